This design comes from an exercise in tuning for small area, a short achievable clock period and few clock cycles on the open sky130 flow, not from production work. Where RTL was checked, it was by simulation tests only, not by an equivalence proof against the original. Order is by start time. A run may have started before the one above it ended, and the first run may already hold edits. Some runs may be left out. An edit can pass the tests and still lose a function that they never use. Only the layout flow was run in runs 1, 3 to 7, 10, 12, 13 and 15; the RTL was not checked for function there. Power and IR drop assume default switching activity.

===== design/flow/run.sh =====
#!/bin/bash
# synth_recipe.tcl (not shown) runs the flow's synth.tcl, then flattens the netlist and writes it again
# the make line also repeats each setting of config.mk as NAME=value (left out here)
make -C /OpenROAD-flow-scripts/flow DESIGN_CONFIG=/design/flow/config.mk WORK_HOME=/design/flow/orfs CLKGATE_MAP_FILE= SYNTH_SCRIPT=/design/flow/synth_recipe.tcl finish

===== design/flow/config.mk =====
export PLATFORM = sky130hd
export DESIGN_NAME = gld
export DESIGN_NICKNAME = gld
export VERILOG_FILES = /design/flow/design.v
export SDC_FILE = /design/flow/constraint.sdc
export NUM_CORES = 4
export LEC_CHECK = 0
export CAP_MARGIN = 20
export CORE_MARGIN = 2
export CORE_UTILIZATION = 40
export SLEW_MARGIN = 20

===== design/flow/constraint.sdc =====
create_clock -name core_clock -period 8.0 [get_ports {clk}]
set_input_delay 1.6000 -clock core_clock [delete_from_list [all_inputs] [get_ports {clk}]]
set_output_delay 1.6000 -clock core_clock [all_outputs]
set_load 0.01 [all_outputs]

===== design/flow/design.v =====
module gld (
  input  wire        clk,
  input  wire        rst,
  input  wire        cmd_valid,
  output wire        cmd_ready,
  input  wire [39:0] cmd_word,
  output reg         ch_we,
  output reg  [1:0]  ch_idx,
  output reg  [15:0] ch_val,
  output reg         tx_query,
  output reg         rx_release,
  output reg         hs_done,
  output reg         hs_ok,
  output reg         rsp_valid,
  output reg  [31:0] rsp_data,
  output reg         dbg_byte_valid,
  output reg  [7:0]  dbg_byte
);
  localparam [7:0]  HEADER_MARKER       = 8'h55;
  localparam [2:0]  DIR_SHIFT           = 3'd4;
  localparam [3:0]  DIR_TO_HOST         = 4'h1;
  localparam [3:0]  KIND_CHANNEL_VALUES = 4'hC;
  localparam [15:0] OFFSET_K            = 16'd2048;
  localparam [7:0]  POLL_BOUND          = 8'd70;
  localparam [15:0] UNIT_RESET          = 16'd43;
  localparam [31:0] PARAMS  = {8'h00, POLL_BOUND, 2'b00, 1'b0, 1'b0, 1'b0, DIR_SHIFT, HEADER_MARKER};
  localparam [31:0] PARAMS2 = {4'h0, KIND_CHANNEL_VALUES, 4'h0, DIR_TO_HOST, OFFSET_K};
  localparam [7:0] OP_NOP = 8'h00, OP_BURST = 8'h01, OP_PULSE = 8'h02, OP_BYTE = 8'h03,
                   OP_HSSTART = 8'h04, OP_HSTICK = 8'h05, OP_RD = 8'h06, OP_WR = 8'h07;
  localparam [2:0] F_HEADER = 3'd0, F_ID = 3'd1, F_LENGTH = 3'd2, F_DATA = 3'd3,
                   F_TRAILER = 3'd4, F_CHECKSUM = 3'd5, F_VALIDATE = 3'd6;
  localparam [1:0] HS_IDLE = 2'd0, HS_POLLING = 2'd1, HS_SUCCESS = 2'd2, HS_FAILED = 2'd3;
  localparam [3:0] S_IDLE = 4'd0, S_EXEC = 4'd1, S_DIVL = 4'd2, S_DIVH = 4'd3,
                   S_PULSE = 4'd4, S_FRAME = 4'd5, S_CRC = 4'd6, S_CHECK = 4'd7,
                   S_DISP = 4'd8, S_HSFAIL = 4'd9;
  reg [3:0]  st;
  reg [39:0] cmd;
  wire [7:0]  op  = cmd[39:32];
  wire [15:0] opa = cmd[31:16];
  wire [15:0] opb = cmd[15:0];
  assign cmd_ready = (st == S_IDLE);
  reg [2:0]  fstate;
  reg [2:0]  cursor;
  reg [7:0]  acc;
  reg [7:0]  hdr, id, len, didx;
  reg [7:0]  data [0:254];
  reg [15:0] ck;
  reg        ckidx;
  reg [31:0] accept_cnt, reject_cnt;
  reg        rx_en;
  reg [1:0]  hs_state;
  reg [7:0]  hs_count;
  reg        presence;
  reg        cmd_err;
  reg [15:0] unit;
  reg [15:0] dvd;         
  reg [15:0] rem;         
  reg [15:0] quo;         
  reg [3:0]  dcnt;        
  reg [15:0] qlow;        
  reg [7:0]  fbyte;       
  reg [8:0]  cidx;        
  reg [15:0] crc;         
  reg [1:0]  di;          
  wire op_reserved = (op > OP_WR);
  wire fmt_z       = (op == OP_NOP) || (op == OP_BURST) || (op == OP_HSSTART) || (op == OP_HSTICK);
  wire mbz_fail    = (fmt_z && (opa != 16'd0 || opb != 16'd0)) ||
                     (op == OP_BYTE && (opa != 16'd0 || opb[15:8] != 8'd0)) ||
                     (op == OP_RD && opb != 16'd0);
  wire fe_mismatch = (op == OP_BYTE);
  wire illegal     = op_reserved || mbz_fail || fe_mismatch;
  wire [16:0] rem_sh   = {rem, dvd[15]};
  wire [17:0] rem_diff = {1'b0, rem_sh} - {2'b00, unit};
  wire        qbit     = ~rem_diff[17];
  wire [15:0] rem_next = qbit ? rem_diff[15:0] : rem_sh[15:0];
  wire [15:0] quo_next = {quo[14:0], qbit};
  wire [16:0] pc     = {14'd0, cursor} + {1'b0, qlow};
  wire [17:0] pc_end = {1'b0, pc} + {2'b00, quo};
  reg  [7:0]  ones_h;
  reg  [7:0]  new_acc;
  always @* begin
    if (quo >= 16'd8)
      ones_h = 8'hFF;
    else
      ones_h = (8'd1 << quo[2:0]) - 8'd1;
    if (pc >= 17'd8)
      new_acc = acc;
    else
      new_acc = acc | (ones_h << pc[2:0]);
  end
  reg [7:0]  crc_in;
  wire [8:0] cidx_data = cidx - 9'd3;
  reg [15:0] crc_next;
  integer k;
  always @* begin
    if (cidx == 9'd0)      crc_in = hdr;
    else if (cidx == 9'd1) crc_in = id;
    else if (cidx == 9'd2) crc_in = len;
    else                   crc_in = data[cidx_data[7:0]];
    crc_next = crc ^ {crc_in, 8'h00};
    for (k = 0; k < 8; k = k + 1)
      crc_next = crc_next[15] ? ((crc_next << 1) ^ 16'h1021) : (crc_next << 1);
  end
  wire [7:0]  disp_lo = data[{5'd0, di, 1'b0}];
  wire [7:0]  disp_hi = data[{5'd0, di, 1'b1}];
  wire [15:0] disp_val = OFFSET_K - {disp_hi, disp_lo};
  wire        recognised = (id[7:4] == DIR_TO_HOST) && (id[3:0] == KIND_CHANNEL_VALUES) && (len >= 8'd8);
  reg [31:0] rd_data;
  reg        rd_ok;
  always @* begin
    rd_ok = 1'b1;
    case (opa)
      16'h0000: rd_data = {31'd0, rx_en};
      16'h0001: rd_data = {16'd0, unit};
      16'h0002: rd_data = {20'd0, cmd_err, presence, hs_state, 1'b0, cursor, 1'b0, fstate};
      16'h0003: rd_data = {24'd0, acc};
      16'h0004: rd_data = accept_cnt;
      16'h0005: rd_data = reject_cnt;
      16'h0006: rd_data = {24'd0, hs_count};
      16'h0007: rd_data = {didx, len, id, hdr};
      16'h0008: rd_data = {15'd0, ckidx, ck};
      16'h0009: rd_data = PARAMS;
      16'h000A: rd_data = PARAMS2;
      default: begin rd_data = 32'd0; rd_ok = 1'b0; end
    endcase
  end
  always @(posedge clk) begin
    if (!rst && st == S_FRAME && fstate == F_DATA)
      data[didx] <= fbyte;
  end
  always @(posedge clk) begin
    ch_we          <= 1'b0;
    tx_query       <= 1'b0;
    rx_release     <= 1'b0;
    hs_done        <= 1'b0;
    rsp_valid      <= 1'b0;
    dbg_byte_valid <= 1'b0;
    if (rst) begin
      st         <= S_IDLE;
      cmd        <= 40'd0;
      fstate     <= F_HEADER;
      cursor     <= 3'd0;
      acc        <= 8'd0;
      hdr        <= 8'd0;
      id         <= 8'd0;
      len        <= 8'd0;
      didx       <= 8'd0;
      ck         <= 16'd0;
      ckidx      <= 1'b0;
      accept_cnt <= 32'd0;
      reject_cnt <= 32'd0;
      rx_en      <= 1'b0;
      hs_state   <= HS_IDLE;
      hs_count   <= 8'd0;
      presence   <= 1'b0;
      cmd_err    <= 1'b0;
      unit       <= UNIT_RESET;
      dvd        <= 16'd0;
      rem        <= 16'd0;
      quo        <= 16'd0;
      dcnt       <= 4'd0;
      qlow       <= 16'd0;
      fbyte      <= 8'd0;
      cidx       <= 9'd0;
      crc        <= 16'hFFFF;
      di         <= 2'd0;
      ch_idx     <= 2'd0;
      ch_val     <= 16'd0;
      hs_ok      <= 1'b0;
      rsp_data   <= 32'd0;
      dbg_byte   <= 8'd0;
    end else begin
      case (st)
        S_IDLE: begin
          if (cmd_valid) begin
            cmd <= cmd_word;
            st  <= S_EXEC;
          end
        end
        S_EXEC: begin
          st <= S_IDLE;
          if (illegal) begin
            cmd_err <= 1'b1;
          end else begin
            case (op)
              OP_BURST: begin
                acc    <= 8'd0;
                cursor <= 3'd0;
              end
              OP_PULSE: begin
                if (rx_en) begin
                  dvd  <= opa;
                  rem  <= 16'd0;
                  quo  <= 16'd0;
                  dcnt <= 4'd0;
                  st   <= S_DIVL;
                end
              end
              OP_HSSTART: begin
                fstate     <= F_HEADER;
                hdr        <= 8'd0;
                id         <= 8'd0;
                len        <= 8'd0;
                didx       <= 8'd0;
                ck         <= 16'd0;
                ckidx      <= 1'b0;
                acc        <= 8'd0;
                cursor     <= 3'd0;
                accept_cnt <= 32'd0;
                reject_cnt <= 32'd0;
                presence   <= 1'b0;
                hs_count   <= 8'd0;
                hs_state   <= HS_POLLING;
                rx_en      <= 1'b1;
                tx_query   <= 1'b1;
              end
              OP_HSTICK: begin
                if (hs_state == HS_POLLING) begin
                  hs_count <= hs_count + 8'd1;
                  if (presence) begin
                    hs_state <= HS_SUCCESS;
                    hs_done  <= 1'b1;
                    hs_ok    <= 1'b1;
                  end else if (hs_count + 8'd1 == POLL_BOUND) begin
                    hs_state   <= HS_FAILED;
                    rx_en      <= 1'b0;
                    rx_release <= 1'b1;
                    st         <= S_HSFAIL;
                  end
                end
              end
              OP_RD: begin
                rsp_valid <= 1'b1;
                rsp_data  <= rd_data;
                if (!rd_ok)
                  cmd_err <= 1'b1;
              end
              OP_WR: begin
                if (opa == 16'h0000)
                  rx_en <= opb[0];
                else if (opa == 16'h0001) begin
                  if (opb != 16'd0)
                    unit <= opb;
                end else
                  cmd_err <= 1'b1;
              end
              default: ;  
            endcase
          end
        end
        S_DIVL: begin
          rem  <= rem_next;
          dvd  <= {dvd[14:0], 1'b0};
          quo  <= quo_next;
          dcnt <= dcnt + 4'd1;
          if (dcnt == 4'd15) begin
            qlow <= quo_next;
            dvd  <= opb;
            rem  <= 16'd0;
            quo  <= 16'd0;
            dcnt <= 4'd0;
            st   <= S_DIVH;
          end
        end
        S_DIVH: begin
          rem  <= rem_next;
          dvd  <= {dvd[14:0], 1'b0};
          quo  <= quo_next;
          dcnt <= dcnt + 4'd1;
          if (dcnt == 4'd15)
            st <= S_PULSE;
        end
        S_PULSE: begin
          if (pc_end >= 18'd8) begin
            acc            <= 8'd0;
            cursor         <= 3'd0;
            fbyte          <= new_acc;
            dbg_byte_valid <= 1'b1;
            dbg_byte       <= new_acc;
            st             <= S_FRAME;
          end else begin
            acc    <= new_acc;
            cursor <= pc_end[2:0];
            st     <= S_IDLE;
          end
        end
        S_FRAME: begin
          st <= S_IDLE;
          case (fstate)
            F_HEADER: begin
              if (fbyte == HEADER_MARKER) begin
                hdr    <= fbyte;
                fstate <= F_ID;
              end
            end
            F_ID: begin
              id     <= fbyte;
              fstate <= F_LENGTH;
            end
            F_LENGTH: begin
              len  <= fbyte;
              didx <= 8'd0;
              if (fbyte == 8'd0) begin
                ck     <= 16'd0;
                ckidx  <= 1'b0;
                fstate <= F_CHECKSUM;
              end else
                fstate <= F_DATA;
            end
            F_DATA: begin
              didx <= didx + 8'd1;
              if (didx + 8'd1 == len)
                fstate <= F_TRAILER;
            end
            F_TRAILER: begin
              ck     <= {8'd0, fbyte};
              ckidx  <= 1'b1;
              fstate <= F_CHECKSUM;
            end
            F_CHECKSUM: begin
              if (!ckidx) begin
                ck    <= ck | {8'd0, fbyte};
                ckidx <= 1'b1;
              end else begin
                ck     <= ck | {fbyte, 8'd0};
                ckidx  <= 1'b0;
                fstate <= F_VALIDATE;
                crc    <= 16'hFFFF;
                cidx   <= 9'd0;
                st     <= S_CRC;
              end
            end
            default: ;
          endcase
        end
        S_CRC: begin
          crc  <= crc_next;
          cidx <= cidx + 9'd1;
          if (cidx == {1'b0, len} + 9'd2)
            st <= S_CHECK;
        end
        S_CHECK: begin
          fstate <= F_HEADER;
          st     <= S_IDLE;
          if (crc == ck) begin
            accept_cnt <= accept_cnt + 32'd1;
            presence   <= 1'b1;
            if (recognised) begin
              di <= 2'd0;
              st <= S_DISP;
            end
          end else begin
            reject_cnt <= reject_cnt + 32'd1;
          end
        end
        S_DISP: begin
          ch_we  <= 1'b1;
          ch_idx <= di;
          ch_val <= disp_val;
          di     <= di + 2'd1;
          if (di == 2'd3)
            st <= S_IDLE;
          else
            st <= S_DISP;
        end
        S_HSFAIL: begin
          hs_done <= 1'b1;
          hs_ok   <= 1'b0;
          st      <= S_IDLE;
        end
        default: st <= S_IDLE;
      endcase
    end
  end
endmodule

==> impl_metrics.tcl, run 1 <==
set metrics [dict create \
    fmax_ghz 0.1723 \
    num_vias 56810 \
    avgSynthCellArea_sq_um 16.20 \
    postCtsSetupRepairBufs 0 \
    hold_slack_ns 0.4530 \
    setup_viol 0 \
    layout_min_cycle_time_ns 5.802 \
    drt_iter0_drc 7017 \
    postRouteAntennaNets 0 \
    syn-num-nets 6208 \
    cp_cell_sequence "ha_1, nor3_1, xor2_4, buf_4, mux4_2, mux2i_1, o221ai_1, o311ai_1, a311oi_2, xnor2_1, xnor2_1, or4_1, o311a_1" \
    cpPeakStageDelay_ns 0.78 \
    firstDrtPassIters 6 \
    fin_setup_tns_ns 0 \
    initial_utilization 0.4023 \
    antenna_found_initial 13 \
    fillers 21020 \
    grt_use_total 0.2139 \
    dp_hpwl_mm 169.7 \
    grt.overflow.total 0 \
    dpl.cell_count 9195 \
    die_height_um 501.3 \
    grt_pass1_wl_mm 395.2 \
    crit_buf_inv 1 \
    cts-root-buf "clkbuf_16" \
    clk_pin_slew_ns 0.07 \
    num_rows 182 \
    crit_top_cell "xnor2_1" \
    coreArea_sq_um 245900 \
    tightest_slew_ns 1.156 \
    synth-main-ff-cell "edfxtp_1" \
    maxCapViolCount 0 \
    clkLatencyLatePin_ns 0.90 \
    worst-setup-path-type "flop to flop" \
    synthTopCellsByArea "edfxtp_1 62%, mux4_2 13%, dfxtp_1 7.3%" \
    rsz0062_at_grt "no" \
    yosysTopAreaCellShare 0.6192 \
    ff_latch_area_sq_um 68540 \
    cts_tree "built" \
    ys_seq_elements 2402 \
    grt_max_degree 207 \
    synth_edf_count 2040 \
    cp-start-kind "flop" \
    grt_pass1_vias 55830 \
    synth_most_common_cell "edfxtp_1" \
    critical_path.slowest_cell "xor2_4" \
    crit_required_ns 8.77 \
    cts_resized 0 \
    fin_nets 6317 \
    yosysWarnings 1 \
    instances_no_fill 9645 \
    fin_crit_sh 0.7253 \
    ys_seq_area_frac 0.6924 \
    finalHoldViolCount 0 \
    hold_class "flop to flop" \
    synth.largest_area_cell "edfxtp_1" \
    multi_input_area_sq_um 28580 \
    portBuffers 108 \
    gp_congestion 0.8871 \
    route.detailed.drc 0 \
    synth_commonest_cells "2040 x edfxtp_1, 620 x nor2_1, 566 x mux4_2" \
    routed_via_density 5.890 \
    syn_inst 6108 \
    clock_skew_ns 0.07923 \
    status "timing/DRC/antenna clean" \
    wl_mm 271.5 \
    critical_path.max_fanout 17 \
    synthesis.area_sq_um 98930 \
    syn_to_final_growth_pct 12.78 \
    fin_area_sq_um 111600 \
    clock-sinks 2402 \
    cts_hold_buf 0 \
    synth_cell_types 89 \
    cts_max_level 4 \
    cts_buffers 239 \
    die_w_um 501.3 \
    path_delay_family "XOR/XNOR gates" \
    ioPinCount 109 \
    end_kind "flop" \
    cts_buffer_depth 3 \
    placed_area_sq_um 103600 \
    die_area_sq_um 251300 \
    async_reset_ff_frac 0 \
    wire_per_inst_um 28.15 \
    max-slew-margin-rel 0.2169 \
    drive_gt1_frac 0.1747 \
    final_max_slew_viol_count 0 \
    worst-endpoint-arrival_ns 6.57 \
]
## cell type report
class,count,share of cell area
Antenna cell,3,0.00006728
Clock buffer,299,0.05672
Clock inverter,147,0.01457
Inverter,71,0.002388
Multi-Input combinational cell,3270,0.2561
Sequential cell,2402,0.6143
Tap cell,3220,0.03611
Timing Repair Buffer,233,0.01977
## cell usage in the layout, fill, tap and decap left out, types with 107 or more instances in the layout
| cell | n |
|---|---|
| a21oi_1 | 205 |
| nor2_1 | 608 |
| clkbuf_16 | 241 |
| mux4_2 | 566 |
| o21ai_0 | 118 |
| nand2_1 | 523 |
| dfxtp_1 | 353 |
| buf_4 | 109 |
| clkdlybuf4s50_1 | 107 |
| edfxtp_1 | 2040 |
| nand3_1 | 109 |
| mux2i_1 | 138 |
## routing by layer
layer / share of wire / routed length [um] / vias up / GRT usage
li1: - / - / 24250 / -
met1: 0.42 / 113000 / 29640 / 0.3020
met2: 0.47 / 127400 / 2486 / 0.3366
met3: 0.082 / 22230 / 431 / 0.03772
met4: 0.033 / 8845 / 4 / 0.06940
met5: 0.000096 / 26 / - / 0
## cell families after synthesis
family          count (synthesis)  share of synthesized area
mux                           710                     0.1435
xor+xnor                      166                    0.01529
fa+ha+maj                      60                   0.007740
compound gates                689                    0.04706
buf+inv                       436                    0.02056
flops                        2402                     0.6924
simple gates                 1645                    0.07342
## path summary, 6_finish.rpt
kind | startpoint | to | slack (ns) | cells after the start
setup / recovery | cidx[1] | crc[8] | 2.20 | 13
hold / removal | ch_val[5] | ch_val[5] | 0.45 | 2
setup reg to reg | cidx[1] | crc[8] | 2.20 | 13
hold reg to reg | ch_val[5] | ch_val[5] | 0.45 | 2
## state kept, by name (all words and copies together), names as in the netlist, 32 cells and up, named ones only
register and flops:
data 2040, rsp_data 32, cmd 40, accept_cnt 32, reject_cnt 32
## worst register-to-register path: stages (launching register included)
cell and delay, ns:
dfxtp_1 0.64, ha_1 0.71, nor3_1 0.29, xor2_4 0.78, buf_4 0.50, mux4_2 0.60
mux2i_1 0.15, o221ai_1 0.18, o311ai_1 0.39, a311oi_2 0.32, xnor2_1 0.36, xnor2_1 0.20
or4_1 0.44, o311a_1 0.14
## stage by stage
step	utilization	setup WS, ns
2_1_floorplan	-	2.263
3_3_place_gp	0.4211	2.401
3_5_place_dp	0.4212	2.343
4_1_cts	0.4535	2.283
5_1_grt	0.4537	1.808
6_report	0.4537	2.198
Power of run 1 is not shown: the default activity estimate is doubtful for this run.
==> run 2: changes to the inputs <==
==> design/flow/design.v (replaced) <==
module gld (
  input  wire        clk,
  input  wire        rst,
  input  wire        cmd_valid,
  output wire        cmd_ready,
  input  wire [39:0] cmd_word,
  output wire        ch_we,
  output wire [1:0]  ch_idx,
  output wire [15:0] ch_val,
  output wire        tx_query,
  output wire        rx_release,
  output wire        hs_done,
  output wire        hs_ok,
  output wire        rsp_valid,
  output reg  [31:0] rsp_data,
  output wire        dbg_byte_valid,
  output wire [7:0]  dbg_byte
);
  localparam [15:0] CRC_HDR = 16'hEBA0;    
  reg [2:0]  fstate;
  reg [2:0]  cursor;
  reg [7:0]  acc;
  reg        hdr;           
  reg [7:0]  id, len, didx;
  reg [15:0] ck;
  reg        ckidx;
  reg [31:0] accept_cnt, reject_cnt;
  reg        rx_en;
  reg [1:0]  hs_state;
  reg [6:0]  hs_count;      
  reg        presence;
  reg        cmd_err;
  reg [15:0] unit;
  reg [15:0] crc;           
  reg [7:0]  d0, d1, d2, d3, d4, d5, d6, d7;
  reg        p_pulse, p_burst, p_hsstart, p_hstick, p_rd;
  reg [3:0]  p_ql, p_qh, p_ra;
  reg        disp;
  reg [1:0]  di;
  reg        hsfail;
  wire [7:0]  op = cmd_word[39:32];
  wire [15:0] wa = cmd_word[31:16];
  wire [15:0] wb = cmd_word[15:0];
  wire        az = ~|wa;
  wire        bz = ~|wb;
  wire        op_ok = ~|op[7:3];
  wire [2:0]  o = op[2:0];
  wire        fmt_z = (o == 3'd0) | (o == 3'd1) | (o == 3'd4) | (o == 3'd5);
  wire        illegal = ~op_ok | (fmt_z & ~(az & bz)) | (o == 3'd3) | ((o == 3'd6) & ~bz);
  wire        legal = ~illegal;
  wire        take = cmd_valid & cmd_ready;
  wire [18:0] m1 = {3'd0, unit};
  wire [18:0] m2 = {2'd0, unit, 1'b0};
  wire [18:0] m3 = m1 + m2;
  wire [18:0] m4 = {1'd0, unit, 2'b0};
  wire [18:0] m5 = m1 + m4;
  wire [18:0] m6 = {m3[17:0], 1'b0};
  wire [18:0] m8 = {unit, 3'b0};
  wire [18:0] m7 = m8 - m1;
  function [3:0] qsat;
    input [15:0] x;
    input [18:0] a1, a2, a3, a4, a5, a6, a7, a8;
    reg [18:0] xx;
    begin
      xx = {3'd0, x};
      if (xx >= a8)      qsat = 4'd8;
      else if (xx >= a7) qsat = 4'd7;
      else if (xx >= a6) qsat = 4'd6;
      else if (xx >= a5) qsat = 4'd5;
      else if (xx >= a4) qsat = 4'd4;
      else if (xx >= a3) qsat = 4'd3;
      else if (xx >= a2) qsat = 4'd2;
      else if (xx >= a1) qsat = 4'd1;
      else               qsat = 4'd0;
    end
  endfunction
  wire [3:0] ql_n = qsat(wa, m1, m2, m3, m4, m5, m6, m7, m8);
  wire [3:0] qh_n = qsat(wb, m1, m2, m3, m4, m5, m6, m7, m8);
  wire [3:0] ra_n = (wa <= 16'd10) ? wa[3:0] : 4'hF;
  wire [3:0] pc   = {1'b0, cursor} + p_ql;         
  wire [4:0] pe   = {1'b0, pc} + {1'b0, p_qh};     
  wire       bdone = pe[4] | pe[3];
  reg  [7:0] new_acc;
  integer j;
  always @* begin
    for (j = 0; j < 8; j = j + 1)
      new_acc[j] = acc[j] | ((pc <= j) & (pe > j));
  end
  wire       fire = p_pulse & rx_en & bdone;
  wire [7:0] b = new_acc;
  function [15:0] crc_step;
    input [15:0] r;
    input [7:0]  x;
    integer k;
    begin
      crc_step = r ^ {x, 8'h00};
      for (k = 0; k < 8; k = k + 1)
        crc_step = crc_step[15] ? ((crc_step << 1) ^ 16'h1021) : (crc_step << 1);
    end
  endfunction
  wire [15:0] crc_b = crc_step(crc, b);
  wire recognised = (id == 8'h1C) & (len[7:3] != 5'd0);
  wire crc_ok     = (crc == {b, ck[7:0]});
  wire validate   = fire & (fstate == 3'd5) & ckidx;
  wire stall_pkt  = validate & crc_ok & recognised;
  wire hs_poll    = (hs_state == 2'd1);
  wire tick       = p_hstick & hs_poll;
  wire stall_hs   = tick & ~presence & (hs_count == 7'd69);
  assign cmd_ready = ~((disp & ~(di[1] & di[0])) | stall_pkt | stall_hs);
  assign dbg_byte_valid = fire;
  assign dbg_byte       = b;
  assign tx_query       = p_hsstart;
  assign rx_release     = stall_hs;
  assign hs_done        = (tick & presence) | hsfail;
  assign hs_ok          = ~hsfail;
  assign rsp_valid      = p_rd;
  assign ch_we          = disp;
  assign ch_idx         = di;
  reg [15:0] pair;
  always @* begin
    case (di)
      2'd0: pair = {d1, d0};
      2'd1: pair = {d3, d2};
      2'd2: pair = {d5, d4};
      default: pair = {d7, d6};
    endcase
  end
  assign ch_val = 16'd2048 - pair;
  always @* begin
    case (p_ra)
      4'd0:  rsp_data = {31'd0, rx_en};
      4'd1:  rsp_data = {16'd0, unit};
      4'd2:  rsp_data = {20'd0, cmd_err, presence, hs_state, 1'b0, cursor, 1'b0, fstate};
      4'd3:  rsp_data = {24'd0, acc};
      4'd4:  rsp_data = accept_cnt;
      4'd5:  rsp_data = reject_cnt;
      4'd6:  rsp_data = {25'd0, hs_count};
      4'd7:  rsp_data = {didx, len, id, 1'b0, hdr, 1'b0, hdr, 1'b0, hdr, 1'b0, hdr};
      4'd8:  rsp_data = {15'd0, ckidx, ck};
      4'd9:  rsp_data = 32'h00460455;
      4'd10: rsp_data = 32'h0C010800;
      default: rsp_data = 32'd0;
    endcase
  end
  wire dwe = fire & (fstate == 3'd3) & (didx[7:3] == 5'd0);
  always @(posedge clk) begin
    if (dwe) begin
      case (didx[2:0])
        3'd0: d0 <= b;
        3'd1: d1 <= b;
        3'd2: d2 <= b;
        3'd3: d3 <= b;
        3'd4: d4 <= b;
        3'd5: d5 <= b;
        3'd6: d6 <= b;
        default: d7 <= b;
      endcase
    end
  end
  always @(posedge clk) begin
    if (fire) begin
      if (fstate == 3'd0)
        crc <= CRC_HDR;
      else if (fstate == 3'd1 || fstate == 3'd2 || fstate == 3'd3)
        crc <= crc_b;
    end
  end
  always @(posedge clk) begin
    p_ql <= ql_n;
    p_qh <= qh_n;
    p_ra <= ra_n;
  end
  always @(posedge clk) begin
    if (rst) begin
      fstate     <= 3'd0;
      cursor     <= 3'd0;
      acc        <= 8'd0;
      hdr        <= 1'b0;
      id         <= 8'd0;
      len        <= 8'd0;
      didx       <= 8'd0;
      ck         <= 16'd0;
      ckidx      <= 1'b0;
      accept_cnt <= 32'd0;
      reject_cnt <= 32'd0;
      rx_en      <= 1'b0;
      hs_state   <= 2'd0;
      hs_count   <= 7'd0;
      presence   <= 1'b0;
      cmd_err    <= 1'b0;
      unit       <= 16'd43;
      p_pulse    <= 1'b0;
      p_burst    <= 1'b0;
      p_hsstart  <= 1'b0;
      p_hstick   <= 1'b0;
      p_rd       <= 1'b0;
      disp       <= 1'b0;
      di         <= 2'd0;
      hsfail     <= 1'b0;
    end else begin
      hsfail <= 1'b0;
      if (disp) begin
        di <= di + 2'd1;
        if (di == 2'd3)
          disp <= 1'b0;
      end
      if (p_burst) begin
        acc    <= 8'd0;
        cursor <= 3'd0;
      end
      if (p_pulse & rx_en) begin
        if (bdone) begin
          acc    <= 8'd0;
          cursor <= 3'd0;
          case (fstate)
            3'd0: begin
              if (b == 8'h55) begin
                hdr    <= 1'b1;
                fstate <= 3'd1;
              end
            end
            3'd1: begin
              id     <= b;
              fstate <= 3'd2;
            end
            3'd2: begin
              len  <= b;
              didx <= 8'd0;
              if (b == 8'd0) begin
                ck     <= 16'd0;
                ckidx  <= 1'b0;
                fstate <= 3'd5;
              end else
                fstate <= 3'd3;
            end
            3'd3: begin
              didx <= didx + 8'd1;
              if (didx + 8'd1 == len)
                fstate <= 3'd4;
            end
            3'd4: begin
              ck     <= {8'd0, b};
              ckidx  <= 1'b1;
              fstate <= 3'd5;
            end
            default: begin
              if (!ckidx) begin
                ck    <= {ck[15:8], ck[7:0] | b};
                ckidx <= 1'b1;
              end else begin
                ck     <= {ck[15:8] | b, ck[7:0]};
                ckidx  <= 1'b0;
                fstate <= 3'd0;
                if (crc_ok) begin
                  accept_cnt <= accept_cnt + 32'd1;
                  presence   <= 1'b1;
                  if (recognised) begin
                    disp <= 1'b1;
                    di   <= 2'd0;
                  end
                end else
                  reject_cnt <= reject_cnt + 32'd1;
              end
            end
          endcase
        end else begin
          acc    <= new_acc;
          cursor <= pe[2:0];
        end
      end
      if (p_hsstart) begin
        fstate     <= 3'd0;
        hdr        <= 1'b0;
        id         <= 8'd0;
        len        <= 8'd0;
        didx       <= 8'd0;
        ck         <= 16'd0;
        ckidx      <= 1'b0;
        acc        <= 8'd0;
        cursor     <= 3'd0;
        accept_cnt <= 32'd0;
        reject_cnt <= 32'd0;
        presence   <= 1'b0;
        hs_count   <= 7'd0;
        hs_state   <= 2'd1;
        rx_en      <= 1'b1;
      end
      if (tick) begin
        hs_count <= hs_count + 7'd1;
        if (presence)
          hs_state <= 2'd2;
        else if (hs_count == 7'd69) begin
          hs_state <= 2'd3;
          rx_en    <= 1'b0;
          hsfail   <= 1'b1;
        end
      end
      p_pulse   <= take & legal & (o == 3'd2);
      p_burst   <= take & legal & (o == 3'd1);
      p_hsstart <= take & legal & (o == 3'd4);
      p_hstick  <= take & legal & (o == 3'd5);
      p_rd      <= take & legal & (o == 3'd6);
      if (take) begin
        if (illegal)
          cmd_err <= 1'b1;
        else if (o == 3'd6) begin
          if (ra_n == 4'hF)
            cmd_err <= 1'b1;
        end else if (o == 3'd7) begin
          if (az)
            rx_en <= wb[0];
          else if (wa == 16'd1) begin
            if (!bz)
              unit <= wb;
          end else
            cmd_err <= 1'b1;
        end
      end
    end
  end
endmodule
==> impl_metrics.tcl, run 2 <==
set metrics [dict create \
    hold_class "flop to flop" \
    final_cell_mix "298 x ha_1, 191 x nor2_1, 174 x nand2_1" \
    grt_max_degree 66 \
    cts_buffer_depth 3 \
    maxCapViolCount 0 \
    worst-setup-path-type "flop to output pin" \
    grt_pass1_wl_mm 110.7 \
    grt_use_total 0.2634 \
    ys_seq_elements 249 \
    finalHoldViolCount 0 \
    drive_gt1_frac 0.04600 \
    fin_setup_tns_ns 0 \
    cts_max_level 1 \
    ioPinCount 109 \
    instances_no_fill 3181 \
    synth_commonest_cells "298 x ha_1, 193 x nor2_1, 174 x nand2_1" \
    p_per_area_nw_per_um2 131.6 \
    cts-root-buf "clkbuf_16" \
    yosysTopAreaCellShare 0.1791 \
    portBuffers 108 \
    layout_commonest_cell "ha_1" \
    rsz0062_at_grt "no" \
    status "timing/DRC/antenna clean" \
    die_area_sq_um 53890 \
    dp_hpwl_mm 54.89 \
    fin_nets 2824 \
    end_kind "output pin" \
    postCtsSetupRepairBufs 0 \
    initial_utilization 0.4050 \
    leakagePower_nw 9.010 \
    dpl.cell_count 3129 \
    dpl_worst_slack_ns 1.253 \
    cts_resized 0 \
    syn-num-nets 2754 \
    synth_edf_count 80 \
    synthTopCellsByArea "ha_1 18%, dfxtp_1 16%, edfxtp_1 12%" \
    finalPower_mw 3.101 \
    fillers 4992 \
    synth.largest_area_cell "ha_1" \
    num_vias 19980 \
    clock_skew_ns 0.03209 \
    fin_ws_ns 0.6356 \
    placed_area_sq_um 22560 \
    drt_iter0_drc 1721 \
    coreArea_sq_um 51410 \
    synth_cell_types 88 \
    wire_per_inst_um 23.11 \
    cp-start-kind "flop" \
    crit_required_ns 6.40 \
    syn_inst 2409 \
    worst-endpoint-arrival_ns 5.76 \
    cts_buffers 28 \
    num_rows 83 \
    avgSynthCellArea_sq_um 8.642 \
    route.detailed.drc 0 \
    cts_tree "built" \
    synth-main-ff-cell "dfxtp_1" \
    clock-sinks 249 \
    multi_input_area_sq_um 14340 \
    irDropWorstVdd_mv 0.1708 \
    antenna_found_initial 0 \
    grt.overflow.total 0 \
    synthesis.area_sq_um 20820 \
    fmax_ghz 0.1358 \
    gp_congestion 0.9389 \
    top_regs "accept_cnt x32, reject_cnt x32" \
    firstDrtPassIters 6 \
    syn_to_final_growth_pct 13.21 \
    fin_area_sq_um 23570 \
    routed_via_density 6.281 \
    die_w_um 232.1 \
    tightest_slew_ns 1.203 \
    max-slew-margin-rel 0.1966 \
    die_height_um 232.1 \
    hold_slack_ns 0.4861 \
    final_max_slew_viol_count 0 \
    clkLatencyLatePin_ns 0.58 \
    synth_most_common_cell "ha_1" \
    postRouteAntennaNets 0 \
    fin_crit_sh 0.9206 \
    async_reset_ff_frac 0 \
    wl_mm 73.51 \
    utilization 0.4585 \
    critical_path.max_fanout 18 \
    grt_pass1_vias 19120 \
    ff_latch_area_sq_um 5786 \
    ys_seq_area_frac 0.2779 \
    setup_viol 0 \
    yosysWarnings 1 \
    cts_hold_buf 0 \
    layout_min_cycle_time_ns 7.364 \
    clk_pin_slew_ns 0.06 \
]
run 2: cells by family (layout without fill, tap and decap cells):
family	Yosys count	after routing	share of synthesized area
XOR/XNOR	97	97	0.04117
adder cells (fa/ha/maj)	302	302	0.1829
AND/OR/NAND/NOR	832	832	0.2069
multiplexers	61	61	0.02951
flip-flops	249	249	0.2779
other	0	1	0
buffers and inverters	185	276	0.03468
AO/OA/AOI/OAI	683	683	0.2269
run 2: layout make-up:
type | count | area share
multi-input combinational | 1975 | 0.6083
sequential | 249 | 0.2455
timing repair buffer | 129 | 0.05234
tap | 680 | 0.03610
clock buffer | 35 | 0.03212
inverter | 96 | 0.01529
clock inverter | 16 | 0.01025
antenna | 1 | 0.0001062
run 2: where the power goes:
group          switching [mW]  internal [mW]
Combinational           0.250          0.149
Clock                   0.554          0.837
Sequential            0.00305           1.31
run 2: path summary, 6_finish.rpt:
path,from,end,cells past startpoint,slack (ns)
max,cursor[0],cmd_ready,13,0.64
min,hdr,hdr,2,0.49
max reg2reg,unit[2],p_qh[0],18,2.39
min reg2reg,hdr,hdr,2,0.49
run 2: metal layers:
layer	GRT usage	part of all wire	up-vias
li1	-	-	9352
met1	0.3316	0.42	9661
met3	0.02579	0.061	187
met5	0	0	-
met4	0.1372	0.053	0
met2	0.4459	0.47	780
run 2: worst max-delay path, stage by stage (launching register included):
cell and delay, ns:
dfxtp_1 0.33, ha_1 0.27, fa_1 0.76, inv_1 0.11, fa_1 0.67, nor2b_1 0.31, nor2_1 0.11, or3_1 0.32
o221a_2 0.31, a2111oi_4 0.43, nand2_2 0.40, o21ai_0 0.48, inv_1 0.17, clkdlybuf4s50_1 0.51
Testbench counts for the RTL of run 2, summed over its fixed seeds: cycles 7,332.
==> run 3: changes to the inputs <==
--- a/design/flow/design.v
+++ b/design/flow/design.v
@@ -7,5 +7,5 @@
   output wire        ch_we,
   output wire [1:0]  ch_idx,
-  output wire [15:0] ch_val,
+  output reg  [15:0] ch_val,
   output wire        tx_query,
   output wire        rx_release,
@@ -33,10 +33,15 @@
   reg [15:0] unit;
   reg [15:0] crc;           
-  reg [7:0]  d0, d1, d2, d3, d4, d5, d6, d7;
+  reg        rec;           
+  reg        lo_ok;         
+  reg        zf;            
+  reg [7:0]  v0, v1, v2, v3, v4, v5, v6, v7;    
   reg        p_pulse, p_burst, p_hsstart, p_hstick, p_rd;
-  reg [3:0]  p_ql, p_qh, p_ra;
-  reg        disp;
+  reg [7:0]  p_pat;         
+  reg [8:1]  p_len;         
+  reg [3:0]  p_ra;          
+  reg        disp;          
   reg [1:0]  di;
-  reg        hsfail;
+  reg        hsfail;        
   wire [7:0]  op = cmd_word[39:32];
   wire [15:0] wa = cmd_word[31:16];
@@ -58,5 +63,17 @@
   wire [18:0] m8 = {unit, 3'b0};
   wire [18:0] m7 = m8 - m1;
-  function [3:0] qsat;
+  function ge19;
+    input [18:0] x;
+    input [18:0] y;
+    integer i;
+    reg g;
+    begin
+      g = 1'b1;
+      for (i = 0; i < 19; i = i + 1)
+        g = (x[i] & ~y[i]) | ((x[i] | ~y[i]) & g);
+      ge19 = g;
+    end
+  endfunction
+  function [8:0] therm;
     input [15:0] x;
     input [18:0] a1, a2, a3, a4, a5, a6, a7, a8;
@@ -64,29 +81,39 @@
     begin
       xx = {3'd0, x};
-      if (xx >= a8)      qsat = 4'd8;
-      else if (xx >= a7) qsat = 4'd7;
-      else if (xx >= a6) qsat = 4'd6;
-      else if (xx >= a5) qsat = 4'd5;
-      else if (xx >= a4) qsat = 4'd4;
-      else if (xx >= a3) qsat = 4'd3;
-      else if (xx >= a2) qsat = 4'd2;
-      else if (xx >= a1) qsat = 4'd1;
-      else               qsat = 4'd0;
+      therm = {ge19(xx, a8), ge19(xx, a7), ge19(xx, a6), ge19(xx, a5), ge19(xx, a4), ge19(xx, a3), ge19(xx, a2), ge19(xx, a1), 1'b1};
     end
   endfunction
-  wire [3:0] ql_n = qsat(wa, m1, m2, m3, m4, m5, m6, m7, m8);
-  wire [3:0] qh_n = qsat(wb, m1, m2, m3, m4, m5, m6, m7, m8);
+  wire [8:0] tl = therm(wa, m1, m2, m3, m4, m5, m6, m7, m8);    
+  wire [8:0] th = therm(wb, m1, m2, m3, m4, m5, m6, m7, m8);
+  reg [8:1] s_n;
+  reg [7:0] pat_n;
+  integer m, a;
+  always @* begin
+    for (m = 1; m <= 8; m = m + 1) begin
+      s_n[m] = 1'b0;
+      for (a = 0; a <= m; a = a + 1)
+        s_n[m] = s_n[m] | (tl[a] & th[m - a]);
+    end
+    for (m = 0; m < 8; m = m + 1)
+      pat_n[m] = ~tl[m + 1] & s_n[m + 1];
+  end
   wire [3:0] ra_n = (wa <= 16'd10) ? wa[3:0] : 4'hF;
-  wire [3:0] pc   = {1'b0, cursor} + p_ql;         
-  wire [4:0] pe   = {1'b0, pc} + {1'b0, p_qh};     
-  wire       bdone = pe[4] | pe[3];
-  reg  [7:0] new_acc;
-  integer j;
+  wire [7:0] b = acc | (p_pat << cursor);
+  reg        done;          
   always @* begin
-    for (j = 0; j < 8; j = j + 1)
-      new_acc[j] = acc[j] | ((pc <= j) & (pe > j));
+    case (cursor)
+      3'd0: done = p_len[8];
+      3'd1: done = p_len[7];
+      3'd2: done = p_len[6];
+      3'd3: done = p_len[5];
+      3'd4: done = p_len[4];
+      3'd5: done = p_len[3];
+      3'd6: done = p_len[2];
+      default: done = p_len[1];
+    endcase
   end
-  wire       fire = p_pulse & rx_en & bdone;
-  wire [7:0] b = new_acc;
+  wire [2:0] plen3 = {p_len[4], p_len[6] | (p_len[2] & ~p_len[4]),
+                      (p_len[1] & ~p_len[2]) | (p_len[3] & ~p_len[4]) | (p_len[5] & ~p_len[6]) | (p_len[7] & ~p_len[8])};
+  wire       fire = p_pulse & rx_en & done;
   function [15:0] crc_step;
     input [15:0] r;
@@ -99,12 +126,8 @@
     end
   endfunction
-  wire [15:0] crc_b = crc_step(crc, b);
-  wire recognised = (id == 8'h1C) & (len[7:3] != 5'd0);
-  wire crc_ok     = (crc == {b, ck[7:0]});
-  wire validate   = fire & (fstate == 3'd5) & ckidx;
-  wire stall_pkt  = validate & crc_ok & recognised;
   wire hs_poll    = (hs_state == 2'd1);
   wire tick       = p_hstick & hs_poll;
   wire stall_hs   = tick & ~presence & (hs_count == 7'd69);
+  wire stall_pkt  = p_pulse & rx_en & done & (fstate == 3'd5) & ckidx & lo_ok & rec;
   assign cmd_ready = ~((disp & ~(di[1] & di[0])) | stall_pkt | stall_hs);
   assign dbg_byte_valid = fire;
@@ -117,14 +140,12 @@
   assign ch_we          = disp;
   assign ch_idx         = di;
-  reg [15:0] pair;
   always @* begin
     case (di)
-      2'd0: pair = {d1, d0};
-      2'd1: pair = {d3, d2};
-      2'd2: pair = {d5, d4};
-      default: pair = {d7, d6};
+      2'd0: ch_val = {v1, v0};
+      2'd1: ch_val = {v3, v2};
+      2'd2: ch_val = {v5, v4};
+      default: ch_val = {v7, v6};
     endcase
   end
-  assign ch_val = 16'd2048 - pair;
   always @* begin
     case (p_ra)
@@ -143,16 +164,18 @@
     endcase
   end
+  wire [7:0] vb = didx[0] ? (~b + 8'd8 + {7'd0, zf}) : (~b + 8'd1);
   wire dwe = fire & (fstate == 3'd3) & (didx[7:3] == 5'd0);
   always @(posedge clk) begin
     if (dwe) begin
+      zf <= (b == 8'd0);
       case (didx[2:0])
-        3'd0: d0 <= b;
-        3'd1: d1 <= b;
-        3'd2: d2 <= b;
-        3'd3: d3 <= b;
-        3'd4: d4 <= b;
-        3'd5: d5 <= b;
-        3'd6: d6 <= b;
-        default: d7 <= b;
+        3'd0: v0 <= vb;
+        3'd1: v1 <= vb;
+        3'd2: v2 <= vb;
+        3'd3: v3 <= vb;
+        3'd4: v4 <= vb;
+        3'd5: v5 <= vb;
+        3'd6: v6 <= vb;
+        default: v7 <= vb;
       endcase
     end
@@ -163,11 +186,11 @@
         crc <= CRC_HDR;
       else if (fstate == 3'd1 || fstate == 3'd2 || fstate == 3'd3)
-        crc <= crc_b;
+        crc <= crc_step(crc, b);
     end
   end
   always @(posedge clk) begin
-    p_ql <= ql_n;
-    p_qh <= qh_n;
-    p_ra <= ra_n;
+    p_pat <= pat_n;
+    p_len <= s_n;
+    p_ra  <= ra_n;
   end
   always @(posedge clk) begin
@@ -190,4 +213,6 @@
       cmd_err    <= 1'b0;
       unit       <= 16'd43;
+      rec        <= 1'b0;
+      lo_ok      <= 1'b0;
       p_pulse    <= 1'b0;
       p_burst    <= 1'b0;
@@ -210,5 +235,5 @@
       end
       if (p_pulse & rx_en) begin
-        if (bdone) begin
+        if (done) begin
           acc    <= 8'd0;
           cursor <= 3'd0;
@@ -226,4 +251,5 @@
             3'd2: begin
               len  <= b;
+              rec  <= (id == 8'h1C) & (b[7:3] != 5'd0);
               didx <= 8'd0;
               if (b == 8'd0) begin
@@ -242,4 +268,5 @@
               ck     <= {8'd0, b};
               ckidx  <= 1'b1;
+              lo_ok  <= (crc[7:0] == b);
               fstate <= 3'd5;
             end
@@ -248,12 +275,13 @@
                 ck    <= {ck[15:8], ck[7:0] | b};
                 ckidx <= 1'b1;
+                lo_ok <= (crc[7:0] == (ck[7:0] | b));
               end else begin
                 ck     <= {ck[15:8] | b, ck[7:0]};
                 ckidx  <= 1'b0;
                 fstate <= 3'd0;
-                if (crc_ok) begin
+                if (lo_ok & (crc[15:8] == (ck[15:8] | b))) begin
                   accept_cnt <= accept_cnt + 32'd1;
                   presence   <= 1'b1;
-                  if (recognised) begin
+                  if (rec) begin
                     disp <= 1'b1;
                     di   <= 2'd0;
@@ -265,6 +293,6 @@
           endcase
         end else begin
-          acc    <= new_acc;
-          cursor <= pe[2:0];
+          acc    <= b;
+          cursor <= cursor + plen3;
         end
       end
@@ -285,4 +313,5 @@
         hs_state   <= 2'd1;
         rx_en      <= 1'b1;
+        rec        <= 1'b0;
       end
       if (tick) begin
==> impl_metrics.tcl, run 3 <==
set metrics [dict create \
    status "timing/DRC/antenna clean" \
    layout_min_cycle_time_ns 5.539 \
    rr_endpoint "p_pat[7]" \
    switching_power_uw 675.6 \
    ys_seq_elements 260 \
    fin_setup_tns_ns 0 \
    wire_per_inst_um 22.24 \
    critical_path.max_fanout 20 \
    cts_buffer_depth 3 \
    rsz0062_at_grt "no" \
    final_cell_mix "260 x nor2_1, 177 x dfxtp_1, 175 x nand2_1" \
    crit_required_ns 8.43 \
    hold_class "flop to flop" \
    postCtsSetupRepairBufs 0 \
    async_reset_ff_frac 0 \
    clk_pin_slew_ns 0.07 \
    crit_path_end "unit[6]" \
    top_regs "accept_cnt x32, reject_cnt x32" \
    fin_crit_sh 0.6924 \
    synth_commonest_cells "260 x nor2_1, 179 x dfxtp_1, 176 x nand2_1" \
    internal_power_mw 2.211 \
    tightest_slew_ns 1.064 \
    setup_viol 0 \
    num_vias 19680 \
    die_area_sq_um 51470 \
    yosysTopAreaCellShare 0.1803 \
    postRouteAntennaNets 0 \
    syn_inst 2449 \
    grt_max_degree 76 \
    route.detailed.drc 0 \
    cts-root-buf "clkbuf_16" \
    clkLatencyLatePin_ns 0.56 \
    p_clk_frac 0.475 \
    grt_pass1_vias 18750 \
    fin_nets 2578 \
    portBuffers 108 \
    synth_cell_types 97 \
    cts_max_level 1 \
    cts_tree "built" \
    cts_buffers 27 \
    die_w_um 226.9 \
    finalHoldViolCount 0 \
    sequentialPowerShare 0.468 \
    crit_start "cmd_word[27]" \
    min-delay-start "hdr" \
    synth-main-ff-cell "dfxtp_1" \
    yosysWarnings 1 \
    leakagePower_nw 7.952 \
    fmax_ghz 0.1805 \
    grt_use_total 0.2674 \
    worst-setup-path-type "primary input to flop" \
    drive_gt1_frac 0.05946 \
    grt_pass1_wl_mm 107.7 \
    cts_hold_buf 0 \
    p_per_area_nw_per_um2 128.9 \
    ys_seq_area_frac 0.3028 \
    reg2reg_from "unit[5]" \
    reg2reg_depth 15 \
    maxCapViolCount 0 \
    irDropWorstVdd_mv 0.1406 \
    layout_commonest_cell "nor2_1" \
    synth_edf_count 81 \
    coreArea_sq_um 48950 \
    cts_resized 0 \
    rrSetupSlack_ns 2.86 \
    synthTopCellsByArea "dfxtp_1 18%, edfxtp_1 12%, nor2_1 4.9%" \
    syn_to_final_growth_pct 12.75 \
    ioPinCount 109 \
    end_kind "flop" \
    utilization 0.4577 \
    share_comb_of_total_power 0.057 \
    gp_congestion 0.9526 \
    antennaDiodeCount 0 \
    clock_skew_ns 0.01645 \
    swShare 0.2340 \
    syn-num-nets 2559 \
    firstDrtPassIters 8 \
    antenna_found_initial 0 \
    grt.overflow.total 0 \
    wl_mm 70.13 \
    die_height_um 226.9 \
    routed_via_density 6.241 \
    synth_most_common_cell "nor2_1" \
    clock-sinks 260 \
    cp-start-kind "primary input" \
    synth.largest_area_cell "dfxtp_1" \
    avgSynthCellArea_sq_um 8.114 \
    num_rows 81 \
    final_max_slew_viol_count 0 \
    worst-endpoint-arrival_ns 5.97 \
    max-slew-margin-rel 0.2850 \
    dp_hpwl_mm 52.34 \
    initial_utilization 0.4059 \
    synthesis.area_sq_um 19870 \
    drt_iter0_drc 1897 \
]
-- run 3: cell count changes after synthesis, moves of 24 or more --
cell      delta
maj3_1      +45
a21o_1      -34
clkbuf_1    +49
a21oi_1     -24
nor2_1      +67
nand4_1     -30
ha_1       -234
o22ai_1     +25
-- run 3: final cells by class --
| type | count | area, sq um |
|---|---|---|
| Fill cell | 4912 | 26550 |
| Clock inverter | 22 | 280.3 |
| Sequential cell | 260 | 6018 |
| Multi-Input combinational cell | 1926 | 12850 |
| Timing Repair Buffer | 137 | 1299 |
| Clock buffer | 28 | 689.4 |
| Tap cell | 664 | 830.8 |
| Inverter | 116 | 435.4 |
-- run 3: worst max-delay path, cell delays in order --
cell and delay [ns]:
clkdlybuf4s50_1 0.79, nor4_1 0.53, nand3_1 0.25, or2_2 0.35
or3_1 0.33, nor3_1 0.18, o21ai_0 0.14, or2_2 0.34
nor2_1 0.18, and4_1 0.91, mux2i_1 0.28, nor2_1 0.06
-- run 3: cell families after synthesis --
kind of cell / share of synthesized area
multiplexers: 0.04408
XOR/XNOR: 0.05333
AO/OA/AOI/OAI: 0.2604
buffers and inverters: 0.05170
AND/OR/NAND/NOR: 0.2217
adder cells (fa/ha/maj): 0.06599
flip-flops: 0.3028
-- run 3: worst min-delay path by stage --
stage                                 to  depth (start not counted)
after global placement     accept_cnt[6]                          2
after CTS                 accept_cnt[20]                          2
after detailed placement  accept_cnt[20]                          2
final                                hdr                          2
after floorplan                      hdr                          2
after global routing       reject_cnt[6]                          2
-- run 3: metrics by stage --
| stage | power, mW | setup WS [ns] | hold slack, ns | instance area (sq um) | instances |
|---|---|---|---|---|---|
| finish | 2.887 | 2.461 | 0.5004 | 22400 | 3153 |
| global route | 2.974 | 2.208 | 0.5281 | 22400 | 3153 |
| CTS | 2.910 | 2.517 | 0.5032 | 22400 | 3153 |
| detailed placement | 1.542 | 1.945 | 0.4935 | 21430 | 3103 |
| global placement | 1.539 | 2.066 | 0.4801 | 21420 | 3103 |
| floorplan | 1.480 | 3.256 | 0.4364 | 19870 | 2449 |
-- run 3: routing by layer --
metal | share of wire | track usage
met1 | 0.41 | 0.3347
met2 | 0.48 | 0.4660
met3 | 0.059 | 0.02656
met4 | 0.043 | 0.1152
met5 | 0 | 0
-- run 3: power groups by stage --
stage	Combinational, mW	Clock [mW]	Sequential, mW
after floorplan	0.0986	0	1.38
after global placement	0.158	0	1.38
after detailed placement	0.160	0	1.38
after CTS	0.161	1.40	1.35
after global routing	0.177	1.45	1.35
final	0.165	1.37	1.35
==> run 4: changes to the inputs <==
--- a/design/flow/design.v
+++ b/design/flow/design.v
@@ -116,4 +116,26 @@
                       (p_len[1] & ~p_len[2]) | (p_len[3] & ~p_len[4]) | (p_len[5] & ~p_len[6]) | (p_len[7] & ~p_len[8])};
   wire       fire = p_pulse & rx_en & done;
+  wire       val_hi  = fire & (fstate == 3'd5) & ckidx;            
+  wire       val_ok  = val_hi & lo_ok & (crc[15:8] == b);
+  wire       val_bad = val_hi & ~(lo_ok & (crc[15:8] == b));
+  function [31:0] inc32;
+    input [31:0] q;
+    input        e;
+    integer g, i;
+    reg [31:0] below;      
+    reg        cg, c;
+    begin
+      cg = 1'b1;
+      for (g = 0; g < 8; g = g + 1) begin
+        c = cg;
+        for (i = 0; i < 4; i = i + 1) begin
+          below[4*g+i] = c;
+          c = c & q[4*g+i];
+        end
+        cg = cg & (&q[4*g +: 4]);
+      end
+      inc32 = q ^ ({32{e}} & below);
+    end
+  endfunction
   function [15:0] crc_step;
     input [15:0] r;
@@ -281,5 +303,4 @@
                 fstate <= 3'd0;
                 if (lo_ok & (crc[15:8] == (ck[15:8] | b))) begin
-                  accept_cnt <= accept_cnt + 32'd1;
                   presence   <= 1'b1;
                   if (rec) begin
@@ -287,6 +308,5 @@
                     di   <= 2'd0;
                   end
-                end else
-                  reject_cnt <= reject_cnt + 32'd1;
+                end
               end
             end
@@ -297,4 +317,6 @@
         end
       end
+      accept_cnt <= p_hsstart ? 32'd0 : inc32(accept_cnt, val_ok);
+      reject_cnt <= p_hsstart ? 32'd0 : inc32(reject_cnt, val_bad);
       if (p_hsstart) begin
         fstate     <= 3'd0;
@@ -307,6 +329,4 @@
         acc        <= 8'd0;
         cursor     <= 3'd0;
-        accept_cnt <= 32'd0;
-        reject_cnt <= 32'd0;
         presence   <= 1'b0;
         hs_count   <= 7'd0;
==> impl_metrics.tcl, run 4 <==
set metrics [dict create \
    fin_nets 2499 \
    critical_path.slowest_cell "dfxtp_1" \
    die_height_um 223.6 \
    syn_to_final_growth_pct 13.49 \
    crit_path_end "cmd_ready" \
    layout_commonest_cell "nor2_1" \
    worst-endpoint-arrival_ns 3.92 \
    drive_gt1_frac 0.06102 \
    reg2reg_depth 15 \
    yosysTopAreaCellShare 0.1857 \
    die_area_sq_um 50010 \
    ys_seq_elements 260 \
    synth_comb_area_leader "compound AO/OA/AOI/OAI gates" \
    cts_tree "built" \
    cts-root-buf "clkbuf_16" \
    crit_required_ns 6.40 \
    cpPeakStageDelay_ns 0.78 \
    clk_pin_slew_ns 0.06 \
    gp_congestion 0.9142 \
    initial_utilization 0.4050 \
    clock_skew_ns 0.02104 \
    synth_cell_types 95 \
    rrSetupSlack_ns 2.76 \
    maxCapViolCount 0 \
    worst-setup-path-type "flop to output pin" \
    grt_use_total 0.2603 \
    status "timing/DRC/antenna clean" \
    clock-sinks 260 \
    postCtsSetupRepairBufs 0 \
    antenna_found_initial 0 \
    crit_start "cursor[0]" \
    setup_viol 0 \
    yosysWarnings 1 \
    rsz0062_at_grt "no" \
    end_kind "output pin" \
    cts_resized 0 \
    critical_path.max_fanout 16 \
    synth_commonest_cells "269 x nor2_1, 179 x dfxtp_1, 175 x nand2_1" \
    rr_endpoint "p_pat[3]" \
    drt_iter0_drc 1746 \
    final_cell_mix "269 x nor2_1, 179 x dfxtp_1, 174 x nand2_1" \
    ys_seq_area_frac 0.3118 \
    cp-start-kind "flop" \
    synthXorXnorAreaFrac 0.06160 \
    irDropWorstVdd_mv 0.1552 \
    cts_buffers 28 \
    grt_pass1_vias 18110 \
    num_vias 19100 \
    route.detailed.drc 0 \
    synthMuxAreaShare 0.03145 \
    grt.overflow.total 0 \
    async_reset_ff_frac 0 \
    hold_class "flop to flop" \
    num_rows 80 \
    layout_min_cycle_time_ns 5.525 \
    synthTopCellsByArea "dfxtp_1 19%, edfxtp_1 13%, nor2_1 5.2%" \
    portBuffers 108 \
    p_per_area_nw_per_um2 131.9 \
    synth-main-ff-cell "dfxtp_1" \
    avgSynthCellArea_sq_um 8.193 \
    final_max_slew_viol_count 0 \
    syn-num-nets 2465 \
    clkLatencyLatePin_ns 0.57 \
    tightest_slew_ns 1.111 \
    antennaDiodeCount 0 \
    reg2reg_from "unit[2]" \
    top_regs "accept_cnt x32, reject_cnt x32" \
    grt_pass1_wl_mm 103.4 \
    cp_cell_sequence "mux4_2, mux2i_1, nor3_1, a311oi_1, buf_4, clkdlybuf4s50_1" \
    synth.largest_area_cell "dfxtp_1" \
    synth_fa_ha_area_frac 0.06900 \
    leakagePower_nw 7.946 \
    coreArea_sq_um 47650 \
    firstDrtPassIters 6 \
    synth_compound_area_frac 0.2615 \
    fin_crit_sh 0.6906 \
    dp_hpwl_mm 49.53 \
    cts_max_level 1 \
    placed_area_sq_um 20930 \
    synth_most_common_cell "nor2_1" \
    die_w_um 223.6 \
    wire_per_inst_um 22.21 \
    finalHoldViolCount 0 \
    fin_setup_tns_ns 0 \
    postRouteAntennaNets 0 \
    synthesis.area_sq_um 19290 \
    fmax_ghz 0.1810 \
    cts_hold_buf 0 \
    yosys.area_share.simple 0.2116 \
    fin_area_sq_um 21900 \
    synth_edf_count 81 \
    max-slew-margin-rel 0.2569 \
    grt_max_degree 89 \
    syn_inst 2355 \
    wl_mm 67.17 \
    routed_via_density 6.315 \
    cts_buffer_depth 3 \
    ioPinCount 109 \
]
==> run 4: cell types whose count changed after synthesis, sizes merged, moves of 12 or more <==
cell	previous run	this run
a222oi	23	51
o21ai	116	87
buf	24	10
clkbuf	123	135
mux2i	65	46
or3	38	20
nor2b	47	28
a221oi	28	15
a21oi	147	134
==> run 4: logic make-up (layout without fill, tap and decap cells) <==
group                      count (synthesis)  count (layout)
buffers and inverters                    269             323
adders and majority gates                114             114
DFF                                      260             260
muxes                                     54              54
and+or+nand+nor                          834             834
AOI/OAI and AO/OA                        690             690
xor gates and xnor gates                 134             134
==> run 4: report_power, final <==
| part | switching [mW] | internal, mW |
|---|---|---|
| registers | 0.000823 | 1.35 |
| logic | 0.115 | 0.0610 |
| clock network | 0.555 | 0.804 |
==> run 4: per-layer routing <==
metal,GRT usage,vias to the layer above,wire [um],part of all wire
met1,0.3165,9254,27310,0.41
li1,-,8909,-,-
met2,0.4570,749,32740,0.49
met5,0,-,0,0
met4,0.1381,0,3567,0.053
met3,0.02322,185,3555,0.053
==> run 4: worst max-delay path, delay by kind of cell, from the launching register on <==
family          cells  cell delay [ns]
compound gates      1             0.36
buf+inv             2             0.76
flops               1             0.78
mux                 2             1.17
simple gates        1             0.29
==> run 4: layout make-up <==
class | count | area (sq um)
repair buffers | 149 | 1389
well taps | 615 | 769.5
inverters | 124 | 465.4
fillers | 4708 | 25750
clock buffers | 41 | 820.8
flip-flops and latches | 260 | 6016
clock inverters | 9 | 127.6
multi-input cells | 1826 | 12310
==> run 4: per-stage QoR <==
| stage | hold slack [ns] | setup WS, ns | utilization | instances | power, mW |
|---|---|---|---|---|---|
| finish | 0.4906 | 2.475 | 0.4596 | 3024 | 2.889 |
| global route | 0.5193 | 2.202 | 0.4596 | 3024 | 2.970 |
| CTS | 0.4851 | 2.436 | 0.4592 | 3024 | 2.902 |
| floorplan | 0.4367 | 3.074 | - | 2355 | 1.487 |
| detailed placement | 0.4769 | 2.014 | 0.4393 | 2974 | 1.554 |
| global placement | 0.4665 | 2.040 | 0.4393 | 2974 | 1.551 |
==> run 4: worst min-delay path by stage <==
| stage | startpoint | to | slack (ns) | depth (start not counted) |
|---|---|---|---|---|
| after floorplan | hdr | hdr | 0.44 | 2 |
| after global placement | accept_cnt[31] | accept_cnt[31] | 0.47 | 2 |
| after detailed placement | accept_cnt[31] | accept_cnt[31] | 0.48 | 2 |
| after CTS | accept_cnt[31] | accept_cnt[31] | 0.49 | 2 |
| after global routing | reject_cnt[28] | reject_cnt[28] | 0.52 | 2 |
| final | accept_cnt[31] | accept_cnt[31] | 0.49 | 2 |
==> run 5: changes to the inputs <==
--- a/design/flow/config.mk
+++ b/design/flow/config.mk
@@ -9,3 +9,4 @@
 export CORE_MARGIN = 2
 export CORE_UTILIZATION = 40
+export SETUP_SLACK_MARGIN = 2.5
 export SLEW_MARGIN = 20
==> impl_metrics.tcl, run 5 <==
set metrics [dict create \
    initial_utilization 0.4050 \
    avgSynthCellArea_sq_um 8.193 \
    tightest_slew_ns 1.100 \
    cts_tree "built" \
    final_max_slew_viol_count 0 \
    drt_iter0_drc 1842 \
    grt_use_total 0.2603 \
    reg2reg_from "unit[2]" \
    critical_path.max_fanout 16 \
    utilization 0.4600 \
    clock_skew_ns 0.02095 \
    cts-root-buf "clkbuf_16" \
    synthTopCellsByArea "dfxtp_1 19%, edfxtp_1 13%, nor2_1 5.2%" \
    synthesis.area_sq_um 19290 \
    synth_comb_area_leader "compound AO/OA/AOI/OAI gates" \
    grt_max_degree 89 \
    dp_hpwl_mm 49.53 \
    postCtsSetupRepairBufs 0 \
    setup_viol 0 \
    grt.overflow.total 0 \
    min-delay-start "accept_cnt[31]" \
    leakagePower_nw 7.944 \
    cts_resized 1 \
    die_height_um 223.6 \
    die_area_sq_um 50010 \
    finalHoldViolCount 0 \
    cts_hold_buf 0 \
    wl_met3_mm 3.769 \
    hold_class "flop to flop" \
    synth_compound_area_frac 0.2615 \
    synthXorXnorAreaFrac 0.06160 \
    rsz0062_at_grt "no" \
    hold_slack_ns 0.4900 \
    fin_crit_sh 0.6829 \
    crit_required_ns 8.49 \
    yosysWarnings 1 \
    synth_edf_count 81 \
    yosys.area_share.simple 0.2116 \
    synth_most_common_cell "nor2_1" \
    layout_min_cycle_time_ns 5.463 \
    portBuffers 108 \
    hold_depth 2 \
    top_regs "accept_cnt x32, reject_cnt x32" \
    clkLatencyLatePin_ns 0.57 \
    grt_pass1_vias 18110 \
    highest_layer "met4" \
    num_rows 80 \
    clk_pin_slew_ns 0.06 \
    coreArea_sq_um 47650 \
    syn-num-nets 2465 \
    synthMuxAreaShare 0.03145 \
    yosysTopAreaCellShare 0.1857 \
    drive_gt1_frac 0.06268 \
    syn_inst 2355 \
    postRouteAntennaNets 0 \
    layout_commonest_cell "nor2_1" \
    end_kind "flop" \
    ys_seq_area_frac 0.3118 \
    cts_buffer_depth 3 \
    firstDrtPassIters 8 \
    reg2reg_depth 15 \
    fin_setup_tns_ns 0 \
    rrSetupSlack_ns 2.77 \
    max-slew-margin-rel 0.2644 \
    cts_max_level 1 \
    antenna_found_initial 0 \
    cts_buffers 28 \
    worst-setup-path-type "primary input to flop" \
    syn_to_final_growth_pct 13.59 \
    finalPower_mw 2.888 \
    synth.largest_area_cell "dfxtp_1" \
    p_per_area_nw_per_um2 131.8 \
    synth_fa_ha_area_frac 0.06900 \
    clock-sinks 260 \
    final_cell_mix "269 x nor2_1, 178 x dfxtp_1, 174 x nand2_1" \
    cp-start-kind "primary input" \
    wl_met2_mm 32.62 \
    maxCapViolCount 0 \
    fin_nets 2499 \
    ys_seq_elements 260 \
    status "timing/DRC/antenna clean" \
    ioPinCount 109 \
    min_to "accept_cnt[31]" \
    dpl_worst_slack_ns 2.014 \
    wire_per_inst_um 22.21 \
    gp_congestion 0.9142 \
    met1_length_mm 27.13 \
    worst-endpoint-arrival_ns 5.96 \
    route.detailed.drc 0 \
    irDropWorstVdd_mv 0.1556 \
    synth_cell_types 95 \
    async_reset_ff_frac 0 \
    fin_ws_ns 2.537 \
    fmax_ghz 0.1830 \
    num_vias 19020 \
    routed_via_density 6.288 \
    die_w_um 223.6 \
    antennaDiodeCount 0 \
    grt_pass1_wl_mm 103.4 \
    rr_endpoint "p_len[5]" \
    synth_commonest_cells "269 x nor2_1, 179 x dfxtp_1, 175 x nand2_1" \
    wl_mm 67.16 \
    synth-main-ff-cell "dfxtp_1" \
]
-- run 5: area by class of cell --
class | instances | area [sq um]
fill | 4706 | 25730
multi-input combinational | 1826 | 12330
sequential | 260 | 6017
timing repair buffer | 149 | 1389
clock buffer | 41 | 820.8
tap | 615 | 769.5
inverter | 124 | 465.4
clock inverter | 9 | 127.6
-- run 5: per-layer routing --
layer,up-vias,global-route usage
met5,-,0
met4,0,0.1381
met3,179,0.02322
met2,760,0.4570
met1,9168,0.3165
li1,8908,-
-- run 5: report_power, final --
| part | internal (mW) | switching, mW |
|---|---|---|
| combinational | 0.0610 | 0.116 |
| sequential | 1.35 | 0.000821 |
| clock | 0.804 | 0.554 |
| total | 2.22 | 0.671 |
-- run 5: logic make-up after synthesis --
| group | Yosys count |
|---|---|
| AND/OR/NAND/NOR | 834 |
| multiplexers | 54 |
| AO/OA/AOI/OAI | 690 |
| flip-flops | 260 |
| adder cells (fa/ha/maj) | 114 |
| XOR/XNOR | 134 |
| buffers and inverters | 269 |
-- run 5: worst max path at each step --
stage / start / end / slack, ns / cells after the start
after floorplan: cmd_word[17] / p_pat[5] / 3.07 / 13
after global placement: cmd_word[17] / p_pat[5] / 2.04 / 13
after detailed placement: cmd_word[17] / p_pat[5] / 2.01 / 13
after CTS: cursor[1] / cmd_ready / 2.51 / 6
after global routing: cmd_word[3] / p_pat[7] / 2.50 / 13
final: cmd_word[3] / p_pat[7] / 2.54 / 13
-- run 5: worst max-delay path: stages --
cell,delay (ns)
clkdlybuf4s50_1,0.87
nor2b_1,0.11
maj3_1,0.37
maj3_1,0.37
maj3_1,0.37
maj3_1,0.36
maj3_1,0.35
o311ai_0,0.65
a21oi_1,0.14
o32ai_1,0.33
a22o_1,0.18
nor4_1,0.07
a31oi_1,0.17
-- run 5: through the flow --
step	instance area, sq um	std cells
after floorplan	19290	2355
after global placement	20930	2974
after detailed placement	20930	2974
after CTS	21880	3024
after global routing	21920	3024
final	21920	3024
==> run 6: changes to the inputs <==
--- a/design/flow/config.mk
+++ b/design/flow/config.mk
@@ -9,4 +9,4 @@
 export CORE_MARGIN = 2
 export CORE_UTILIZATION = 40
-export SETUP_SLACK_MARGIN = 2.5
+export SETUP_SLACK_MARGIN = 4.0
 export SLEW_MARGIN = 20
==> impl_metrics.tcl, run 6 <==
set metrics [dict create \
    status "timing/DRC/antenna clean" \
    critical_path.max_fanout 19 \
    syn-num-nets 2465 \
    hold_class "flop to flop" \
    num_vias 19900 \
    cts_max_level 1 \
    layout_min_cycle_time_ns 4.163 \
    max-slew-margin-rel 0.3672 \
    clock-sinks 260 \
    synth-main-ff-cell "dfxtp_1" \
    wire_per_inst_um 22.54 \
    worst-setup-path-type "primary input to flop" \
    fillers 4406 \
    use_met3 0.02453 \
    synth_commonest_cells "269 x nor2_1, 179 x dfxtp_1, 175 x nand2_1" \
    instances_no_fill 3176 \
    use_met2 0.4695 \
    synth_edf_count 81 \
    layout_commonest_cell "nor2_1" \
    drive_gt1_frac 0.2055 \
    wl_mm 71.59 \
    cts-root-buf "clkbuf_16" \
    firstDrtPassIters 10 \
    yosysTopAreaCellShare 0.1857 \
    cts_tree "built" \
    reg2reg_from "unit[1]" \
    die_area_sq_um 50010 \
    critical_path.slowest_cell "dlygate4sd2_1" \
    final_max_slew_viol_count 0 \
    cp_cell_sequence "dlygate4sd2_1, inv_1, nor3_1, a221oi_1, o22a_1, a2bb2oi_1, o21ai_0, o211ai_1, a31oi_2, a31o_2, nor4b_4, a21oi_1" \
    cts_buffers 29 \
    worst-endpoint-arrival_ns 4.67 \
    synth.largest_area_cell "dfxtp_1" \
    fin_setup_tns_ns 0 \
    num_rows 80 \
    ff_latch_area_sq_um 6056 \
    grt_use_total 0.2713 \
    fmax_ghz 0.2402 \
    multi_input_area_sq_um 13610 \
    maxCapViolCount 0 \
    end_kind "flop" \
    yosysWarnings 1 \
    setup_viol 0 \
    avgSynthCellArea_sq_um 8.193 \
    gp_congestion 0.9143 \
    final_cell_mix "260 x nor2_1, 173 x nand2_1, 163 x dfxtp_1" \
    tightest_slew_ns 0.9491 \
    synth_most_common_cell "nor2_1" \
    die_w_um 223.6 \
    coreArea_sq_um 47650 \
    fin_crit_sh 0.5204 \
    path_delay_family "compound AO/OA/AOI/OAI gates" \
    rsz0062_at_grt "yes" \
    route.detailed.drc 0 \
    drt_iter0_drc 2033 \
    grt_max_degree 62 \
    clkLatencyLatePin_ns 0.58 \
    cp-start-kind "primary input" \
    leakagePower_nw 9.649 \
    crit_start "cmd_word[9]" \
    antenna_found_initial 0 \
    grt_pass1_vias 18750 \
    cts_buffer_depth 3 \
    clock_skew_ns 0.02901 \
    grt_pass1_wl_mm 107.6 \
    die_height_um 223.6 \
    hold_slack_ns 0.5036 \
    postRouteAntennaNets 0 \
    synthesis.area_sq_um 19290 \
    ys_seq_elements 260 \
    syn_inst 2355 \
    crit_buf_inv 2 \
    cpPeakStageDelay_ns 0.82 \
    portBuffers 108 \
    cts_hold_buf 0 \
    synth_cell_types 95 \
    routed_via_density 6.265 \
    initial_utilization 0.4050 \
    grt.overflow.total 0 \
    synthTopCellsByArea "dfxtp_1 19%, edfxtp_1 13%, nor2_1 5.2%" \
    dpl.cell_count 2973 \
    ioPinCount 109 \
    fin_nets 2647 \
    top_usage_layer "met2" \
    async_reset_ff_frac 0 \
    clk_pin_slew_ns 0.06 \
    irDropWorstVdd_mv 0.1488 \
    ys_seq_area_frac 0.3118 \
    utilization 0.5180 \
    p_per_area_nw_per_um2 117.2 \
    finalHoldViolCount 0 \
    min-delay-start "accept_cnt[31]" \
    syn_to_final_growth_pct 27.90 \
    top_regs "accept_cnt x32, reject_cnt x32" \
    dp_hpwl_mm 49.35 \
    crit_required_ns 8.50 \
    met1_usage 0.3367 \
]
==> run 6: layout make-up <==
type,instances,share of cell area
Multi-Input combinational cell,1829,0.5517
Sequential cell,260,0.2454
Timing Repair Buffer,293,0.1126
Clock buffer,34,0.03138
Tap cell,615,0.03118
Inverter,124,0.02048
Clock inverter,20,0.007250
Antenna cell,1,0.0001014
==> run 6: power by group <==
| part | switching, mW | internal (mW) |
|---|---|---|
| Sequential | 0.000807 | 1.35 |
| Combinational | 0.127 | 0.0691 |
| Clock | 0.582 | 0.763 |
| Total | 0.710 | 2.18 |
==> run 6: timing repair <==
| action | in CTS | in global routing |
|---|---|---|
| setup buffers | 79 | 62 |
| pin swaps | 99 | 81 |
| gates cloned | 4 | 3 |
| resized for setup | 348 | 157 |
| setup endpoints to repair | 180 | 95 |
==> run 6: worst paths after layout <==
check	depth (start not counted)	to	slack, ns
setup / recovery	12	p_pat[6]	3.84
hold / removal	2	accept_cnt[31]	0.50
setup reg to reg	17	p_len[7]	3.85
hold reg to reg	2	accept_cnt[31]	0.50
==> run 6: stage by stage <==
step / setup slack, ns / total power, mW / cell area [sq um]
final: 3.837 / 2.892 / 24680
after global routing: 3.712 / 2.975 / 24680
after CTS: 3.813 / 2.900 / 23600
after detailed placement: 2.357 / 1.557 / 21010
after global placement: 2.312 / 1.554 / 21000
after floorplan: 3.514 / 1.489 / 19390
==> run 6: kinds of logic (layout without fill, tap and decap cells) <==
family | count (synthesis) | count (layout) | synth area share
compound gates | 690 | 690 | 0.2615
mux | 54 | 54 | 0.03145
xor+xnor | 134 | 134 | 0.06160
other cells | 0 | 1 | 0
buf+inv | 269 | 471 | 0.05304
simple gates | 834 | 837 | 0.2116
fa+ha+maj | 114 | 114 | 0.06900
flops | 260 | 260 | 0.3118
==> run 6: layer usage <==
metal / share of wire / vias to the layer above / routed length (um)
li1: - / 9227 / -
met1: 0.40 / 9680 / 28440
met2: 0.48 / 793 / 34550
met3: 0.063 / 199 / 4475
met4: 0.058 / 0 / 4126
met5: 0 / - / 0
==> run 6: worst min-delay path, delay by kind of cell, from the launching register on <==
| family | cells | cell delay, ns |
|---|---|---|
| compound gates | 2 | 0.13 |
| flops | 1 | 0.32 |
==> run 7: changes to the inputs <==
==> design/flow/flow/run.sh (new file) <==
#!/bin/bash
# Standard layout (standard.sh: standard synthesis, floorplan, place, CTS, route),
# with two changes to how the layout is made:
#  - sizing may swap a cell for one of another footprint (MATCH_CELL_FOOTPRINT=0), so the
#    resizer can upsize weak drivers instead of only adding buffers;
#  - ports are buffered with sky130_fd_sc_hd__buf_2 rather than the default delay-type buffer.
# All output of make (and of the tools it runs) goes to flow_make.log here; ORFS's own per-step
# logs are under orfs/logs/.
set -euo pipefail
bash standard.sh MATCH_CELL_FOOTPRINT=0 "BUFFER_PORTS_ARGS=-buffer_cell sky130_fd_sc_hd__buf_2" finish > flow_make.log 2>&1
==> design/flow/standard.sh (new file) <==
#!/bin/bash
# synth_recipe.tcl (not shown) runs the flow's synth.tcl, then flattens the netlist and writes it again
# the make line also repeats each setting of config.mk as NAME=value (left out here)
make -C /OpenROAD-flow-scripts/flow DESIGN_CONFIG=/design/flow/config.mk WORK_HOME=/design/flow/orfs CLKGATE_MAP_FILE= SYNTH_SCRIPT=/design/flow/synth_recipe.tcl "${@:-finish}"
removed: design/flow/run.sh
==> impl_metrics.tcl, run 7 <==
set metrics [dict create \
    internal_power_mw 2.181 \
    grt.overflow.total 0 \
    final_cell_mix "263 x nor2_1, 172 x nand2_1, 160 x dfxtp_1" \
    top_regs "accept_cnt x32, reject_cnt x32" \
    worst-setup-path-type "flop to output pin" \
    multi_input_area_sq_um 13630 \
    gp_congestion 0.9421 \
    cp-start-kind "flop" \
    finalHoldViolCount 0 \
    synth.largest_area_cell "dfxtp_1" \
    drive_gt1_frac 0.2324 \
    die_area_sq_um 50010 \
    layout_min_cycle_time_ns 4.281 \
    ys_seq_area_frac 0.3118 \
    fin_nets 2621 \
    maxCapViolCount 0 \
    clock-sinks 260 \
    cts_buffer_depth 3 \
    synth_commonest_cells "269 x nor2_1, 179 x dfxtp_1, 175 x nand2_1" \
    setup_viol 0 \
    synth-main-ff-cell "dfxtp_1" \
    grt_pass1_wl_mm 107.3 \
    irDropWorstVdd_mv 0.1520 \
    rsz0062_at_grt "yes" \
    antennaDiodeCount 0 \
    clkLatencyLatePin_ns 0.58 \
    coreArea_sq_um 47650 \
    rrSetupSlack_ns 3.93 \
    yosysWarnings 1 \
    fin_setup_tns_ns 0 \
    portBuffers 108 \
    firstDrtPassIters 7 \
    yosysTopAreaCellShare 0.1857 \
    initial_utilization 0.4050 \
    wl_mm 71.64 \
    clk_pin_slew_ns 0.06 \
    avgSynthCellArea_sq_um 8.193 \
    die_height_um 223.6 \
    switching_power_uw 682.8 \
    ioPinCount 109 \
    hold_class "flop to flop" \
    max-slew-margin-rel 0.2266 \
    dp_hpwl_mm 50.11 \
    fin_crit_sh 0.5351 \
    synthesis.area_sq_um 19290 \
    clock_skew_ns 0.04188 \
    grt_max_degree 82 \
    cts_tree "built" \
    cts-root-buf "clkbuf_16" \
    swShare 0.2384 \
    cts_hold_buf 0 \
    grt_use_total 0.2717 \
    die_w_um 223.6 \
    leakagePower_nw 9.040 \
    layout_commonest_cell "nor2_1" \
    route.detailed.drc 0 \
    cts_buffers 29 \
    antenna_found_initial 0 \
    sequentialPowerShare 0.471 \
    syn-num-nets 2465 \
    end_kind "output pin" \
    synth_edf_count 81 \
    critical_path.max_fanout 6 \
    synth_most_common_cell "nor2_1" \
    hold_slack_ns 0.5053 \
    crit_required_ns 6.40 \
    share_comb_of_total_power 0.068 \
    status "timing/DRC/antenna clean" \
    num_rows 80 \
    syn_to_final_growth_pct 23.66 \
    wire_per_inst_um 22.75 \
    num_vias 19860 \
    syn_inst 2355 \
    tightest_slew_ns 1.160 \
    ys_seq_elements 260 \
    drt_iter0_drc 2115 \
    fmax_ghz 0.2336 \
    p_per_area_nw_per_um2 120.0 \
    grt_pass1_vias 18790 \
    worst-endpoint-arrival_ns 2.68 \
    cts_max_level 1 \
    placed_area_sq_um 20410 \
    ff_latch_area_sq_um 6070 \
    synth_cell_types 95 \
    fillers 4493 \
    async_reset_ff_frac 0 \
    routed_via_density 6.306 \
    fin_area_sq_um 23860 \
    final_max_slew_viol_count 0 \
    postRouteAntennaNets 0 \
    synthTopCellsByArea "dfxtp_1 19%, edfxtp_1 13%, nor2_1 5.2%" \
    p_clk_frac 0.461 \
]
## run 7: cell count changes in the layout (fill, tap and decap cells not counted), sizes merged, moves of 2 or more
cell / before / now
dlygate4sd2: 21 / 0
inv: 112 / 108
clkbuf: 44 / 48
clkdlybuf4s15: 10 / 0
clkinvlp: 6 / 11
and2: 31 / 29
clkdlybuf4s50: 30 / 0
buf: 195 / 263
clkinv: 24 / 15
dlymetal6s2s: 25 / 0
## run 7: final timing paths
kind / startpoint / to / cells after the start
min reg2reg: reject_cnt[28] / reject_cnt[28] / 2
max: p_ra[0] / rsp_data[1] / 7
max reg2reg: unit[0] / p_len[5] / 15
min: reject_cnt[28] / reject_cnt[28] / 2
## run 7: cell families after synthesis
group                    synth area share
AO/OA/AOI/OAI                      0.2615
XOR/XNOR                          0.06160
AND/OR/NAND/NOR                    0.2116
adder cells (fa/ha/maj)           0.06900
buffers and inverters             0.05304
multiplexers                      0.03145
flip-flops                         0.3118
## run 7: critical path: stages, from the launching register on
cell and delay [ns]:
dfxtp_2 0.32, buf_12 0.14, nand2_4 0.07, nor3_2 0.03, buf_4 0.17, a222oi_1 0.94
nand3_1 0.24, buf_2 0.22
## run 7: layout make-up
type	count	area share
clock buffer	42	0.03414
clock inverter	12	0.004825
inverter	124	0.02176
multi-input combinational	1827	0.5712
sequential	260	0.2544
tap	615	0.03225
timing repair buffer	269	0.08139
## run 7: power groups by stage
stage	registers, mW	clock network [mW]	logic, mW
4_1_cts	1.35	1.34	0.176
3_5_place_dp	1.38	0	0.164
2_1_floorplan	1.38	0	0.108
5_1_grt	1.35	1.39	0.205
3_3_place_gp	1.38	0	0.162
6_report	1.35	1.32	0.195
## run 7: per-stage QoR
step                      worst slack (ns)  std cells    util  power (mW)
after floorplan                      3.521       2355       -       1.489
after global routing                 3.665       3149  0.5008       2.947
final                                3.719       3149  0.5008       2.864
after global placement               2.639       2962  0.4284       1.544
after CTS                            3.881       3090  0.4784       2.869
after detailed placement             2.598       2962  0.4284       1.546
## run 7: timing repair
item / in CTS / in global routing
pin swaps: 54 / 78
cloned: 1 / 0
gates resized for setup: 192 / 143
setup endpoints to repair: 114 / 90
setup buffers: 73 / 59
## run 7: layer usage
| metal | routed length [um] | part of all wire | GRT usage |
|---|---|---|---|
| met1 | 28030 | 0.39 | 0.3261 |
| met2 | 34550 | 0.48 | 0.4692 |
| met3 | 4741 | 0.066 | 0.03541 |
| met4 | 4323 | 0.060 | 0.1538 |
| met5 | 0 | 0 | 0 |
==> run 8: changes to the inputs <==
--- a/design/flow/design.v
+++ b/design/flow/design.v
@@ -63,23 +63,30 @@
   wire [18:0] m8 = {unit, 3'b0};
   wire [18:0] m7 = m8 - m1;
-  function ge19;
-    input [18:0] x;
-    input [18:0] y;
-    integer i;
-    reg g;
+  function ge16;
+    input [15:0] x;
+    input [15:0] y;
+    integer i, w;
+    reg [15:0] g, e;
     begin
-      g = 1'b1;
-      for (i = 0; i < 19; i = i + 1)
-        g = (x[i] & ~y[i]) | ((x[i] | ~y[i]) & g);
-      ge19 = g;
+      for (i = 0; i < 16; i = i + 1) begin
+        g[i] = x[i] & ~y[i];
+        e[i] = ~(x[i] ^ y[i]);
+      end
+      for (w = 1; w < 16; w = w * 2)
+        for (i = 0; i + w < 16; i = i + 2 * w) begin
+          g[i] = g[i + w] | (e[i + w] & g[i]);
+          e[i] = e[i + w] & e[i];
+        end
+      ge16 = g[0] | e[0];
     end
   endfunction
+  wire [8:1] big = {|m8[18:16], |m7[18:16], |m6[18:16], |m5[18:16], |m4[18:16], |m3[18:16], |m2[18:16], 1'b0};
   function [8:0] therm;
     input [15:0] x;
     input [18:0] a1, a2, a3, a4, a5, a6, a7, a8;
-    reg [18:0] xx;
     begin
-      xx = {3'd0, x};
-      therm = {ge19(xx, a8), ge19(xx, a7), ge19(xx, a6), ge19(xx, a5), ge19(xx, a4), ge19(xx, a3), ge19(xx, a2), ge19(xx, a1), 1'b1};
+      therm = {~big[8] & ge16(x, a8[15:0]), ~big[7] & ge16(x, a7[15:0]), ~big[6] & ge16(x, a6[15:0]),
+               ~big[5] & ge16(x, a5[15:0]), ~big[4] & ge16(x, a4[15:0]), ~big[3] & ge16(x, a3[15:0]),
+               ~big[2] & ge16(x, a2[15:0]), ge16(x, a1[15:0]), 1'b1};
     end
   endfunction
==> impl_metrics.tcl, run 8 <==
set metrics [dict create \
    status "timing/DRC/antenna clean" \
    synth_cell_types 81 \
    ioPinCount 109 \
    layout_min_cycle_time_ns 4.135 \
    crit_required_ns 6.40 \
    tightest_slew_ns 1.096 \
    maxCapViolCount 0 \
    fin_nets 2731 \
    reg2reg_depth 9 \
    grt_pass1_wl_mm 106.4 \
    cp-start-kind "flop" \
    portBuffers 108 \
    routed_via_density 6.029 \
    antenna_found_initial 1 \
    top_regs "accept_cnt x32, reject_cnt x32" \
    postRouteAntennaNets 0 \
    firstDrtPassIters 7 \
    wl_mm 69.93 \
    critical_path.slowest_cell "mux4_2" \
    die_height_um 226.5 \
    antennaDiodeCount 0 \
    die_area_sq_um 51290 \
    synth-main-ff-cell "dfxtp_1" \
    drt_iter0_drc 1358 \
    cts_tree "built" \
    reg2reg_from "cursor[1]" \
    clock_skew_ns 0.01412 \
    synthesis.area_sq_um 19800 \
    max-slew-margin-rel 0.2628 \
    ys_seq_area_frac 0.3039 \
    async_reset_ff_frac 0 \
    synth.largest_area_cell "dfxtp_1" \
    wire_per_inst_um 22.65 \
    final_cell_mix "268 x ha_1, 235 x nor2_1, 158 x dfxtp_1" \
    initial_utilization 0.4053 \
    drive_gt1_frac 0.1915 \
    fin_crit_sh 0.5169 \
    fin_setup_tns_ns 0 \
    hold_class "flop to flop" \
    fin_area_sq_um 23750 \
    cpPeakStageDelay_ns 0.54 \
    dp_hpwl_mm 51.22 \
    syn_inst 2230 \
    cp_cell_sequence "mux4_2, mux2i_4, nor4_2, buf_4, a311oi_4, buf_2" \
    critical_path.max_fanout 6 \
    worst-endpoint-arrival_ns 2.54 \
    coreArea_sq_um 48850 \
    leakagePower_nw 9.464 \
    cts-root-buf "clkbuf_16" \
    syn-num-nets 2560 \
    placed_area_sq_um 21010 \
    crit_path_end "cmd_ready" \
    cts_hold_buf 0 \
    grt_use_total 0.2688 \
    setup_viol 0 \
    irDropWorstVdd_mv 0.1365 \
    cts_max_level 1 \
    worst-setup-path-type "flop to output pin" \
    layout_commonest_cell "ha_1" \
    yosysTopAreaCellShare 0.1810 \
    rsz0062_at_grt "yes" \
    gp_congestion 1.036 \
    fmax_ghz 0.2418 \
    fillers 4681 \
    clk_pin_slew_ns 0.06 \
    num_rows 81 \
    finalPower_mw 3.078 \
    grt_pass1_vias 18570 \
    rr_endpoint "accept_cnt[26]" \
    grt_max_degree 69 \
    final_max_slew_viol_count 0 \
    synthTopCellsByArea "dfxtp_1 18%, ha_1 18%, edfxtp_1 12%" \
    clkLatencyLatePin_ns 0.56 \
    rrSetupSlack_ns 4.00 \
    finalHoldViolCount 0 \
    end_kind "output pin" \
    grt.overflow.total 0 \
    num_vias 18610 \
    utilization 0.4862 \
    yosysWarnings 1 \
    ys_seq_elements 260 \
    die_w_um 226.5 \
    cts_buffer_depth 3 \
    clock-sinks 260 \
    cts_buffers 29 \
    p_per_area_nw_per_um2 129.6 \
    avgSynthCellArea_sq_um 8.878 \
    synth_commonest_cells "284 x ha_1, 248 x nor2_1, 179 x dfxtp_1" \
    route.detailed.drc 0 \
    syn_to_final_growth_pct 19.97 \
    synth_most_common_cell "ha_1" \
    crit_start "cursor[0]" \
    synth_edf_count 81 \
]
[run 8: cell types whose count changed after synthesis, moves of 26 or more]
cell	previous run	this run
a21o_1	17	52
nand2_1	175	126
clkbuf_1	135	65
a22oi_1	58	32
maj3_1	47	1
ha_1	64	284
[run 8: power breakdown]
| part | leakage, nW | switching (mW) | internal [mW] |
|---|---|---|---|
| sequential | 2.19 | 0.00583 | 1.37 |
| clock | 0.452 | 0.554 | 0.793 |
| combinational | 6.83 | 0.230 | 0.126 |
| total | 9.46 | 0.789 | 2.29 |
[run 8: cells by family after synthesis]
group,synth area share
buffers and inverters,0.03261
XOR/XNOR,0.06282
AND/OR/NAND/NOR,0.1728
adder cells (fa/ha/maj),0.1830
AO/OA/AOI/OAI,0.2041
multiplexers,0.04070
flip-flops,0.3039
[run 8: per-layer routing]
layer  track usage  wire length [um]  vias up
met4        0.1422              4020        2
met5             0                 9        -
met3       0.02838              3991      212
met1        0.3149             27360     8947
met2        0.4824             34550      699
li1              -                 -     8752
[run 8: worst min path at each step]
| stage | start | end | slack (ns) | depth (start not counted) |
|---|---|---|---|---|
| floorplan | hdr | hdr | 0.43 | 2 |
| global placement | accept_cnt[25] | accept_cnt[25] | 0.47 | 2 |
| detailed placement | accept_cnt[25] | accept_cnt[25] | 0.48 | 2 |
| CTS | accept_cnt[25] | accept_cnt[25] | 0.49 | 2 |
| global route | accept_cnt[25] | accept_cnt[25] | 0.51 | 2 |
| finish | accept_cnt[25] | accept_cnt[25] | 0.49 | 2 |
[run 8: cell type report]
type | instances | area [sq um] | share of cell area
tap | 664 | 830.8 | 0.03498
multi-input combinational | 1802 | 13950 | 0.5875
clock buffer | 39 | 793.3 | 0.03340
timing repair buffer | 218 | 1528 | 0.06432
inverter | 90 | 400.4 | 0.01686
sequential | 260 | 6082 | 0.2561
clock inverter | 14 | 163.9 | 0.006901
[run 8: critical path, delay by kind of cell (launching register included)]
family          cells  cell delay, ns
compound gates      1            0.34
buf+inv             2            0.37
flops               1            0.40
mux                 2            0.80
simple gates        1            0.06
[run 8: timing repair]
action                                  CTS  global route
setup buffers                            47            43
resized for setup                       157            92
endpoints found under the setup margin  151            62
pin swaps                                38            60
cloned                                    3             0
[run 8: metrics by stage]
stage	hold slack [ns]	worst slack, ns	instances
final	0.4905	3.865	3087
after global routing	0.5146	3.799	3087
after CTS	0.4907	3.859	3044
after detailed placement	0.4823	2.931	2941
after global placement	0.4745	3.057	2941
after floorplan	0.4286	4.055	2230
Testbench counts for the RTL of run 8, summed over its fixed seeds: cycles 7,334.
==> run 9: changes to the inputs <==
--- a/design/flow/config.mk
+++ b/design/flow/config.mk
@@ -9,4 +9,4 @@
 export CORE_MARGIN = 2
 export CORE_UTILIZATION = 40
-export SETUP_SLACK_MARGIN = 4.0
+export SETUP_SLACK_MARGIN = 5.0
 export SLEW_MARGIN = 20
==> impl_metrics.tcl, run 9 <==
set metrics [dict create \
    drt_iter0_drc 1914 \
    max-slew-margin-rel 0.1908 \
    die_area_sq_um 51290 \
    layout_commonest_cell "ha_1" \
    async_reset_ff_frac 0 \
    cpPeakStageDelay_ns 0.50 \
    maxCapViolCount 0 \
    fin_nets 2860 \
    status "timing/DRC/antenna clean" \
    worst-endpoint-arrival_ns 2.54 \
    path_delay_family "buffers and inverters" \
    firstDrtPassIters 6 \
    postRouteAntennaNets 0 \
    cts_max_level 1 \
    wl_mm 75.37 \
    crit_buf_inv 6 \
    worst-setup-path-type "flop to output pin" \
    syn_inst 2230 \
    top_regs "accept_cnt x32, reject_cnt x32" \
    finalHoldViolCount 0 \
    finalPower_mw 3.183 \
    ys_seq_elements 260 \
    utilization 0.5435 \
    synthTopCellsByArea "dfxtp_1 18%, ha_1 18%, edfxtp_1 12%" \
    clk_pin_slew_ns 0.06 \
    die_height_um 226.5 \
    reg2reg_from "unit[1]" \
    fin_ws_ns 3.862 \
    routed_via_density 6.110 \
    wire_per_inst_um 23.42 \
    cp_cell_sequence "buf_12, clkinvlp_4, buf_6, nor4_4, buf_6, buf_4, a222oi_1, nand3_1, buf_2" \
    ys_seq_area_frac 0.3039 \
    final_cell_mix "267 x ha_1, 229 x nor2_1, 152 x dfxtp_1" \
    grt_pass1_wl_mm 112.5 \
    rr_endpoint "p_pat[7]" \
    leakagePower_nw 10.50 \
    yosysTopAreaCellShare 0.1810 \
    grt_use_total 0.2860 \
    syn_to_final_growth_pct 34.11 \
    ioPinCount 109 \
    layout_min_cycle_time_ns 4.138 \
    synth_most_common_cell "ha_1" \
    cp-start-kind "flop" \
    dp_hpwl_mm 50.87 \
    cts-root-buf "clkbuf_16" \
    avgSynthCellArea_sq_um 8.878 \
    yosysWarnings 1 \
    grt_max_degree 61 \
    clkLatencyLatePin_ns 0.57 \
    hold_class "flop to flop" \
    crit_path_end "rsp_data[6]" \
    fin_crit_sh 0.5173 \
    drive_gt1_frac 0.2977 \
    end_kind "output pin" \
    fmax_ghz 0.2417 \
    synthesis.area_sq_um 19800 \
    crit_top_cell "buf_6" \
    synth_cell_types 81 \
    synth_commonest_cells "284 x ha_1, 248 x nor2_1, 179 x dfxtp_1" \
    crit_start "p_ra[0]" \
    setup_viol 0 \
    reg2reg_depth 21 \
    cts_buffers 30 \
    cp_num_cells 9 \
    cts_hold_buf 0 \
    irDropWorstVdd_mv 0.1290 \
    cts_tree "built" \
    portBuffers 108 \
    route.detailed.drc 0 \
    critical_path.slowest_cell "a222oi_1" \
    gp_congestion 0.9159 \
    fin_setup_tns_ns 0 \
    critical_path.max_fanout 6 \
    grt.overflow.total 0 \
    tightest_slew_ns 1.204 \
    rsz0062_at_grt "yes" \
    clock-sinks 260 \
    final_max_slew_viol_count 0 \
    num_vias 19660 \
    clock_skew_ns 0.02410 \
    syn-num-nets 2560 \
    initial_utilization 0.4053 \
    hold_slack_ns 0.5240 \
    antenna_found_initial 0 \
    grt_pass1_vias 19250 \
    synth_edf_count 81 \
    rrSetupSlack_ns 3.95 \
    coreArea_sq_um 48850 \
    dpl_worst_slack_ns 2.866 \
    cts_buffer_depth 3 \
    crit_required_ns 6.40 \
    p_per_area_nw_per_um2 119.9 \
    synth.largest_area_cell "dfxtp_1" \
    synth-main-ff-cell "dfxtp_1" \
    die_w_um 226.5 \
    num_rows 81 \
]
run 9: cell counts after synthesis:
Identical to the previous run, type by type.
run 9: layer usage:
metal  part of all wire  global-route usage  wire [um]
met4              0.062              0.1621       4707
met1               0.39              0.3406      29560
met5                  0                   0          0
met3              0.064             0.03512       4798
met2               0.48              0.4974      36310
run 9: worst min-delay path by stage:
stage | start | cells after the start | endpoint
2_1_floorplan | hdr | 2 | hdr
3_3_place_gp | accept_cnt[25] | 2 | accept_cnt[25]
3_5_place_dp | accept_cnt[25] | 2 | accept_cnt[25]
4_1_cts | hs_count[5] | 1 | hs_count[5]
5_1_grt | hs_count[5] | 1 | hs_count[5]
6_report | accept_cnt[25] | 2 | accept_cnt[25]
run 9: what timing repair did:
action                     4_1_cts  5_1_grt
setup endpoints to repair      306      287
setup buffers                  163       50
pin swaps                      142      125
cloned                          13        0
hold endpoints to repair         0        0
resized for setup              372      181
run 9: cell type report:
| class | instances | area, sq um |
|---|---|---|
| Timing Repair Buffer | 340 | 3039 |
| Clock inverter | 12 | 96.34 |
| Tap cell | 664 | 830.8 |
| Antenna cell | 1 | 2.502 |
| Inverter | 90 | 425.4 |
| Multi-Input combinational cell | 1808 | 15190 |
| Sequential cell | 260 | 6097 |
| Fill cell | 4318 | 22300 |
| Clock buffer | 43 | 870.8 |
run 9: cell families after synthesis:
logic type	share of synthesized area
DFF	0.3039
adders and majority gates	0.1830
xor gates and xnor gates	0.06282
muxes	0.04070
buffers and inverters	0.03261
AOI/OAI and AO/OA	0.2041
and+or+nand+nor	0.1728
run 9: through the flow:
step,cells,instance area (sq um)
floorplan,2230,20260
global placement,2936,21340
detailed placement,2936,21350
CTS,3167,25290
global route,3217,26550
finish,3218,26550
run 9: worst reg2reg max path, cell delays in order, from the launching register on:
cell and delay [ns]:
dfxtp_4 0.41, ha_4 0.16, inv_2 0.04, fa_2 0.38
nor2b_4 0.14, o2111ai_2 0.13, buf_4 0.16, a41o_1 0.21
nand2_1 0.08, a21oi_1 0.09, xor2_2 0.19, buf_4 0.18
buf_4 0.14, ha_4 0.26, nand3_2 0.09, a2111o_1 0.38
o211ai_1 0.19, nand2_2 0.19, buf_4 0.20, o22ai_2 0.14
nor3_2 0.07, a21boi_1 0.18
run 9: power breakdown:
group	switching (mW)	leakage (nW)	internal (mW)
clock	0.577	0.480	0.788
sequential	0.00639	2.19	1.37
combinational	0.263	7.83	0.181
total	0.846	10.5	2.34
==> run 10: changes to the inputs <==
--- a/design/flow/design.v
+++ b/design/flow/design.v
@@ -37,5 +37,6 @@
   reg        zf;            
   reg [7:0]  v0, v1, v2, v3, v4, v5, v6, v7;    
-  reg        p_pulse, p_burst, p_hsstart, p_hstick, p_rd;
+  reg        p_pe;          
+  reg        p_burst, p_hsstart, p_hstick, p_rd;
   reg [7:0]  p_pat;         
   reg [8:1]  p_len;         
@@ -43,5 +44,9 @@
   reg        disp;          
   reg [1:0]  di;
+  reg        busy;          
   reg        hsfail;        
+  reg        arm;           
+  reg        hs_win;        
+  reg        hs_lose;       
   wire [7:0]  op = cmd_word[39:32];
   wire [15:0] wa = cmd_word[31:16];
@@ -55,4 +60,5 @@
   wire        legal = ~illegal;
   wire        take = cmd_valid & cmd_ready;
+  wire        t_ok = take & legal;
   wire [18:0] m1 = {3'd0, unit};
   wire [18:0] m2 = {2'd0, unit, 1'b0};
@@ -122,8 +128,9 @@
   wire [2:0] plen3 = {p_len[4], p_len[6] | (p_len[2] & ~p_len[4]),
                       (p_len[1] & ~p_len[2]) | (p_len[3] & ~p_len[4]) | (p_len[5] & ~p_len[6]) | (p_len[7] & ~p_len[8])};
-  wire       fire = p_pulse & rx_en & done;
+  wire       fire    = p_pe & done;
   wire       val_hi  = fire & (fstate == 3'd5) & ckidx;            
-  wire       val_ok  = val_hi & lo_ok & (crc[15:8] == b);
-  wire       val_bad = val_hi & ~(lo_ok & (crc[15:8] == b));
+  wire       crc_ok  = lo_ok & (crc[15:8] == b);
+  wire       val_ok  = val_hi & crc_ok;
+  wire       val_bad = val_hi & ~crc_ok;
   function [31:0] inc32;
     input [31:0] q;
@@ -155,14 +162,11 @@
     end
   endfunction
-  wire hs_poll    = (hs_state == 2'd1);
-  wire tick       = p_hstick & hs_poll;
-  wire stall_hs   = tick & ~presence & (hs_count == 7'd69);
-  wire stall_pkt  = p_pulse & rx_en & done & (fstate == 3'd5) & ckidx & lo_ok & rec;
-  assign cmd_ready = ~((disp & ~(di[1] & di[0])) | stall_pkt | stall_hs);
+  wire       hs_fail_now = p_hstick & hs_lose;
+  assign cmd_ready = ~(busy | hs_fail_now | (p_pe & arm & done));
   assign dbg_byte_valid = fire;
   assign dbg_byte       = b;
   assign tx_query       = p_hsstart;
-  assign rx_release     = stall_hs;
-  assign hs_done        = (tick & presence) | hsfail;
+  assign rx_release     = hs_fail_now;
+  assign hs_done        = (p_hstick & hs_win) | hsfail;
   assign hs_ok          = ~hsfail;
   assign rsp_valid      = p_rd;
@@ -223,4 +227,146 @@
     p_ra  <= ra_n;
   end
+  reg [2:0]  fstate_n, cursor_n;
+  reg [7:0]  acc_n, id_n, len_n, didx_n;
+  reg        hdr_n, ckidx_n, rx_en_n, presence_n, cmd_err_n, rec_n, lo_ok_n;
+  reg [15:0] ck_n, unit_n;
+  reg [1:0]  hs_state_n;
+  reg [6:0]  hs_count_n;
+  reg        disp_n, hsfail_n;
+  reg [1:0]  di_n;
+  always @* begin
+    fstate_n   = fstate;
+    cursor_n   = cursor;
+    acc_n      = acc;
+    hdr_n      = hdr;
+    id_n       = id;
+    len_n      = len;
+    didx_n     = didx;
+    ck_n       = ck;
+    ckidx_n    = ckidx;
+    rx_en_n    = rx_en;
+    hs_state_n = hs_state;
+    hs_count_n = hs_count;
+    presence_n = presence;
+    cmd_err_n  = cmd_err;
+    unit_n     = unit;
+    rec_n      = rec;
+    lo_ok_n    = lo_ok;
+    disp_n     = disp;
+    di_n       = di;
+    hsfail_n   = 1'b0;
+    if (disp) begin
+      di_n = di + 2'd1;
+      if (di == 2'd3)
+        disp_n = 1'b0;
+    end
+    if (p_burst) begin
+      acc_n    = 8'd0;
+      cursor_n = 3'd0;
+    end
+    if (p_pe) begin
+      if (done) begin
+        acc_n    = 8'd0;
+        cursor_n = 3'd0;
+        case (fstate)
+          3'd0: begin
+            if (b == 8'h55) begin
+              hdr_n    = 1'b1;
+              fstate_n = 3'd1;
+            end
+          end
+          3'd1: begin
+            id_n     = b;
+            fstate_n = 3'd2;
+          end
+          3'd2: begin
+            len_n  = b;
+            rec_n  = (id == 8'h1C) & (b[7:3] != 5'd0);
+            didx_n = 8'd0;
+            if (b == 8'd0) begin
+              ck_n     = 16'd0;
+              ckidx_n  = 1'b0;
+              fstate_n = 3'd5;
+            end else
+              fstate_n = 3'd3;
+          end
+          3'd3: begin
+            didx_n = didx + 8'd1;
+            if (didx + 8'd1 == len)
+              fstate_n = 3'd4;
+          end
+          3'd4: begin
+            ck_n     = {8'd0, b};
+            ckidx_n  = 1'b1;
+            lo_ok_n  = (crc[7:0] == b);
+            fstate_n = 3'd5;
+          end
+          default: begin
+            if (!ckidx) begin
+              ck_n    = {ck[15:8], ck[7:0] | b};
+              ckidx_n = 1'b1;
+              lo_ok_n = (crc[7:0] == (ck[7:0] | b));
+            end else begin
+              ck_n     = {ck[15:8] | b, ck[7:0]};
+              ckidx_n  = 1'b0;
+              fstate_n = 3'd0;
+              if (crc_ok) begin
+                presence_n = 1'b1;
+                if (rec) begin
+                  disp_n = 1'b1;
+                  di_n   = 2'd0;
+                end
+              end
+            end
+          end
+        endcase
+      end else begin
+        acc_n    = b;
+        cursor_n = cursor + plen3;
+      end
+    end
+    if (p_hsstart) begin
+      fstate_n   = 3'd0;
+      hdr_n      = 1'b0;
+      id_n       = 8'd0;
+      len_n      = 8'd0;
+      didx_n     = 8'd0;
+      ck_n       = 16'd0;
+      ckidx_n    = 1'b0;
+      acc_n      = 8'd0;
+      cursor_n   = 3'd0;
+      presence_n = 1'b0;
+      hs_count_n = 7'd0;
+      hs_state_n = 2'd1;
+      rx_en_n    = 1'b1;
+      rec_n      = 1'b0;
+    end
+    if (p_hstick & (hs_state == 2'd1)) begin
+      hs_count_n = hs_count + 7'd1;
+      if (presence)
+        hs_state_n = 2'd2;
+      else if (hs_count == 7'd69) begin
+        hs_state_n = 2'd3;
+        rx_en_n    = 1'b0;
+        hsfail_n   = 1'b1;
+      end
+    end
+    if (take) begin
+      if (illegal)
+        cmd_err_n = 1'b1;
+      else if (o == 3'd6) begin
+        if (ra_n == 4'hF)
+          cmd_err_n = 1'b1;
+      end else if (o == 3'd7) begin
+        if (az)
+          rx_en_n = wb[0];
+        else if (wa == 16'd1) begin
+          if (!bz)
+            unit_n = wb;
+        end else
+          cmd_err_n = 1'b1;
+      end
+    end
+  end
   always @(posedge clk) begin
     if (rst) begin
@@ -244,5 +390,8 @@
       rec        <= 1'b0;
       lo_ok      <= 1'b0;
-      p_pulse    <= 1'b0;
+      p_pe       <= 1'b0;
+      arm        <= 1'b0;
+      hs_win     <= 1'b0;
+      hs_lose    <= 1'b0;
       p_burst    <= 1'b0;
       p_hsstart  <= 1'b0;
@@ -251,126 +400,38 @@
       disp       <= 1'b0;
       di         <= 2'd0;
+      busy       <= 1'b0;
       hsfail     <= 1'b0;
     end else begin
-      hsfail <= 1'b0;
-      if (disp) begin
-        di <= di + 2'd1;
-        if (di == 2'd3)
-          disp <= 1'b0;
-      end
-      if (p_burst) begin
-        acc    <= 8'd0;
-        cursor <= 3'd0;
-      end
-      if (p_pulse & rx_en) begin
-        if (done) begin
-          acc    <= 8'd0;
-          cursor <= 3'd0;
-          case (fstate)
-            3'd0: begin
-              if (b == 8'h55) begin
-                hdr    <= 1'b1;
-                fstate <= 3'd1;
-              end
-            end
-            3'd1: begin
-              id     <= b;
-              fstate <= 3'd2;
-            end
-            3'd2: begin
-              len  <= b;
-              rec  <= (id == 8'h1C) & (b[7:3] != 5'd0);
-              didx <= 8'd0;
-              if (b == 8'd0) begin
-                ck     <= 16'd0;
-                ckidx  <= 1'b0;
-                fstate <= 3'd5;
-              end else
-                fstate <= 3'd3;
-            end
-            3'd3: begin
-              didx <= didx + 8'd1;
-              if (didx + 8'd1 == len)
-                fstate <= 3'd4;
-            end
-            3'd4: begin
-              ck     <= {8'd0, b};
-              ckidx  <= 1'b1;
-              lo_ok  <= (crc[7:0] == b);
-              fstate <= 3'd5;
-            end
-            default: begin
-              if (!ckidx) begin
-                ck    <= {ck[15:8], ck[7:0] | b};
-                ckidx <= 1'b1;
-                lo_ok <= (crc[7:0] == (ck[7:0] | b));
-              end else begin
-                ck     <= {ck[15:8] | b, ck[7:0]};
-                ckidx  <= 1'b0;
-                fstate <= 3'd0;
-                if (lo_ok & (crc[15:8] == (ck[15:8] | b))) begin
-                  presence   <= 1'b1;
-                  if (rec) begin
-                    disp <= 1'b1;
-                    di   <= 2'd0;
-                  end
-                end
-              end
-            end
-          endcase
-        end else begin
-          acc    <= b;
-          cursor <= cursor + plen3;
-        end
-      end
+      fstate     <= fstate_n;
+      cursor     <= cursor_n;
+      acc        <= acc_n;
+      hdr        <= hdr_n;
+      id         <= id_n;
+      len        <= len_n;
+      didx       <= didx_n;
+      ck         <= ck_n;
+      ckidx      <= ckidx_n;
       accept_cnt <= p_hsstart ? 32'd0 : inc32(accept_cnt, val_ok);
       reject_cnt <= p_hsstart ? 32'd0 : inc32(reject_cnt, val_bad);
-      if (p_hsstart) begin
-        fstate     <= 3'd0;
-        hdr        <= 1'b0;
-        id         <= 8'd0;
-        len        <= 8'd0;
-        didx       <= 8'd0;
-        ck         <= 16'd0;
-        ckidx      <= 1'b0;
-        acc        <= 8'd0;
-        cursor     <= 3'd0;
-        presence   <= 1'b0;
-        hs_count   <= 7'd0;
-        hs_state   <= 2'd1;
-        rx_en      <= 1'b1;
-        rec        <= 1'b0;
-      end
-      if (tick) begin
-        hs_count <= hs_count + 7'd1;
-        if (presence)
-          hs_state <= 2'd2;
-        else if (hs_count == 7'd69) begin
-          hs_state <= 2'd3;
-          rx_en    <= 1'b0;
-          hsfail   <= 1'b1;
-        end
-      end
-      p_pulse   <= take & legal & (o == 3'd2);
-      p_burst   <= take & legal & (o == 3'd1);
-      p_hsstart <= take & legal & (o == 3'd4);
-      p_hstick  <= take & legal & (o == 3'd5);
-      p_rd      <= take & legal & (o == 3'd6);
-      if (take) begin
-        if (illegal)
-          cmd_err <= 1'b1;
-        else if (o == 3'd6) begin
-          if (ra_n == 4'hF)
-            cmd_err <= 1'b1;
-        end else if (o == 3'd7) begin
-          if (az)
-            rx_en <= wb[0];
-          else if (wa == 16'd1) begin
-            if (!bz)
-              unit <= wb;
-          end else
-            cmd_err <= 1'b1;
-        end
-      end
+      rx_en      <= rx_en_n;
+      hs_state   <= hs_state_n;
+      hs_count   <= hs_count_n;
+      presence   <= presence_n;
+      cmd_err    <= cmd_err_n;
+      unit       <= unit_n;
+      rec        <= rec_n;
+      lo_ok      <= lo_ok_n;
+      disp       <= disp_n;
+      di         <= di_n;
+      busy       <= disp_n & ~(di_n[1] & di_n[0]);
+      hsfail     <= hsfail_n;
+      arm        <= (fstate_n == 3'd5) & ckidx_n & lo_ok_n & rec_n;
+      hs_win     <= (hs_state_n == 2'd1) & presence_n;
+      hs_lose    <= (hs_state_n == 2'd1) & ~presence_n & (hs_count_n == 7'd69);
+      p_pe       <= t_ok & (o == 3'd2) & rx_en_n;
+      p_burst    <= t_ok & (o == 3'd1);
+      p_hsstart  <= t_ok & (o == 3'd4);
+      p_hstick   <= t_ok & (o == 3'd5);
+      p_rd       <= t_ok & (o == 3'd6);
     end
   end
--- a/design/flow/config.mk
+++ b/design/flow/config.mk
@@ -9,4 +9,4 @@
 export CORE_MARGIN = 2
 export CORE_UTILIZATION = 40
-export SETUP_SLACK_MARGIN = 5.0
+export SETUP_SLACK_MARGIN = 4.0
 export SLEW_MARGIN = 20
==> impl_metrics.tcl, run 10 <==
set metrics [dict create \
    maxCapViolCount 0 \
    fin_setup_tns_ns 0 \
    clock-sinks 264 \
    ys_seq_elements 264 \
    cts_buffer_depth 3 \
    fin_crit_sh 0.5415 \
    cpPeakStageDelay_ns 0.45 \
    wire_per_inst_um 21.89 \
    coreArea_sq_um 49760 \
    antennaDiodeCount 0 \
    syn_to_final_growth_pct 19.64 \
    num_vias 18520 \
    cts_max_level 1 \
    end_kind "flop" \
    path_delay_family "compound AO/OA/AOI/OAI gates" \
    ys_seq_area_frac 0.3042 \
    cp_num_cells 20 \
    routed_via_density 5.942 \
    critical_path.max_fanout 7 \
    synthTopCellsByArea "dfxtp_1 18%, ha_1 18%, edfxtp_1 12%" \
    clk_pin_slew_ns 0.06 \
    status "timing/DRC/antenna clean" \
    route.detailed.drc 0 \
    p_clk_frac 0.441 \
    swShare 0.2613 \
    synth_edf_count 81 \
    grt.overflow.total 0 \
    tightest_slew_ns 1.073 \
    internal_power_mw 2.335 \
    p_per_area_nw_per_um2 131.8 \
    rsz0062_at_grt "yes" \
    gp_congestion 0.9072 \
    fin_nets 2751 \
    die_height_um 227.8 \
    top_regs "accept_cnt x32, reject_cnt x32" \
    synth_most_common_cell "ha_1" \
    synth_cell_types 84 \
    antenna_found_initial 0 \
    top_usage_layer "met2" \
    hold_class "flop to flop" \
    worst-endpoint-arrival_ns 4.81 \
    fin_area_sq_um 23970 \
    cp-start-kind "flop" \
    grt_pass1_vias 18190 \
    cts-root-buf "clkbuf_16" \
    cp_cell_sequence "clkinv_8, ha_4, a211o_1, a21o_1, a2111o_1, o21a_1, a21o_1, a21oi_2, buf_4, xor2_4, buf_12, ha_4, a21o_1, a21oi_1, nor2_1, a211oi_2, a211oi_2, a222oi_1, and4_1, nand2b_1" \
    cts_tree "built" \
    postRouteAntennaNets 0 \
    layout_commonest_cell "ha_1" \
    grt_max_degree 65 \
    switching_power_uw 825.6 \
    worst-setup-path-type "flop to flop" \
    synth.largest_area_cell "dfxtp_1" \
    hold_depth 1 \
    ff_latch_area_sq_um 6147 \
    max-slew-margin-rel 0.2822 \
    placed_area_sq_um 21310 \
    clock_skew_ns 0.03565 \
    irDropWorstVdd_mv 0.1280 \
    yosysWarnings 1 \
    initial_utilization 0.4027 \
    num_rows 82 \
    crit_required_ns 8.47 \
    synth-main-ff-cell "dfxtp_1" \
    layout_min_cycle_time_ns 4.332 \
    avgSynthCellArea_sq_um 8.962 \
    crit_top_cell "a21o_1" \
    dp_hpwl_mm 49.75 \
    async_reset_ff_frac 0 \
    grt_pass1_wl_mm 104.6 \
    final_max_slew_viol_count 0 \
    cts_buffers 30 \
    syn_inst 2236 \
    ioPinCount 109 \
    synth_commonest_cells "284 x ha_1, 243 x nor2_1, 183 x dfxtp_1" \
    share_comb_of_total_power 0.117 \
    reg2reg_depth 20 \
    setup_viol 0 \
    finalHoldViolCount 0 \
    use_met3 0.02838 \
    portBuffers 108 \
    synthesis.area_sq_um 20040 \
    final_cell_mix "270 x ha_1, 241 x nor2_1, 164 x dfxtp_1" \
    syn-num-nets 2566 \
    use_met2 0.4268 \
    fillers 4647 \
    crit_buf_inv 3 \
    grt_use_total 0.2533 \
    yosysTopAreaCellShare 0.1828 \
    multi_input_area_sq_um 14040 \
    sequentialPowerShare 0.442 \
    leakagePower_nw 9.763 \
    die_area_sq_um 51900 \
    critical_path.slowest_cell "dfxtp_4" \
    drive_gt1_frac 0.1832 \
    fmax_ghz 0.2308 \
    wl_mm 68.24 \
    die_w_um 227.8 \
    clkLatencyLatePin_ns 0.58 \
    met1_usage 0.3234 \
    firstDrtPassIters 8 \
    drt_iter0_drc 1567 \
]
## run 10: cell count changes after synthesis, sizes merged, moves of 10 or more
| cell | delta |
|---|---|
| xnor2 | +26 |
| nand2b | +10 |
| nand2 | -12 |
| a31oi | -15 |
| o21ai | -18 |
| nor2b | +10 |
| xor2 | -19 |
## run 10: cells by family (layout without fill, tap and decap cells)
| family | after synthesis | in the layout | synth area share |
|---|---|---|---|
| AOI/OAI and AO/OA | 578 | 578 | 0.1972 |
| adders and majority gates | 290 | 290 | 0.1818 |
| xor gates and xnor gates | 149 | 149 | 0.06588 |
| DFF | 264 | 264 | 0.3042 |
| buffers and inverters | 161 | 370 | 0.03122 |
| muxes | 74 | 74 | 0.04052 |
| and+or+nand+nor | 720 | 720 | 0.1791 |
## run 10: path summary, 6_finish.rpt
| kind | from | end | slack [ns] |
|---|---|---|---|
| worst max-delay path | unit[2] | p_len[7] | 3.67 |
| worst min-delay path | ck[9] | ck[9] | 0.47 |
| worst min register to register | ck[9] | ck[9] | 0.47 |
| worst max register to register | unit[2] | p_len[7] | 3.67 |
## run 10: power by group through the flow
| stage | Combinational (mW) | Sequential (mW) | Clock, mW |
|---|---|---|---|
| finish | 0.371 | 1.40 | 1.39 |
| floorplan | 0.206 | 1.43 | 0 |
| global placement | 0.327 | 1.43 | 0 |
| CTS | 0.358 | 1.40 | 1.41 |
| detailed placement | 0.336 | 1.43 | 0 |
| global route | 0.408 | 1.40 | 1.46 |
## run 10: layout make-up
type | count | share of cell area
multi-input combinational | 1811 | 0.5856
sequential | 264 | 0.2564
timing repair buffer | 224 | 0.06529
tap | 672 | 0.03507
clock buffer | 36 | 0.03267
inverter | 90 | 0.01623
clock inverter | 20 | 0.008768
## run 10: routing by layer
metal	vias up	routed length, um	share of wire
met5	-	0	0
met4	0	3401	0.050
met3	149	4108	0.060
met2	647	32030	0.47
met1	8995	28700	0.42
li1	8730	-	-
## run 10: what timing repair did
item,in CTS,in global routing
setup buffers,63,36
hold buffers,0,0
endpoints found under the hold margin,0,0
pin swaps,36,21
resized for setup,132,70
endpoints found under the setup margin,213,98
gates cloned,2,0
## run 10: per-stage QoR
step | worst slack (ns) | power (mW) | hold WS (ns) | utilization | cells
floorplan | 4.011 | 1.633 | 0.4286 | - | 2236
global placement | 3.005 | 1.756 | 0.4438 | 0.4279 | 2959
detailed placement | 2.991 | 1.765 | 0.4511 | 0.4282 | 2960
CTS | 3.661 | 3.168 | 0.4703 | 0.4706 | 3081
global route | 3.487 | 3.269 | 0.4865 | 0.4818 | 3117
finish | 3.668 | 3.160 | 0.4713 | 0.4818 | 3117
==> run 11: changes to the inputs <==
==> design/flow/design.v: back to that of run 8 <==
--- a/design/flow/config.mk
+++ b/design/flow/config.mk
@@ -8,5 +8,5 @@
 export CAP_MARGIN = 20
 export CORE_MARGIN = 2
-export CORE_UTILIZATION = 40
+export CORE_UTILIZATION = 65
 export SETUP_SLACK_MARGIN = 4.0
 export SLEW_MARGIN = 20
==> impl_metrics.tcl, run 11 <==
set metrics [dict create \
    setup_viol 0 \
    top_regs "accept_cnt x32, reject_cnt x32" \
    ys_seq_area_frac 0.3039 \
    critical_path.slowest_cell "a2111oi_2" \
    rr_endpoint "p_pat[7]" \
    die_area_sq_um 31870 \
    cts_max_level 1 \
    cp_cell_sequence "buf_2, ha_1, a21o_1, a21oi_1, o211ai_1, a2111oi_2, o31ai_1, nand3_1, o221ai_2, nor4b_4, nand2_1" \
    cts_buffers 27 \
    synth_cell_types 81 \
    clk_pin_slew_ns 0.06 \
    grt_max_degree 64 \
    path_delay_family "compound AO/OA/AOI/OAI gates" \
    cts_buffer_depth 3 \
    highest_layer "met4" \
    irDropWorstVdd_mv 0.1389 \
    clock_skew_ns 0.02636 \
    synthesis.area_sq_um 19800 \
    postRouteAntennaNets 0 \
    fin_nets 2703 \
    die_w_um 178.5 \
    tightest_slew_ns 1.155 \
    finalPower_mw 2.963 \
    syn-num-nets 2560 \
    cts-root-buf "clkbuf_16" \
    fin_crit_sh 0.5199 \
    crit_path_end "p_len[7]" \
    rsz0062_at_grt "yes" \
    initial_utilization 0.6644 \
    max-slew-margin-rel 0.2303 \
    ioPinCount 109 \
    rrSetupSlack_ns 3.87 \
    num_rows 63 \
    fmax_ghz 0.2404 \
    cp_num_cells 11 \
    wl_mm 65.26 \
    layout_commonest_cell "ha_1" \
    num_vias 18900 \
    clkLatencyLatePin_ns 0.54 \
    coreArea_sq_um 29800 \
    die_height_um 178.5 \
    cp-start-kind "primary input" \
    critical_path.max_fanout 12 \
    maxCapViolCount 0 \
    reg2reg_from "unit[1]" \
    fin_setup_tns_ns 0 \
    routed_via_density 6.793 \
    leakagePower_nw 9.258 \
    gp_congestion 1.012 \
    met1_length_mm 24.37 \
    clock-sinks 260 \
    status "timing/DRC/antenna clean" \
    drive_gt1_frac 0.1684 \
    cts_tree "built" \
    ys_seq_elements 260 \
    hold_depth 2 \
    antenna_found_initial 0 \
    synth.largest_area_cell "dfxtp_1" \
    route.detailed.drc 0 \
    avgSynthCellArea_sq_um 8.878 \
    synth_edf_count 81 \
    p_per_area_nw_per_um2 129.9 \
    yosysTopAreaCellShare 0.1810 \
    crit_buf_inv 1 \
    yosysWarnings 1 \
    portBuffers 108 \
    dp_hpwl_mm 47.16 \
    hold_slack_ns 0.4957 \
    synth-main-ff-cell "dfxtp_1" \
    wl_met3_mm 4.672 \
    final_max_slew_viol_count 0 \
    synth_commonest_cells "284 x ha_1, 248 x nor2_1, 179 x dfxtp_1" \
    crit_required_ns 8.41 \
    final_cell_mix "271 x ha_1, 242 x nor2_1, 158 x dfxtp_1" \
    wire_per_inst_um 23.45 \
    syn_inst 2230 \
    cpPeakStageDelay_ns 0.59 \
    worst-setup-path-type "primary input to flop" \
    grt.overflow.total 0 \
    firstDrtPassIters 8 \
    synthTopCellsByArea "dfxtp_1 18%, ha_1 18%, edfxtp_1 12%" \
    synth_most_common_cell "ha_1" \
    grt_pass1_wl_mm 98.55 \
    reg2reg_depth 21 \
    grt_pass1_vias 18090 \
    grt_use_total 0.4008 \
    fillers 2129 \
    finalHoldViolCount 0 \
    crit_start "cmd_word[14]" \
    hold_class "flop to flop" \
    wl_met2_mm 30.43 \
    antennaDiodeCount 0 \
    syn_to_final_growth_pct 15.22 \
    end_kind "flop" \
    layout_min_cycle_time_ns 4.159 \
    drt_iter0_drc 1949 \
    worst-endpoint-arrival_ns 4.57 \
    async_reset_ff_frac 0 \
]
run 11: cell types whose count changed in the layout (fill, tap and decap cells not counted), sizes merged, moves of 12 or more:
cell / previous run / this run
a31oi: 8 / 23
xor2: 69 / 88
o21ai: 80 / 98
xnor2: 80 / 54
nand2: 114 / 126
buf: 221 / 190
run 11: stage by stage:
stage          utilization  area (sq um)  setup WS [ns]  cells
2_1_floorplan            -         19800          4.055   2230
3_3_place_gp        0.6927         20640          2.793   2664
3_5_place_dp        0.6927         20640          2.772   2664
4_1_cts             0.7450         22200          3.845   2742
5_1_grt             0.7656         22810          3.732   2783
6_report            0.7656         22810          3.841   2783
run 11: how the worst min path moves through the flow:
stage	from	endpoint	slack, ns
2_1_floorplan	hdr	hdr	0.43
3_3_place_gp	reject_cnt[24]	reject_cnt[24]	0.48
3_5_place_dp	accept_cnt[25]	accept_cnt[25]	0.49
4_1_cts	accept_cnt[25]	accept_cnt[25]	0.50
5_1_grt	accept_cnt[25]	accept_cnt[25]	0.53
6_report	accept_cnt[25]	accept_cnt[25]	0.50
run 11: worst reg2reg max path, stage by stage, from the launching register on:
cell and delay (ns):
dfxtp_4 0.40, ha_4 0.16, inv_2 0.04, fa_2 0.36, nor2b_4 0.13, o2111ai_2 0.15
buf_4 0.16, a41o_2 0.26, nand2_1 0.09, a21oi_1 0.10, xor2_2 0.22, buf_4 0.16
ha_1 0.28, o211ai_1 0.10, nor2_2 0.20, o211ai_1 0.13, a21oi_1 0.37, o211ai_1 0.17
buf_4 0.19, o22ai_2 0.16, nor3_2 0.07, a21boi_0 0.15
run 11: area by class of cell:
type	count	area [sq um]	share of cell area
multi-input cells	1802	13760	0.6033
flip-flops and latches	260	6065	0.2659
repair buffers	192	1251	0.05485
clock buffers	33	708.2	0.03104
well taps	390	488.0	0.02139
inverters	90	384.1	0.01684
clock inverters	16	153.9	0.006746
run 11: cells by family (layout without fill, tap and decap cells):
| logic type | count (synthesis) | in the layout | share of synthesized area |
|---|---|---|---|
| compound gates | 599 | 599 | 0.2041 |
| xor+xnor | 142 | 142 | 0.06282 |
| fa+ha+maj | 288 | 288 | 0.1830 |
| buf+inv | 168 | 331 | 0.03261 |
| flops | 260 | 260 | 0.3039 |
| mux | 72 | 72 | 0.04070 |
| simple gates | 701 | 701 | 0.1728 |
run 11: report_power, final:
| group | switching [mW] | total, mW | internal [mW] |
|---|---|---|---|
| clock network | 0.535 | 1.23 | 0.698 |
| registers | 0.00497 | 1.38 | 1.37 |
| logic | 0.227 | 0.353 | 0.126 |
run 11: metal layers:
layer / GRT usage / vias to the layer above
met5: 0 / -
met4: 0.3042 / 0
met3: 0.04881 / 308
met2: 0.6721 / 1005
met1: 0.4680 / 8913
li1: - / 8678
run 11: timing repair:
action | CTS | global route
endpoints found under the setup margin | 125 | 71
gates resized for setup | 127 | 68
setup buffers | 27 | 41
cloned | 2 | 0
pin swaps | 23 | 47
hold buffers | 0 | 0
Testbench counts for the RTL of run 11, summed over its fixed seeds: cycles 7,334.
==> run 12: changes to the inputs <==
--- a/design/flow/design.v
+++ b/design/flow/design.v
@@ -37,5 +37,6 @@
   reg        zf;            
   reg [7:0]  v0, v1, v2, v3, v4, v5, v6, v7;    
-  reg        p_pulse, p_burst, p_hsstart, p_hstick, p_rd;
+  reg        p_pe;          
+  reg        p_burst, p_hsstart, p_hstick, p_rd;
   reg [7:0]  p_pat;         
   reg [8:1]  p_len;         
@@ -43,5 +44,9 @@
   reg        disp;          
   reg [1:0]  di;
+  reg        busy;          
   reg        hsfail;        
+  reg        arm;           
+  reg        hs_win;        
+  reg        hs_lose;       
   wire [7:0]  op = cmd_word[39:32];
   wire [15:0] wa = cmd_word[31:16];
@@ -55,12 +60,40 @@
   wire        legal = ~illegal;
   wire        take = cmd_valid & cmd_ready;
+  wire        t_ok = take & legal;
+  reg [17:0] m3r;           
+  reg [15:0] m5r, m7r;      
+  reg        big5, big7;    
+  reg [1:0]  mc;            
+  wire [18:0] madd = (mc == 2'd3 ? ~{3'd0, unit} : {3'd0, unit}) +
+                     (mc == 2'd1 ? {2'd0, unit, 1'b0} : mc == 2'd2 ? {1'd0, unit, 2'b0} : {unit, 3'b0}) +
+                     {18'd0, mc == 2'd3};
+  always @(posedge clk) begin
+    if (rst) begin
+      m3r  <= 18'd129;
+      m5r  <= 16'd215;
+      big5 <= 1'b0;
+      m7r  <= 16'd301;
+      big7 <= 1'b0;
+    end else begin
+      if (mc == 2'd1)
+        m3r <= madd[17:0];
+      if (mc == 2'd2) begin
+        m5r  <= madd[15:0];
+        big5 <= |madd[18:16];
+      end
+      if (mc == 2'd3) begin
+        m7r  <= madd[15:0];
+        big7 <= |madd[18:16];
+      end
+    end
+  end
   wire [18:0] m1 = {3'd0, unit};
   wire [18:0] m2 = {2'd0, unit, 1'b0};
-  wire [18:0] m3 = m1 + m2;
+  wire [18:0] m3 = {1'd0, m3r};
   wire [18:0] m4 = {1'd0, unit, 2'b0};
-  wire [18:0] m5 = m1 + m4;
-  wire [18:0] m6 = {m3[17:0], 1'b0};
+  wire [18:0] m5 = {2'd0, big5, m5r};
+  wire [18:0] m6 = {m3r, 1'b0};
   wire [18:0] m8 = {unit, 3'b0};
-  wire [18:0] m7 = m8 - m1;
+  wire [18:0] m7 = {2'd0, big7, m7r};
   function ge16;
     input [15:0] x;
@@ -122,8 +155,9 @@
   wire [2:0] plen3 = {p_len[4], p_len[6] | (p_len[2] & ~p_len[4]),
                       (p_len[1] & ~p_len[2]) | (p_len[3] & ~p_len[4]) | (p_len[5] & ~p_len[6]) | (p_len[7] & ~p_len[8])};
-  wire       fire = p_pulse & rx_en & done;
+  wire       fire    = p_pe & done;
   wire       val_hi  = fire & (fstate == 3'd5) & ckidx;            
-  wire       val_ok  = val_hi & lo_ok & (crc[15:8] == b);
-  wire       val_bad = val_hi & ~(lo_ok & (crc[15:8] == b));
+  wire       crc_ok  = lo_ok & (crc[15:8] == b);
+  wire       val_ok  = val_hi & crc_ok;
+  wire       val_bad = val_hi & ~crc_ok;
   function [31:0] inc32;
     input [31:0] q;
@@ -155,14 +189,11 @@
     end
   endfunction
-  wire hs_poll    = (hs_state == 2'd1);
-  wire tick       = p_hstick & hs_poll;
-  wire stall_hs   = tick & ~presence & (hs_count == 7'd69);
-  wire stall_pkt  = p_pulse & rx_en & done & (fstate == 3'd5) & ckidx & lo_ok & rec;
-  assign cmd_ready = ~((disp & ~(di[1] & di[0])) | stall_pkt | stall_hs);
+  wire       hs_fail_now = p_hstick & hs_lose;
+  assign cmd_ready = ~(busy | (mc != 2'd0) | hs_fail_now | (p_pe & arm & done));
   assign dbg_byte_valid = fire;
   assign dbg_byte       = b;
   assign tx_query       = p_hsstart;
-  assign rx_release     = stall_hs;
-  assign hs_done        = (tick & presence) | hsfail;
+  assign rx_release     = hs_fail_now;
+  assign hs_done        = (p_hstick & hs_win) | hsfail;
   assign hs_ok          = ~hsfail;
   assign rsp_valid      = p_rd;
@@ -223,4 +254,146 @@
     p_ra  <= ra_n;
   end
+  reg [2:0]  fstate_n, cursor_n;
+  reg [7:0]  acc_n, id_n, len_n, didx_n;
+  reg        hdr_n, ckidx_n, rx_en_n, presence_n, cmd_err_n, rec_n, lo_ok_n;
+  reg [15:0] ck_n, unit_n;
+  reg [1:0]  hs_state_n;
+  reg [6:0]  hs_count_n;
+  reg        disp_n, hsfail_n;
+  reg [1:0]  di_n;
+  always @* begin
+    fstate_n   = fstate;
+    cursor_n   = cursor;
+    acc_n      = acc;
+    hdr_n      = hdr;
+    id_n       = id;
+    len_n      = len;
+    didx_n     = didx;
+    ck_n       = ck;
+    ckidx_n    = ckidx;
+    rx_en_n    = rx_en;
+    hs_state_n = hs_state;
+    hs_count_n = hs_count;
+    presence_n = presence;
+    cmd_err_n  = cmd_err;
+    unit_n     = unit;
+    rec_n      = rec;
+    lo_ok_n    = lo_ok;
+    disp_n     = disp;
+    di_n       = di;
+    hsfail_n   = 1'b0;
+    if (disp) begin
+      di_n = di + 2'd1;
+      if (di == 2'd3)
+        disp_n = 1'b0;
+    end
+    if (p_burst) begin
+      acc_n    = 8'd0;
+      cursor_n = 3'd0;
+    end
+    if (p_pe) begin
+      if (done) begin
+        acc_n    = 8'd0;
+        cursor_n = 3'd0;
+        case (fstate)
+          3'd0: begin
+            if (b == 8'h55) begin
+              hdr_n    = 1'b1;
+              fstate_n = 3'd1;
+            end
+          end
+          3'd1: begin
+            id_n     = b;
+            fstate_n = 3'd2;
+          end
+          3'd2: begin
+            len_n  = b;
+            rec_n  = (id == 8'h1C) & (b[7:3] != 5'd0);
+            didx_n = 8'd0;
+            if (b == 8'd0) begin
+              ck_n     = 16'd0;
+              ckidx_n  = 1'b0;
+              fstate_n = 3'd5;
+            end else
+              fstate_n = 3'd3;
+          end
+          3'd3: begin
+            didx_n = didx + 8'd1;
+            if (didx + 8'd1 == len)
+              fstate_n = 3'd4;
+          end
+          3'd4: begin
+            ck_n     = {8'd0, b};
+            ckidx_n  = 1'b1;
+            lo_ok_n  = (crc[7:0] == b);
+            fstate_n = 3'd5;
+          end
+          default: begin
+            if (!ckidx) begin
+              ck_n    = {ck[15:8], ck[7:0] | b};
+              ckidx_n = 1'b1;
+              lo_ok_n = (crc[7:0] == (ck[7:0] | b));
+            end else begin
+              ck_n     = {ck[15:8] | b, ck[7:0]};
+              ckidx_n  = 1'b0;
+              fstate_n = 3'd0;
+              if (crc_ok) begin
+                presence_n = 1'b1;
+                if (rec) begin
+                  disp_n = 1'b1;
+                  di_n   = 2'd0;
+                end
+              end
+            end
+          end
+        endcase
+      end else begin
+        acc_n    = b;
+        cursor_n = cursor + plen3;
+      end
+    end
+    if (p_hsstart) begin
+      fstate_n   = 3'd0;
+      hdr_n      = 1'b0;
+      id_n       = 8'd0;
+      len_n      = 8'd0;
+      didx_n     = 8'd0;
+      ck_n       = 16'd0;
+      ckidx_n    = 1'b0;
+      acc_n      = 8'd0;
+      cursor_n   = 3'd0;
+      presence_n = 1'b0;
+      hs_count_n = 7'd0;
+      hs_state_n = 2'd1;
+      rx_en_n    = 1'b1;
+      rec_n      = 1'b0;
+    end
+    if (p_hstick & (hs_state == 2'd1)) begin
+      hs_count_n = hs_count + 7'd1;
+      if (presence)
+        hs_state_n = 2'd2;
+      else if (hs_count == 7'd69) begin
+        hs_state_n = 2'd3;
+        rx_en_n    = 1'b0;
+        hsfail_n   = 1'b1;
+      end
+    end
+    if (take) begin
+      if (illegal)
+        cmd_err_n = 1'b1;
+      else if (o == 3'd6) begin
+        if (ra_n == 4'hF)
+          cmd_err_n = 1'b1;
+      end else if (o == 3'd7) begin
+        if (az)
+          rx_en_n = wb[0];
+        else if (wa == 16'd1) begin
+          if (!bz)
+            unit_n = wb;
+        end else
+          cmd_err_n = 1'b1;
+      end
+    end
+  end
   always @(posedge clk) begin
     if (rst) begin
@@ -244,5 +417,9 @@
       rec        <= 1'b0;
       lo_ok      <= 1'b0;
-      p_pulse    <= 1'b0;
+      p_pe       <= 1'b0;
+      mc         <= 2'd0;
+      arm        <= 1'b0;
+      hs_win     <= 1'b0;
+      hs_lose    <= 1'b0;
       p_burst    <= 1'b0;
       p_hsstart  <= 1'b0;
@@ -251,126 +428,39 @@
       disp       <= 1'b0;
       di         <= 2'd0;
+      busy       <= 1'b0;
       hsfail     <= 1'b0;
     end else begin
-      hsfail <= 1'b0;
-      if (disp) begin
-        di <= di + 2'd1;
-        if (di == 2'd3)
-          disp <= 1'b0;
-      end
-      if (p_burst) begin
-        acc    <= 8'd0;
-        cursor <= 3'd0;
-      end
-      if (p_pulse & rx_en) begin
-        if (done) begin
-          acc    <= 8'd0;
-          cursor <= 3'd0;
-          case (fstate)
-            3'd0: begin
-              if (b == 8'h55) begin
-                hdr    <= 1'b1;
-                fstate <= 3'd1;
-              end
-            end
-            3'd1: begin
-              id     <= b;
-              fstate <= 3'd2;
-            end
-            3'd2: begin
-              len  <= b;
-              rec  <= (id == 8'h1C) & (b[7:3] != 5'd0);
-              didx <= 8'd0;
-              if (b == 8'd0) begin
-                ck     <= 16'd0;
-                ckidx  <= 1'b0;
-                fstate <= 3'd5;
-              end else
-                fstate <= 3'd3;
-            end
-            3'd3: begin
-              didx <= didx + 8'd1;
-              if (didx + 8'd1 == len)
-                fstate <= 3'd4;
-            end
-            3'd4: begin
-              ck     <= {8'd0, b};
-              ckidx  <= 1'b1;
-              lo_ok  <= (crc[7:0] == b);
-              fstate <= 3'd5;
-            end
-            default: begin
-              if (!ckidx) begin
-                ck    <= {ck[15:8], ck[7:0] | b};
-                ckidx <= 1'b1;
-                lo_ok <= (crc[7:0] == (ck[7:0] | b));
-              end else begin
-                ck     <= {ck[15:8] | b, ck[7:0]};
-                ckidx  <= 1'b0;
-                fstate <= 3'd0;
-                if (lo_ok & (crc[15:8] == (ck[15:8] | b))) begin
-                  presence   <= 1'b1;
-                  if (rec) begin
-                    disp <= 1'b1;
-                    di   <= 2'd0;
-                  end
-                end
-              end
-            end
-          endcase
-        end else begin
-          acc    <= b;
-          cursor <= cursor + plen3;
-        end
-      end
+      fstate     <= fstate_n;
+      cursor     <= cursor_n;
+      acc        <= acc_n;
+      hdr        <= hdr_n;
+      id         <= id_n;
+      len        <= len_n;
+      didx       <= didx_n;
+      ck         <= ck_n;
+      ckidx      <= ckidx_n;
       accept_cnt <= p_hsstart ? 32'd0 : inc32(accept_cnt, val_ok);
       reject_cnt <= p_hsstart ? 32'd0 : inc32(reject_cnt, val_bad);
-      if (p_hsstart) begin
-        fstate     <= 3'd0;
-        hdr        <= 1'b0;
-        id         <= 8'd0;
-        len        <= 8'd0;
-        didx       <= 8'd0;
-        ck         <= 16'd0;
-        ckidx      <= 1'b0;
-        acc        <= 8'd0;
-        cursor     <= 3'd0;
-        presence   <= 1'b0;
-        hs_count   <= 7'd0;
-        hs_state   <= 2'd1;
-        rx_en      <= 1'b1;
-        rec        <= 1'b0;
-      end
-      if (tick) begin
-        hs_count <= hs_count + 7'd1;
-        if (presence)
-          hs_state <= 2'd2;
-        else if (hs_count == 7'd69) begin
-          hs_state <= 2'd3;
-          rx_en    <= 1'b0;
-          hsfail   <= 1'b1;
-        end
-      end
-      p_pulse   <= take & legal & (o == 3'd2);
-      p_burst   <= take & legal & (o == 3'd1);
-      p_hsstart <= take & legal & (o == 3'd4);
-      p_hstick  <= take & legal & (o == 3'd5);
-      p_rd      <= take & legal & (o == 3'd6);
-      if (take) begin
-        if (illegal)
-          cmd_err <= 1'b1;
-        else if (o == 3'd6) begin
-          if (ra_n == 4'hF)
-            cmd_err <= 1'b1;
-        end else if (o == 3'd7) begin
-          if (az)
-            rx_en <= wb[0];
-          else if (wa == 16'd1) begin
-            if (!bz)
-              unit <= wb;
-          end else
-            cmd_err <= 1'b1;
-        end
-      end
+      rx_en      <= rx_en_n;
+      hs_state   <= hs_state_n;
+      hs_count   <= hs_count_n;
+      presence   <= presence_n;
+      cmd_err    <= cmd_err_n;
+      unit       <= unit_n;
+      rec        <= rec_n;
+      lo_ok      <= lo_ok_n;
+      disp       <= disp_n;
+      di         <= di_n;
+      busy       <= disp_n & ~(di_n[1] & di_n[0]);
+      hsfail     <= hsfail_n;
+      arm        <= (fstate_n == 3'd5) & ckidx_n & lo_ok_n & rec_n;
+      mc         <= (mc != 2'd0) ? mc + 2'd1 : {1'b0, t_ok & (o == 3'd7) & (wa == 16'd1) & ~bz};
+      hs_win     <= (hs_state_n == 2'd1) & presence_n;
+      hs_lose    <= (hs_state_n == 2'd1) & ~presence_n & (hs_count_n == 7'd69);
+      p_pe       <= t_ok & (o == 3'd2) & rx_en_n;
+      p_burst    <= t_ok & (o == 3'd1);
+      p_hsstart  <= t_ok & (o == 3'd4);
+      p_hstick   <= t_ok & (o == 3'd5);
+      p_rd       <= t_ok & (o == 3'd6);
     end
   end
==> impl_metrics.tcl, run 12 <==
set metrics [dict create \
    status "timing/DRC/antenna clean" \
    portBuffers 108 \
    fin_crit_sh 0.4944 \
    hold_class "flop to flop" \
    fin_ws_ns 4.045 \
    crit_required_ns 6.40 \
    fillers 2606 \
    fin_area_sq_um 24420 \
    wl_mm 67.32 \
    antennaDiodeCount 0 \
    cts_tree "built" \
    yosysWarnings 1 \
    grt_pass1_vias 18980 \
    crit_buf_inv 4 \
    num_vias 19770 \
    swShare 0.2580 \
    ys_seq_area_frac 0.3272 \
    finalHoldViolCount 0 \
    fmax_ghz 0.2528 \
    cts_buffers 36 \
    synth.largest_area_cell "dfxtp_1" \
    p_per_area_nw_per_um2 151.7 \
    coreArea_sq_um 33360 \
    worst-endpoint-arrival_ns 2.35 \
    sequentialPowerShare 0.451 \
    dp_hpwl_mm 48.52 \
    p_clk_frac 0.451 \
    clkLatencyLatePin_ns 0.57 \
    irDropWorstVdd_mv 0.1987 \
    tightest_slew_ns 0.9773 \
    drt_iter0_drc 1998 \
    final_max_slew_viol_count 0 \
    clock_skew_ns 0.02879 \
    critical_path.slowest_cell "nor3_2" \
    antenna_found_initial 0 \
    cts_buffer_depth 3 \
    internal_power_mw 2.749 \
    drive_gt1_frac 0.1209 \
    cts_max_level 2 \
    layout_commonest_cell "ha_1" \
    ys_seq_elements 318 \
    grt_use_total 0.3751 \
    layout_min_cycle_time_ns 3.955 \
    cpPeakStageDelay_ns 0.40 \
    routed_via_density 6.543 \
    avgSynthCellArea_sq_um 8.884 \
    final_cell_mix "275 x ha_1, 261 x nor2_1, 229 x dfxtp_1" \
    ff_latch_area_sq_um 7202 \
    syn_inst 2469 \
    route.detailed.drc 0 \
    num_rows 67 \
    multi_input_area_sq_um 14000 \
    postRouteAntennaNets 0 \
    firstDrtPassIters 8 \
    max-slew-margin-rel 0.3416 \
    synthTopCellsByArea "dfxtp_1 22%, ha_1 16%, edfxtp_1 11%" \
    cp-start-kind "flop" \
    path_delay_family "buffers and inverters" \
    crit_top_cell "buf_4" \
    yosysTopAreaCellShare 0.2163 \
    gp_congestion 0.9848 \
    die_w_um 187.7 \
    fin_setup_tns_ns 0 \
    dpl_worst_slack_ns 3.312 \
    placed_area_sq_um 22740 \
    worst-setup-path-type "flop to output pin" \
    cp_cell_sequence "buf_12, buf_4, nor3_2, buf_4, a222oi_1, o211ai_1, buf_2" \
    grt_max_degree 57 \
    setup_viol 0 \
    initial_utilization 0.6574 \
    syn_to_final_growth_pct 11.35 \
    synthesis.area_sq_um 21930 \
    die_height_um 187.7 \
    critical_path.max_fanout 7 \
    switching_power_uw 955.9 \
    leakagePower_nw 9.975 \
    syn-num-nets 2796 \
    cts-root-buf "clkbuf_16" \
    grt_pass1_wl_mm 104.1 \
    synth_edf_count 81 \
    synth_commonest_cells "282 x ha_1, 267 x nor2_1, 237 x dfxtp_1" \
    wire_per_inst_um 22.28 \
    ioPinCount 109 \
    clock-sinks 318 \
    clk_pin_slew_ns 0.06 \
    top_regs "accept_cnt x32, reject_cnt x32, m3r x18" \
    share_comb_of_total_power 0.098 \
    async_reset_ff_frac 0 \
    synth_cell_types 85 \
    die_area_sq_um 35230 \
    synth_most_common_cell "ha_1" \
    cts_hold_buf 0 \
    end_kind "output pin" \
    maxCapViolCount 0 \
    grt.overflow.total 0 \
    fin_nets 2872 \
    rsz0062_at_grt "no" \
    synth-main-ff-cell "dfxtp_1" \
]
==> run 12: kinds of logic after synthesis <==
| group | synth area share |
|---|---|
| flip-flops | 0.3272 |
| multiplexers | 0.06286 |
| buffers and inverters | 0.04392 |
| AO/OA/AOI/OAI | 0.1754 |
| adder cells (fa/ha/maj) | 0.1627 |
| XOR/XNOR | 0.05237 |
| AND/OR/NAND/NOR | 0.1756 |
==> run 12: layout make-up <==
class | count | area share
Sequential cell | 318 | 0.2949
Multi-Input combinational cell | 1899 | 0.5731
Clock buffer | 40 | 0.03832
Inverter | 134 | 0.02106
Clock inverter | 26 | 0.01020
Timing Repair Buffer | 156 | 0.03945
Tap cell | 448 | 0.02295
==> run 12: power by group through the flow <==
stage / sequential, mW / combinational, mW / clock [mW]
detailed placement: 1.71 / 0.347 / 0
global route: 1.67 / 0.398 / 1.75
finish: 1.67 / 0.365 / 1.67
global placement: 1.71 / 0.335 / 0
floorplan: 1.70 / 0.218 / 0
CTS: 1.67 / 0.354 / 1.69
==> run 12: final timing paths <==
path                               from     endpoint  slack [ns]  depth (start not counted)
worst max-delay path            p_ra[0]  rsp_data[5]        4.05                          7
worst min-delay path              ck[8]        ck[8]        0.48                          2
worst max register to register    mc[0]         big7        4.21                         14
worst min register to register    ck[8]        ck[8]        0.48                          2
==> run 12: through the flow <==
stage | power [mW] | cells | hold WS, ns | utilization
6_report | 3.705 | 3021 | 0.4777 | 0.7320
5_1_grt | 3.815 | 3021 | 0.5000 | 0.7320
4_1_cts | 3.709 | 3008 | 0.4718 | 0.7258
3_5_place_dp | 2.054 | 2926 | 0.4562 | 0.6815
3_3_place_gp | 2.042 | 2926 | 0.4497 | 0.6815
2_1_floorplan | 1.921 | 2469 | 0.4199 | -
==> run 12: routing by layer <==
| metal | GRT usage | vias up | wire, um |
|---|---|---|---|
| met5 | 0 | - | 0 |
| met4 | 0.2147 | 0 | 4195 |
| met3 | 0.05353 | 236 | 4525 |
| met2 | 0.6410 | 825 | 32280 |
| met1 | 0.4533 | 9496 | 26320 |
| li1 | - | 9210 | - |
==> run 12: worst register-to-register path, stage by stage, from the launching register on <==
cell and delay (ns):
dfxtp_1 0.36, inv_1 0.11, ha_2 0.17, clkbuf_8 0.39
mux2i_1 0.25, o21ai_0 0.11, ha_1 0.39, o21a_1 0.22
o21ai_1 0.39, o211a_1 0.25, o21ai_0 0.14, a31oi_1 0.33
mux2i_1 0.14, nor3_2 0.29, a211oi_1 0.12
==> run 12: repair_timing <==
item	CTS	global route
resized for setup	45	24
pin swaps	4	4
gates cloned	1	0
setup buffers	15	13
setup endpoints to repair	151	39
==> run 13: changes to the inputs <==
--- a/design/flow/design.v
+++ b/design/flow/design.v
@@ -100,16 +100,16 @@
     input [15:0] y;
     integer i, w;
-    reg [15:0] g, e;
+    reg [15:0] g, p;
     begin
       for (i = 0; i < 16; i = i + 1) begin
         g[i] = x[i] & ~y[i];
-        e[i] = ~(x[i] ^ y[i]);
+        p[i] = x[i] | ~y[i];
       end
       for (w = 1; w < 16; w = w * 2)
         for (i = 0; i + w < 16; i = i + 2 * w) begin
-          g[i] = g[i + w] | (e[i + w] & g[i]);
-          e[i] = e[i + w] & e[i];
+          g[i] = g[i + w] | (p[i + w] & g[i]);
+          p[i] = p[i + w] & p[i];
         end
-      ge16 = g[0] | e[0];
+      ge16 = g[0] | p[0];
     end
   endfunction
==> impl_metrics.tcl, run 13 <==
set metrics [dict create \
    setup_viol 0 \
    layout_commonest_cell "nor2_1" \
    top_regs "accept_cnt x32, reject_cnt x32, m3r x18" \
    synthTopCellsByArea "dfxtp_1 24%, edfxtp_1 12%, mux2i_1 5.3%" \
    irDropWorstVdd_mv 0.1297 \
    die_w_um 180.1 \
    utilization 0.7435 \
    async_reset_ff_frac 0 \
    cp_cell_sequence "buf_12, nor3b_1, a22oi_1, o22ai_1, a221o_1, buf_2" \
    cpPeakStageDelay_ns 0.43 \
    syn_to_final_growth_pct 12.80 \
    synthXorXnorAreaFrac 0.05951 \
    hold_depth 1 \
    hold_class "flop to flop" \
    cts_buffers 36 \
    wl_mm 67.89 \
    final_cell_mix "271 x nor2_1, 231 x dfxtp_1, 155 x nand2_1" \
    synth.largest_area_cell "dfxtp_1" \
    grt_pass1_vias 18810 \
    cts_tree "built" \
    clock-sinks 318 \
    firstDrtPassIters 10 \
    syn_inst 2394 \
    postRouteAntennaNets 0 \
    dp_hpwl_mm 46.53 \
    fin_area_sq_um 22740 \
    portBuffers 108 \
    wire_per_inst_um 23.66 \
    avgSynthCellArea_sq_um 8.422 \
    crit_required_ns 6.40 \
    switching_power_uw 801.2 \
    swShare 0.2293 \
    cts_max_level 2 \
    rrSetupSlack_ns 4.16 \
    grt.overflow.total 0 \
    yosysTopAreaCellShare 0.2353 \
    ys_seq_area_frac 0.3560 \
    clock_skew_ns 0.02882 \
    synth_commonest_cells "274 x nor2_1, 237 x dfxtp_1, 156 x nand2_1" \
    num_rows 64 \
    route.detailed.drc 0 \
    syn-num-nets 2479 \
    finalPower_mw 3.495 \
    initial_utilization 0.6591 \
    p_clk_frac 0.487 \
    antenna_found_initial 2 \
    status "timing/DRC/antenna clean" \
    clk_pin_slew_ns 0.06 \
    synth_comb_area_leader "simple AND/OR/NAND/NOR gates" \
    routed_via_density 6.869 \
    worst-setup-path-type "flop to output pin" \
    fmax_ghz 0.2448 \
    fin_nets 2529 \
    synth_cell_types 91 \
    end_kind "output pin" \
    ioPinCount 109 \
    share_comb_of_total_power 0.044 \
    drt_iter0_drc 2644 \
    cts_buffer_depth 3 \
    die_height_um 180.1 \
    tightest_slew_ns 1.166 \
    ys_seq_elements 318 \
    critical_path.max_fanout 20 \
    final_max_slew_viol_count 0 \
    grt_pass1_wl_mm 103.9 \
    internal_power_mw 2.694 \
    fin_crit_sh 0.5107 \
    yosys.area_share.simple 0.2145 \
    max-slew-margin-rel 0.2210 \
    die_area_sq_um 32440 \
    coreArea_sq_um 30590 \
    synth-main-ff-cell "dfxtp_1" \
    num_vias 19710 \
    worst-endpoint-arrival_ns 2.49 \
    rsz0062_at_grt "yes" \
    hold_slack_ns 0.4908 \
    cts-root-buf "clkbuf_16" \
    fin_setup_tns_ns 0 \
    yosysWarnings 1 \
    drive_gt1_frac 0.1295 \
    synthesis.area_sq_um 20160 \
    grt_use_total 0.3998 \
    synth_fa_ha_area_frac 0.04816 \
    maxCapViolCount 0 \
    synth_most_common_cell "nor2_1" \
    cp-start-kind "flop" \
    p_per_area_nw_per_um2 153.7 \
    clkLatencyLatePin_ns 0.54 \
    synthMuxAreaShare 0.06317 \
    synth_compound_area_frac 0.2065 \
    grt_max_degree 91 \
    reg2reg_depth 9 \
    placed_area_sq_um 20810 \
    leakagePower_nw 8.526 \
    finalHoldViolCount 0 \
    layout_min_cycle_time_ns 4.086 \
    synth_edf_count 81 \
    gp_congestion 0.9786 \
    sequentialPowerShare 0.469 \
    critical_path.slowest_cell "dfxtp_4" \
    cts_hold_buf 0 \
]
## run 13: changes by cell type in the layout (fill, tap and decap cells not counted), moves of 32 or more
cell and change:
a21o_1 -44, maj3_1 +43, nand2_1 -37, nor2b_1 +49
o22ai_1 +32, nand2b_1 +52, ha_1 -242
## run 13: routing by layer
layer | wire [um] | up-vias | track usage
met5 | 0 | - | 0
met4 | 4614 | 0 | 0.2406
met3 | 5896 | 297 | 0.05942
met2 | 32790 | 1182 | 0.6843
met1 | 24590 | 9383 | 0.4764
li1 | - | 8851 | -
## run 13: layout make-up
type                    count  area [sq um]
well taps                 396         495.5
inverters                 123         473.0
clock buffers              48         985.9
diodes                      3         7.507
fillers                  2289          7846
flip-flops and latches    318          7197
repair buffers            165          1081
clock inverters            17         226.5
multi-input cells        1800         12280
## run 13: worst max-delay path: cells and delay by family (launching register included)
kind                   cells  cell delay [ns]
buffers and inverters      2             0.37
AO/OA/AOI/OAI              3             0.76
flip-flops                 1             0.43
AND/OR/NAND/NOR            1             0.41
## run 13: logic make-up after synthesis
group,Yosys count
compound gates,595
fa+ha+maj,85
flops,318
xor+xnor,137
buf+inv,277
mux,119
simple gates,863
## run 13: path summary, 6_finish.rpt
kind,start,endpoint
max,p_ra[0],rsp_data[1]
min,ck[8],ck[8]
max reg2reg,cursor[2],accept_cnt[18]
min reg2reg,ck[8],ck[8]
## run 13: repair_timing
| item | in CTS | in global routing |
|---|---|---|
| setup buffers | 12 | 21 |
| gates cloned | 1 | 2 |
| pin swaps | 5 | 8 |
| resized for setup | 62 | 34 |
| endpoints found under the setup margin | 134 | 65 |
## run 13: power groups by stage
stage / Clock [mW] / Sequential (mW) / Combinational [mW]
2_1_floorplan: 0 / 1.68 / 0.0970
3_3_place_gp: 0 / 1.68 / 0.142
3_5_place_dp: 0 / 1.68 / 0.144
4_1_cts: 1.71 / 1.64 / 0.145
5_1_grt: 1.77 / 1.64 / 0.163
6_report: 1.70 / 1.64 / 0.152
## run 13: metrics by stage
step,setup slack (ns),instances
after floorplan,4.006,2394
after global placement,3.040,2766
after detailed placement,2.906,2766
after CTS,3.992,2844
after global routing,3.876,2868
final,3.914,2870
==> run 14: changes to the inputs <==
==> design/flow/design.v: back to that of run 8 <==
--- a/design/flow/config.mk
+++ b/design/flow/config.mk
@@ -9,4 +9,6 @@
 export CORE_MARGIN = 2
 export CORE_UTILIZATION = 65
+export CTS_CLUSTER_DIAMETER = 150
+export CTS_CLUSTER_SIZE = 30
 export SETUP_SLACK_MARGIN = 4.0
 export SLEW_MARGIN = 20
==> impl_metrics.tcl, run 14 <==
set metrics [dict create \
    status "timing/DRC/antenna clean" \
    cp-start-kind "flop" \
    antennaDiodeCount 0 \
    worst-setup-path-type "flop to flop" \
    p_per_area_nw_per_um2 108.9 \
    max-slew-margin-rel 0.2540 \
    clk_pin_slew_ns 0.12 \
    leakagePower_nw 9.032 \
    hold_slack_ns 0.5075 \
    clkLatencyLatePin_ns 0.50 \
    tightest_slew_ns 1.119 \
    clock_skew_ns 0.02512 \
    drive_gt1_frac 0.1660 \
    worst-endpoint-arrival_ns 4.50 \
    synthesis.area_sq_um 19800 \
    die_height_um 178.5 \
    die_w_um 178.5 \
    antenna_found_initial 0 \
    setup_viol 0 \
    final_cell_mix "267 x ha_1, 238 x nor2_1, 157 x dfxtp_1" \
    cts_buffers 12 \
    die_area_sq_um 31870 \
    cts_tree "built" \
    grt.overflow.total 0 \
    cts-root-buf "clkbuf_16" \
    grt_use_total 0.3929 \
    critical_path.max_fanout 7 \
    coreArea_sq_um 29800 \
    portBuffers 108 \
    met1_usage 0.4652 \
    synth_cell_types 81 \
    dp_hpwl_mm 47.16 \
    grt_max_degree 64 \
    routed_via_density 6.806 \
    swShare 0.2645 \
    share_comb_of_total_power 0.146 \
    synth_edf_count 81 \
    end_kind "flop" \
    ys_seq_area_frac 0.3039 \
    avgSynthCellArea_sq_um 8.878 \
    yosysWarnings 1 \
    syn_to_final_growth_pct 13.61 \
    cts_hold_buf 0 \
    cpPeakStageDelay_ns 0.42 \
    fillers 2203 \
    p_clk_frac 0.294 \
    dpl.cell_count 2664 \
    critical_path.slowest_cell "dfxtp_4" \
    async_reset_ff_frac 0 \
    final_max_slew_viol_count 0 \
    grt_pass1_wl_mm 96.65 \
    postRouteAntennaNets 0 \
    use_met2 0.6675 \
    fin_area_sq_um 22490 \
    finalHoldViolCount 0 \
    layout_commonest_cell "ha_1" \
    irDropWorstVdd_mv 0.1060 \
    synth_commonest_cells "284 x ha_1, 248 x nor2_1, 179 x dfxtp_1" \
    clock-sinks 260 \
    firstDrtPassIters 12 \
    switching_power_uw 648.2 \
    fmax_ghz 0.2454 \
    syn-num-nets 2560 \
    wire_per_inst_um 23.47 \
    layout_min_cycle_time_ns 4.075 \
    use_met3 0.03986 \
    ys_seq_elements 260 \
    synth_most_common_cell "ha_1" \
    hold_class "flop to flop" \
    ioPinCount 109 \
    top_usage_layer "met2" \
    cts_buffer_depth 3 \
    sequentialPowerShare 0.561 \
    rsz0062_at_grt "yes" \
    grt_pass1_vias 17750 \
    fin_setup_tns_ns 0 \
    num_vias 18720 \
    fin_crit_sh 0.5094 \
    num_rows 63 \
    route.detailed.drc 0 \
    wl_mm 64.57 \
    drt_iter0_drc 2012 \
    synth.largest_area_cell "dfxtp_1" \
    fin_nets 2687 \
    synthTopCellsByArea "dfxtp_1 18%, ha_1 18%, edfxtp_1 12%" \
    placed_area_sq_um 20640 \
    yosysTopAreaCellShare 0.1810 \
    instances_no_fill 2751 \
    gp_congestion 1.012 \
    top_regs "accept_cnt x32, reject_cnt x32" \
    internal_power_mw 1.802 \
    cp_cell_sequence "buf_4, buf_4, ha_4, nand3_2, o221ai_2, a41o_1, a21oi_2, o21bai_1, a21oi_1, xor2_1, ha_1, nand4_1, nor2_2, o21ai_1, a21oi_2, o22ai_4, o211ai_1, nor3_2, a21boi_1" \
    synth-main-ff-cell "dfxtp_1" \
    syn_inst 2230 \
    maxCapViolCount 0 \
    cts_max_level 1 \
    crit_required_ns 8.42 \
    initial_utilization 0.6644 \
]
[run 14: what timing repair did]
action,in CTS,in global routing
pin swaps,25,56
setup endpoints to repair,125,69
gates cloned,2,0
setup buffers,30,37
resized for setup,123,106
[run 14: final timing paths]
check | startpoint | endpoint | slack [ns] | depth (start not counted)
setup reg to reg | unit[2] | p_pat[7] | 3.93 | 19
setup / recovery | unit[2] | p_pat[7] | 3.93 | 19
hold reg to reg | accept_cnt[25] | accept_cnt[25] | 0.51 | 2
hold / removal | accept_cnt[25] | accept_cnt[25] | 0.51 | 2
[run 14: logic make-up after synthesis]
logic type / Yosys count / share of synthesized area
muxes: 72 / 0.04070
DFF: 260 / 0.3039
and+or+nand+nor: 701 / 0.1728
xor gates and xnor gates: 142 / 0.06282
adders and majority gates: 288 / 0.1830
buffers and inverters: 168 / 0.03261
AOI/OAI and AO/OA: 599 / 0.2041
[run 14: routing by layer]
layer | part of all wire | vias to the layer above | routed length, um
li1 | - | 8606 | -
met1 | 0.37 | 8845 | 24130
met2 | 0.47 | 965 | 30270
met3 | 0.073 | 306 | 4713
met4 | 0.084 | 0 | 5452
met5 | 0 | - | 0
[run 14: critical path: cells and delay by family, from the launching register on]
kind            cells  cell delay (ns)
compound gates     10             1.94
xor+xnor            1             0.17
buf+inv             2             0.30
simple gates        4             0.53
fa+ha+maj           2             0.64
flops               1             0.42
[run 14: through the flow]
step | total power, mW | setup slack, ns | utilization
final | 2.450 | 3.925 | 0.7549
after global routing | 2.530 | 3.767 | 0.7549
after CTS | 2.427 | 3.876 | 0.7279
after detailed placement | 1.727 | 2.772 | 0.6927
after global placement | 1.717 | 2.793 | 0.6927
after floorplan | 1.601 | 4.055 | -
[run 14: power by group through the flow]
| stage | clock (mW) | combinational [mW] | sequential [mW] |
|---|---|---|---|
| floorplan | 0 | 0.195 | 1.41 |
| global placement | 0 | 0.309 | 1.41 |
| CTS | 0.720 | 0.332 | 1.38 |
| finish | 0.719 | 0.358 | 1.37 |
| detailed placement | 0 | 0.319 | 1.41 |
| global route | 0.768 | 0.388 | 1.37 |
[run 14: final cells by class]
type                       count  area [sq um]  share of cell area
clock buffer                  17         340.3             0.01513
clock inverter                 1         11.26           0.0005006
inverter                      90         385.4             0.01713
multi-input combinational   1802         13920              0.6187
sequential                   260          6083              0.2705
tap                          390         488.0             0.02169
timing repair buffer         191          1267             0.05635
Testbench counts for the RTL of run 14, summed over its fixed seeds: cycles 7,334.
==> run 15: changes to the inputs <==
==> design/flow/design.v (replaced) <==
module gld (
  input  wire        clk,
  input  wire        rst,
  input  wire        cmd_valid,
  output wire        cmd_ready,
  input  wire [39:0] cmd_word,
  output wire        ch_we,
  output wire [1:0]  ch_idx,
  output reg  [15:0] ch_val,
  output wire        tx_query,
  output wire        rx_release,
  output wire        hs_done,
  output wire        hs_ok,
  output wire        rsp_valid,
  output reg  [31:0] rsp_data,
  output wire        dbg_byte_valid,
  output wire [7:0]  dbg_byte
);
  localparam [15:0] CRC_HDR = 16'hEBA0;    
  reg [2:0]  fstate;
  reg [2:0]  cursor;
  reg [7:0]  acc;
  reg        hdr;           
  reg [7:0]  id, len, didx;
  reg [15:0] ck;
  reg        ckidx;
  reg [31:0] accept_cnt, reject_cnt;
  reg        rx_en;
  reg [1:0]  hs_state;
  reg [6:0]  hs_count;      
  reg        presence;
  reg        cmd_err;
  reg [15:0] unit;
  reg [15:0] crc;           
  reg        rec;           
  reg        lo_ok;         
  reg        zf;            
  reg [7:0]  v0, v1, v2, v3, v4, v5, v6, v7;    
  reg        p_pe;          
  reg        p_burst, p_hsstart, p_hstick, p_rd;
  reg [7:0]  p_pat;         
  reg [8:1]  p_len;         
  reg [10:0] p_ra;          
  reg        disp;          
  reg [1:0]  di;
  reg        hold;          
  reg        hsfail;        
  reg        arm;           
  reg        hs_win;        
  reg        hs_lose;       
  wire [7:0]  op = cmd_word[39:32];
  wire [15:0] wa = cmd_word[31:16];
  wire [15:0] wb = cmd_word[15:0];
  wire        az = ~|wa;
  wire        bz = ~|wb;
  wire        op_ok = ~|op[7:3];
  wire [2:0]  o = op[2:0];
  wire        fmt_z = (o == 3'd0) | (o == 3'd1) | (o == 3'd4) | (o == 3'd5);
  wire        illegal = ~op_ok | (fmt_z & ~(az & bz)) | (o == 3'd3) | ((o == 3'd6) & ~bz);
  wire        legal = ~illegal;
  wire        take = cmd_valid & cmd_ready;
  wire        t_ok = take & legal;
  wire        mc_n;         
  reg [17:0] m3r;           
  reg [15:0] m5r, m7r;      
  reg        big5, big7;    
  reg [1:0]  mc;            
  wire [18:0] madd = (mc == 2'd3 ? ~{3'd0, unit} : {3'd0, unit}) +
                     (mc == 2'd1 ? {2'd0, unit, 1'b0} : mc == 2'd2 ? {1'd0, unit, 2'b0} : {unit, 3'b0}) +
                     {18'd0, mc == 2'd3};
  assign mc_n = (mc == 2'd1) | (mc == 2'd2) | (t_ok & (o == 3'd7) & (wa == 16'd1) & ~bz);
  always @(posedge clk) begin
    if (rst) begin
      m3r  <= 18'd129;
      m5r  <= 16'd215;
      big5 <= 1'b0;
      m7r  <= 16'd301;
      big7 <= 1'b0;
    end else begin
      if (mc == 2'd1)
        m3r <= madd[17:0];
      if (mc == 2'd2) begin
        m5r  <= madd[15:0];
        big5 <= |madd[18:16];
      end
      if (mc == 2'd3) begin
        m7r  <= madd[15:0];
        big7 <= |madd[18:16];
      end
    end
  end
  wire [18:0] m1 = {3'd0, unit};
  wire [18:0] m2 = {2'd0, unit, 1'b0};
  wire [18:0] m3 = {1'd0, m3r};
  wire [18:0] m4 = {1'd0, unit, 2'b0};
  wire [18:0] m5 = {2'd0, big5, m5r};
  wire [18:0] m6 = {m3r, 1'b0};
  wire [18:0] m8 = {unit, 3'b0};
  wire [18:0] m7 = {2'd0, big7, m7r};
  function ge16;
    input [15:0] x;
    input [15:0] y;
    integer i, w;
    reg [15:0] g, p;
    begin
      for (i = 0; i < 16; i = i + 1) begin
        g[i] = x[i] & ~y[i];
        p[i] = x[i] | ~y[i];
      end
      for (w = 1; w < 16; w = w * 2)
        for (i = 0; i + w < 16; i = i + 2 * w) begin
          g[i] = g[i + w] | (p[i + w] & g[i]);
          p[i] = p[i + w] & p[i];
        end
      ge16 = g[0] | p[0];
    end
  endfunction
  wire [8:1] big = {|m8[18:16], |m7[18:16], |m6[18:16], |m5[18:16], |m4[18:16], |m3[18:16], |m2[18:16], 1'b0};
  function [8:0] therm;
    input [15:0] x;
    input [18:0] a1, a2, a3, a4, a5, a6, a7, a8;
    begin
      therm = {~big[8] & ge16(x, a8[15:0]), ~big[7] & ge16(x, a7[15:0]), ~big[6] & ge16(x, a6[15:0]),
               ~big[5] & ge16(x, a5[15:0]), ~big[4] & ge16(x, a4[15:0]), ~big[3] & ge16(x, a3[15:0]),
               ~big[2] & ge16(x, a2[15:0]), ge16(x, a1[15:0]), 1'b1};
    end
  endfunction
  wire [8:0] tl = therm(wa, m1, m2, m3, m4, m5, m6, m7, m8);    
  wire [8:0] th = therm(wb, m1, m2, m3, m4, m5, m6, m7, m8);
  reg [8:1] s_n;
  reg [7:0] pat_n;
  integer m, a;
  always @* begin
    for (m = 1; m <= 8; m = m + 1) begin
      s_n[m] = 1'b0;
      for (a = 0; a <= m; a = a + 1)
        s_n[m] = s_n[m] | (tl[a] & th[m - a]);
    end
    for (m = 0; m < 8; m = m + 1)
      pat_n[m] = ~tl[m + 1] & s_n[m + 1];
  end
  wire       ra_ok = (wa <= 16'd10);
  wire [10:0] ra_n = ra_ok ? (11'd1 << wa[3:0]) : 11'd0;
  wire [7:0] b = acc | (p_pat << cursor);
  reg        done;          
  always @* begin
    case (cursor)
      3'd0: done = p_len[8];
      3'd1: done = p_len[7];
      3'd2: done = p_len[6];
      3'd3: done = p_len[5];
      3'd4: done = p_len[4];
      3'd5: done = p_len[3];
      3'd6: done = p_len[2];
      default: done = p_len[1];
    endcase
  end
  wire [2:0] plen3 = {p_len[4], p_len[6] | (p_len[2] & ~p_len[4]),
                      (p_len[1] & ~p_len[2]) | (p_len[3] & ~p_len[4]) | (p_len[5] & ~p_len[6]) | (p_len[7] & ~p_len[8])};
  wire       fire    = p_pe & done;
  wire       val_hi  = fire & (fstate == 3'd5) & ckidx;            
  wire       crc_ok  = lo_ok & (crc[15:8] == b);
  wire       val_ok  = val_hi & crc_ok;
  wire       val_bad = val_hi & ~crc_ok;
  function [31:0] inc32;
    input [31:0] q;
    input        e;
    integer g, i;
    reg [31:0] below;      
    reg        cg, c;
    begin
      cg = 1'b1;
      for (g = 0; g < 8; g = g + 1) begin
        c = cg;
        for (i = 0; i < 4; i = i + 1) begin
          below[4*g+i] = c;
          c = c & q[4*g+i];
        end
        cg = cg & (&q[4*g +: 4]);
      end
      inc32 = q ^ ({32{e}} & below);
    end
  endfunction
  function [15:0] crc_step;
    input [15:0] r;
    input [7:0]  x;
    integer k;
    begin
      crc_step = r ^ {x, 8'h00};
      for (k = 0; k < 8; k = k + 1)
        crc_step = crc_step[15] ? ((crc_step << 1) ^ 16'h1021) : (crc_step << 1);
    end
  endfunction
  wire       hs_fail_now = p_hstick & hs_lose;
  assign cmd_ready = ~(hold | hs_fail_now | (p_pe & arm & done));
  assign dbg_byte_valid = fire;
  assign dbg_byte       = b;
  assign tx_query       = p_hsstart;
  assign rx_release     = hs_fail_now;
  assign hs_done        = (p_hstick & hs_win) | hsfail;
  assign hs_ok          = ~hsfail;
  assign rsp_valid      = p_rd;
  assign ch_we          = disp;
  assign ch_idx         = di;
  always @* begin
    case (di)
      2'd0: ch_val = {v1, v0};
      2'd1: ch_val = {v3, v2};
      2'd2: ch_val = {v5, v4};
      default: ch_val = {v7, v6};
    endcase
  end
  always @* begin
    rsp_data = ({32{p_ra[0]}}  & {31'd0, rx_en}) |
               ({32{p_ra[1]}}  & {16'd0, unit}) |
               ({32{p_ra[2]}}  & {20'd0, cmd_err, presence, hs_state, 1'b0, cursor, 1'b0, fstate}) |
               ({32{p_ra[3]}}  & {24'd0, acc}) |
               ({32{p_ra[4]}}  & accept_cnt) |
               ({32{p_ra[5]}}  & reject_cnt) |
               ({32{p_ra[6]}}  & {25'd0, hs_count}) |
               ({32{p_ra[7]}}  & {didx, len, id, 1'b0, hdr, 1'b0, hdr, 1'b0, hdr, 1'b0, hdr}) |
               ({32{p_ra[8]}}  & {15'd0, ckidx, ck}) |
               ({32{p_ra[9]}}  & 32'h00460455) |
               ({32{p_ra[10]}} & 32'h0C010800);
  end
  wire [7:0] vb = didx[0] ? (~b + 8'd8 + {7'd0, zf}) : (~b + 8'd1);
  wire dwe = fire & (fstate == 3'd3) & (didx[7:3] == 5'd0);
  always @(posedge clk) begin
    if (dwe) begin
      zf <= (b == 8'd0);
      case (didx[2:0])
        3'd0: v0 <= vb;
        3'd1: v1 <= vb;
        3'd2: v2 <= vb;
        3'd3: v3 <= vb;
        3'd4: v4 <= vb;
        3'd5: v5 <= vb;
        3'd6: v6 <= vb;
        default: v7 <= vb;
      endcase
    end
  end
  always @(posedge clk) begin
    if (fire) begin
      if (fstate == 3'd0)
        crc <= CRC_HDR;
      else if (fstate == 3'd1 || fstate == 3'd2 || fstate == 3'd3)
        crc <= crc_step(crc, b);
    end
  end
  always @(posedge clk) begin
    p_pat <= pat_n;
    p_len <= s_n;
    p_ra  <= ra_n;
  end
  reg [2:0]  fstate_n, cursor_n;
  reg [7:0]  acc_n, id_n, len_n, didx_n;
  reg        hdr_n, ckidx_n, rx_en_n, presence_n, cmd_err_n, rec_n, lo_ok_n;
  reg [15:0] ck_n, unit_n;
  reg [1:0]  hs_state_n;
  reg [6:0]  hs_count_n;
  reg        disp_n, hsfail_n;
  reg [1:0]  di_n;
  always @* begin
    fstate_n   = fstate;
    cursor_n   = cursor;
    acc_n      = acc;
    hdr_n      = hdr;
    id_n       = id;
    len_n      = len;
    didx_n     = didx;
    ck_n       = ck;
    ckidx_n    = ckidx;
    rx_en_n    = rx_en;
    hs_state_n = hs_state;
    hs_count_n = hs_count;
    presence_n = presence;
    cmd_err_n  = cmd_err;
    unit_n     = unit;
    rec_n      = rec;
    lo_ok_n    = lo_ok;
    disp_n     = disp;
    di_n       = di;
    hsfail_n   = 1'b0;
    if (disp) begin
      di_n = di + 2'd1;
      if (di == 2'd3)
        disp_n = 1'b0;
    end
    if (p_burst) begin
      acc_n    = 8'd0;
      cursor_n = 3'd0;
    end
    if (p_pe) begin
      if (done) begin
        acc_n    = 8'd0;
        cursor_n = 3'd0;
        case (fstate)
          3'd0: begin
            if (b == 8'h55) begin
              hdr_n    = 1'b1;
              fstate_n = 3'd1;
            end
          end
          3'd1: begin
            id_n     = b;
            fstate_n = 3'd2;
          end
          3'd2: begin
            len_n  = b;
            rec_n  = (id == 8'h1C) & (b[7:3] != 5'd0);
            didx_n = 8'd0;
            if (b == 8'd0) begin
              ck_n     = 16'd0;
              ckidx_n  = 1'b0;
              fstate_n = 3'd5;
            end else
              fstate_n = 3'd3;
          end
          3'd3: begin
            didx_n = didx + 8'd1;
            if (didx + 8'd1 == len)
              fstate_n = 3'd4;
          end
          3'd4: begin
            ck_n     = {8'd0, b};
            ckidx_n  = 1'b1;
            lo_ok_n  = (crc[7:0] == b);
            fstate_n = 3'd5;
          end
          default: begin
            if (!ckidx) begin
              ck_n    = {ck[15:8], ck[7:0] | b};
              ckidx_n = 1'b1;
              lo_ok_n = (crc[7:0] == (ck[7:0] | b));
            end else begin
              ck_n     = {ck[15:8] | b, ck[7:0]};
              ckidx_n  = 1'b0;
              fstate_n = 3'd0;
              if (crc_ok) begin
                presence_n = 1'b1;
                if (rec) begin
                  disp_n = 1'b1;
                  di_n   = 2'd0;
                end
              end
            end
          end
        endcase
      end else begin
        acc_n    = b;
        cursor_n = cursor + plen3;
      end
    end
    if (p_hsstart) begin
      fstate_n   = 3'd0;
      hdr_n      = 1'b0;
      id_n       = 8'd0;
      len_n      = 8'd0;
      didx_n     = 8'd0;
      ck_n       = 16'd0;
      ckidx_n    = 1'b0;
      acc_n      = 8'd0;
      cursor_n   = 3'd0;
      presence_n = 1'b0;
      hs_count_n = 7'd0;
      hs_state_n = 2'd1;
      rx_en_n    = 1'b1;
      rec_n      = 1'b0;
    end
    if (p_hstick & (hs_state == 2'd1)) begin
      hs_count_n = hs_count + 7'd1;
      if (presence)
        hs_state_n = 2'd2;
      else if (hs_count == 7'd69) begin
        hs_state_n = 2'd3;
        rx_en_n    = 1'b0;
        hsfail_n   = 1'b1;
      end
    end
    if (take) begin
      if (illegal)
        cmd_err_n = 1'b1;
      else if (o == 3'd6) begin
        if (!ra_ok)
          cmd_err_n = 1'b1;
      end else if (o == 3'd7) begin
        if (az)
          rx_en_n = wb[0];
        else if (wa == 16'd1) begin
          if (!bz)
            unit_n = wb;
        end else
          cmd_err_n = 1'b1;
      end
    end
  end
  always @(posedge clk) begin
    if (rst) begin
      fstate     <= 3'd0;
      cursor     <= 3'd0;
      acc        <= 8'd0;
      hdr        <= 1'b0;
      id         <= 8'd0;
      len        <= 8'd0;
      didx       <= 8'd0;
      ck         <= 16'd0;
      ckidx      <= 1'b0;
      accept_cnt <= 32'd0;
      reject_cnt <= 32'd0;
      rx_en      <= 1'b0;
      hs_state   <= 2'd0;
      hs_count   <= 7'd0;
      presence   <= 1'b0;
      cmd_err    <= 1'b0;
      unit       <= 16'd43;
      rec        <= 1'b0;
      lo_ok      <= 1'b0;
      p_pe       <= 1'b0;
      mc         <= 2'd0;
      arm        <= 1'b0;
      hs_win     <= 1'b0;
      hs_lose    <= 1'b0;
      p_burst    <= 1'b0;
      p_hsstart  <= 1'b0;
      p_hstick   <= 1'b0;
      p_rd       <= 1'b0;
      disp       <= 1'b0;
      di         <= 2'd0;
      hold       <= 1'b0;
      hsfail     <= 1'b0;
    end else begin
      fstate     <= fstate_n;
      cursor     <= cursor_n;
      acc        <= acc_n;
      hdr        <= hdr_n;
      id         <= id_n;
      len        <= len_n;
      didx       <= didx_n;
      ck         <= ck_n;
      ckidx      <= ckidx_n;
      accept_cnt <= p_hsstart ? 32'd0 : inc32(accept_cnt, val_ok);
      reject_cnt <= p_hsstart ? 32'd0 : inc32(reject_cnt, val_bad);
      rx_en      <= rx_en_n;
      hs_state   <= hs_state_n;
      hs_count   <= hs_count_n;
      presence   <= presence_n;
      cmd_err    <= cmd_err_n;
      unit       <= unit_n;
      rec        <= rec_n;
      lo_ok      <= lo_ok_n;
      disp       <= disp_n;
      di         <= di_n;
      hold       <= (disp_n & ~(di_n[1] & di_n[0])) | mc_n;
      hsfail     <= hsfail_n;
      arm        <= (fstate_n == 3'd5) & ckidx_n & lo_ok_n & rec_n;
      mc         <= (mc != 2'd0) ? mc + 2'd1 : {1'b0, mc_n};
      hs_win     <= (hs_state_n == 2'd1) & presence_n;
      hs_lose    <= (hs_state_n == 2'd1) & ~presence_n & (hs_count_n == 7'd69);
      p_pe       <= t_ok & (o == 3'd2) & rx_en_n;
      p_burst    <= t_ok & (o == 3'd1);
      p_hsstart  <= t_ok & (o == 3'd4);
      p_hstick   <= t_ok & (o == 3'd5);
      p_rd       <= t_ok & (o == 3'd6);
    end
  end
endmodule
--- a/design/flow/config.mk
+++ b/design/flow/config.mk
@@ -9,6 +9,4 @@
 export CORE_MARGIN = 2
 export CORE_UTILIZATION = 65
-export CTS_CLUSTER_DIAMETER = 150
-export CTS_CLUSTER_SIZE = 30
 export SETUP_SLACK_MARGIN = 4.0
 export SLEW_MARGIN = 20
==> impl_metrics.tcl, run 15 <==
set metrics [dict create \
    layout_min_cycle_time_ns 3.968 \
    firstDrtPassIters 10 \
    rsz0062_at_grt "yes" \
    wire_per_inst_um 23.80 \
    num_rows 63 \
    clock_skew_ns 0.01937 \
    initial_utilization 0.6631 \
    final_cell_mix "280 x nor2_1, 240 x dfxtp_1, 190 x nand2_1" \
    synth_commonest_cells "280 x nor2_1, 244 x dfxtp_1, 191 x nand2_1" \
    cts_buffer_depth 3 \
    dp_hpwl_mm 47.39 \
    yosysWarnings 1 \
    portBuffers 108 \
    fin_nets 2451 \
    syn_to_final_growth_pct 11.35 \
    status "timing/DRC/antenna clean" \
    synthTopCellsByArea "dfxtp_1 25%, edfxtp_1 12%, nor2_1 5.3%" \
    clkLatencyLatePin_ns 0.54 \
    synth_most_common_cell "nor2_1" \
    wl_mm 66.37 \
    avgSynthCellArea_sq_um 8.461 \
    cp-start-kind "flop" \
    synth_cell_types 90 \
    ys_seq_area_frac 0.3704 \
    cts-root-buf "clkbuf_16" \
    synth-main-ff-cell "dfxtp_1" \
    clock-sinks 325 \
    worst-endpoint-arrival_ns 2.37 \
    num_vias 19070 \
    final_max_slew_viol_count 0 \
    top_regs "accept_cnt x32, reject_cnt x32, m3r x18" \
    dpl_worst_slack_ns 2.967 \
    grt.overflow.total 0 \
    crit_required_ns 6.40 \
    syn_inst 2335 \
    die_area_sq_um 31810 \
    fin_ws_ns 4.032 \
    fin_setup_tns_ns 0 \
    syn-num-nets 2420 \
    routed_via_density 6.836 \
    maxCapViolCount 0 \
    grt_pass1_wl_mm 100.3 \
    clk_pin_slew_ns 0.06 \
    die_w_um 178.3 \
    cts_buffers 36 \
    grt_use_total 0.4063 \
    cts_tree "built" \
    cts_max_level 2 \
    die_height_um 178.3 \
    layout_commonest_cell "nor2_1" \
    hold_slack_ns 0.4721 \
    postRouteAntennaNets 0 \
    finalHoldViolCount 0 \
    ioPinCount 109 \
    irDropWorstVdd_mv 0.1622 \
    tightest_slew_ns 1.127 \
    grt_max_degree 82 \
    drive_gt1_frac 0.1178 \
    fin_crit_sh 0.4960 \
    synthesis.area_sq_um 19760 \
    critical_path.max_fanout 16 \
    antenna_found_initial 6 \
    p_per_area_nw_per_um2 191.4 \
    hold_class "flop to flop" \
    end_kind "output pin" \
    worst-setup-path-type "flop to output pin" \
    ys_seq_elements 325 \
    drt_iter0_drc 2715 \
    leakagePower_nw 8.180 \
    gp_congestion 1.011 \
    synth_edf_count 81 \
    coreArea_sq_um 29800 \
    setup_viol 0 \
    fmax_ghz 0.2520 \
    route.detailed.drc 0 \
    grt_pass1_vias 18090 \
    async_reset_ff_frac 0 \
    yosysTopAreaCellShare 0.2472 \
    synth.largest_area_cell "dfxtp_1" \
    max-slew-margin-rel 0.2479 \
]
-- run 15: repair_timing --
action / CTS / global route
pin swaps: 2 / 12
cloned: 0 / 1
endpoints found under the setup margin: 124 / 61
hold buffers: 0 / 0
setup buffers: 2 / 1
gates resized for setup: 24 / 40
-- run 15: critical path, cell delays in order (launching register included) --
cell      delay, ns
dfxtp_4        0.47
mux4_2         0.56
and2_4         0.19
a211oi_4       0.24
inv_2          0.20
buf_2          0.18
-- run 15: metrics by stage --
step           cell area [sq um]  std cells  total power, mW  utilization
6_report                   22000       2789            4.211       0.7383
2_1_floorplan              19830       2335            2.234            -
3_3_place_gp               20460       2714            2.423       0.6867
5_1_grt                    21990       2785            4.314       0.7380
4_1_cts                    21810       2781            4.173       0.7318
3_5_place_dp               20460       2714            2.439       0.6867
-- run 15: final timing paths --
kind | from | to | slack (ns) | cells past startpoint
worst min-delay path | hdr | hdr | 0.47 | 2
worst max register to register | cursor[0] | reject_cnt[1] | 4.16 | 11
worst min register to register | hdr | hdr | 0.47 | 2
worst max-delay path | cursor[0] | dbg_byte[5] | 4.03 | 5
-- run 15: logic make-up after synthesis --
group,Yosys count,share of synthesized area
AOI/OAI and AO/OA,549,0.1973
xor gates and xnor gates,144,0.06460
adders and majority gates,90,0.05168
buffers and inverters,289,0.05630
DFF,325,0.3704
muxes,96,0.05193
and+or+nand+nor,842,0.2079
-- run 15: per-layer routing --
metal / vias to the layer above / global-route usage / share of wire
li1: 8558 / - / -
met1: 9029 / 0.4836 / 0.37
met2: 1197 / 0.6824 / 0.47
met3: 280 / 0.07715 / 0.099
met4: 2 / 0.2409 / 0.065
met5: - / 0 / 0.00018
-- run 15: layout make-up --
type,count,area (sq um)
clock buffers,50,1067
inverters,148,573.1
fillers,2292,7797
repair buffers,133,773.2
well taps,390,488.0
clock inverters,15,181.4
multi-input cells,1722,11570
diodes,6,15.01
flip-flops and latches,325,7327
-- run 15: power by group --
part	switching [mW]	internal, mW	leakage [nW]
logic	0.461	0.234	4.85
clock network	0.715	1.04	0.605
registers	0.0270	1.74	2.72
==> run 16: changes to the inputs <==
--- a/design/flow/design.v
+++ b/design/flow/design.v
@@ -19,5 +19,7 @@
   localparam [15:0] CRC_HDR = 16'hEBA0;    
   reg [2:0]  fstate;
-  reg [2:0]  cursor;
+  reg [7:0]  coh;           
+  wire [2:0] cursor = {coh[4] | coh[5] | coh[6] | coh[7], coh[2] | coh[3] | coh[6] | coh[7],
+                       coh[1] | coh[3] | coh[5] | coh[7]};
   reg [7:0]  acc;
   reg        hdr;           
@@ -142,20 +144,20 @@
   wire       ra_ok = (wa <= 16'd10);
   wire [10:0] ra_n = ra_ok ? (11'd1 << wa[3:0]) : 11'd0;
-  wire [7:0] b = acc | (p_pat << cursor);
-  reg        done;          
+  wire [8:0] plen_t = {p_len, 1'b1};                      
+  reg  [7:0] b, coh_adv;
+  reg        done;
+  integer bi, bj;
   always @* begin
-    case (cursor)
-      3'd0: done = p_len[8];
-      3'd1: done = p_len[7];
-      3'd2: done = p_len[6];
-      3'd3: done = p_len[5];
-      3'd4: done = p_len[4];
-      3'd5: done = p_len[3];
-      3'd6: done = p_len[2];
-      default: done = p_len[1];
-    endcase
+    done = 1'b0;
+    for (bi = 0; bi < 8; bi = bi + 1) begin
+      b[bi]       = acc[bi];
+      coh_adv[bi] = 1'b0;
+      done        = done | (coh[bi] & plen_t[8 - bi]);
+      for (bj = 0; bj <= bi; bj = bj + 1) begin
+        b[bi]       = b[bi] | (coh[bj] & p_pat[bi - bj]);
+        coh_adv[bi] = coh_adv[bi] | (coh[bj] & plen_t[bi - bj] & ~plen_t[bi - bj + 1]);
+      end
+    end
   end
-  wire [2:0] plen3 = {p_len[4], p_len[6] | (p_len[2] & ~p_len[4]),
-                      (p_len[1] & ~p_len[2]) | (p_len[3] & ~p_len[4]) | (p_len[5] & ~p_len[6]) | (p_len[7] & ~p_len[8])};
   wire       fire    = p_pe & done;
   wire       val_hi  = fire & (fstate == 3'd5) & ckidx;            
@@ -254,5 +256,6 @@
     p_ra  <= ra_n;
   end
-  reg [2:0]  fstate_n, cursor_n;
+  reg [2:0]  fstate_n;
+  reg [7:0]  coh_n;
   reg [7:0]  acc_n, id_n, len_n, didx_n;
   reg        hdr_n, ckidx_n, rx_en_n, presence_n, cmd_err_n, rec_n, lo_ok_n;
@@ -264,5 +267,5 @@
   always @* begin
     fstate_n   = fstate;
-    cursor_n   = cursor;
+    coh_n      = coh;
     acc_n      = acc;
     hdr_n      = hdr;
@@ -290,10 +293,10 @@
     if (p_burst) begin
       acc_n    = 8'd0;
-      cursor_n = 3'd0;
+      coh_n    = 8'd1;
     end
     if (p_pe) begin
       if (done) begin
         acc_n    = 8'd0;
-        cursor_n = 3'd0;
+        coh_n    = 8'd1;
         case (fstate)
           3'd0: begin
@@ -350,5 +353,5 @@
       end else begin
         acc_n    = b;
-        cursor_n = cursor + plen3;
+        coh_n    = coh_adv;
       end
     end
@@ -362,5 +365,5 @@
       ckidx_n    = 1'b0;
       acc_n      = 8'd0;
-      cursor_n   = 3'd0;
+      coh_n      = 8'd1;
       presence_n = 1'b0;
       hs_count_n = 7'd0;
@@ -399,5 +402,5 @@
     if (rst) begin
       fstate     <= 3'd0;
-      cursor     <= 3'd0;
+      coh        <= 8'd1;
       acc        <= 8'd0;
       hdr        <= 1'b0;
@@ -432,5 +435,5 @@
     end else begin
       fstate     <= fstate_n;
-      cursor     <= cursor_n;
+      coh        <= coh_n;
       acc        <= acc_n;
       hdr        <= hdr_n;
--- a/design/flow/config.mk
+++ b/design/flow/config.mk
@@ -6,7 +6,10 @@
 export NUM_CORES = 4
 export LEC_CHECK = 0
+export ABC_AREA = 1
 export CAP_MARGIN = 20
 export CORE_MARGIN = 2
 export CORE_UTILIZATION = 65
+export CTS_CLUSTER_DIAMETER = 120
+export CTS_CLUSTER_SIZE = 25
 export SETUP_SLACK_MARGIN = 4.0
 export SLEW_MARGIN = 20
==> impl_metrics.tcl, run 16 <==
set metrics [dict create \
    routed_via_density 6.303 \
    die_area_sq_um 34910 \
    cpPeakStageDelay_ns 0.75 \
    top_regs "accept_cnt x32, reject_cnt x32, m3r x18" \
    max-slew-margin-rel 0.2619 \
    irDropWorstVdd_mv 0.1683 \
    synth_cell_types 63 \
    die_height_um 186.8 \
    grt_pass1_wl_mm 117.8 \
    final_cell_mix "856 x nand2_1, 382 x inv_1, 344 x nor2_1" \
    grt_use_total 0.4214 \
    rr_endpoint "arm" \
    fin_ws_ns 3.981 \
    syn_to_final_growth_pct 4.975 \
    num_vias 23890 \
    grt_max_degree 55 \
    grt.overflow.total 0 \
    finalPower_mw 4.028 \
    layout_min_cycle_time_ns 4.019 \
    reg2reg_depth 14 \
    critical_path.max_fanout 10 \
    worst-setup-path-type "flop to output pin" \
    fin_crit_sh 0.5023 \
    portBuffers 108 \
    cts_hold_buf 0 \
    dp_hpwl_mm 55.79 \
    antenna_found_initial 4 \
    final_max_slew_viol_count 0 \
    coreArea_sq_um 32700 \
    end_kind "output pin" \
    wl_mm 76.15 \
    tightest_slew_ns 1.097 \
    worst-endpoint-arrival_ns 2.42 \
    avgSynthCellArea_sq_um 6.487 \
    dpl_worst_slack_ns 3.403 \
    cts_buffers 17 \
    synthesis.area_sq_um 21730 \
    fillers 2809 \
    cp-start-kind "flop" \
    crit_path_end "rsp_data[16]" \
    ys_seq_area_frac 0.3413 \
    route.detailed.drc 0 \
    ioPinCount 109 \
    leakagePower_nw 9.583 \
    cts_max_level 1 \
    initial_utilization 0.6645 \
    rsz0062_at_grt "yes" \
    ys_seq_elements 330 \
    cp_cell_sequence "clkinvlp_4, buf_4, o22ai_1, a21oi_1, nand2_1, buf_2" \
    synthTopCellsByArea "dfxtp_1 23%, nand2_1 15%, edfxtp_1 11%" \
    fin_nets 3424 \
    cts_tree "built" \
    async_reset_ff_frac 0 \
    reg2reg_from "coh[0]" \
    grt_pass1_vias 22020 \
    clkLatencyLatePin_ns 0.53 \
    clock_skew_ns 0.02768 \
    synth-main-ff-cell "dfxtp_1" \
    multi_input_area_sq_um 12090 \
    postRouteAntennaNets 0 \
    clock-sinks 330 \
    synth.largest_area_cell "dfxtp_1" \
    cts_buffer_depth 3 \
    drive_gt1_frac 0.06601 \
    drt_iter0_drc 3000 \
    crit_start "p_ra[5]" \
    crit_required_ns 6.40 \
    maxCapViolCount 0 \
    finalHoldViolCount 0 \
    gp_congestion 0.9975 \
    critical_path.slowest_cell "dfxtp_1" \
    die_w_um 186.8 \
    num_rows 66 \
    syn_inst 3350 \
    p_per_area_nw_per_um2 176.6 \
    syn-num-nets 3433 \
    layout_commonest_cell "nand2_1" \
    hold_class "flop to flop" \
    yosysTopAreaCellShare 0.2294 \
    synth_most_common_cell "nand2_1" \
    status "timing/DRC/antenna clean" \
    ff_latch_area_sq_um 7421 \
    clk_pin_slew_ns 0.10 \
    fmax_ghz 0.2488 \
    setup_viol 0 \
    rrSetupSlack_ns 4.13 \
    cts-root-buf "clkbuf_16" \
    fin_setup_tns_ns 0 \
    synth_edf_count 81 \
    firstDrtPassIters 8 \
    wire_per_inst_um 20.09 \
    yosysWarnings 1 \
    synth_commonest_cells "856 x nand2_1, 386 x inv_1, 345 x nor2_1" \
]
run 16: cell count changes after synthesis, moves of 89 or more:
cell,before,now
nand2_1,191,856
nand3_1,52,237
mux2i_1,89,0
a21oi_1,105,273
inv_1,135,386
o21ai_0,80,253
run 16: metrics by stage:
step                  util  area, sq um  hold WS (ns)  instances
floorplan                -        21730        0.4302       3350
global placement    0.6794        22220        0.4396       3752
detailed placement  0.6794        22220        0.4451       3752
CTS                 0.6955        22740        0.4617       3783
global route        0.6975        22810        0.4832       3790
finish              0.6976        22810        0.4608       3791
run 16: how the worst min path moves through the flow:
stage / start / endpoint / slack (ns) / cells after the start
floorplan: ck[12] / ck[12] / 0.43 / 2
global placement: ck[10] / ck[10] / 0.44 / 2
detailed placement: cmd_err / cmd_err / 0.45 / 2
CTS: cmd_err / cmd_err / 0.46 / 2
global route: ck[14] / ck[14] / 0.48 / 2
finish: cmd_err / cmd_err / 0.46 / 2
run 16: power by group:
| part | switching [mW] | total, mW | internal, mW |
|---|---|---|---|
| sequential | 0.0874 | 1.89 | 1.80 |
| clock | 0.568 | 0.973 | 0.405 |
| combinational | 0.838 | 1.17 | 0.328 |
| total | 1.49 | 4.03 | 2.53 |
run 16: logic make-up after synthesis:
logic type	Yosys count	synth area share
AND/OR/NAND/NOR	1611	0.3143
AO/OA/AOI/OAI	740	0.1927
buffers and inverters	570	0.1030
flip-flops	330	0.3413
XOR/XNOR	59	0.02533
adder cells (fa/ha/maj)	40	0.02338
run 16: what timing repair did:
action                                  CTS  global route
endpoints found under the setup margin   42            49
cloned                                    1             3
setup buffers                             4             4
pin swaps                                 1             0
resized for setup                         6             6
run 16: area by class of cell:
type | count | area share
multi-input cells | 2450 | 0.5299
inverters | 411 | 0.06862
well taps | 442 | 0.02424
repair inverters | 4 | 0.001097
flip-flops and latches | 330 | 0.3253
clock buffers | 24 | 0.01980
clock inverters | 2 | 0.0009873
repair buffers | 127 | 0.02995
diodes | 1 | 0.0001097
run 16: per-layer routing:
metal	GRT usage	vias up	wire (um)
li1	-	11090	-
met1	0.5155	10830	27590
met2	0.6909	1572	34150
met3	0.06154	402	8038
met4	0.2857	2	6353
met5	0	-	13
run 16: critical path: cells and delay by family, from the launching register on:
family / cells / cell delay, ns
AO/OA/AOI/OAI: 2 / 0.30
buffers and inverters: 3 / 0.71
flip-flops: 1 / 0.75
AND/OR/NAND/NOR: 1 / 0.13
Testbench counts for the RTL of run 16, summed over its fixed seeds: cycles 7,334.
==> run 17: changes to the inputs <==
--- a/design/flow/config.mk
+++ b/design/flow/config.mk
@@ -6,5 +6,4 @@
 export NUM_CORES = 4
 export LEC_CHECK = 0
-export ABC_AREA = 1
 export CAP_MARGIN = 20
 export CORE_MARGIN = 2
==> impl_metrics.tcl, run 17 <==
set metrics [dict create \
    synth_most_common_cell "nor2_1" \
    fin_nets 2470 \
    routed_via_density 6.707 \
    ys_seq_elements 330 \
    final_max_slew_viol_count 0 \
    clk_pin_slew_ns 0.10 \
    cpPeakStageDelay_ns 0.86 \
    fin_crit_sh 0.5032 \
    grt_pass1_wl_mm 94.32 \
    grt_use_total 0.3756 \
    hold_slack_ns 0.4779 \
    wire_per_inst_um 22.71 \
    async_reset_ff_frac 0 \
    setup_viol 0 \
    worst-endpoint-arrival_ns 2.43 \
    grt_max_degree 70 \
    cp-start-kind "flop" \
    hold_class "flop to flop" \
    synth.largest_area_cell "dfxtp_1" \
    utilization 0.7092 \
    synth-main-ff-cell "dfxtp_1" \
    synth_commonest_cells "296 x nor2_1, 249 x dfxtp_1, 195 x nand2_1" \
    critical_path.max_fanout 14 \
    finalHoldViolCount 0 \
    cts_tree "built" \
    cts-root-buf "clkbuf_16" \
    yosysWarnings 1 \
    leakagePower_nw 7.825 \
    final_cell_mix "293 x nor2_1, 242 x dfxtp_1, 193 x nand2_1" \
    layout_min_cycle_time_ns 4.025 \
    tightest_slew_ns 1.016 \
    rsz0062_at_grt "yes" \
    cts_max_level 1 \
    top_regs "accept_cnt x32, reject_cnt x32, m3r x18" \
    synthTopCellsByArea "dfxtp_1 25%, edfxtp_1 12%, nor2_1 5.6%" \
    fin_setup_tns_ns 0 \
    drive_gt1_frac 0.1053 \
    synthesis.area_sq_um 19970 \
    syn-num-nets 2468 \
    clkLatencyLatePin_ns 0.54 \
    crit_required_ns 6.40 \
    gp_congestion 0.9862 \
    synth_edf_count 81 \
    portBuffers 108 \
    clock_skew_ns 0.01758 \
    critical_path.slowest_cell "o41ai_1" \
    wl_mm 63.37 \
    clock-sinks 330 \
    grt.overflow.total 0 \
    num_rows 64 \
    firstDrtPassIters 7 \
    num_vias 18720 \
    antenna_found_initial 2 \
    layout_commonest_cell "nor2_1" \
    cts_buffers 17 \
    route.detailed.drc 0 \
    die_height_um 179.3 \
    grt_pass1_vias 17100 \
    syn_inst 2385 \
    status "timing/DRC/antenna clean" \
    synth_cell_types 89 \
    syn_to_final_growth_pct 8.070 \
    end_kind "output pin" \
    drt_iter0_drc 2355 \
    cts_hold_buf 0 \
    maxCapViolCount 0 \
    die_w_um 179.3 \
    ys_seq_area_frac 0.3715 \
    cp_cell_sequence "o41ai_1, nand4_1, buf_2" \
    yosysTopAreaCellShare 0.2496 \
    irDropWorstVdd_mv 0.2179 \
    fmax_ghz 0.2484 \
    worst-setup-path-type "flop to output pin" \
    cts_buffer_depth 3 \
    max-slew-margin-rel 0.3217 \
    die_area_sq_um 32140 \
    dp_hpwl_mm 45.16 \
    ioPinCount 109 \
    p_per_area_nw_per_um2 162.1 \
    coreArea_sq_um 30430 \
    postRouteAntennaNets 0 \
    avgSynthCellArea_sq_um 8.372 \
    initial_utilization 0.6562 \
]
==> run 17: power breakdown <==
part	total, mW	switching, mW	internal (mW)	leakage (nW)
Combinational	0.725	0.459	0.265	4.82
Clock	0.972	0.567	0.405	0.233
Sequential	1.80	0.0381	1.76	2.77
==> run 17: per-layer routing <==
layer,share of wire,global-route usage,vias to the layer above
met5,0.00011,0,-
met2,0.48,0.6387,1000
li1,-,-,8620
met3,0.078,0.04389,196
met1,0.38,0.4654,8901
met4,0.061,0.2016,2
==> run 17: cell type report <==
class	count	area, sq um
timing repair buffer	146	1010
tap	396	495.5
clock inverter	3	33.78
multi-input combinational	1745	11600
clock buffer	23	447.9
antenna	1	2.502
fill	2478	8850
inverter	147	563.0
sequential	330	7426
==> run 17: timing repair <==
item	CTS	global route
gates cloned	0	5
setup buffers	2	14
endpoints found under the setup margin	49	79
hold endpoints to repair	0	0
gates resized for setup	27	69
pin swaps	1	20
==> run 17: worst paths after layout <==
kind / start / depth (start not counted) / end / slack [ns]
max: coh[2] / 3 / rsp_data[5] / 3.97
min: ck[14] / 1 / ck[14] / 0.48
max reg2reg: mc[0] / 14 / big7 / 4.13
min reg2reg: ck[14] / 1 / ck[14] / 0.48
==> run 17: through the flow <==
stage / area, sq um / setup WS [ns] / std cells / power, mW
finish: 21580 / 3.975 / 2791 / 3.498
CTS: 21110 / 3.874 / 2771 / 3.435
global route: 21580 / 3.909 / 2790 / 3.604
floorplan: 20060 / 3.977 / 2385 / 2.283
global placement: 20530 / 3.458 / 2743 / 2.448
detailed placement: 20530 / 3.348 / 2743 / 2.468
==> run 17: logic make-up (layout without fill, tap and decap cells) <==
group | after synthesis | after routing | synth area share
AOI/OAI and AO/OA | 577 | 577 | 0.2074
xor gates and xnor gates | 150 | 150 | 0.06617
adders and majority gates | 83 | 83 | 0.04700
buffers and inverters | 310 | 319 | 0.06228
DFF | 330 | 330 | 0.3715
muxes | 85 | 85 | 0.04267
other | 0 | 1 | 0
and+or+nand+nor | 850 | 850 | 0.2030
==> run 17: critical path: cells and delay by family, from the launching register on <==
family	cells	cell delay, ns
AND/OR/NAND/NOR	1	0.32
flip-flops	1	0.48
buffers and inverters	1	0.24
AO/OA/AOI/OAI	1	0.86
==> run 18: changes to the inputs <==
--- a/design/flow/config.mk
+++ b/design/flow/config.mk
@@ -11,4 +11,4 @@
 export CTS_CLUSTER_DIAMETER = 120
 export CTS_CLUSTER_SIZE = 25
-export SETUP_SLACK_MARGIN = 4.0
+export SETUP_SLACK_MARGIN = 4.4
 export SLEW_MARGIN = 20
==> impl_metrics.tcl, run 18 <==
set metrics [dict create \
    synth.largest_area_cell "dfxtp_1" \
    met1_length_mm 24.77 \
    min_to "ck[13]" \
    reg2reg_from "mc[1]" \
    cpPeakStageDelay_ns 0.66 \
    portBuffers 108 \
    ys_seq_elements 330 \
    cts_buffer_depth 3 \
    syn_to_final_growth_pct 17.21 \
    dp_hpwl_mm 44.94 \
    synth_edf_count 81 \
    wire_per_inst_um 23.37 \
    synthesis.area_sq_um 19970 \
    max-slew-margin-rel 0.3552 \
    die_height_um 179.3 \
    fin_ws_ns 4.202 \
    route.detailed.drc 0 \
    clock-sinks 330 \
    irDropWorstVdd_mv 0.2493 \
    routed_via_density 6.806 \
    leakagePower_nw 8.632 \
    p_per_area_nw_per_um2 154.4 \
    ys_seq_area_frac 0.3715 \
    top_regs "accept_cnt x32, reject_cnt x32, m3r x18" \
    final_max_slew_viol_count 0 \
    synth_commonest_cells "296 x nor2_1, 249 x dfxtp_1, 195 x nand2_1" \
    fin_crit_sh 0.4747 \
    fin_nets 2566 \
    grt_pass1_vias 17990 \
    worst-setup-path-type "flop to output pin" \
    wl_met2_mm 32.06 \
    async_reset_ff_frac 0 \
    synthTopCellsByArea "dfxtp_1 25%, edfxtp_1 12%, nor2_1 5.6%" \
    finalHoldViolCount 0 \
    grt.overflow.total 0 \
    rsz0062_at_grt "yes" \
    clk_pin_slew_ns 0.10 \
    cts_tree "built" \
    cp_cell_sequence "buf_12, o41ai_2, nand4_1, buf_2" \
    drive_gt1_frac 0.1957 \
    yosysWarnings 1 \
    ioPinCount 109 \
    worst-endpoint-arrival_ns 2.20 \
    num_vias 19630 \
    syn-num-nets 2468 \
    min-delay-start "ck[13]" \
    yosysTopAreaCellShare 0.2496 \
    rrSetupSlack_ns 4.47 \
    antenna_found_initial 1 \
    critical_path.slowest_cell "o41ai_2" \
    dpl_worst_slack_ns 3.406 \
    layout_min_cycle_time_ns 3.798 \
    crit_buf_inv 2 \
    synth_most_common_cell "nor2_1" \
    fmax_ghz 0.2633 \
    crit_required_ns 6.40 \
    clock_skew_ns 0.02014 \
    wl_mm 67.42 \
    grt_max_degree 73 \
    hold_class "flop to flop" \
    hold_depth 1 \
    setup_viol 0 \
    cp-start-kind "flop" \
    grt_use_total 0.3965 \
    fin_setup_tns_ns 0 \
    cts_buffers 17 \
    drt_iter0_drc 2759 \
    coreArea_sq_um 30430 \
    gp_congestion 1.017 \
    wl_met3_mm 5.390 \
    layout_commonest_cell "nor2_1" \
    syn_inst 2385 \
    grt_pass1_wl_mm 98.99 \
    end_kind "output pin" \
    die_w_um 179.3 \
    rr_endpoint "big7" \
    firstDrtPassIters 8 \
    cts_max_level 1 \
    maxCapViolCount 0 \
    reg2reg_depth 15 \
    cts_hold_buf 0 \
    clkLatencyLatePin_ns 0.53 \
    synth_cell_types 89 \
    tightest_slew_ns 0.9636 \
    highest_layer "met5" \
    die_area_sq_um 32140 \
    hold_slack_ns 0.4916 \
    postRouteAntennaNets 0 \
    final_cell_mix "290 x nor2_1, 218 x dfxtp_1, 185 x nand2_1" \
    critical_path.max_fanout 7 \
    status "timing/DRC/antenna clean" \
    antennaDiodeCount 0 \
    initial_utilization 0.6562 \
    avgSynthCellArea_sq_um 8.372 \
    cts-root-buf "clkbuf_16" \
    path_delay_family "compound AO/OA/AOI/OAI gates" \
    num_rows 64 \
    fillers 2186 \
    synth-main-ff-cell "dfxtp_1" \
]
[run 18: cell counts after synthesis]
No cell type changed its count.
[run 18: routing by layer]
metal	track usage	vias to the layer above
li1	-	8817
met1	0.4791	9375
met2	0.6655	1129
met3	0.04877	311
met4	0.2577	2
met5	0	-
[run 18: worst max-delay path by stage]
| stage | endpoint | cells after the start | startpoint |
|---|---|---|---|
| after global placement | unit[11] | 12 | cmd_word[28] |
| after CTS | cmd_ready | 6 | coh[0] |
| after global routing | unit[14] | 13 | cmd_word[29] |
| final | rsp_data[4] | 4 | coh[1] |
| after detailed placement | unit[10] | 12 | cmd_word[31] |
| after floorplan | unit[12] | 12 | cmd_word[26] |
[run 18: what timing repair did]
item	4_1_cts	5_1_grt
gates cloned	7	1
resized for setup	185	155
pin swaps	50	82
setup endpoints to repair	186	164
setup buffers	41	68
[run 18: final cells by class]
type	instances	area, sq um	area share
multi-input combinational	1745	12370	0.5287
timing repair buffer	242	1964	0.08393
clock inverter	3	33.78	0.001443
inverter	147	595.6	0.02545
sequential	330	7496	0.3203
clock buffer	22	444.2	0.01898
tap	396	495.5	0.02117
[run 18: logic make-up after synthesis]
kind of cell               after synthesis  synth area share
AOI/OAI and AO/OA                      577            0.2074
DFF                                    330            0.3715
adders and majority gates               83           0.04700
muxes                                   85           0.04267
buffers and inverters                  310           0.06228
and+or+nand+nor                        850            0.2030
xor gates and xnor gates               150           0.06617
[run 18: stage by stage]
stage                 util  power, mW  cells  cell area, sq um
global placement    0.6771      2.453   2743             20600
finish              0.7691      3.613   2885             23400
detailed placement  0.6771      2.467   2743             20600
CTS                 0.7303      3.511   2816             22220
floorplan                -      2.291   2385             20180
global route        0.7691      3.715   2885             23400
[run 18: power by group]
part           internal, mW  total [mW]  switching, mW
combinational         0.338       0.854          0.515
sequential             1.76        1.80         0.0393
clock                 0.403       0.960          0.558
==> run 19: changes to the inputs <==
==> design/flow/flow/run.sh (replaced) <==
#!/bin/bash
# Standard layout (standard.sh: standard synthesis, floorplan, place, CTS, route),
# with three changes to how the layout is made:
#  - ABC maps the logic for area (flow/abc_map.script) instead of for speed; registers are
#    mapped before ABC runs, exactly as in the standard synthesis; the resizer then repairs
#    the timing after placement;
#  - sizing may swap a cell for one of another footprint (MATCH_CELL_FOOTPRINT=0), so the
#    resizer can upsize weak drivers instead of only adding buffers;
#  - ports are buffered with sky130_fd_sc_hd__buf_2 rather than the default delay-type buffer.
# ORFS's scripts are copied to ./scripts with only abc_speed.script replaced.
# All output of make (and of the tools it runs) goes to flow_make.log here; ORFS's own per-step
# logs are under orfs/logs/.
set -euo pipefail
rm -rf scripts
cp -r "$FLOW_HOME/scripts" scripts
cp flow/abc_map.script scripts/abc_speed.script
bash standard.sh SCRIPTS_DIR="$PWD/scripts" MATCH_CELL_FOOTPRINT=0 "BUFFER_PORTS_ARGS=-buffer_cell sky130_fd_sc_hd__buf_2" finish > flow_make.log 2>&1
==> design/flow/flow/abc_map.script (new file) <==
strash
dch
map -a
topo
stime -c
--- a/design/flow/config.mk
+++ b/design/flow/config.mk
@@ -11,4 +11,4 @@
 export CTS_CLUSTER_DIAMETER = 120
 export CTS_CLUSTER_SIZE = 25
-export SETUP_SLACK_MARGIN = 4.4
+export SETUP_SLACK_MARGIN = 4.0
 export SLEW_MARGIN = 20
==> impl_metrics.tcl, run 19 <==
set metrics [dict create \
    routed_via_density 6.686 \
    firstDrtPassIters 6 \
    wire_per_inst_um 20.84 \
    p_per_area_nw_per_um2 160.8 \
    critical_path.slowest_cell "dfxtp_4" \
    grt.overflow.total 0 \
    die_area_sq_um 29420 \
    grt_pass1_vias 18340 \
    end_kind "output pin" \
    synth.largest_area_cell "dfxtp_1" \
    cts_max_level 1 \
    fmax_ghz 0.2395 \
    grt_use_total 0.4069 \
    num_rows 61 \
    fillers 2039 \
    yosysTopAreaCellShare 0.2733 \
    internal_power_mw 2.387 \
    top_regs "accept_cnt x32, reject_cnt x32, m3r x18" \
    fin_crit_sh 0.5219 \
    leakagePower_nw 7.801 \
    layout_min_cycle_time_ns 4.175 \
    final_cell_mix "319 x nor2_1, 281 x clkinv_1, 280 x a21oi_1" \
    status "timing/DRC/antenna clean" \
    cts_hold_buf 0 \
    clk_pin_slew_ns 0.10 \
    cp_cell_sequence "buf_6, nand2_2, o21ai_2, a221oi_2, o221ai_1, a221oi_2, nor2_2, buf_6, a211oi_4, buf_2" \
    rrSetupSlack_ns 3.83 \
    switching_power_mw 1.051 \
    instances_no_fill 3027 \
    hold_class "flop to flop" \
    rsz0062_at_grt "yes" \
    cts_tree "built" \
    synth_commonest_cells "335 x nor2_1, 326 x clkinv_1, 288 x a21oi_1" \
    clock_skew_ns 0.02725 \
    p_clk_frac 0.279 \
    synth_cell_types 43 \
    syn_to_final_growth_pct 17.24 \
    synthesis.area_sq_um 18240 \
    hold_depth 2 \
    worst-endpoint-arrival_ns 2.57 \
    grt_pass1_wl_mm 94.94 \
    critical_path.max_fanout 7 \
    min_to "ck[9]" \
    postRouteAntennaNets 0 \
    final_max_slew_viol_count 0 \
    dpl.cell_count 2900 \
    antenna_found_initial 1 \
    async_reset_ff_frac 0 \
    die_w_um 171.5 \
    worst-setup-path-type "flop to output pin" \
    wl_mm 63.10 \
    share_comb_of_total_power 0.196 \
    cts_buffers 17 \
    ys_seq_area_frac 0.4066 \
    coreArea_sq_um 27710 \
    min-delay-start "ck[9]" \
    synth-main-ff-cell "dfxtp_1" \
    antennaDiodeCount 0 \
    irDropWorstVdd_mv 0.2353 \
    portBuffers 108 \
    die_height_um 171.5 \
    drive_gt1_frac 0.1601 \
    initial_utilization 0.6584 \
    synth_edf_count 81 \
    setup_viol 0 \
    cts-root-buf "clkbuf_16" \
    num_vias 20240 \
    ioPinCount 109 \
    avgSynthCellArea_sq_um 7.606 \
    ys_seq_elements 330 \
    reg2reg_from "coh[1]" \
    finalHoldViolCount 0 \
    clock-sinks 330 \
    reg2reg_depth 34 \
    cts_buffer_depth 3 \
    max-slew-margin-rel 0.2165 \
    drt_iter0_drc 2882 \
    syn-num-nets 2481 \
    yosysWarnings 1 \
    route.detailed.drc 0 \
    tightest_slew_ns 1.163 \
    clkLatencyLatePin_ns 0.53 \
    sequentialPowerShare 0.525 \
    grt_max_degree 58 \
    fin_nets 2727 \
    swShare 0.3057 \
    rr_endpoint "accept_cnt[31]" \
    syn_inst 2398 \
    cpPeakStageDelay_ns 0.39 \
    gp_congestion 0.9855 \
    synth_most_common_cell "nor2_1" \
    crit_required_ns 6.40 \
    layout_commonest_cell "nor2_1" \
    cp-start-kind "flop" \
    synthTopCellsByArea "dfxtp_1 27%, edfxtp_1 13%, a21oi_1 7.9%" \
    maxCapViolCount 0 \
    fin_setup_tns_ns 0 \
    dp_hpwl_mm 42.98 \
]
run 19: cell types whose count changed after synthesis, sizes merged, moves of 39 or more:
cell / delta
clkinv: +310
a21oi: +201
clkbuf: -131
inv: -131
o21ai: +126
mux2i: -84
xnor2: -72
o22ai: +60
nand2b: -53
a222oi: -44
maj3: -42
nor2b: -42
nor2: +39
run 19: area by class of cell:
cell class / count / area, sq um / share of cell area
Timing Repair Buffer: 226 / 1504 / 0.07033
Tap cell: 378 / 473.0 / 0.02212
Inverter: 326 / 1315 / 0.06149
Timing Repair inverter: 1 / 7.507 / 0.0003511
Clock inverter: 2 / 28.78 / 0.001346
Sequential cell: 330 / 7465 / 0.3491
Clock buffer: 22 / 444.2 / 0.02077
Multi-Input combinational cell: 1742 / 10150 / 0.4745
run 19: repair_timing:
item	4_1_cts	5_1_grt
pin swaps	10	65
endpoints found under the setup margin	74	91
gates resized for setup	48	161
endpoints found under the hold margin	0	0
cloned	1	0
setup buffers	39	63
run 19: cell families after synthesis:
logic type,after synthesis,synth area share
xor+xnor,74,0.03553
compound gates,856,0.2854
simple gates,771,0.1769
buf+inv,326,0.06709
flops,330,0.4066
fa+ha+maj,41,0.02840
run 19: critical path: cells and delay by family, from the launching register on:
kind,cells,cell delay (ns)
AOI/OAI and AO/OA,5,0.98
buffers and inverters,3,0.46
DFF,1,0.39
and+or+nand+nor,2,0.19
run 19: routing by layer:
| layer | vias to the layer above | wire length, um | track usage |
|---|---|---|---|
| met3 | 372 | 5901 | 0.05315 |
| met4 | 0 | 4463 | 0.2292 |
| li1 | 9152 | - | - |
| met2 | 1378 | 29930 | 0.6946 |
| met5 | - | 0 | 0 |
| met1 | 9338 | 22800 | 0.4962 |
run 19: power by group through the flow:
stage               Combinational [mW]  Clock (mW)  Sequential (mW)
CTS                              0.580       0.960             1.80
finish                           0.674       0.959             1.81
global route                     0.720        1.02             1.81
detailed placement               0.545           0             1.84
floorplan                        0.386           0             1.82
global placement                 0.529           0             1.84
run 19: worst max path at each step:
| stage | from | end | slack (ns) | cells after the start |
|---|---|---|---|---|
| finish | coh[0] | cmd_ready | 3.83 | 10 |
| global route | coh[0] | accept_cnt[31] | 3.57 | 33 |
| detailed placement | coh[0] | accept_cnt[31] | 3.15 | 31 |
| global placement | coh[0] | accept_cnt[31] | 3.38 | 31 |
| floorplan | coh[0] | accept_cnt[31] | 4.00 | 31 |
| CTS | coh[1] | accept_cnt[31] | 3.78 | 34 |
run 19: per-stage QoR:
stage	util	hold WS [ns]	total power [mW]	worst slack (ns)	cell area, sq um
global placement	0.7024	0.4333	2.364	3.385	19460
CTS	0.7373	0.4511	3.339	3.775	20430
floorplan	-	0.4193	2.207	3.996	18320
finish	0.7718	0.4489	3.438	3.825	21380
global route	0.7718	0.4680	3.543	3.568	21380
detailed placement	0.7024	0.4363	2.381	3.146	19460
==> run 20: changes to the inputs <==
==> design/flow/flow/run.sh (replaced) <==
#!/bin/bash
# Standard layout (standard.sh: standard synthesis, floorplan, place, CTS, route),
# with two changes to how the layout is made:
#  - sizing may swap a cell for one of another footprint (MATCH_CELL_FOOTPRINT=0), so the
#    resizer can upsize weak drivers instead of only adding buffers;
#  - ports are buffered with sky130_fd_sc_hd__buf_2 rather than the default delay-type buffer.
# All output of make (and of the tools it runs) goes to flow_make.log here; ORFS's own per-step
# logs are under orfs/logs/.
set -euo pipefail
bash standard.sh MATCH_CELL_FOOTPRINT=0 "BUFFER_PORTS_ARGS=-buffer_cell sky130_fd_sc_hd__buf_2" finish > flow_make.log 2>&1
--- a/design/flow/config.mk
+++ b/design/flow/config.mk
@@ -9,6 +9,7 @@
 export CORE_MARGIN = 2
 export CORE_UTILIZATION = 65
-export CTS_CLUSTER_DIAMETER = 120
-export CTS_CLUSTER_SIZE = 25
+export CTS_BUF_LIST = sky130_fd_sc_hd__clkbuf_8
+export CTS_CLUSTER_DIAMETER = 80
+export CTS_CLUSTER_SIZE = 14
 export SETUP_SLACK_MARGIN = 4.0
 export SLEW_MARGIN = 20
removed: design/flow/flow/abc_map.script
==> impl_metrics.tcl, run 20 <==
set metrics [dict create \
    grt_use_total 0.3752 \
    worst-setup-path-type "flop to output pin" \
    firstDrtPassIters 8 \
    synth_commonest_cells "296 x nor2_1, 249 x dfxtp_1, 195 x nand2_1" \
    coreArea_sq_um 30430 \
    fin_setup_tns_ns 0 \
    setup_viol 0 \
    max-slew-margin-rel 0.2241 \
    hold_slack_ns 0.4779 \
    drive_gt1_frac 0.1073 \
    cts-root-buf "clkbuf_8" \
    cts_max_level 1 \
    cpPeakStageDelay_ns 0.86 \
    tightest_slew_ns 1.149 \
    cp_cell_sequence "o41ai_1, nand4_1, buf_2" \
    syn_inst 2385 \
    synth_most_common_cell "nor2_1" \
    die_area_sq_um 32140 \
    drt_iter0_drc 2315 \
    rsz0062_at_grt "no" \
    cts_hold_buf 0 \
    route.detailed.drc 0 \
    ys_seq_elements 330 \
    ioPinCount 109 \
    fillers 2478 \
    synthTopCellsByArea "dfxtp_1 25%, edfxtp_1 12%, nor2_1 5.6%" \
    fmax_ghz 0.2453 \
    critical_path.max_fanout 16 \
    synth-main-ff-cell "dfxtp_1" \
    dpl_worst_slack_ns 3.348 \
    die_height_um 179.3 \
    wire_per_inst_um 22.44 \
    cp-start-kind "flop" \
    final_max_slew_viol_count 0 \
    num_vias 18810 \
    layout_commonest_cell "nor2_1" \
    irDropWorstVdd_mv 0.1994 \
    worst-endpoint-arrival_ns 2.48 \
    top_regs "accept_cnt x32, reject_cnt x32, m3r x18" \
    ff_latch_area_sq_um 7432 \
    avgSynthCellArea_sq_um 8.372 \
    grt_pass1_vias 17160 \
    cts_buffers 28 \
    p_per_area_nw_per_um2 160.9 \
    crit_required_ns 6.40 \
    yosysWarnings 1 \
    synth_cell_types 89 \
    initial_utilization 0.6562 \
    postRouteAntennaNets 0 \
    leakagePower_nw 7.808 \
    antenna_found_initial 2 \
    layout_min_cycle_time_ns 4.077 \
    synth_edf_count 81 \
    multi_input_area_sq_um 11550 \
    cts_tree "built" \
    final_cell_mix "294 x nor2_1, 239 x dfxtp_1, 193 x nand2_1" \
    dp_hpwl_mm 45.16 \
    hold_class "flop to flop" \
    fin_nets 2476 \
    gp_congestion 0.9862 \
    syn_to_final_growth_pct 7.287 \
    grt_pass1_wl_mm 94.36 \
    maxCapViolCount 0 \
    grt_max_degree 70 \
    syn-num-nets 2468 \
    clock-sinks 330 \
    fin_crit_sh 0.5096 \
    async_reset_ff_frac 0 \
    grt.overflow.total 0 \
    finalHoldViolCount 0 \
    status "timing/DRC/antenna clean" \
    clk_pin_slew_ns 0.10 \
    fin_ws_ns 3.923 \
    synth.largest_area_cell "dfxtp_1" \
    portBuffers 108 \
    routed_via_density 6.717 \
    num_rows 64 \
    cts_buffer_depth 3 \
    synthesis.area_sq_um 19970 \
    critical_path.slowest_cell "o41ai_1" \
    ys_seq_area_frac 0.3715 \
    end_kind "output pin" \
    die_w_um 179.3 \
    clkLatencyLatePin_ns 0.64 \
    yosysTopAreaCellShare 0.2496 \
    clock_skew_ns 0.03164 \
    wl_mm 62.86 \
]
[run 20: changes by cell type in the layout (fill, tap and decap cells not counted), sizes merged, moves of 84 or more]
cell    change
a21oi     -201
buf        -87
clkinv    -265
inv       +115
mux2i      +84
o21ai     -126
[run 20: critical path: cells and delay by family (launching register included)]
family | cells | cell delay, ns
AND/OR/NAND/NOR | 1 | 0.31
flip-flops | 1 | 0.44
buffers and inverters | 1 | 0.23
AO/OA/AOI/OAI | 1 | 0.86
[run 20: logic make-up (layout without fill, tap and decap cells)]
kind of cell,after synthesis,in the layout,synth area share
flops,330,330,0.3715
compound gates,577,577,0.2074
mux,85,85,0.04267
other cells,0,1,0
simple gates,850,850,0.2030
xor+xnor,150,150,0.06617
fa+ha+maj,83,83,0.04700
buf+inv,310,329,0.06228
[run 20: timing repair]
action,in CTS,in global routing
cloned,0,3
setup buffers,2,11
pin swaps,2,10
gates resized for setup,27,40
endpoints found under the setup margin,46,63
[run 20: path summary, 6_finish.rpt]
kind           from     endpoint  slack [ns]  cells after the start
max          coh[1]  rsp_data[4]        3.92                      3
min          ck[14]       ck[14]        0.48                      1
max reg2reg   mc[0]         big7        4.13                     16
min reg2reg  ck[14]       ck[14]        0.48                      1
[run 20: routing by layer]
layer / vias up / track usage / wire, um
li1: 8628 / - / -
met1: 9016 / 0.4667 / 24190
met2: 958 / 0.6411 / 30340
met3: 210 / 0.04623 / 4764
met4: 2 / 0.1872 / 3557
met5: - / 0 / 7
[run 20: layout make-up]
| type | instances | area share |
|---|---|---|
| clock buffers | 28 | 0.01799 |
| inverters | 147 | 0.02622 |
| clock inverters | 13 | 0.004614 |
| flip-flops and latches | 330 | 0.3469 |
| diodes | 1 | 0.0001168 |
| multi-input cells | 1745 | 0.5391 |
| well taps | 396 | 0.02313 |
| repair buffers | 141 | 0.04193 |
[run 20: report_power, final]
| part | internal, mW | switching (mW) | total [mW] |
|---|---|---|---|
| sequential | 1.76 | 0.0375 | 1.80 |
| clock | 0.359 | 0.577 | 0.936 |
| combinational | 0.259 | 0.451 | 0.711 |
| total | 2.38 | 1.07 | 3.45 |
[run 20: stage by stage]
stage / cell area, sq um / total power, mW / util / instances
5_1_grt: 21420 / 3.563 / 0.7039 / 2800
2_1_floorplan: 20060 / 2.283 / - / 2385
6_report: 21420 / 3.448 / 0.7040 / 2801
4_1_cts: 21110 / 3.398 / 0.6938 / 2786
3_3_place_gp: 20530 / 2.448 / 0.6746 / 2743
3_5_place_dp: 20530 / 2.468 / 0.6746 / 2743
==> run 21: changes to the inputs <==
--- a/design/flow/config.mk
+++ b/design/flow/config.mk
@@ -12,4 +12,4 @@
 export CTS_CLUSTER_DIAMETER = 80
 export CTS_CLUSTER_SIZE = 14
-export SETUP_SLACK_MARGIN = 4.0
+export SETUP_SLACK_MARGIN = 4.2
 export SLEW_MARGIN = 20
==> impl_metrics.tcl, run 21 <==
set metrics [dict create \
    status "timing/DRC/antenna clean" \
    portBuffers 108 \
    num_vias 19070 \
    critical_path.max_fanout 11 \
    fin_area_sq_um 22100 \
    fin_setup_tns_ns 0 \
    maxCapViolCount 0 \
    reg2reg_depth 10 \
    crit_start "cmd_word[14]" \
    layout_min_cycle_time_ns 3.828 \
    wire_per_inst_um 22.75 \
    cts_buffers 28 \
    synth_most_common_cell "nor2_1" \
    irDropWorstVdd_mv 0.1476 \
    cp-start-kind "primary input" \
    yosysWarnings 1 \
    top_usage_layer "met2" \
    synth_cell_types 89 \
    internal_power_mw 2.445 \
    cts-root-buf "clkbuf_8" \
    crit_required_ns 8.58 \
    gp_congestion 0.9813 \
    sequentialPowerShare 0.510 \
    async_reset_ff_frac 0 \
    num_rows 64 \
    drive_gt1_frac 0.1405 \
    end_kind "flop" \
    dp_hpwl_mm 45.00 \
    instances_no_fill 2831 \
    worst-endpoint-arrival_ns 4.40 \
    clock-sinks 330 \
    crit_path_end "p_pat[7]" \
    share_comb_of_total_power 0.213 \
    yosysTopAreaCellShare 0.2496 \
    dpl.cell_count 2742 \
    firstDrtPassIters 8 \
    antenna_found_initial 0 \
    tightest_slew_ns 0.9089 \
    finalHoldViolCount 0 \
    grt_pass1_vias 17630 \
    worst-setup-path-type "primary input to flop" \
    fin_nets 2505 \
    wl_mm 64.40 \
    p_per_area_nw_per_um2 159.6 \
    synth_edf_count 81 \
    drt_iter0_drc 2475 \
    switching_power_mw 1.082 \
    fillers 2407 \
    route.detailed.drc 0 \
    rr_endpoint "accept_cnt[31]" \
    grt_max_degree 61 \
    ff_latch_area_sq_um 7466 \
    syn_to_final_growth_pct 10.68 \
    rsz0062_at_grt "yes" \
    clkLatencyLatePin_ns 0.64 \
    reg2reg_from "p_pat[0]" \
    grt_pass1_wl_mm 95.36 \
    min-delay-start "ck[14]" \
    die_area_sq_um 32140 \
    fin_ws_ns 4.172 \
    synthTopCellsByArea "dfxtp_1 25%, edfxtp_1 12%, nor2_1 5.6%" \
    dpl_worst_slack_ns 3.418 \
    synth_commonest_cells "296 x nor2_1, 249 x dfxtp_1, 195 x nand2_1" \
    swShare 0.3067 \
    use_met2 0.6550 \
    routed_via_density 6.738 \
    die_height_um 179.3 \
    fmax_ghz 0.2612 \
    met1_usage 0.4595 \
    multi_input_area_sq_um 11800 \
    grt_use_total 0.3786 \
    syn_inst 2385 \
    synth-main-ff-cell "dfxtp_1" \
    placed_area_sq_um 20570 \
    rrSetupSlack_ns 4.32 \
    synthesis.area_sq_um 19970 \
    use_met3 0.04856 \
    initial_utilization 0.6562 \
    top_regs "accept_cnt x32, reject_cnt x32, m3r x18" \
    layout_commonest_cell "nor2_1" \
    final_cell_mix "293 x nor2_1, 228 x dfxtp_1, 192 x nand2_1" \
    p_clk_frac 0.276 \
    max-slew-margin-rel 0.3932 \
    grt.overflow.total 0 \
    leakagePower_nw 8.088 \
    postRouteAntennaNets 0 \
    setup_viol 0 \
    avgSynthCellArea_sq_um 8.372 \
    clock_skew_ns 0.01847 \
    cts_buffer_depth 3 \
    die_w_um 179.3 \
    cts_max_level 1 \
    ioPinCount 109 \
    fin_crit_sh 0.4785 \
    ys_seq_area_frac 0.3715 \
    cts_tree "built" \
    hold_class "flop to flop" \
    hold_slack_ns 0.4762 \
    clk_pin_slew_ns 0.09 \
    coreArea_sq_um 30430 \
    syn-num-nets 2468 \
    ys_seq_elements 330 \
    synth.largest_area_cell "dfxtp_1" \
    final_max_slew_viol_count 0 \
]
-- run 21: changes by cell type in the layout (fill, tap and decap cells not counted), sizes merged --
cell / change
buf: +25
clkbuf: +5
clkinv: -4
clkinvlp: +4
bufinv: +1
inv: -1
-- run 21: cell type report --
cell class	instances	share of cell area
Antenna cell	1	0.0001132
Clock buffer	29	0.01806
Clock inverter	13	0.005435
Inverter	147	0.02644
Multi-Input combinational cell	1745	0.5339
Sequential cell	330	0.3378
Tap cell	396	0.02242
Timing Repair Buffer	170	0.05588
-- run 21: cell families (layout without fill, tap and decap cells) --
| group | Yosys count | count (layout) | share of synthesized area |
|---|---|---|---|
| other cells | 0 | 1 | 0 |
| fa+ha+maj | 83 | 83 | 0.04700 |
| simple gates | 850 | 850 | 0.2030 |
| flops | 330 | 330 | 0.3715 |
| xor+xnor | 150 | 150 | 0.06617 |
| mux | 85 | 85 | 0.04267 |
| buf+inv | 310 | 359 | 0.06228 |
| compound gates | 577 | 577 | 0.2074 |
-- run 21: critical path, cell delays in order --
cell	delay, ns
buf_2	0.29
clkinvlp_4	0.31
a221oi_1	0.32
nor2b_1	0.33
o2111ai_1	0.22
a2111oi_0	0.58
buf_4	0.23
nor2_1	0.07
o221ai_1	0.22
nor4b_2	0.08
a2bb2oi_1	0.15
-- run 21: power by group through the flow --
| stage | registers [mW] | logic (mW) | clock network, mW |
|---|---|---|---|
| 6_report | 1.80 | 0.752 | 0.975 |
| 5_1_grt | 1.80 | 0.806 | 1.04 |
| 4_1_cts | 1.80 | 0.676 | 0.979 |
| 3_5_place_dp | 1.84 | 0.633 | 0 |
| 3_3_place_gp | 1.83 | 0.618 | 0 |
| 2_1_floorplan | 1.82 | 0.469 | 0 |
-- run 21: worst min path at each step --
stage / to / cells after the start
5_1_grt: ck[11] / 1
3_5_place_dp: ck[15] / 1
2_1_floorplan: hdr / 2
6_report: ck[14] / 1
4_1_cts: ck[14] / 1
3_3_place_gp: ck[15] / 1
-- run 21: through the flow --
step                utilization  total power, mW
floorplan                     -            2.290
global placement         0.6759            2.453
detailed placement       0.6760            2.469
CTS                      0.7013            3.452
global route             0.7262            3.644
finish                   0.7263            3.526
-- run 21: what timing repair did --
action | in CTS | in global routing
setup endpoints to repair | 100 | 62
endpoints found under the hold margin | 0 | 0
hold buffers | 0 | 0
pin swaps | 7 | 29
gates cloned | 0 | 6
resized for setup | 52 | 109
setup buffers | 9 | 31
-- run 21: layer usage --
metal / routed length (um) / up-vias
met5: 0 / -
met4: 4224 / 0
met3: 5364 / 242
met1: 23900 / 9048
met2: 30910 / 1097
li1: - / 8687
==> run 22: changes to the inputs <==
--- a/design/flow/config.mk
+++ b/design/flow/config.mk
@@ -9,7 +9,6 @@
 export CORE_MARGIN = 2
 export CORE_UTILIZATION = 65
-export CTS_BUF_LIST = sky130_fd_sc_hd__clkbuf_8
-export CTS_CLUSTER_DIAMETER = 80
-export CTS_CLUSTER_SIZE = 14
+export CTS_CLUSTER_DIAMETER = 120
+export CTS_CLUSTER_SIZE = 25
 export SETUP_SLACK_MARGIN = 4.2
 export SLEW_MARGIN = 20
==> impl_metrics.tcl, run 22 <==
set metrics [dict create \
    status "timing/DRC/antenna clean" \
    routed_via_density 6.724 \
    clock_skew_ns 0.02057 \
    synth_most_common_cell "nor2_1" \
    finalPower_mw 3.535 \
    ys_seq_area_frac 0.3715 \
    cts_buffer_depth 3 \
    ys_seq_elements 330 \
    critical_path.max_fanout 8 \
    irDropWorstVdd_mv 0.1516 \
    antenna_found_initial 0 \
    end_kind "flop" \
    synth_cell_types 89 \
    ioPinCount 109 \
    synth.largest_area_cell "dfxtp_1" \
    layout_min_cycle_time_ns 3.876 \
    yosysTopAreaCellShare 0.2496 \
    final_max_slew_viol_count 0 \
    highest_layer "met4" \
    die_area_sq_um 32140 \
    p_per_area_nw_per_um2 161.2 \
    fin_setup_tns_ns 0 \
    avgSynthCellArea_sq_um 8.372 \
    fmax_ghz 0.2580 \
    async_reset_ff_frac 0 \
    die_height_um 179.3 \
    dp_hpwl_mm 45.00 \
    portBuffers 108 \
    cts_buffers 17 \
    grt_max_degree 61 \
    rsz0062_at_grt "yes" \
    clk_pin_slew_ns 0.09 \
    clock-sinks 330 \
    synth_fa_ha_area_frac 0.04700 \
    yosysWarnings 1 \
    synthesis.area_sq_um 19970 \
    grt_pass1_vias 17580 \
    fin_nets 2478 \
    maxCapViolCount 0 \
    leakagePower_nw 7.945 \
    clkLatencyLatePin_ns 0.53 \
    wl_met2_mm 30.80 \
    grt_pass1_wl_mm 95.15 \
    yosys.area_share.simple 0.2030 \
    coreArea_sq_um 30430 \
    met1_length_mm 23.88 \
    reg2reg_from "mc[0]" \
    synth_comb_area_leader "compound AO/OA/AOI/OAI gates" \
    num_vias 18810 \
    synth_compound_area_frac 0.2074 \
    max-slew-margin-rel 0.4067 \
    synth-main-ff-cell "dfxtp_1" \
    fillers 2440 \
    cts-root-buf "clkbuf_16" \
    drive_gt1_frac 0.1254 \
    grt.overflow.total 0 \
    wire_per_inst_um 22.76 \
    initial_utilization 0.6562 \
    num_rows 64 \
    hold_class "flop to flop" \
    crit_start "cmd_word[30]" \
    syn_inst 2385 \
    gp_congestion 0.9813 \
    setup_viol 0 \
    worst-setup-path-type "primary input to flop" \
    reg2reg_depth 15 \
    cts_max_level 1 \
    final_cell_mix "292 x nor2_1, 236 x dfxtp_1, 193 x nand2_1" \
    worst-endpoint-arrival_ns 4.26 \
    synth_commonest_cells "296 x nor2_1, 249 x dfxtp_1, 195 x nand2_1" \
    cts_tree "built" \
    drt_iter0_drc 2310 \
    postRouteAntennaNets 0 \
    fin_crit_sh 0.4845 \
    firstDrtPassIters 9 \
    hold_depth 1 \
    syn-num-nets 2468 \
    route.detailed.drc 0 \
    synthXorXnorAreaFrac 0.06617 \
    grt_use_total 0.3775 \
    finalHoldViolCount 0 \
    wl_met3_mm 5.224 \
    wl_mm 63.70 \
    top_regs "accept_cnt x32, reject_cnt x32, m3r x18" \
    syn_to_final_growth_pct 9.825 \
    synthMuxAreaShare 0.04267 \
    crit_path_end "unit[13]" \
    die_w_um 179.3 \
    synthTopCellsByArea "dfxtp_1 25%, edfxtp_1 12%, nor2_1 5.6%" \
    cp-start-kind "primary input" \
    tightest_slew_ns 0.8831 \
    rr_endpoint "big7" \
    crit_required_ns 8.38 \
    rrSetupSlack_ns 4.27 \
    synth_edf_count 81 \
    layout_commonest_cell "nor2_1" \
]
==> run 22: cell count changes in the layout (fill, tap and decap cells not counted), sizes merged <==
cell / change
clkinv: -1
buf: -15
clkbuf: -7
clkinvlp: -1
bufinv: -2
inv: -7
==> run 22: layout make-up <==
class                   count  area (sq um)  share of cell area
clock buffers              23         457.9             0.02088
inverters                 147         578.1             0.02636
flip-flops and latches    330          7436              0.3391
clock inverters             2         25.02            0.001141
well taps                 396         495.5             0.02259
multi-input cells        1745         11840              0.5399
diodes                      1         2.502           0.0001141
repair buffers            154          1096             0.04998
==> run 22: through the flow <==
step                      setup slack (ns)  utilization  area [sq um]  hold slack [ns]  std cells
final                                4.124       0.7207         21930           0.4814       2798
after global routing                 4.041       0.7206         21930           0.4991       2797
after CTS                            4.133       0.7024         21370           0.4790       2781
after detailed placement             3.418       0.6760         20570           0.4565       2742
after global placement               3.515       0.6759         20570           0.4463       2742
after floorplan                      3.982            -         20140           0.4375       2385
==> run 22: worst min path at each step <==
stage | from | end | slack [ns]
final | ck[14] | ck[14] | 0.48
after global routing | ck[11] | ck[11] | 0.50
after detailed placement | ck[15] | ck[15] | 0.46
after floorplan | hdr | hdr | 0.44
after global placement | ck[15] | ck[15] | 0.45
after CTS | ck[15] | ck[15] | 0.48
==> run 22: per-layer routing <==
metal	vias up	global-route usage
met4	0	0.1979
li1	8636	-
met1	8928	0.4617
met5	-	0
met3	233	0.04262
met2	1017	0.6523
==> run 22: what timing repair did <==
| action | in CTS | in global routing |
|---|---|---|
| setup buffers | 12 | 12 |
| setup endpoints to repair | 103 | 55 |
| endpoints found under the hold margin | 0 | 0 |
| cloned | 2 | 4 |
| pin swaps | 8 | 24 |
| resized for setup | 64 | 89 |
| hold buffers | 0 | 0 |
==> run 22: critical path, stage by stage <==
cell,delay [ns]
buf_12,0.12
nor4_4,0.28
nand3_2,0.18
or3_4,0.37
or3_4,0.35
nor2_2,0.09
o2111a_1,0.25
nand3_2,0.12
nor4_4,0.29
buf_4,0.19
buf_8,0.14
mux2i_1,0.20
nor2_1,0.07
==> run 22: cell families after synthesis <==
kind of cell / Yosys count
buffers and inverters: 310
DFF: 330
muxes: 85
AOI/OAI and AO/OA: 577
and+or+nand+nor: 850
adders and majority gates: 83
xor gates and xnor gates: 150
==> run 22: power breakdown <==
part | switching (mW) | total [mW] | internal (mW)
combinational | 0.471 | 0.761 | 0.290
clock | 0.561 | 0.972 | 0.410
sequential | 0.0388 | 1.80 | 1.76
==> run 23: changes to the inputs <==
--- a/design/flow/config.mk
+++ b/design/flow/config.mk
@@ -11,4 +11,5 @@
 export CTS_CLUSTER_DIAMETER = 120
 export CTS_CLUSTER_SIZE = 25
+export PLACE_DENSITY = 0.75
 export SETUP_SLACK_MARGIN = 4.2
 export SLEW_MARGIN = 20
==> impl_metrics.tcl, run 23 <==
set metrics [dict create \
    crit_start "coh[2]" \
    final_max_slew_viol_count 0 \
    reg2reg_depth 14 \
    finalHoldViolCount 0 \
    fin_setup_tns_ns 0 \
    portBuffers 108 \
    fin_nets 2494 \
    grt_use_total 0.3782 \
    status "timing/DRC/antenna clean" \
    leakagePower_nw 7.992 \
    crit_required_ns 6.40 \
    instances_no_fill 2813 \
    die_height_um 179.3 \
    ys_seq_elements 330 \
    num_rows 64 \
    cts_buffers 17 \
    antenna_found_initial 0 \
    grt_max_degree 86 \
    antennaDiodeCount 0 \
    cts_hold_buf 0 \
    final_cell_mix "291 x nor2_1, 240 x dfxtp_1, 192 x nand2_1" \
    layout_min_cycle_time_ns 3.948 \
    grt_pass1_vias 17420 \
    worst-endpoint-arrival_ns 2.35 \
    cts_tree "built" \
    rsz0062_at_grt "yes" \
    path_delay_family "compound AO/OA/AOI/OAI gates" \
    internal_power_mw 2.451 \
    syn-num-nets 2468 \
    clk_pin_slew_ns 0.10 \
    synth_cell_types 89 \
    dpl.cell_count 2743 \
    cts-root-buf "clkbuf_16" \
    die_area_sq_um 32140 \
    cp-start-kind "flop" \
    irDropWorstVdd_mv 0.1825 \
    fmax_ghz 0.2533 \
    syn_to_final_growth_pct 10.45 \
    worst-setup-path-type "flop to output pin" \
    cts_max_level 1 \
    grt.overflow.total 0 \
    p_per_area_nw_per_um2 159.1 \
    sequentialPowerShare 0.514 \
    crit_buf_inv 1 \
    tightest_slew_ns 0.9829 \
    yosysTopAreaCellShare 0.2496 \
    crit_path_end "rsp_data[5]" \
    ioPinCount 109 \
    clock_skew_ns 0.01703 \
    grt_pass1_wl_mm 94.85 \
    async_reset_ff_frac 0 \
    syn_inst 2385 \
    synthesis.area_sq_um 19970 \
    drive_gt1_frac 0.1336 \
    swShare 0.3015 \
    end_kind "output pin" \
    setup_viol 0 \
    avgSynthCellArea_sq_um 8.372 \
    firstDrtPassIters 8 \
    p_clk_frac 0.270 \
    yosysWarnings 1 \
    clkLatencyLatePin_ns 0.52 \
    num_vias 18970 \
    synth_commonest_cells "296 x nor2_1, 249 x dfxtp_1, 195 x nand2_1" \
    gp_congestion 0.9533 \
    share_comb_of_total_power 0.216 \
    postRouteAntennaNets 0 \
    wire_per_inst_um 22.61 \
    layout_commonest_cell "nor2_1" \
    clock-sinks 330 \
    cpPeakStageDelay_ns 0.81 \
    hold_class "flop to flop" \
    max-slew-margin-rel 0.3423 \
    synth-main-ff-cell "dfxtp_1" \
    dp_hpwl_mm 44.71 \
    reg2reg_from "mc[0]" \
    ys_seq_area_frac 0.3715 \
    switching_power_mw 1.058 \
    routed_via_density 6.744 \
    wl_mm 63.60 \
    critical_path.max_fanout 14 \
    synthTopCellsByArea "dfxtp_1 25%, edfxtp_1 12%, nor2_1 5.6%" \
    cp_cell_sequence "o41ai_1, nand4_1, buf_2" \
    top_regs "accept_cnt x32, reject_cnt x32, m3r x18" \
    die_w_um 179.3 \
    initial_utilization 0.6562 \
    synth_edf_count 81 \
    synth_most_common_cell "nor2_1" \
    cts_buffer_depth 3 \
    rr_endpoint "big5" \
    route.detailed.drc 0 \
    drt_iter0_drc 2586 \
    synth.largest_area_cell "dfxtp_1" \
    fin_crit_sh 0.4935 \
    cp_num_cells 3 \
    maxCapViolCount 0 \
    coreArea_sq_um 30430 \
    critical_path.slowest_cell "o41ai_1" \
    rrSetupSlack_ns 4.38 \
]
[run 23: cell count changes in the layout (fill, tap and decap cells not counted), sizes merged]
cell / delta
inv: -1
clkbuf: -1
clkinv: -1
buf: +17
diode: -1
clkinvlp: +2
[run 23: final cells by class]
class / count / area, sq um
Fill cell: 2394 / 8376
Timing Repair Buffer: 170 / 1197
Multi-Input combinational cell: 1745 / 11880
Clock buffer: 23 / 447.9
Tap cell: 396 / 495.5
Inverter: 147 / 583.1
Clock inverter: 2 / 25.02
Sequential cell: 330 / 7428
[run 23: timing repair]
item / 4_1_cts / 5_1_grt
pin swaps: 13 / 29
resized for setup: 72 / 88
gates cloned: 3 / 2
setup buffers: 13 / 27
endpoints found under the setup margin: 156 / 138
[run 23: cells by family (layout without fill, tap and decap cells)]
family / Yosys count / in the layout / share of synthesized area
compound gates: 577 / 577 / 0.2074
xor+xnor: 150 / 150 / 0.06617
fa+ha+maj: 83 / 83 / 0.04700
buf+inv: 310 / 342 / 0.06228
flops: 330 / 330 / 0.3715
mux: 85 / 85 / 0.04267
simple gates: 850 / 850 / 0.2030
[run 23: power groups by stage]
stage / sequential, mW / clock (mW) / combinational (mW)
finish: 1.80 / 0.947 / 0.759
global route: 1.81 / 1.01 / 0.814
detailed placement: 1.83 / 0 / 0.635
floorplan: 1.82 / 0 / 0.469
CTS: 1.80 / 0.954 / 0.693
global placement: 1.83 / 0 / 0.618
[run 23: worst min-delay path by stage]
| stage | startpoint | end | slack [ns] | cells after the start |
|---|---|---|---|---|
| 2_1_floorplan | hdr | hdr | 0.44 | 2 |
| 3_3_place_gp | ck[15] | ck[15] | 0.45 | 1 |
| 3_5_place_dp | ck[13] | ck[13] | 0.46 | 1 |
| 4_1_cts | ck[10] | ck[10] | 0.48 | 1 |
| 5_1_grt | ck[13] | ck[13] | 0.51 | 1 |
| 6_report | ck[13] | ck[13] | 0.48 | 1 |
[run 23: per-stage QoR]
step                hold slack, ns  utilization  setup slack, ns  cell area, sq um  power (mW)
floorplan                   0.4375            -            3.982             20140       2.290
global placement            0.4463       0.6762            3.520             20580       2.452
detailed placement          0.4575       0.6762            3.412             20580       2.470
CTS                         0.4805       0.7043            4.018             21430       3.444
global route                0.5062       0.7248            3.980             22050       3.625
finish                      0.4807       0.7248            4.052             22050       3.509
[run 23: per-layer routing]
metal,track usage,share of wire,vias up
met3,0.03541,0.079,247
met1,0.4705,0.38,9011
met2,0.6470,0.48,1042
met4,0.2040,0.063,0
met5,0,0,-
li1,-,-,8671

-- separate check: timing with driven ports --
The flow's constraints put no driver on any port. The routed layouts listed below were extracted and timed again, unchanged, in two steps.
Step 1: set_driving_cell puts a clkbuf_16 on clk and a buf_2 on each other input, an assumption about the parent block.
Step 2 moves the port delays by t, midway between the first and last clock arrival at a register: inputs arrive t later, outputs are due t later. That takes back most of the time a late clock gives input paths.
a / b / c = ideal ports / drivers / drivers and shift; a / b = the first two.
run	t, ns	setup slack, ns	hold slack, ns
run 1	0.950	2.198 / 2.198 / 2.198	0.453 / 0.453 / 0.453
run 2	0.615	0.636 / 0.583 / 1.199	0.486 / 0.486 / 0.486
run 3	0.615	2.461 / 2.500 / 1.885	0.500 / 0.500 / 0.500
run 4	0.615	2.475 / 2.418 / 1.976	0.491 / 0.491 / 0.491
run 5	0.613	2.537 / 2.567 / 1.954	0.490 / 0.490 / 0.490
run 6	0.613	3.837 / 3.808 / 3.251	0.504 / 0.504 / 0.504
run 7	0.612	3.719 / 3.664 / 3.268	0.505 / 0.505 / 0.505
run 8	0.605	3.865 / 3.812 / 3.400	0.491 / 0.491 / 0.491
run 9	0.622	3.862 / 3.801 / 3.389	0.524 / 0.524 / 0.524
run 10	0.619	3.668 / 3.668 / 3.339	0.471 / 0.471 / 0.471
run 11	0.584	3.841 / 3.871 / 3.287	0.496 / 0.496 / 0.496
run 12	0.615	4.045 / 3.990 / 3.680	0.478 / 0.478 / 0.478
run 13	0.573	3.914 / 3.865 / 3.448	0.491 / 0.491 / 0.491
run 14	0.538	3.925 / 3.925 / 3.462	0.507 / 0.507 / 0.507
run 15	0.590	4.032 / 3.976 / 3.494	0.472 / 0.472 / 0.472
run 16	0.575	3.981 / 3.926 / 3.713	0.461 / 0.461 / 0.461
run 17	0.585	3.975 / 3.917 / 3.428	0.478 / 0.478 / 0.478
run 18	0.582	4.202 / 4.145 / 3.693	0.492 / 0.492 / 0.492
run 19	0.572	3.825 / 3.773 / 3.447	0.449 / 0.449 / 0.449
run 20	0.682	3.923 / 3.870 / 3.376	0.478 / 0.478 / 0.478
run 21	0.680	4.172 / 4.130 / 3.501	0.476 / 0.476 / 0.476
run 22	0.572	4.124 / 4.124 / 3.552	0.481 / 0.481 / 0.481
run 23	0.565	4.052 / 3.997 / 3.646	0.481 / 0.481 / 0.481
After both steps setup and hold are still met in every run listed. For run 21, which loses most, drivers alone change the setup slack by -0.042 ns; drivers and shift together by -0.671 ns.
